This design comes from an exercise in tuning for small area, a short achievable clock period and few clock cycles per item on the open sky130 flow, not from production work. The RTL was checked by simulation tests, not by an equivalence proof against the original design. Runs are listed by start time; runs that overlapped did not see each other's results, and the first one shown may already differ from the original design. Some runs may be left out. An edit can pass the tests and still lose a function that they never use. Power is estimated from default activity; no workload was simulated.

==> flow/design.v <==
module siab_adc_hv (
    input  wire        clk,
    input  wire        rst,
    input  wire        adc_valid,
    input  wire [31:0] adc_word,
    output wire        adc_ready,
    input  wire        cmd_valid,
    input  wire [7:0]  cmd_op,
    input  wire [7:0]  cmd_b1,
    input  wire [7:0]  cmd_b2,
    output wire        cmd_ready,
    output wire        rsp_valid,
    output wire [15:0] rsp_data,
    output reg         hv_en,
    output reg         adc_loop_en,
    output reg         adc_inited,
    output reg  [2:0]  adc_rate_code,
    output reg         hv_safety_en,
    output reg         offset_valid
);
    localparam [7:0] OP_ADC_RATE   = 8'h16;
    localparam [7:0] OP_ADC_INIT   = 8'h17;
    localparam [7:0] OP_ADC_START  = 8'h18;
    localparam [7:0] OP_ADC_STOP   = 8'h19;
    localparam [7:0] OP_ADC_RDAVG  = 8'h1A;
    localparam [7:0] OP_ADC_RDALL  = 8'h1B;
    localparam [7:0] OP_ADC_RECOFF = 8'h1C;
    localparam [7:0] OP_ADC_RDOFF  = 8'h1D;
    localparam [7:0] OP_HV_ON      = 8'h1E;
    localparam [7:0] OP_HV_OFF     = 8'h1F;
    localparam [7:0] OP_HVSAFE_EN  = 8'h20;
    localparam [7:0] OP_HV_STAT    = 8'h21;
    localparam [7:0] OP_HV_SETMAX  = 8'h22;
    localparam [31:0] ADC_ERR_MASK = 32'h0000_00F0;
    localparam [2:0] S_IDLE    = 3'd0;
    localparam [2:0] S_EXEC    = 3'd1;   
    localparam [2:0] S_LOAD    = 3'd2;   
    localparam [2:0] S_DIV     = 3'd3;   
    localparam [2:0] S_STORE   = 3'd4;   
    localparam [2:0] S_RESP    = 3'd5;   
    reg [31:0] acc_sum [0:15];
    reg [15:0] acc_cnt [0:15];
    reg [31:0] acc_off [0:15];
    reg [21:0] hv_max_delta;    
    reg [2:0]  state;
    reg [7:0]  op;
    reg [7:0]  b1;
    reg [7:0]  b2;
    reg [3:0]  ch;              
    reg [15:0] rsp_q;
    reg [31:0] dvd;             
    reg [15:0] dvs;
    reg [15:0] rem;
    reg [4:0]  bitn;
    wire [16:0] rem_sh  = {rem[15:0], dvd[31]};
    wire [17:0] rem_sub = {1'b0, rem_sh} - {2'b00, dvs};
    wire        q_bit   = ~rem_sub[17];
    assign adc_ready = (state == S_IDLE) ||
                       ((op == OP_ADC_RDAVG) &&
                        (state == S_DIV || state == S_STORE || state == S_RESP));
    wire        samp_fire = adc_valid & adc_ready;
    wire        samp_err  = |(adc_word & ADC_ERR_MASK);
    wire [3:0]  samp_ch   = adc_word[3:0];
    wire [31:0] samp_val  = {8'h00, adc_word[31:8]};
    wire        samp_take = samp_fire & adc_loop_en & ~samp_err;
    wire [31:0] samp_thr  = acc_off[samp_ch] + {10'd0, hv_max_delta};
    wire        samp_cut  = hv_safety_en & offset_valid & (samp_val > samp_thr);
    assign cmd_ready = (state == S_IDLE);
    wire   cmd_fire  = cmd_valid & cmd_ready;
    assign rsp_valid = (state == S_EXEC) || (state == S_RESP);
    reg [15:0] exec_rsp;
    always @(*) begin
        case (op)
            OP_ADC_RDOFF: exec_rsp = acc_off[b1[3:0]][19:4];
            OP_HV_STAT:   exec_rsp = {7'd0, hv_en, 8'h00};
            default:      exec_rsp = 16'h0000;
        endcase
    end
    assign rsp_data = (state == S_EXEC) ? exec_rsp : rsp_q;
    wire [23:0] ua_x194 = {b1, b2} * 8'd194;
    integer i;
    always @(posedge clk) begin
        if (rst) begin
            state         <= S_IDLE;
            op            <= 8'h00;
            b1            <= 8'h00;
            b2            <= 8'h00;
            ch            <= 4'd0;
            rsp_q         <= 16'h0000;
            dvd           <= 32'd0;
            dvs           <= 16'd0;
            rem           <= 16'd0;
            bitn          <= 5'd0;
            hv_en         <= 1'b0;
            adc_loop_en   <= 1'b0;
            adc_inited    <= 1'b0;
            adc_rate_code <= 3'd0;
            hv_safety_en  <= 1'b0;
            offset_valid  <= 1'b0;
            hv_max_delta  <= 22'd0;
            for (i = 0; i < 16; i = i + 1) begin
                acc_sum[i] <= 32'd0;
                acc_cnt[i] <= 16'd0;
                acc_off[i] <= 32'd0;
            end
        end else begin
            if (samp_take) begin
                if (samp_cut)
                    hv_en <= 1'b0;
                acc_sum[samp_ch] <= acc_sum[samp_ch] + samp_val;
                acc_cnt[samp_ch] <= acc_cnt[samp_ch] + 16'd1;
            end
            case (state)
                S_IDLE: begin
                    if (cmd_fire) begin
                        op <= cmd_op;
                        b1 <= cmd_b1;
                        b2 <= cmd_b2;
                        ch <= 4'd0;
                        if (cmd_op == OP_ADC_RDAVG || cmd_op == OP_ADC_RECOFF ||
                            cmd_op == OP_HV_SETMAX)
                            state <= S_LOAD;
                        else
                            state <= S_EXEC;
                    end
                end
                S_EXEC: begin
                    state <= S_IDLE;
                    case (op)
                        OP_ADC_RATE:
                            if (b1 >= 8'd1 && b1 <= 8'd6)
                                adc_rate_code <= b1[2:0];
                        OP_ADC_INIT:  adc_inited   <= 1'b1;
                        OP_ADC_START: adc_loop_en  <= 1'b1;
                        OP_ADC_STOP:  adc_loop_en  <= 1'b0;
                        OP_HV_ON: begin
                            for (i = 0; i < 16; i = i + 1) begin
                                acc_sum[i] <= 32'd0;
                                acc_cnt[i] <= 16'd0;
                            end
                            hv_en <= 1'b1;
                        end
                        OP_HV_OFF:    hv_en        <= 1'b0;
                        OP_HVSAFE_EN: hv_safety_en <= 1'b1;
                        default: ;
                    endcase
                end
                S_LOAD: begin
                    rem  <= 16'd0;
                    bitn <= 5'd0;
                    if (op == OP_HV_SETMAX) begin
                        dvd <= {8'h00, ua_x194};
                        dvs <= 16'd5;
                    end else begin
                        if (op == OP_ADC_RDAVG) begin
                            dvd <= acc_sum[b1[3:0]];
                            dvs <= acc_cnt[b1[3:0]];
                            acc_sum[b1[3:0]] <= 32'd0;
                            acc_cnt[b1[3:0]] <= 16'd0;
                        end else begin
                            dvd <= acc_sum[ch];
                            dvs <= acc_cnt[ch];
                            acc_sum[ch] <= 32'd0;
                            acc_cnt[ch] <= 16'd0;
                        end
                    end
                    state <= S_DIV;
                end
                S_DIV: begin
                    rem  <= q_bit ? rem_sub[15:0] : rem_sh[15:0];
                    dvd  <= {dvd[30:0], q_bit};
                    bitn <= bitn + 5'd1;
                    if (bitn == 5'd31)
                        state <= S_STORE;
                end
                S_STORE: begin
                    case (op)
                        OP_ADC_RDAVG: begin
                            rsp_q <= dvd[19:4];
                            state <= S_RESP;
                        end
                        OP_HV_SETMAX: begin
                            hv_max_delta <= dvd[21:0];
                            rsp_q <= 16'h0000;
                            state <= S_RESP;
                        end
                        default: begin   
                            acc_off[ch] <= dvd;
                            ch <= ch + 4'd1;
                            if (ch == 4'd15) begin
                                offset_valid <= 1'b1;
                                rsp_q <= 16'h0000;
                                state <= S_RESP;
                            end else begin
                                state <= S_LOAD;
                            end
                        end
                    endcase
                end
                S_RESP: begin
                    state <= S_IDLE;
                end
                default: state <= S_IDLE;
            endcase
        end
    end
endmodule
==> flow/run.sh <==
#!/bin/bash
# synth_recipe.tcl (not shown) runs the flow's synth.tcl, then flattens the netlist and writes it again
# the make line also repeats each setting of config.mk as NAME=value (left out here)
make -C /OpenROAD-flow-scripts/flow DESIGN_CONFIG=/design/flow/config.mk WORK_HOME=/design/flow/orfs CLKGATE_MAP_FILE= SYNTH_SCRIPT=/design/flow/synth_recipe.tcl finish
==> flow/config.mk <==
export PLATFORM = sky130hd
export DESIGN_NAME = siab_adc_hv
export DESIGN_NICKNAME = siab_adc_hv
export VERILOG_FILES = /design/flow/design.v
export SDC_FILE = /design/flow/constraint.sdc
export NUM_CORES = 4
export LEC_CHECK = 0
export CAP_MARGIN = 20
export CORE_MARGIN = 2
export CORE_UTILIZATION = 40
export SLEW_MARGIN = 20
==> flow/constraint.sdc <==
create_clock -name core_clock -period 8.0 [get_ports {clk}]
set_input_delay 1.6000 -clock core_clock [delete_from_list [all_inputs] [get_ports {clk}]]
set_output_delay 1.6000 -clock core_clock [all_outputs]
set_load 0.01 [all_outputs]
==> results.ini, run 1 <==
[worst_setup_path]
endpoint_kind = flop
r2r-start = op[7]
startpoint_type = primary input
required_ns = 8.72
arrival_ns = 7.33
crit_start = adc_word[0]
crit_fanout = 30
worstSetupPathType = in2reg

[cells_and_area]
area_delta_synth_final_pct = 10.8
fin_nets = 6019
layout-drive-gt1-share_pct = 24.2

[floorplan]
fp.dieW_um = 456
ios = 87
fp-row-count = 166
dieArea_sq_mm = 0.208
dieHeight_um = 456
start_util_pct = 40.1
floorplan.core_area_sq_mm = 0.204

[clock_network]
h-tree-depth = 4
cts_tree = built
cts_max_path_buffers = 3
cts_setup_buffers = 0
post_cts_resized = 0
clkLatencyLatePin_ns = 0.81
cts_hold_buffers = 0
cts_root_buf = clkbuf_16
numCtsBuffers = 156
numClockSinks = 1434
clk_pin_slew_ns = 0.06

[min_path]
hold_path_class = reg2reg
hp-start = rsp_q[3]

[drt]
vias = 56600
drt_pass1_iterations = 6
vias_per_cell = 6.58
drtIter0Drc = 7490
drtAntennaViolNets = 0
finalWirelength_um = 282000
route.detailed.drc = 0
wl_per_cell_um = 32.7

[synth]
synth.top_cell.area_share_pct = 47.0
synth_cell_type_count = 83
synthFlopType = edfxtp_1
yosys-top-cells-area = edfxtp_1, mux4_2, and3_1
ys_ff_latch = 1434
async_flop_share_pct = 0
synth-edff-count = 1280
yosysSeqAreaShare_pct = 50.7
syn_inst = 5946
syn_area_sq_mm = 0.0819
syn_avg_cell_area_sq_um = 13.8
yosys_warnings = 1
synth_fp_nets = 6187
yosys.area.top_type = edfxtp_1

[flow_run]
maxCapViolations = 0

[timing]
hold_violations = 0
holdWs_ns = 0.451
setup_viol = 0
skew_ns = 0.0316
fin_crit_sh_pct = 82.6
maxSlewHeadroom_pct = 26.0
max_freq_ghz = 0.151
finalMaxSlewViolations = 0
fin_crit_ns = 6.61
setup-tns-final_ns = 0
worst_pin_slew_ns = 1.11
rsz0062_at_grt = false

[global_route]
antenna_found_initial = 20
track_usage_pct = 26.8
grt_pass1_wl_um = 407000
first_global_vias = 56400
grt_max_degree = 133
overflow = 0

[placement]
hpwl_um = 163000
io_buffers = 86
gp_congestion = 0.906

[pwr]
power_leakage_uw = 0.0325
vdd_drop_max_uv = 217
power.density_mw_per_mm2 = 201

[run_status]
status = no timing/DRC/antenna violations

==> per-layer routing <==
layer	share of wire [%]	vias to the layer above	GRT usage, %
met5	0.079	-	0
met4	5.2	34	12.2
met3	11	778	7.17
met2	47	3652	42.4
met1	37	29200	34.5
li1	-	23000	-
==> where the power goes <==
group	internal (uW)	total (uW)	switching, uW
Clock	4290	7420	3130
Sequential	8370	8530	165
Combinational	895	2280	1380
==> stage by stage <==
step	cell area [sq um]	utilization (%)	power (uW)	instances	setup slack (ns)
floorplan	81900	-	10200	5946	0.256
global placement	85400	41.9	10900	8306	0.704
detailed placement	85400	41.9	10900	8306	0.647
CTS	90600	44.4	18200	8591	1.47
global route	90700	44.4	18700	8599	1.10
finish	90700	44.5	18200	8613	1.39
==> placed cells by master, fill, tap and decap left out, types with 31 or more instances in the layout <==
master           instances
edfxtp_1              1280
mux4_2                 893
nor2_1                 838
and3_1                 530
nand2_1                278
a21oi_1                218
ha_1                   166
buf_4                  165
clkbuf_16              161
dfxtp_1                145
a211oi_1                94
inv_1                   82
clkdlybuf4s50_1         81
nor2b_1                 77
nand3_1                 73
mux2i_1                 68
o21ai_0                 67
xor2_1                  42
xnor2_1                 42
nor3_1                  32
a221oi_1                31
clkbuf_1                31
==> layout make-up <==
cell class                 count  area (sq um)
tap                         2688          3360
clock inverter                76           762
fill                       18000        113000
sequential                  1434         41600
timing repair buffer         266          2410
inverter                      84           315
multi-input combinational   3836         37900
antenna                       20          50.0
clock buffer                 209          4370
==> cell families after synthesis <==
kind of cell	after synthesis	share of synthesized area, %
compound gates	623	5.02
xor+xnor	88	0.978
fa+ha+maj	181	2.87
buf+inv	676	3.44
flops	1434	50.7
mux	965	25.5
simple gates	1979	11.5
==> worst paths after layout <==
kind,cells past startpoint,slack (ns),endpoint
setup / recovery,25,1.39,hv_en
hold reg to reg,2,0.45,rsp_q[3]
hold / removal,2,0.45,rsp_q[3]
setup reg to reg,12,2.13,acc_sum[12][13]
==> worst max-delay path, stage by stage <==
cell,delay [ns]
buf_8,0.23
buf_12,0.31
mux4_2,0.54
mux4_2,0.55
ha_1,0.40
a21o_1,0.14
nand2_1,0.07
and3_1,0.19
o31ai_1,0.61
a31oi_1,0.24
o21bai_1,0.20
a21o_1,0.17
a21o_1,0.12
a21oi_1,0.07
xnor2_1,0.14
ha_1,0.28
nand4_1,0.09
nor2_1,0.09
nand2_1,0.08
or4_1,0.53
nand3_1,0.11
nor4_1,0.06
o21ai_0,0.15
a211oi_2,0.07
a31oi_1,0.19
==> state kept, by name, summed over array words and instances (netlist names), 4 cells and up, named ones only <==
name,flops
acc_off,512
op,8
bitn,5
rem,16
acc_sum,512
rsp_q,16
hv_max_delta,22
b2,8
dvd,32
b1,8
acc_cnt,256
dvs,16
ch,4
==> cell usage after synthesis (58+ instances only) <==
cell type  count
buf_1         58
nand3_1       74
inv_1         82
nand2_1      315
edfxtp_1    1280
buf_2         66
mux4_2       893
o21ai_0       67
a21oi_1      218
dfxtp_1      154
ha_1         170
nor2b_1       78
a211oi_1      96
and3_1       531
clkbuf_1     440
mux2i_1       68
nor2_1       843
Testbench counts, summed over its fixed seeds: cycles 135,190, cmds 2,400.
==> run 2, diff against run 1 <==
==> flow/design.v (replaced) <==
module siab_adc_hv (
    input  wire        clk,
    input  wire        rst,
    input  wire        adc_valid,
    input  wire [31:0] adc_word,
    output wire        adc_ready,
    input  wire        cmd_valid,
    input  wire [7:0]  cmd_op,
    input  wire [7:0]  cmd_b1,
    input  wire [7:0]  cmd_b2,
    output wire        cmd_ready,
    output wire        rsp_valid,
    output wire [15:0] rsp_data,
    output reg         hv_en,
    output reg         adc_loop_en,
    output reg         adc_inited,
    output reg  [2:0]  adc_rate_code,
    output reg         hv_safety_en,
    output reg         offset_valid
);
    localparam [7:0] OP_ADC_RATE   = 8'h16;
    localparam [7:0] OP_ADC_INIT   = 8'h17;
    localparam [7:0] OP_ADC_START  = 8'h18;
    localparam [7:0] OP_ADC_STOP   = 8'h19;
    localparam [7:0] OP_ADC_RDAVG  = 8'h1A;
    localparam [7:0] OP_ADC_RECOFF = 8'h1C;
    localparam [7:0] OP_ADC_RDOFF  = 8'h1D;
    localparam [7:0] OP_HV_ON      = 8'h1E;
    localparam [7:0] OP_HV_OFF     = 8'h1F;
    localparam [7:0] OP_HVSAFE_EN  = 8'h20;
    localparam [7:0] OP_HV_STAT    = 8'h21;
    localparam [7:0] OP_HV_SETMAX  = 8'h22;
    localparam [1:0] C_IDLE = 2'd0;    
    localparam [1:0] C_EXEC = 2'd1;    
    localparam [1:0] C_DIV  = 2'd2;    
    localparam [1:0] C_RESP = 2'd3;    
    localparam [1:0] E_IDLE  = 2'd0;
    localparam [1:0] E_DIV   = 2'd1;   
    localparam [1:0] E_RLOAD = 2'd2;   
    localparam [1:0] E_DSTO  = 2'd3;   
    localparam [1:0] M_AVG = 2'd0;
    localparam [1:0] M_REC = 2'd1;
    localparam [1:0] M_SET = 2'd2;
    reg [31:0] acc_sum [0:15];
    reg [15:0] acc_cnt [0:15];
    reg [31:0] acc_off [0:15];
    reg [15:0] zs;              
    reg [21:0] hv_max_delta;
    reg [1:0]  cstate;
    reg [7:0]  op_q;
    reg [7:0]  b1_q;
    reg [7:0]  b2_q;
    reg [1:0]  estate;
    reg [1:0]  emode;
    reg        recoff_active;   
    reg [4:0]  lch;             
    reg [4:0]  wch;             
    reg        sto_pend;        
    reg [31:0] dvd;             
    reg [15:0] dvs;
    reg [15:0] rem;
    reg [3:0]  itn;             
    wire       op_avg = (op_q == OP_ADC_RDAVG);
    wire       op_off = (op_q == OP_ADC_RDOFF);
    wire       in_exec = (cstate == C_EXEC);
    wire       sum_sel = (in_exec & op_avg) | (estate == E_RLOAD);
    wire [3:0] sum_cad = (estate == E_RLOAD) ? lch[3:0] : b1_q[3:0];
    wire [3:0] sum_ad  = sum_sel ? sum_cad : adc_word[3:0];
    wire       off_sel = in_exec & op_off;
    wire [3:0] off_ad  = off_sel ? b1_q[3:0] : adc_word[3:0];
    wire        p_zs  = zs[sum_ad];
    wire [31:0] p_sum = p_zs ? 32'd0 : acc_sum[sum_ad];
    wire [15:0] p_cnt = p_zs ? 16'd0 : acc_cnt[sum_ad];
    wire [31:0] p_off = acc_off[off_ad];
    wire eng_busy = (estate != E_IDLE);
    wire recoff_busy = recoff_active | (in_exec & (op_q == OP_ADC_RECOFF));
    wire hold = sum_sel | off_sel | recoff_active |
                (eng_busy & (emode == M_SET)) |
                (in_exec & ((op_q == OP_ADC_RECOFF) | (op_q == OP_HV_SETMAX)));
    assign adc_ready = ~hold;
    wire        samp_take = adc_valid & ~hold & adc_loop_en & ~(|adc_word[7:4]);
    wire [3:0]  samp_ch   = adc_word[3:0];
    wire [23:0] samp_val  = adc_word[31:8];
    wire [24:0] sd    = {1'b0, samp_val} - {3'b000, hv_max_delta};
    wire        sd_ng = sd[24];
    wire [31:0] sdm   = {{7{sd[24]}}, sd};
    wire        gt    = sdm > p_off;
    wire        wrap  = (&p_off[31:22]) & (p_off[21:0] > ~hv_max_delta);
    wire        samp_cut = hv_safety_en & offset_valid &
                           (sd_ng ? (wrap & gt) : (wrap | gt));
    wire [31:0] samp_sum = p_sum + {8'h00, samp_val};
    wire [15:0] samp_cnt = p_cnt + 16'd1;
    wire [31:0] ld_x = (estate == E_RLOAD) ? p_sum : {p_sum[31:4], 4'h0};
    reg  [3:0]  ld_lz;
    integer k;
    always @(*) begin
        ld_lz = 4'd8;
        for (k = 0; k < 8; k = k + 1)
            if (ld_x[4*k +: 4] != 4'h0) ld_lz = 4'd7 - k[3:0];
    end
    wire [31:0] ld_sh = ld_x << {ld_lz, 2'b00};
    wire [3:0]  ld_nm = (estate == E_RLOAD) ? 4'd8 : 4'd7;
    wire [3:0]  ld_n  = ld_nm - ld_lz;
    wire        ld_n0 = (ld_lz >= ld_nm);            
    wire        cnt_le1 = (p_cnt[15:1] == 15'd0);
    wire        cnt_1   = cnt_le1 & p_cnt[0];
    wire [23:0] ua_x194 = {b1_q, b2_q} * 8'd194;
    reg [31:0] st_dvd;
    reg [15:0] st_rem;
    reg [16:0] st_sh;
    reg [17:0] st_sub;
    integer j;
    always @(*) begin
        st_dvd = dvd;
        st_rem = rem;
        for (j = 0; j < 4; j = j + 1) begin
            st_sh  = {st_rem, st_dvd[31]};
            st_sub = {1'b0, st_sh} - {2'b00, dvs};
            st_rem = st_sub[17] ? st_sh[15:0] : st_sub[15:0];
            st_dvd = {st_dvd[30:0], ~st_sub[17]};
        end
    end
    wire rdoff_ok = ~recoff_active | ({1'b0, b1_q[3:0]} < wch);
    reg        ex_done;
    reg [15:0] ex_rsp;
    always @(*) begin
        ex_done = 1'b1;
        ex_rsp  = 16'h0000;
        case (op_q)
            OP_ADC_RDAVG: begin
                if (recoff_active)          ex_rsp = 16'hFFFF;
                else if (cnt_le1) begin
                    ex_rsp = cnt_1 ? p_sum[19:4] : 16'hFFFF;
                    ex_done = 1'b1;
                end else
                    ex_done = 1'b0;
            end
            OP_ADC_RDOFF: begin
                ex_done = rdoff_ok;
                ex_rsp  = offset_valid ? p_off[19:4] : 16'h0000;
            end
            OP_HV_STAT:    ex_rsp  = {7'd0, hv_en, 8'h00};
            OP_ADC_RECOFF: ex_done = ~eng_busy;
            OP_HV_SETMAX:  ex_done = ~eng_busy;
            default: ;
        endcase
    end
    assign rsp_valid = (in_exec & ex_done) | (cstate == C_RESP);
    assign rsp_data  = (cstate == C_RESP) ? dvd[15:0] : ex_rsp;
    assign cmd_ready = (cstate == C_IDLE) | rsp_valid;
    wire   cmd_fire  = cmd_valid & cmd_ready;
    wire avg_start = in_exec & op_avg & ~recoff_active & ~cnt_le1 & ~eng_busy;
    integer i;
    always @(posedge clk) begin
        if (rst) begin
            cstate        <= C_IDLE;
            estate        <= E_IDLE;
            emode         <= M_AVG;
            op_q          <= 8'h00;
            b1_q          <= 8'h00;
            b2_q          <= 8'h00;
            recoff_active <= 1'b0;
            lch           <= 5'd0;
            wch           <= 5'd0;
            sto_pend      <= 1'b0;
            zs            <= 16'hFFFF;
            hv_en         <= 1'b0;
            adc_loop_en   <= 1'b0;
            adc_inited    <= 1'b0;
            adc_rate_code <= 3'd0;
            hv_safety_en  <= 1'b0;
            offset_valid  <= 1'b0;
            hv_max_delta  <= 22'd0;
        end else begin
            if (samp_take) begin
                if (samp_cut)
                    hv_en <= 1'b0;
                acc_sum[samp_ch] <= samp_sum;
                acc_cnt[samp_ch] <= samp_cnt;
                zs[samp_ch]      <= 1'b0;
            end
            case (cstate)
                C_EXEC: begin
                    if (avg_start) begin
                        zs[b1_q[3:0]] <= 1'b1;
                        emode <= M_AVG;
                        rem   <= 16'd0;
                        dvs   <= p_cnt;
                        dvd   <= ld_sh;
                        itn   <= ld_n;
                        if (ld_n0) begin
                            dvd    <= 32'd0;
                            cstate <= C_RESP;
                        end else begin
                            estate <= E_DIV;
                            cstate <= C_DIV;
                        end
                    end else if (ex_done) begin
                        cstate <= C_IDLE;
                        if (op_avg & ~recoff_active)
                            zs[b1_q[3:0]] <= 1'b1;
                        if (op_q == OP_ADC_RECOFF) begin
                            recoff_active <= 1'b1;
                            lch      <= 5'd0;
                            wch      <= 5'd0;
                            sto_pend <= 1'b0;
                            emode    <= M_REC;
                            estate   <= E_RLOAD;
                        end
                        if (op_q == OP_HV_SETMAX) begin
                            emode  <= M_SET;
                            estate <= E_DIV;
                            rem    <= 16'd0;
                            dvs    <= 16'd5;
                            dvd    <= {ua_x194, 8'h00};
                            itn    <= 4'd6;
                        end
                    end
                end
                C_RESP: cstate <= C_IDLE;
                default: ;
            endcase
            case (estate)
                E_DIV: begin
                    dvd <= st_dvd;
                    rem <= st_rem;
                    itn <= itn - 4'd1;
                    if (itn == 4'd1) begin
                        case (emode)
                            M_AVG: begin
                                estate <= E_IDLE;
                                cstate <= C_RESP;
                            end
                            M_REC: begin
                                sto_pend <= 1'b1;
                                estate   <= E_RLOAD;
                            end
                            default: estate <= E_DSTO;
                        endcase
                    end
                end
                E_RLOAD: begin
                    if (sto_pend) begin
                        acc_off[wch[3:0]] <= dvd;
                        wch <= wch + 5'd1;
                    end
                    if (lch[4]) begin
                        sto_pend      <= 1'b0;
                        recoff_active <= 1'b0;
                        estate        <= E_IDLE;
                    end else begin
                        zs[lch[3:0]] <= 1'b1;
                        lch <= lch + 5'd1;
                        rem <= 16'd0;
                        dvs <= p_cnt;
                        itn <= ld_n;
                        if (cnt_le1) begin
                            dvd      <= cnt_1 ? p_sum : 32'hFFFF_FFFF;
                            sto_pend <= 1'b1;
                        end else if (ld_n0) begin
                            dvd      <= 32'd0;
                            sto_pend <= 1'b1;
                        end else begin
                            dvd      <= ld_sh;
                            sto_pend <= 1'b0;
                            estate   <= E_DIV;
                        end
                    end
                end
                E_DSTO: begin
                    hv_max_delta <= dvd[21:0];
                    estate <= E_IDLE;
                end
                default: ;
            endcase
            if (cmd_fire) begin
                cstate <= C_EXEC;
                op_q   <= cmd_op;
                b1_q   <= cmd_b1;
                b2_q   <= cmd_b2;
                case (cmd_op)
                    OP_ADC_RATE:
                        if (cmd_b1 >= 8'd1 && cmd_b1 <= 8'd6)
                            adc_rate_code <= cmd_b1[2:0];
                    OP_ADC_INIT:   adc_inited   <= 1'b1;
                    OP_ADC_START:  adc_loop_en  <= 1'b1;
                    OP_ADC_STOP:   adc_loop_en  <= 1'b0;
                    OP_ADC_RECOFF: offset_valid <= 1'b1;
                    OP_HV_ON: begin
                        hv_en <= 1'b1;
                        if (~recoff_busy)
                            zs <= 16'hFFFF;
                    end
                    OP_HV_OFF:     hv_en        <= 1'b0;
                    OP_HVSAFE_EN:  hv_safety_en <= 1'b1;
                    default: ;
                endcase
            end
        end
    end
endmodule
==> run 2 against run 1 <==
Net effect: the layout now fails its checks (setup timing); final cell count grew 0.81%; utilization grew 3.7 points; register-to-register slack lost 3.9 ns; clock skew grew 0.037 ns; design area shrank 5.0%; die area shrank 12%; sequential power shrank 1%; flip-flop and latch count grew 2; sequential share of layout area grew 3.2 points; clock power shrank 4.6%; largest cell class unchanged.
==> results.ini, run 2 <==
[clock_network]
h-tree-depth = 4  ; unchanged
cts_max_path_buffers = 3  ; unchanged
clkLatencyLatePin_ns = 0.83  ; +0.02 ns
cts_tree = built
cts_root_buf = clkbuf_16
clk_pin_slew_ns = 0.06  ; about the same
numClockSinks = 1436  ; +0.14%
numCtsBuffers = 154  ; -1.3%

[global_route]
grt_max_degree = 93  ; -30%
track_usage_pct = 24.1  ; -2.7 points
antenna_found_initial = 3  ; -85%
grt_pass1_wl_um = 332000  ; -18%
first_global_vias = 50200  ; -11%
overflow = 0  ; unchanged

[floorplan]
fp-row-count = 155  ; -6.6%
dieArea_sq_mm = 0.184  ; -12%
ios = 87  ; unchanged
dieHeight_um = 429  ; -6.0%
fp.dieW_um = 429  ; -6.0%
start_util_pct = 40.3  ; +0.21 points
floorplan.core_area_sq_mm = 0.179  ; -12%

[synth]
synth_compound_area_share_pct = 11.5  ; +6.4 points
yosys.area_share.simple_pct = 9.12  ; -2.4 points
synthMuxAreaShare_pct = 11.2  ; -14 points
synth_comb_area_leader = compound AO/OA/AOI/OAI gates
yosys-top-cells-area = edfxtp_1, mux2i_1, ha_1
synthFlopType = edfxtp_1
syn_avg_cell_area_sq_um = 12.9  ; -6.2%
synthTopCellsByCount = edfxtp_1, nand2_1, mux2i_1
synth_xor_area_share_pct = 1.36  ; +0.38 points
synth_fa_ha_area_share_pct = 5.11  ; +2.2 points
syn_inst = 5595  ; -5.9%
yosysSeqAreaShare_pct = 58.5  ; +7.8 points
ys_ff_latch = 1436  ; +0.14%
yosysMostFrequentCell = edfxtp_1
synth.top_cell.area_share_pct = 56.0  ; +9.1 points
syn_area_sq_mm = 0.0722  ; -12%
synth_fp_nets = 5940  ; -4.0%
synth-edff-count = 1348  ; +5.3%
synth_cell_type_count = 110  ; +33%
async_flop_share_pct = 0  ; unchanged
yosys_warnings = 1  ; unchanged
yosys.area.top_type = edfxtp_1

[worst_setup_path]
crit_fanout = 6  ; -80%
slowest_stage = o41a_1
required_ns = 8.53  ; -0.19 ns
arrival_ns = 10.35  ; +3.02 ns
critical-path-max-stage-delay_ns = 0.43  ; -0.18 ns
cpMostUsedCell = buf_4
worstSetupPathType = reg2reg
endpoint_kind = flop
startpoint_type = flop

[placement]
gp_congestion = 0.945  ; +4.2%
placed_cells = 8333  ; +0.33%
hpwl_um = 150000  ; -8.3%
io_buffers = 86  ; unchanged

[timing]
worst_pin_slew_ns = 1.14  ; +0.0340 ns
setup-tns-final_ns = -30.31  ; -30.31 ns
rsz0062_at_grt = true
setup_viol = 17  ; +17
finalMaxSlewViolations = 0  ; unchanged
fin_crit_ns = 9.81  ; +3.21 ns
max_freq_ghz = 0.102  ; -33%
fin_crit_sh_pct = 123  ; +40 points
maxSlewHeadroom_pct = 23.8  ; -2.3 points
skew_ns = 0.0685  ; +0.0369 ns
postLayoutSetupSlackWorst_ns = -1.81  ; -3.21 ns
hold_violations = 0  ; unchanged

[drt]
vias_per_cell = 5.88  ; -10%
dr.max_layer_used = met4
vias = 51100  ; -9.8%
finalWirelength_um = 227000  ; -20%
drt_pass1_iterations = 8  ; +2
drtIter0Drc = 4849  ; -35%
wl_met1_um = 93300  ; -10%
drtAntennaViolNets = 0  ; unchanged
met2_length_um = 110000  ; -16%
met3_length_um = 14500  ; -55%
route.detailed.drc = 0  ; unchanged
wl_per_cell_um = 26.1  ; -20%

[pwr]
power.density_mw_per_mm2 = 234  ; +16%
power_leakage_uw = 0.0313  ; -3.7%
vdd_drop_max_uv = 221  ; +1.4%

[run_status]
status = failed layout checks
violations = setup timing

[cells_and_area]
fin_nets = 6539  ; +8.6%
final_common_cell = edfxtp_1
layout-drive-gt1-share_pct = 20.6  ; -3.6 points
stdcell_count = 8683  ; +0.81%
layout_common_cells = edfxtp_1, buf_4, nand2_1
area_delta_synth_final_pct = 19.3
finish.utilization_pct = 48.1  ; +3.7 points

[min_path]
hold_path_class = reg2reg

[flow_run]
maxCapViolations = 0  ; unchanged

-- run 2: final timing paths --
kind,from,endpoint,slack [ns],cells after the start
max,rem[4],rem[14],-1.81,52
min,zs[9],zs[9],0.48,2
max reg2reg,rem[4],rem[14],-1.81,52
min reg2reg,zs[9],zs[9],0.48,2
-- run 2: worst max-delay path, delay by kind of cell, from the launching register on --
family	cells	cell delay, ns
AO/OA/AOI/OAI	25	5.03
buffers and inverters	17	2.02
AND/OR/NAND/NOR	6	1.13
adder cells (fa/ha/maj)	3	0.68
flip-flops	1	0.40
multiplexers	1	0.31
-- run 2: power breakdown --
group	leakage, uW	switching (uW)	internal, uW
clock	0.00243	3080	4000
sequential	0.0130	69.2	8350
combinational	0.0159	2490	2180
total	0.0313	5640	14500
-- run 2: area by class of cell --
cell class | count | area, sq um
inverters | 221 | 831
repair buffers | 756 | 6560
clock inverters | 89 | 936
multi-input cells | 3625 | 28600
fillers | 15500 | 92800
diodes | 3 | 7.51
well taps | 2355 | 2950
clock buffers | 198 | 4100
flip-flops and latches | 1436 | 42200
-- run 2: through the flow --
step	hold WS [ns]	setup slack, ns	cell area (sq um)	total power (uW)
2_1_floorplan	0.450	-2.31	72400	11100
3_3_place_gp	0.473	-2.29	80300	12700
3_5_place_dp	0.468	-2.46	80300	12800
4_1_cts	0.482	-1.78	85900	20000
5_1_grt	0.512	-2.22	86200	20900
6_report	0.477	-1.81	86200	20200
-- run 2: kinds of logic after synthesis --
| logic type | after synthesis |
|---|---|
| DFF | 1436 |
| buffers and inverters | 534 |
| xor gates and xnor gates | 112 |
| and+or+nand+nor | 1394 |
| muxes | 638 |
| AOI/OAI and AO/OA | 1195 |
| adders and majority gates | 286 |
-- run 2: per-layer routing --
layer  track usage [%]  vias up
met4              9.50        0
li1                  -    22900
met3              3.27      422
met5                 0        -
met2              40.4     1960
met1              31.6    25800
-- run 2: repair_timing --
action / in CTS / in global routing
hold buffers: 0 / 0
pin swaps: 26 / 21
gates resized for setup: 41 / 31
setup endpoints to repair: 20 / 32
setup buffers: 49 / 10
gates cloned: 0 / 1
Testbench counts for the RTL of run 2, summed over its fixed seeds: cycles 4,790, cmds 2,400.
==> run 3, diff against run 2 <==
==> flow/design.v (replaced) <==
module siab_adc_hv (
    input  wire        clk,
    input  wire        rst,
    input  wire        adc_valid,
    input  wire [31:0] adc_word,
    output wire        adc_ready,
    input  wire        cmd_valid,
    input  wire [7:0]  cmd_op,
    input  wire [7:0]  cmd_b1,
    input  wire [7:0]  cmd_b2,
    output wire        cmd_ready,
    output wire        rsp_valid,
    output wire [15:0] rsp_data,
    output reg         hv_en,
    output reg         adc_loop_en,
    output reg         adc_inited,
    output reg  [2:0]  adc_rate_code,
    output reg         hv_safety_en,
    output reg         offset_valid
);
    localparam [7:0] OP_ADC_RATE   = 8'h16;
    localparam [7:0] OP_ADC_INIT   = 8'h17;
    localparam [7:0] OP_ADC_START  = 8'h18;
    localparam [7:0] OP_ADC_STOP   = 8'h19;
    localparam [7:0] OP_ADC_RDAVG  = 8'h1A;
    localparam [7:0] OP_ADC_RECOFF = 8'h1C;
    localparam [7:0] OP_ADC_RDOFF  = 8'h1D;
    localparam [7:0] OP_HV_ON      = 8'h1E;
    localparam [7:0] OP_HV_OFF     = 8'h1F;
    localparam [7:0] OP_HVSAFE_EN  = 8'h20;
    localparam [7:0] OP_HV_STAT    = 8'h21;
    localparam [7:0] OP_HV_SETMAX  = 8'h22;
    localparam [1:0] C_IDLE = 2'd0;    
    localparam [1:0] C_EXEC = 2'd1;    
    localparam [1:0] C_DIV  = 2'd2;    
    localparam [1:0] C_RESP = 2'd3;    
    localparam [2:0] E_IDLE  = 3'd0;
    localparam [2:0] E_DIV   = 3'd1;   
    localparam [2:0] E_RLOAD = 3'd2;   
    localparam [2:0] E_RSTO  = 3'd3;   
    localparam [2:0] E_DSTO  = 3'd4;   
    localparam [1:0] M_AVG = 2'd0;
    localparam [1:0] M_REC = 2'd1;
    localparam [1:0] M_SET = 2'd2;
    reg [31:0] acc_sum [0:15];
    reg [15:0] acc_cnt [0:15];
    reg [23:0] acc_off [0:15];
    reg        off_hz  [0:15];      
    reg        off_ho  [0:15];      
    reg [15:0] off_ff;              
    reg [15:0] zs;                  
    reg [15:0] pend;                
    reg [21:0] hv_max_delta;
    reg [1:0]  cstate;
    reg [7:0]  op_q;
    reg [7:0]  b1_q;
    reg [7:0]  b2_q;
    reg [2:0]  estate;
    reg [1:0]  emode;
    reg [3:0]  cur;             
    reg [31:0] dvd;             
    reg [15:0] dvs;
    reg [17:0] dvs3;            
    reg [15:0] rem;
    reg [3:0]  itn;             
    reg        stg_v;
    reg        stg_err;
    reg [3:0]  stg_ch;
    reg [23:0] stg_s;
    reg [3:0]  pa_q;            
    reg [3:0]  oa_q;            
    wire        p_zs  = zs[pa_q];
    wire [31:0] p_sum = p_zs ? 32'd0 : acc_sum[pa_q];
    wire [15:0] p_cnt = p_zs ? 16'd0 : acc_cnt[pa_q];
    wire        p_off_ff = off_ff[oa_q];
    wire [23:0] p_off = p_off_ff ? 24'hFF_FFFF : acc_off[oa_q];
    wire        p_ohz = ~p_off_ff & off_hz[oa_q];
    wire        p_oho = p_off_ff | off_ho[oa_q];
    wire in_exec  = (cstate == C_EXEC);
    wire op_avg   = (op_q == OP_ADC_RDAVG);
    wire op_off   = (op_q == OP_ADC_RDOFF);
    wire eng_busy = (estate != E_IDLE);
    wire rload   = (estate == E_RLOAD);
    wire sum_sel = (in_exec & op_avg) | rload;
    wire off_sel = in_exec & op_off;
    wire hold    = sum_sel | off_sel | pend[stg_ch] |
                   (eng_busy & (emode == M_SET)) |
                   (in_exec & ((op_q == OP_ADC_RECOFF) | (op_q == OP_HV_SETMAX)));
    assign adc_ready = stg_v & ~hold;
    wire samp_acc  = adc_valid & stg_v & ~hold;
    wire samp_take = samp_acc & adc_loop_en & ~stg_err;
    wire [24:0] sd    = {1'b0, stg_s} - {3'b000, hv_max_delta};
    wire        sd_ng = sd[24];
    wire [31:0] sdm   = {{7{sd[24]}}, sd};
    wire [31:0] off32 = {p_oho ? 8'hFF : {7'd0, ~p_ohz}, p_off};
    wire        gt    = sdm > off32;
    wire        wrap  = p_oho & (p_off[21:0] > ~hv_max_delta);
    wire        samp_cut = hv_safety_en & offset_valid &
                           (sd_ng ? (wrap & gt) : (wrap | gt));
    wire [31:0] samp_sum = p_sum + {8'h00, stg_s};
    wire [15:0] samp_cnt = p_cnt + 16'd1;
    wire [31:0] ld_x  = rload ? p_sum : {p_sum[31:4], 4'h0};
    reg  [3:0]  ld_lz;
    integer k;
    always @(*) begin
        ld_lz = 4'd8;
        for (k = 0; k < 8; k = k + 1)
            if (ld_x[4*k +: 4] != 4'h0) ld_lz = 4'd7 - k[3:0];
    end
    wire [31:0] ld_sh = ld_x << {ld_lz, 2'b00};
    wire [3:0]  ld_nm = rload ? 4'd8 : 4'd7;
    wire [3:0]  ld_n  = ld_nm - ld_lz;
    wire        ld_n0 = (ld_lz >= ld_nm);            
    wire        cnt_le1 = (p_cnt[15:1] == 15'd0);
    wire        cnt_1   = cnt_le1 & p_cnt[0];
    wire [17:0] ld_d3   = {2'b00, p_cnt} + {1'b0, p_cnt, 1'b0};
    wire [23:0] ua_x194 = {b1_q, b2_q} * 8'd194;
    reg [31:0] st_dvd;
    reg [15:0] st_rem;
    reg [17:0] st_x;
    reg [18:0] st_s1, st_s2, st_s3;
    integer j;
    always @(*) begin
        st_dvd = dvd;
        st_rem = rem;
        for (j = 0; j < 2; j = j + 1) begin
            st_x  = {st_rem, st_dvd[31:30]};
            st_s1 = {1'b0, st_x} - {3'b000, dvs};
            st_s2 = {1'b0, st_x} - {2'b00, dvs, 1'b0};
            st_s3 = {1'b0, st_x} - {1'b0, dvs3};
            if (!st_s3[18]) begin
                st_rem = st_s3[15:0];
                st_dvd = {st_dvd[29:0], 2'd3};
            end else if (!st_s2[18]) begin
                st_rem = st_s2[15:0];
                st_dvd = {st_dvd[29:0], 2'd2};
            end else if (!st_s1[18]) begin
                st_rem = st_s1[15:0];
                st_dvd = {st_dvd[29:0], 2'd1};
            end else begin
                st_rem = st_x[15:0];
                st_dvd = {st_dvd[29:0], 2'd0};
            end
        end
    end
    wire c_empty = zs[b1_q[3:0]] | pend[b1_q[3:0]];
    reg        ex_done;
    reg [15:0] ex_rsp;
    always @(*) begin
        ex_done = 1'b1;
        ex_rsp  = 16'h0000;
        case (op_q)
            OP_ADC_RDAVG: begin
                if (c_empty)        ex_rsp = 16'hFFFF;
                else if (eng_busy)  ex_done = 1'b0;
                else if (cnt_le1)   ex_rsp = cnt_1 ? p_sum[19:4] : 16'hFFFF;
                else                ex_done = 1'b0;
            end
            OP_ADC_RDOFF: begin
                ex_done = ~pend[b1_q[3:0]];
                ex_rsp  = offset_valid ? p_off[19:4] : 16'h0000;
            end
            OP_HV_STAT:    ex_rsp  = {7'd0, hv_en, 8'h00};
            OP_ADC_RECOFF: ex_done = ~eng_busy;
            OP_HV_SETMAX:  ex_done = ~eng_busy;
            default: ;
        endcase
    end
    assign rsp_valid = (in_exec & ex_done) | (cstate == C_RESP);
    assign rsp_data  = (cstate == C_RESP) ? dvd[15:0] : ex_rsp;
    assign cmd_ready = (cstate == C_IDLE) | rsp_valid;
    wire   cmd_fire  = cmd_valid & cmd_ready;
    wire avg_start = in_exec & op_avg & ~c_empty & ~cnt_le1 & ~eng_busy;
    wire rec_start = in_exec & ex_done & (op_q == OP_ADC_RECOFF);
    function [3:0] ffs16(input [15:0] m);
        integer f;
        begin
            ffs16 = 4'd0;
            for (f = 15; f >= 0; f = f - 1)
                if (m[f]) ffs16 = f[3:0];
        end
    endfunction
    reg [1:0]  cstate_n;
    reg [2:0]  estate_n;
    reg [7:0]  op_n, b1_n;
    reg [15:0] pend_n, zs_n;
    reg        stg_v_n;
    reg [3:0]  stg_ch_n;
    always @(*) begin
        cstate_n = cstate;
        estate_n = estate;
        op_n     = op_q;
        b1_n     = b1_q;
        pend_n   = pend;
        zs_n     = zs;
        if (samp_take)
            zs_n[stg_ch] = 1'b0;
        case (cstate)
            C_EXEC:
                if (avg_start)
                    cstate_n = ld_n0 ? C_RESP : C_DIV;
                else if (ex_done)
                    cstate_n = C_IDLE;
            C_RESP: cstate_n = C_IDLE;
            default: ;
        endcase
        if (avg_start & ~ld_n0)
            estate_n = E_DIV;
        if (avg_start | (in_exec & ex_done & op_avg & ~c_empty))
            zs_n[b1_q[3:0]] = 1'b1;
        if (rec_start) begin
            pend_n = ~zs;
            if (~zs != 16'd0)
                estate_n = E_RLOAD;
        end
        if (in_exec & ex_done & (op_q == OP_HV_SETMAX))
            estate_n = E_DIV;
        case (estate)
            E_DIV:
                if (itn == 4'd1) begin
                    case (emode)
                        M_AVG: begin
                            estate_n = E_IDLE;
                            cstate_n = C_RESP;
                        end
                        M_REC:   estate_n = E_RSTO;
                        default: estate_n = E_DSTO;
                    endcase
                end
            E_RLOAD: begin
                zs_n[pa_q] = 1'b1;
                estate_n = (~cnt_le1 & ~ld_n0) ? E_DIV : E_RSTO;
            end
            E_RSTO: begin
                pend_n[cur] = 1'b0;
                estate_n = (pend_n != 16'd0) ? E_RLOAD : E_IDLE;
            end
            E_DSTO: estate_n = E_IDLE;
            default: ;
        endcase
        if (cmd_fire) begin
            cstate_n = C_EXEC;
            op_n     = cmd_op;
            b1_n     = cmd_b1;
            if (cmd_op == OP_HV_ON)
                zs_n = zs_n | ~pend_n;
        end
        stg_v_n  = stg_v ? ~samp_acc : adc_valid;
        stg_ch_n = stg_v ? stg_ch : adc_word[3:0];
    end
    wire [3:0] pa_n = (estate_n == E_RLOAD) ? ffs16(pend_n) :
                      ((cstate_n == C_EXEC) & (op_n == OP_ADC_RDAVG)) ?
                      b1_n[3:0] : stg_ch_n;
    wire [3:0] oa_n = ((cstate_n == C_EXEC) & (op_n == OP_ADC_RDOFF)) ?
                      b1_n[3:0] : stg_ch_n;
    integer i;
    always @(posedge clk) begin
        if (!stg_v) begin
            stg_s   <= adc_word[31:8];
            stg_err <= |adc_word[7:4];
        end
        pa_q <= pa_n;
        oa_q <= oa_n;
        b2_q <= cmd_fire ? cmd_b2 : b2_q;
        if (samp_take) begin
            acc_sum[stg_ch] <= samp_sum;
            acc_cnt[stg_ch] <= samp_cnt;
        end
        if (estate == E_RSTO) begin
            acc_off[cur] <= dvd[23:0];
            off_hz[cur]  <= (dvd[31:24] == 8'h00);
            off_ho[cur]  <= (&dvd[31:22]);
        end
        if (estate == E_DIV) begin
            dvd <= st_dvd;
            rem <= st_rem;
            itn <= itn - 4'd1;
        end
        if (avg_start | rload) begin
            rem  <= 16'd0;
            dvs  <= p_cnt;
            dvs3 <= ld_d3;
            itn  <= ld_n;
            if (cnt_le1)
                dvd <= cnt_1 ? p_sum : 32'hFFFF_FFFF;
            else if (ld_n0)
                dvd <= 32'd0;
            else
                dvd <= ld_sh;
        end
        if (in_exec & ex_done & (op_q == OP_HV_SETMAX) & ~avg_start) begin
            rem  <= 16'd0;
            dvs  <= 16'd5;
            dvs3 <= 18'd15;
            dvd  <= {ua_x194, 8'h00};
            itn  <= 4'd6;
        end
    end
    always @(posedge clk) begin
        if (rst) begin
            cstate        <= C_IDLE;
            estate        <= E_IDLE;
            emode         <= M_AVG;
            op_q          <= 8'h00;
            b1_q          <= 8'h00;
            pend          <= 16'd0;
            off_ff        <= 16'd0;
            cur           <= 4'd0;
            stg_v         <= 1'b0;
            stg_ch        <= 4'd0;
            zs            <= 16'hFFFF;
            hv_en         <= 1'b0;
            adc_loop_en   <= 1'b0;
            adc_inited    <= 1'b0;
            adc_rate_code <= 3'd0;
            hv_safety_en  <= 1'b0;
            offset_valid  <= 1'b0;
            hv_max_delta  <= 22'd0;
        end else begin
            cstate        <= cstate_n;
            estate        <= estate_n;
            op_q          <= op_n;
            b1_q          <= b1_n;
            pend          <= pend_n;
            zs            <= zs_n;
            stg_v         <= stg_v_n;
            stg_ch        <= stg_ch_n;
            if (samp_take & samp_cut)
                hv_en <= 1'b0;
            if (avg_start)
                emode <= M_AVG;
            else if (in_exec & ex_done) begin
                if (op_q == OP_ADC_RECOFF) begin
                    emode  <= M_REC;
                    off_ff <= zs;
                end
                if (op_q == OP_HV_SETMAX)
                    emode <= M_SET;
            end
            case (estate)
                E_RLOAD: cur <= pa_q;
                E_RSTO:  off_ff[cur] <= 1'b0;
                E_DSTO:  hv_max_delta <= dvd[21:0];
                default: ;
            endcase
            if (cmd_fire) begin
                case (cmd_op)
                    OP_ADC_RATE:
                        if (cmd_b1 >= 8'd1 && cmd_b1 <= 8'd6)
                            adc_rate_code <= cmd_b1[2:0];
                    OP_ADC_INIT:   adc_inited   <= 1'b1;
                    OP_ADC_START:  adc_loop_en  <= 1'b1;
                    OP_ADC_STOP:   adc_loop_en  <= 1'b0;
                    OP_ADC_RECOFF: offset_valid <= 1'b1;
                    OP_HV_ON:      hv_en        <= 1'b1;
                    OP_HV_OFF:     hv_en        <= 1'b0;
                    OP_HVSAFE_EN:  hv_safety_en <= 1'b1;
                    default: ;
                endcase
            end
        end
    end
endmodule
==> run 3 against run 2 <==
Net effect: the run now finishes clean; non-clock buffer count fell by 538; setup slack better by 2.2 ns; combinational power is 98% higher; clock power shrank 5.8%; register-to-register slack gained 2.7 ns; critical endpoint is now rsp_data[8]; largest cell class unchanged.
==> results.ini, run 3 <==
[run_status]
status = no timing/DRC/antenna violations

[clock_network]
cts_root_buf = clkbuf_16
h-tree-depth = 4  ; unchanged
cts_hold_buffers = 0  ; unchanged
numCtsBuffers = 149  ; -3.2%
cts_max_path_buffers = 3  ; unchanged
cts_tree = built
post_cts_resized = 0  ; -100%
clkLatencyLatePin_ns = 0.80  ; -0.03 ns
clk_pin_slew_ns = 0.06  ; about the same
cts_setup_buffers = 0  ; -100%
numClockSinks = 1420  ; -1.1%

[worst_setup_path]
required_ns = 6.40  ; -2.13 ns
startpoint_type = flop
worstSetupPathType = reg2out
endpoint_kind = output pin
r2r-end = rem[2]
ff2ff_path_depth = 25  ; -52%
r2r-start = dvd[30]
rrSetupSlack_ns = 0.93  ; +2.74 ns
crit_fanout = 45  ; +39
arrival_ns = 6.02  ; -4.33 ns

[drt]
drtIter0Drc = 4739  ; -2.3%
finalWirelength_um = 201000  ; -11%
drt_pass1_iterations = 5  ; -3
vias_per_cell = 5.88  ; -0.13%
drtAntennaViolNets = 0  ; unchanged
vias = 43800  ; -14%
route.detailed.drc = 0  ; unchanged
wl_per_cell_um = 26.9  ; +3.2%

[cells_and_area]
final_common_cell = edfxtp_1
largest_register = acc_sum
layout-drive-gt1-share_pct = 16.5  ; -4.1 points
fin_nets = 5422  ; -17%
area_delta_synth_final_pct = 13.2
fillers = 15200  ; -1.8%
layout_common_cells = edfxtp_1, mux4_2, nand2_1
diodes = 0  ; -3
largest_reg_flops = 512

[global_route]
antenna_found_initial = 8  ; +5
grt_pass1_wl_um = 293000  ; -12%
overflow = 0  ; unchanged
first_global_vias = 43300  ; -14%
track_usage_pct = 22.7  ; -1.3 points
grt_max_degree = 79  ; -15%

[placement]
hpwl_um = 133000  ; -11%
io_buffers = 86  ; unchanged
gp_congestion = 0.962  ; +1.9%

[floorplan]
ios = 87  ; unchanged
dieArea_sq_mm = 0.176  ; -4.5%
fp-row-count = 152  ; -1.9%
dieHeight_um = 419  ; -2.3%
floorplan.core_area_sq_mm = 0.171  ; -4.3%
fp.dieW_um = 419  ; -2.3%
start_util_pct = 40.2  ; -0.12 points

[synth]
synthTopCellsByCount = edfxtp_1, mux4_2, nand2_1
synth_fp_nets = 5258  ; -11%
yosys_warnings = 1  ; unchanged
syn_inst = 4869  ; -13%
syn_area_sq_mm = 0.0689  ; -4.6%
yosysMostFrequentCell = edfxtp_1
synth-edff-count = 1240  ; -8.0%
synth_cell_type_count = 94  ; -15%
synth.top_cell.area_share_pct = 54.0  ; -2.0 points
async_flop_share_pct = 0  ; unchanged
yosysSeqAreaShare_pct = 59.2  ; +0.76 points
synthFlopType = edfxtp_1
yosys.area.top_type = edfxtp_1
ys_ff_latch = 1420  ; -1.1%
yosys-top-cells-area = edfxtp_1, mux4_2, ha_1
syn_avg_cell_area_sq_um = 14.2  ; +9.7%

[timing]
worst_pin_slew_ns = 1.10  ; -0.0472 ns
hold_violations = 0  ; unchanged
holdWs_ns = 0.447  ; -0.0303 ns
setup_viol = 0  ; -17
rsz0062_at_grt = false
setup-tns-final_ns = 0  ; +30.31 ns
maxSlewHeadroom_pct = 26.9  ; +3.1 points
max_freq_ghz = 0.131  ; +29%
finalMaxSlewViolations = 0  ; unchanged
skew_ns = 0.0460  ; -0.0225 ns
fin_crit_sh_pct = 95.3  ; -27 points
fin_crit_ns = 7.62  ; -2.19 ns

[min_path]
hold_path_class = reg2reg
hold_depth = 2  ; unchanged
whs_endpoint = dvs[8]
hp-start = dvs[8]

[pwr]
vdd_drop_max_uv = 262  ; +19%
power.density_mw_per_mm2 = 316  ; +35%
power_leakage_uw = 0.0270  ; -14%

[flow_run]
maxCapViolations = 0  ; unchanged

run 3: cell count changes in the layout (fill, tap and decap cells not counted), sizes merged, moves of 70 or more:
cell,delta
mux4,+243
nand3,-88
o21ai,-70
buf,-538
nand2,-136
edfxtp,-108
a21oi,+71
dfxtp,+92
mux2i,-343
o211ai,-88
mux2,-82
run 3: logic make-up (layout without fill, tap and decap cells):
group                      Yosys count  in the layout  share of synthesized area, %
buffers and inverters              423            703                          2.44
AOI/OAI and AO/OA                  957            957                          9.18
xor gates and xnor gates           159            159                          2.02
adders and majority gates          329            329                          6.17
muxes                              456            456                          13.4
and+or+nand+nor                   1125           1125                          7.54
DFF                               1420           1420                          59.2
run 3: worst max-delay path, stage by stage (launching register included):
cell,delay [ns]
dfxtp_4,0.87
buf_12,0.32
mux4_2,0.33
mux4_2,0.55
nor2b_1,0.23
inv_1,0.11
ha_1,0.22
nand4_1,0.20
o41ai_4,0.84
nand2_2,0.43
o221ai_1,0.29
a22o_1,0.19
clkdlybuf4s50_1,0.54
run 3: how the worst max path moves through the flow:
stage / from / end / cells past startpoint
after floorplan: pa_q[0] / rsp_data[10] / 18
after global placement: pa_q[0] / rsp_data[8] / 12
after detailed placement: pa_q[0] / rsp_data[8] / 12
after CTS: pa_q[0] / rsp_data[8] / 12
after global routing: pa_q[0] / rsp_data[8] / 12
final: pa_q[2] / rsp_data[8] / 12
run 3: routing by layer:
metal	share of wire [%]	up-vias	track usage (%)
li1	-	19300	-
met1	42	22400	30.8
met2	47	1690	36.1
met3	7.1	369	3.77
met4	4.4	0	9.95
met5	0	-	0
run 3: where the power goes:
part / total (uW) / leakage, uW / switching, uW / internal [uW]
Sequential: 8730 / 0.0128 / 405 / 8330
Clock: 6670 / 0.00225 / 2930 / 3740
Combinational: 9260 / 0.0119 / 5330 / 3930
Total: 24700 / 0.0270 / 8660 / 16000
run 3: area by class of cell:
cell class                      instances  area, sq um  share of cell area (%)
Sequential cell                      1420        40900                    52.3
Multi-Input combinational cell       3026        26900                    34.4
Clock buffer                          186         3930                    5.04
Tap cell                             2310         2890                    3.70
Timing Repair Buffer                  218         1950                    2.50
Inverter                              218          818                    1.05
Clock inverter                         81          753                   0.965
run 3: stage by stage:
step | power, uW | area [sq um] | worst slack, ns | util, % | instances
finish | 24700 | 78100 | 0.379 | 45.6 | 7459
global route | 26000 | 78100 | 0.287 | 45.6 | 7459
CTS | 24700 | 77900 | 0.142 | 45.5 | 7458
detailed placement | 18000 | 73200 | 1.04 | 42.7 | 7191
global placement | 17900 | 73200 | 1.07 | 42.7 | 7191
floorplan | 15500 | 68900 | 1.58 | - | 4869
Testbench counts for the RTL of run 3, summed over its fixed seeds: cycles 2,931, cmds 2,400.
==> run 4, diff against run 3 <==
--- a/flow/design.v
+++ b/flow/design.v
@@ -45,10 +45,11 @@
     reg [31:0] acc_sum [0:15];
     reg [15:0] acc_cnt [0:15];
     reg [23:0] acc_off [0:15];
-    reg        off_hz  [0:15];      
-    reg        off_ho  [0:15];      
+    reg [15:0] off_hz;              
+    reg [15:0] off_ho;              
     reg [15:0] off_ff;              
     reg [15:0] zs;                  
+    reg [15:0] le1;                 
     reg [15:0] pend;                
     reg [21:0] hv_max_delta;
     reg [1:0]  cstate;
@@ -57,7 +58,7 @@
     reg [7:0]  b2_q;
     reg [2:0]  estate;
     reg [1:0]  emode;
-    reg [3:0]  cur;             
+    reg [15:0] cur;             
     reg [31:0] dvd;             
     reg [15:0] dvs;
     reg [17:0] dvs3;            
@@ -67,25 +68,48 @@
     reg        stg_err;
     reg [3:0]  stg_ch;
     reg [23:0] stg_s;
-    reg [3:0]  pa_q;            
-    reg [3:0]  oa_q;            
-    wire        p_zs  = zs[pa_q];
-    wire [31:0] p_sum = p_zs ? 32'd0 : acc_sum[pa_q];
-    wire [15:0] p_cnt = p_zs ? 16'd0 : acc_cnt[pa_q];
-    wire        p_off_ff = off_ff[oa_q];
-    wire [23:0] p_off = p_off_ff ? 24'hFF_FFFF : acc_off[oa_q];
-    wire        p_ohz = ~p_off_ff & off_hz[oa_q];
-    wire        p_oho = p_off_ff | off_ho[oa_q];
+    reg [15:0] pa;              
+    reg [15:0] oa;              
+    integer i;
+    reg [31:0] r_sum;
+    reg [15:0] r_cnt;
+    reg [23:0] r_off;
+    reg        p_zs, r_ff, r_hz, r_ho;
+    always @(*) begin
+        r_sum = 32'd0;
+        r_cnt = 16'd0;
+        p_zs  = 1'b0;
+        r_off = 24'd0;
+        r_ff  = 1'b0;
+        r_hz  = 1'b0;
+        r_ho  = 1'b0;
+        for (i = 0; i < 16; i = i + 1) begin
+            r_sum = r_sum | (acc_sum[i] & {32{pa[i]}});
+            r_cnt = r_cnt | (acc_cnt[i] & {16{pa[i]}});
+            p_zs  = p_zs  | (zs[i] & pa[i]);
+            r_off = r_off | (acc_off[i] & {24{oa[i]}});
+            r_ff  = r_ff  | (off_ff[i] & oa[i]);
+            r_hz  = r_hz  | (off_hz[i] & oa[i]);
+            r_ho  = r_ho  | (off_ho[i] & oa[i]);
+        end
+    end
+    wire [31:0] p_sum = p_zs ? 32'd0 : r_sum;
+    wire [15:0] p_cnt = p_zs ? 16'd0 : r_cnt;
+    wire [23:0] p_off = r_ff ? 24'hFF_FFFF : r_off;
+    wire        p_ohz = ~r_ff & r_hz;
+    wire        p_oho = r_ff | r_ho;
     wire in_exec  = (cstate == C_EXEC);
     wire op_avg   = (op_q == OP_ADC_RDAVG);
     wire op_off   = (op_q == OP_ADC_RDOFF);
+    wire op_rec   = (op_q == OP_ADC_RECOFF);
+    wire op_set   = (op_q == OP_HV_SETMAX);
     wire eng_busy = (estate != E_IDLE);
     wire rload   = (estate == E_RLOAD);
     wire sum_sel = (in_exec & op_avg) | rload;
     wire off_sel = in_exec & op_off;
     wire hold    = sum_sel | off_sel | pend[stg_ch] |
                    (eng_busy & (emode == M_SET)) |
-                   (in_exec & ((op_q == OP_ADC_RECOFF) | (op_q == OP_HV_SETMAX)));
+                   (in_exec & (op_rec | op_set));
     assign adc_ready = stg_v & ~hold;
     wire samp_acc  = adc_valid & stg_v & ~hold;
     wire samp_take = samp_acc & adc_loop_en & ~stg_err;
@@ -99,6 +123,7 @@
                            (sd_ng ? (wrap & gt) : (wrap | gt));
     wire [31:0] samp_sum = p_sum + {8'h00, stg_s};
     wire [15:0] samp_cnt = p_cnt + 16'd1;
+    wire        samp_le1 = (p_cnt == 16'h0000) | (p_cnt == 16'hFFFF);
     wire [31:0] ld_x  = rload ? p_sum : {p_sum[31:4], 4'h0};
     reg  [3:0]  ld_lz;
     integer k;
@@ -144,6 +169,7 @@
         end
     end
     wire c_empty = zs[b1_q[3:0]] | pend[b1_q[3:0]];
+    wire c_le1   = le1[b1_q[3:0]];
     reg        ex_done;
     reg [15:0] ex_rsp;
     always @(*) begin
@@ -151,10 +177,9 @@
         ex_rsp  = 16'h0000;
         case (op_q)
             OP_ADC_RDAVG: begin
-                if (c_empty)        ex_rsp = 16'hFFFF;
-                else if (eng_busy)  ex_done = 1'b0;
-                else if (cnt_le1)   ex_rsp = cnt_1 ? p_sum[19:4] : 16'hFFFF;
-                else                ex_done = 1'b0;
+                if (c_empty)                ex_rsp = 16'hFFFF;
+                else if (eng_busy | ~c_le1) ex_done = 1'b0;
+                else                        ex_rsp = p_cnt[0] ? p_sum[19:4] : 16'hFFFF;
             end
             OP_ADC_RDOFF: begin
                 ex_done = ~pend[b1_q[3:0]];
@@ -170,29 +195,25 @@
     assign rsp_data  = (cstate == C_RESP) ? dvd[15:0] : ex_rsp;
     assign cmd_ready = (cstate == C_IDLE) | rsp_valid;
     wire   cmd_fire  = cmd_valid & cmd_ready;
-    wire avg_start = in_exec & op_avg & ~c_empty & ~cnt_le1 & ~eng_busy;
-    wire rec_start = in_exec & ex_done & (op_q == OP_ADC_RECOFF);
-    function [3:0] ffs16(input [15:0] m);
-        integer f;
-        begin
-            ffs16 = 4'd0;
-            for (f = 15; f >= 0; f = f - 1)
-                if (m[f]) ffs16 = f[3:0];
-        end
+    wire avg_start = in_exec & op_avg & ~c_empty & ~c_le1 & ~eng_busy;
+    wire rec_start = in_exec & ~eng_busy & op_rec;
+    wire set_start = in_exec & ~eng_busy & op_set;
+    wire avg_wait  = in_exec & op_avg & ~c_empty & eng_busy;
+    function [15:0] lsb16(input [15:0] m);
+        lsb16 = m & (~m + 16'd1);
     endfunction
     reg [1:0]  cstate_n;
     reg [2:0]  estate_n;
-    reg [7:0]  op_n, b1_n;
     reg [15:0] pend_n, zs_n;
     reg        stg_v_n;
     reg [3:0]  stg_ch_n;
+    reg        rload_n;         
     always @(*) begin
         cstate_n = cstate;
         estate_n = estate;
-        op_n     = op_q;
-        b1_n     = b1_q;
         pend_n   = pend;
         zs_n     = zs;
+        rload_n  = 1'b0;
         if (samp_take)
             zs_n[stg_ch] = 1'b0;
         case (cstate)
@@ -204,16 +225,18 @@
             C_RESP: cstate_n = C_IDLE;
             default: ;
         endcase
-        if (avg_start & ~ld_n0)
-            estate_n = E_DIV;
         if (avg_start | (in_exec & ex_done & op_avg & ~c_empty))
             zs_n[b1_q[3:0]] = 1'b1;
+        if (avg_start & ~ld_n0)
+            estate_n = E_DIV;
         if (rec_start) begin
             pend_n = ~zs;
-            if (~zs != 16'd0)
+            if (~zs != 16'd0) begin
                 estate_n = E_RLOAD;
+                rload_n  = 1'b1;
+            end
         end
-        if (in_exec & ex_done & (op_q == OP_HV_SETMAX))
+        if (set_start)
             estate_n = E_DIV;
         case (estate)
             E_DIV:
@@ -228,49 +251,58 @@
                     endcase
                 end
             E_RLOAD: begin
-                zs_n[pa_q] = 1'b1;
+                zs_n = zs_n | pa;
                 estate_n = (~cnt_le1 & ~ld_n0) ? E_DIV : E_RSTO;
             end
             E_RSTO: begin
-                pend_n[cur] = 1'b0;
-                estate_n = (pend_n != 16'd0) ? E_RLOAD : E_IDLE;
+                pend_n = pend & ~cur;
+                if (pend_n != 16'd0) begin
+                    estate_n = E_RLOAD;
+                    rload_n  = 1'b1;
+                end else
+                    estate_n = E_IDLE;
             end
             E_DSTO: estate_n = E_IDLE;
             default: ;
         endcase
         if (cmd_fire) begin
             cstate_n = C_EXEC;
-            op_n     = cmd_op;
-            b1_n     = cmd_b1;
             if (cmd_op == OP_HV_ON)
                 zs_n = zs_n | ~pend_n;
         end
         stg_v_n  = stg_v ? ~samp_acc : adc_valid;
         stg_ch_n = stg_v ? stg_ch : adc_word[3:0];
     end
-    wire [3:0] pa_n = (estate_n == E_RLOAD) ? ffs16(pend_n) :
-                      ((cstate_n == C_EXEC) & (op_n == OP_ADC_RDAVG)) ?
-                      b1_n[3:0] : stg_ch_n;
-    wire [3:0] oa_n = ((cstate_n == C_EXEC) & (op_n == OP_ADC_RDOFF)) ?
-                      b1_n[3:0] : stg_ch_n;
-    integer i;
+    wire        avg_n = cmd_fire ? (cmd_op == OP_ADC_RDAVG) : avg_wait;
+    wire        off_n = cmd_fire ? (cmd_op == OP_ADC_RDOFF) :
+                        (in_exec & op_off & ~ex_done);
+    wire [3:0]  ch_n  = cmd_fire ? cmd_b1[3:0] : b1_q[3:0];
+    wire [15:0] pa_n  = rload_n ? lsb16(pend_n) :
+                        (16'd1 << (avg_n ? ch_n : stg_ch_n));
+    wire [15:0] oa_n  = 16'd1 << (off_n ? ch_n : stg_ch_n);
     always @(posedge clk) begin
         if (!stg_v) begin
             stg_s   <= adc_word[31:8];
             stg_err <= |adc_word[7:4];
         end
-        pa_q <= pa_n;
-        oa_q <= oa_n;
-        b2_q <= cmd_fire ? cmd_b2 : b2_q;
-        if (samp_take) begin
-            acc_sum[stg_ch] <= samp_sum;
-            acc_cnt[stg_ch] <= samp_cnt;
-        end
-        if (estate == E_RSTO) begin
-            acc_off[cur] <= dvd[23:0];
-            off_hz[cur]  <= (dvd[31:24] == 8'h00);
-            off_ho[cur]  <= (&dvd[31:22]);
+        pa <= pa_n;
+        oa <= oa_n;
+        if (cmd_fire)
+            b2_q <= cmd_b2;
+        for (i = 0; i < 16; i = i + 1) begin
+            if (samp_take && stg_ch == i) begin
+                acc_sum[i] <= samp_sum;
+                acc_cnt[i] <= samp_cnt;
+                le1[i]     <= samp_le1;
+            end
+            if (estate == E_RSTO && cur[i]) begin
+                acc_off[i] <= dvd[23:0];
+                off_hz[i]  <= (dvd[31:24] == 8'h00);
+                off_ho[i]  <= (&dvd[31:22]);
+            end
         end
+        if (rload)
+            cur <= pa;
         if (estate == E_DIV) begin
             dvd <= st_dvd;
             rem <= st_rem;
@@ -288,7 +320,7 @@
             else
                 dvd <= ld_sh;
         end
-        if (in_exec & ex_done & (op_q == OP_HV_SETMAX) & ~avg_start) begin
+        if (set_start) begin
             rem  <= 16'd0;
             dvs  <= 16'd5;
             dvs3 <= 18'd15;
@@ -305,7 +337,6 @@
             b1_q          <= 8'h00;
             pend          <= 16'd0;
             off_ff        <= 16'd0;
-            cur           <= 4'd0;
             stg_v         <= 1'b0;
             stg_ch        <= 4'd0;
             zs            <= 16'hFFFF;
@@ -319,8 +350,6 @@
         end else begin
             cstate        <= cstate_n;
             estate        <= estate_n;
-            op_q          <= op_n;
-            b1_q          <= b1_n;
             pend          <= pend_n;
             zs            <= zs_n;
             stg_v         <= stg_v_n;
@@ -329,21 +358,19 @@
                 hv_en <= 1'b0;
             if (avg_start)
                 emode <= M_AVG;
-            else if (in_exec & ex_done) begin
-                if (op_q == OP_ADC_RECOFF) begin
-                    emode  <= M_REC;
-                    off_ff <= zs;
-                end
-                if (op_q == OP_HV_SETMAX)
-                    emode <= M_SET;
+            if (rec_start) begin
+                emode  <= M_REC;
+                off_ff <= zs;
             end
-            case (estate)
-                E_RLOAD: cur <= pa_q;
-                E_RSTO:  off_ff[cur] <= 1'b0;
-                E_DSTO:  hv_max_delta <= dvd[21:0];
-                default: ;
-            endcase
+            if (set_start)
+                emode <= M_SET;
+            if (estate == E_RSTO)
+                off_ff <= off_ff & ~cur;
+            if (estate == E_DSTO)
+                hv_max_delta <= dvd[21:0];
             if (cmd_fire) begin
+                op_q <= cmd_op;
+                b1_q <= cmd_b1;
                 case (cmd_op)
                     OP_ADC_RATE:
                         if (cmd_b1 >= 8'd1 && cmd_b1 <= 8'd6)
==> run 4 against run 3 <==
Net effect: still clean; die area down 2.1%; count of clock-buffer cells in the layout grew 9; utilization is 0.36 points higher; synthesized cell count is 7.5% higher; via count is 8.7% higher; flip-flop and latch count increased by 52; critical path type is now reg2reg.
==> results.ini, run 4 <==
[run_status]
status = no timing/DRC/antenna violations

[drt]
wl_per_cell_um = 29.3  ; +8.6%
vias = 47700  ; +8.7%
drtAntennaViolNets = 0  ; unchanged
route.detailed.drc = 0  ; unchanged
met3_length_um = 19000  ; +33%
vias_per_cell = 6.19  ; +5.3%
wl_met1_um = 94400  ; +12%
drt_pass1_iterations = 6  ; +1
met2_length_um = 104000  ; +11%
finalWirelength_um = 225000  ; +12%
dr.max_layer_used = met4
drtIter0Drc = 5561  ; +17%

[clock_network]
numClockSinks = 1472  ; +3.7%
cts_setup_buffers = 0  ; unchanged
numCtsBuffers = 155  ; +4.0%
post_cts_resized = 0  ; unchanged
cts_max_path_buffers = 3  ; unchanged
clk_pin_slew_ns = 0.06  ; about the same
cts_hold_buffers = 0  ; unchanged
clkLatencyLatePin_ns = 0.82  ; +0.02 ns
cts_tree = built
h-tree-depth = 4  ; unchanged
cts_root_buf = clkbuf_16

[pwr]
p_total_uw = 29000  ; +18%
vdd_drop_max_uv = 406  ; +55%
power.density_mw_per_mm2 = 378  ; +20%
power_leakage_uw = 0.0267  ; -1.1%

[flow_run]
maxCapViolations = 0  ; unchanged

[cells_and_area]
fin_nets = 5757  ; +6.2%
final_common_cell = edfxtp_1
finish.utilization_pct = 45.9  ; +0.36 points
layout-drive-gt1-share_pct = 9.66  ; -6.8 points
area_delta_synth_final_pct = 13.9
layout_common_cells = edfxtp_1, nand2_1, a21oi_1
stdcell_area_sq_mm = 0.0769  ; -1.5%
fillers = 14900  ; -1.8%
largest_register = acc_sum
largest_reg_flops = 512  ; unchanged

[worst_setup_path]
r2r-end = rem[0]
critical-path-max-stage-delay_ns = 0.73  ; -0.14 ns
arrival_ns = 7.65  ; +1.63 ns
path_cells = inv_1 -> ha_1 -> fa_1 -> nor2b_1 -> o31ai_1 -> a2111oi_1 -> o211ai_1 -> buf_4 -> and2_0 -> nor2_1 -> nor2_1 -> o21ai_0 -> ha_1 -> nor2b_1 -> o2111ai_1 -> a31oi_1 -> nand4_1 -> and3_1 -> o31ai_1 -> a21oi_1 -> o21ai_1 -> a31oi_1 -> mux2i_1 -> o2bb2ai_1
worst-path-stages = 24  ; +12
crit_start = dvd[30]
worstSetupPathType = reg2reg
cp_num_buf_inv = 2  ; -1
endpoint_kind = flop
slowest_stage = a2111oi_1
crit_fanout = 8  ; -82%
r2r-start = dvd[30]
rrSetupSlack_ns = 0.99  ; +0.06 ns
ff2ff_path_depth = 24  ; -4.0%
required_ns = 8.64  ; +2.24 ns
critPathCapture = rem[0]
cp_top_family = compound AO/OA/AOI/OAI gates
startpoint_type = flop

[timing]
postLayoutSetupSlackWorst_ns = 0.992  ; +0.613 ns
finalMaxSlewViolations = 0  ; unchanged
setup_viol = 0  ; unchanged
fin_crit_sh_pct = 87.6  ; -7.7 points
skew_ns = 0.0791  ; +0.0330 ns
hold_violations = 0  ; unchanged
maxSlewHeadroom_pct = 23.8  ; -3.1 points
rsz0062_at_grt = false
worst_pin_slew_ns = 1.14  ; +0.0462 ns
max_freq_ghz = 0.143  ; +8.8%
fin_crit_ns = 7.01  ; -0.613 ns
setup-tns-final_ns = 0  ; unchanged

[placement]
io_buffers = 86  ; unchanged
place_area_sq_mm = 0.0716  ; -2.2%
place_worst_setup_slack_ns = 1.06  ; +0.0204 ns
hpwl_um = 142000  ; +7.0%
gp_congestion = 0.960  ; -0.24%

[min_path]
hold_path_class = reg2reg
hp-start = dvs[15]

[synth]
synth.top_cell.area_share_pct = 56.6  ; +2.6 points
syn_area_sq_mm = 0.0675  ; -2.1%
synth_fp_nets = 5620  ; +6.9%
yosys_warnings = 4  ; +3
yosys-top-cells-area = edfxtp_1, dfxtp_1, ha_1
async_flop_share_pct = 0  ; unchanged
yosysMostFrequentCell = edfxtp_1
syn_inst = 5232  ; +7.5%
synth_xor_area_share_pct = 2.18  ; +0.16 points
synth_compound_area_share_pct = 16.3  ; +7.1 points
synth-edff-count = 1272  ; +2.6%
synth_fa_ha_area_share_pct = 6.28  ; +0.11 points
synth_cell_type_count = 89  ; -5.3%
yosys.area.top_type = edfxtp_1
syn_avg_cell_area_sq_um = 12.9  ; -8.9%
synth_comb_area_leader = compound AO/OA/AOI/OAI gates
ys_ff_latch = 1472  ; +3.7%
yosysSeqAreaShare_pct = 62.5  ; +3.3 points
synthFlopType = edfxtp_1
synthTopCellsByCount = edfxtp_1, nand2_1, a21oi_1
synthMuxAreaShare_pct = 1.55  ; -12 points
yosys.area_share.simple_pct = 8.40  ; +0.85 points

[global_route]
first_global_vias = 45900  ; +5.9%
track_usage_pct = 25.7  ; +2.9 points
grt_pass1_wl_um = 324000  ; +11%
grt_max_degree = 81  ; +2.5%
overflow = 0  ; unchanged
antenna_found_initial = 6  ; -2

[floorplan]
dieHeight_um = 415  ; -1.0%
fp-row-count = 150  ; -1.3%
fp.dieW_um = 415  ; -1.0%
floorplan.core_area_sq_mm = 0.167  ; -2.3%
dieArea_sq_mm = 0.172  ; -2.1%
start_util_pct = 40.3  ; +0.095 points
ios = 87  ; unchanged

[run 4: cell types whose count changed after synthesis, sizes merged, moves of 53 or more]
| cell | before | now |
|---|---|---|
| mux4 | 371 | 19 |
| a22o | 26 | 222 |
| a221oi | 37 | 218 |
| a22oi | 46 | 196 |
| nor2 | 327 | 261 |
| a21oi | 274 | 327 |
[run 4: worst min path at each step]
stage,endpoint,depth (start not counted)
2_1_floorplan,dvs[15],2
3_3_place_gp,dvs[15],2
3_5_place_dp,dvs[15],2
4_1_cts,dvs[15],2
5_1_grt,dvs[15],2
6_report,dvs[15],2
[run 4: report_power, final]
group | switching, uW | internal (uW)
sequential | 376 | 9130
combinational | 7670 | 4730
clock | 3140 | 4000
[run 4: stage by stage]
step           std cells  hold slack (ns)
2_1_floorplan       5232            0.432
3_3_place_gp        7415            0.451
3_5_place_dp        7415            0.457
4_1_cts             7698            0.463
5_1_grt             7699            0.480
6_report            7701            0.456
[run 4: tightest hold or removal path, stage by stage (launching register included)]
cell and delay [ns]:
dfxtp_1 0.31, nand2_1 0.05, a21oi_1 0.05
[run 4: final cells by class]
type	count	area (sq um)	share of cell area, %
well taps	2204	2760	3.59
multi-input cells	3278	23800	31.0
clock inverters	88	956	1.24
inverters	222	833	1.08
repair buffers	240	2190	2.85
flip-flops and latches	1472	42200	54.9
diodes	2	5.00	0.00651
clock buffers	195	4090	5.32
[run 4: per-layer routing]
metal | track usage [%] | vias up
li1 | - | 20700
met4 | 8.80 | 0
met5 | 0 | -
met2 | 41.1 | 2360
met1 | 35.6 | 24200
met3 | 3.92 | 405
[run 4: kinds of logic after synthesis]
group / after synthesis
XOR/XNOR: 168
AND/OR/NAND/NOR: 1154
AO/OA/AOI/OAI: 1550
multiplexers: 78
buffers and inverters: 482
flip-flops: 1472
adder cells (fa/ha/maj): 328
Testbench counts for the RTL of run 4, summed over its fixed seeds: cycles 2,931, cmds 2,400.
==> run 5, diff against run 4 <==
==> flow/design.v (replaced) <==
module siab_adc_hv (
    input  wire        clk,
    input  wire        rst,
    input  wire        adc_valid,
    input  wire [31:0] adc_word,
    output wire        adc_ready,
    input  wire        cmd_valid,
    input  wire [7:0]  cmd_op,
    input  wire [7:0]  cmd_b1,
    input  wire [7:0]  cmd_b2,
    output wire        cmd_ready,
    output wire        rsp_valid,
    output wire [15:0] rsp_data,
    output reg         hv_en,
    output reg         adc_loop_en,
    output reg         adc_inited,
    output reg  [2:0]  adc_rate_code,
    output reg         hv_safety_en,
    output reg         offset_valid
);
    localparam [7:0] OP_ADC_RATE   = 8'h16;
    localparam [7:0] OP_ADC_INIT   = 8'h17;
    localparam [7:0] OP_ADC_START  = 8'h18;
    localparam [7:0] OP_ADC_STOP   = 8'h19;
    localparam [7:0] OP_ADC_RDAVG  = 8'h1A;
    localparam [7:0] OP_ADC_RECOFF = 8'h1C;
    localparam [7:0] OP_ADC_RDOFF  = 8'h1D;
    localparam [7:0] OP_HV_ON      = 8'h1E;
    localparam [7:0] OP_HV_OFF     = 8'h1F;
    localparam [7:0] OP_HVSAFE_EN  = 8'h20;
    localparam [7:0] OP_HV_STAT    = 8'h21;
    localparam [7:0] OP_HV_SETMAX  = 8'h22;
    localparam [2:0] E_IDLE  = 3'd0;
    localparam [2:0] E_DIV   = 3'd1;   
    localparam [2:0] E_RLOAD = 3'd2;   
    localparam [2:0] E_RSTO  = 3'd3;   
    localparam [1:0] M_AVG = 2'd0;
    localparam [1:0] M_REC = 2'd1;
    reg [31:0] acc_sum [0:15];
    reg [15:0] acc_cnt [0:15];
    reg [23:0] acc_off [0:15];
    reg [15:0] off_hz;              
    reg [15:0] off_ho;              
    reg [15:0] off_ff;              
    reg [15:0] zs;                  
    reg [15:0] le1;                 
    reg [15:0] pend;                
    reg [21:0] hv_max_delta;
    reg [23:0] sy;              
    reg [2:0]  sr;              
    reg [2:0]  scnt;            
    reg        busy;            
    reg        cdiv;            
    reg [7:0]  op_q;
    reg [7:0]  b1_q;
    reg [7:0]  b2_q;
    reg        rsp_v;
    reg [15:0] rsp_d;
    reg [2:0]  estate;
    reg [1:0]  emode;
    reg [15:0] cur;             
    reg [31:0] dvd;             
    reg [15:0] dvs;
    reg [15:0] rem;
    reg [5:0]  itn;             
    reg        stg_v;
    reg        stg_err;
    reg [3:0]  stg_ch;
    reg [23:0] stg_s;
    reg        adc_rdy;
    reg [15:0] pa;              
    reg [15:0] oa;              
    assign adc_ready = adc_rdy;
    assign cmd_ready = ~busy;
    assign rsp_valid = rsp_v;
    assign rsp_data  = rsp_d;
    integer i;
    wire [3:0]  qc = cmd_b1[3:0];           
    wire [15:0] qa = 16'd1 << qc;
    reg [31:0] r_sum;
    reg [15:0] r_cnt;
    reg [23:0] r_off;
    reg        p_zs, r_ff, r_hz, r_ho;
    reg [15:0] q_sum, q_off;
    reg        q_cnt0, q_ff;
    always @(*) begin
        r_sum = 32'd0;
        r_cnt = 16'd0;
        p_zs  = 1'b0;
        r_off = 24'd0;
        r_ff  = 1'b0;
        r_hz  = 1'b0;
        r_ho  = 1'b0;
        q_sum  = 16'd0;
        q_cnt0 = 1'b0;
        q_off  = 16'd0;
        q_ff   = 1'b0;
        for (i = 0; i < 16; i = i + 1) begin
            r_sum = r_sum | (acc_sum[i] & {32{pa[i]}});
            r_cnt = r_cnt | (acc_cnt[i] & {16{pa[i]}});
            p_zs  = p_zs  | (zs[i] & pa[i]);
            r_off = r_off | (acc_off[i] & {24{oa[i]}});
            r_ff  = r_ff  | (off_ff[i] & oa[i]);
            r_hz  = r_hz  | (off_hz[i] & oa[i]);
            r_ho  = r_ho  | (off_ho[i] & oa[i]);
            q_sum  = q_sum  | (acc_sum[i][19:4] & {16{qa[i]}});
            q_cnt0 = q_cnt0 | (acc_cnt[i][0] & qa[i]);
            q_off  = q_off  | (acc_off[i][19:4] & {16{qa[i]}});
            q_ff   = q_ff   | (off_ff[i] & qa[i]);
        end
    end
    wire [31:0] p_sum = p_zs ? 32'd0 : r_sum;
    wire [15:0] p_cnt = p_zs ? 16'd0 : r_cnt;
    wire [23:0] p_off = r_ff ? 24'hFF_FFFF : r_off;
    wire        p_ohz = ~r_ff & r_hz;
    wire        p_oho = r_ff | r_ho;
    wire op_avg   = (op_q == OP_ADC_RDAVG);
    wire op_off   = (op_q == OP_ADC_RDOFF);
    wire waiting  = busy & ~cdiv;
    wire eng_busy = (estate != E_IDLE);
    wire set_busy = (scnt != 3'd0);
    wire rload    = (estate == E_RLOAD);
    wire samp_acc  = adc_valid & adc_rdy;
    wire samp_take = samp_acc & adc_loop_en & ~stg_err;
    wire [24:0] sd    = {1'b0, stg_s} - {3'b000, hv_max_delta};
    wire        sd_ng = sd[24];
    wire [31:0] sdm   = {{7{sd[24]}}, sd};
    wire [31:0] off32 = {p_oho ? 8'hFF : {7'd0, ~p_ohz}, p_off};
    wire        gt    = sdm > off32;
    wire        wrap  = p_oho & (p_off[21:0] > ~hv_max_delta);
    wire        samp_cut = hv_safety_en & offset_valid &
                           (sd_ng ? (wrap & gt) : (wrap | gt));
    wire [31:0] samp_sum = p_sum + {8'h00, stg_s};
    wire [15:0] samp_cnt = p_cnt + 16'd1;
    wire        samp_le1 = (p_cnt == 16'h0000) | (p_cnt == 16'hFFFF);
    reg [15:0] zs_s;
    always @(*) begin
        zs_s = zs;
        if (samp_take)
            zs_s[stg_ch] = 1'b0;
    end
    wire hv_s = hv_en & ~(samp_take & samp_cut);
    wire [15:0] rec_new = ~zs_s & ~pend;
    wire [31:0] ld_x    = rload ? p_sum : {p_sum[31:4], 4'h0};
    wire [5:0]  ld_n    = rload ? 6'd32 : 6'd28;
    wire        cnt_le1 = (p_cnt[15:1] == 15'd0);
    wire        cnt_1   = cnt_le1 & p_cnt[0];
    wire [23:0] ua_x194 = {b1_q, b2_q} * 8'd194;
    wire [16:0] st_sh  = {rem, dvd[31]};
    wire [17:0] st_sub = {1'b0, st_sh} - {2'b00, dvs};
    wire [15:0] st_rem = st_sub[17] ? st_sh[15:0] : st_sub[15:0];
    wire [31:0] st_dvd = {dvd[30:0], ~st_sub[17]};
    wire        div_last = (estate == E_DIV) & (itn == 6'd1);
    reg [23:0] sy_n;
    reg [2:0]  sr_n;
    reg [21:0] sq_n;
    reg [3:0]  sx;
    integer m;
    always @(*) begin
        sy_n = sy;
        sr_n = sr;
        sq_n = hv_max_delta;
        for (m = 0; m < 6; m = m + 1) begin
            sx   = {sr_n, sy_n[23]};
            sy_n = {sy_n[22:0], 1'b0};
            if (sx >= 4'd5) begin
                sr_n = sx[2:0] - 3'd5;
                sq_n = {sq_n[20:0], 1'b1};
            end else begin
                sr_n = sx[2:0];
                sq_n = {sq_n[20:0], 1'b0};
            end
        end
    end
    wire cmd_fire = cmd_valid & ~busy;
    wire q_hit   = samp_take & (stg_ch == qc);
    wire q_empty = zs_s[qc] | pend[qc];
    wire q_le1   = q_hit ? samp_le1 : le1[qc];
    wire q_one   = q_hit ? samp_cnt[0] : q_cnt0;
    wire [15:0] q_avg = q_hit ? samp_sum[19:4] : q_sum;
    reg        q_quick;         
    reg [15:0] q_rsp;
    always @(*) begin
        q_quick = 1'b1;
        q_rsp   = 16'h0000;
        case (cmd_op)
            OP_ADC_RDAVG: begin
                if (q_empty)                    q_rsp = 16'hFFFF;
                else if (~q_le1)                q_quick = 1'b0;
                else                            q_rsp = q_one ? q_avg : 16'hFFFF;
            end
            OP_ADC_RDOFF: begin
                q_quick = ~pend[qc];
                q_rsp   = ~offset_valid ? 16'h0000 :
                          q_ff ? 16'hFFFF : q_off;
            end
            OP_HV_STAT:    q_rsp   = {7'd0, hv_s, 8'h00};
            default: ;
        endcase
    end
    wire c_empty = zs[b1_q[3:0]] | pend[b1_q[3:0]];
    wire c_le1   = le1[b1_q[3:0]];
    reg        w_done;
    reg [15:0] w_rsp;
    always @(*) begin
        w_done = 1'b1;
        w_rsp  = 16'h0000;
        case (op_q)
            OP_ADC_RDAVG: begin
                if (c_empty)                w_rsp = 16'hFFFF;
                else if (eng_busy | ~c_le1) w_done = 1'b0;
                else                        w_rsp = p_cnt[0] ? p_sum[19:4] : 16'hFFFF;
            end
            OP_ADC_RDOFF: begin
                w_done = ~pend[b1_q[3:0]];
                w_rsp  = ~offset_valid ? 16'h0000 : p_off[19:4];
            end
            default: ;
        endcase
    end
    wire w_fin     = waiting & w_done;
    wire avg_start = waiting & op_avg & ~c_empty & ~c_le1 & ~eng_busy;
    wire q_fin     = cmd_fire & q_quick;
    wire rec_start = cmd_fire & (cmd_op == OP_ADC_RECOFF);
    wire set_start = cmd_fire & (cmd_op == OP_HV_SETMAX);
    wire avg_clear = (q_fin & (cmd_op == OP_ADC_RDAVG) & ~q_empty) |
                     (w_fin & op_avg) | avg_start;
    wire [3:0] avg_ch = cmd_fire ? qc : b1_q[3:0];
    function [15:0] lsb16(input [15:0] m);
        lsb16 = m & (~m + 16'd1);
    endfunction
    reg [2:0]  estate_n;
    reg [1:0]  emode_n;
    reg [15:0] pend_n, zs_n;
    reg        busy_n, cdiv_n, rsp_v_n;
    reg [15:0] rsp_d_n;
    reg [7:0]  op_n, b1_n;
    reg        stg_v_n;
    reg [3:0]  stg_ch_n;
    always @(*) begin
        estate_n = estate;
        emode_n  = emode;
        pend_n   = pend;
        zs_n     = zs_s;
        busy_n   = busy;
        cdiv_n   = cdiv;
        rsp_v_n  = 1'b0;
        rsp_d_n  = rsp_d;
        op_n     = op_q;
        b1_n     = b1_q;
        case (estate)
            E_DIV:
                if (itn == 6'd1) begin
                    case (emode)
                        M_REC:   estate_n = E_RSTO;
                        default: estate_n = E_IDLE;
                    endcase
                end
            E_RLOAD: begin
                zs_n = zs_n | pa;
                estate_n = cnt_le1 ? E_RSTO : E_DIV;
            end
            E_RSTO: begin
                pend_n = pend & ~cur;
                estate_n = (pend_n != 16'd0) ? E_RLOAD : E_IDLE;
            end
            default: ;
        endcase
        if (cdiv & div_last) begin
            busy_n  = 1'b0;
            cdiv_n  = 1'b0;
            rsp_v_n = 1'b1;
            rsp_d_n = st_dvd[15:0];
        end
        if (w_fin) begin
            busy_n  = 1'b0;
            rsp_v_n = 1'b1;
            rsp_d_n = w_rsp;
        end
        if (avg_start) begin
            cdiv_n   = 1'b1;
            estate_n = E_DIV;
            emode_n  = M_AVG;
        end
        if (cmd_fire) begin
            op_n = cmd_op;
            b1_n = cmd_b1;
            if (q_quick) begin
                rsp_v_n = 1'b1;
                rsp_d_n = q_rsp;
            end else
                busy_n = 1'b1;
            if (cmd_op == OP_HV_ON)
                zs_n = zs_n | ~pend;
        end
        if (avg_clear)
            zs_n[avg_ch] = 1'b1;
        if (rec_start) begin
            pend_n = rec_new;
            zs_n   = zs_n | pend;
            emode_n = M_REC;
            estate_n = (rec_new != 16'd0) ? E_RLOAD : E_IDLE;
        end
        stg_v_n  = stg_v ? ~samp_acc : adc_valid;
        stg_ch_n = stg_v ? stg_ch : adc_word[3:0];
    end
    wire        rload_n = (estate_n == E_RLOAD);
    wire        wait_n  = busy_n & ~cdiv_n;
    wire        avg_n   = wait_n & (op_n == OP_ADC_RDAVG);
    wire        off_n   = wait_n & (op_n == OP_ADC_RDOFF);
    wire [15:0] pa_n    = rload_n ? lsb16(pend_n) :
                          (16'd1 << (avg_n ? b1_n[3:0] : stg_ch_n));
    wire [15:0] oa_n    = 16'd1 << (off_n ? b1_n[3:0] : stg_ch_n);
    wire        hold_n  = rload_n | avg_n | off_n | pend_n[stg_ch_n] |
                          set_start | (scnt > 3'd1);
    always @(posedge clk) begin
        if (!stg_v) begin
            stg_s   <= adc_word[31:8];
            stg_err <= |adc_word[7:4];
        end
        pa <= pa_n;
        oa <= oa_n;
        if (cmd_fire)
            b2_q <= cmd_b2;
        rsp_d <= rsp_d_n;
        for (i = 0; i < 16; i = i + 1) begin
            if (samp_take && stg_ch == i) begin
                acc_sum[i] <= samp_sum;
                acc_cnt[i] <= samp_cnt;
                le1[i]     <= samp_le1;
            end
            if (estate == E_RSTO && cur[i]) begin
                acc_off[i] <= dvd[23:0];
                off_hz[i]  <= (dvd[31:24] == 8'h00);
                off_ho[i]  <= (&dvd[31:22]);
            end
        end
        if (rload)
            cur <= pa;
        if (estate == E_DIV) begin
            dvd <= st_dvd;
            rem <= st_rem;
            itn <= itn - 6'd1;
        end
        if (avg_start | rload) begin
            rem <= 16'd0;
            dvs <= p_cnt;
            itn <= ld_n;
            if (cnt_le1)
                dvd <= cnt_1 ? p_sum : 32'hFFFF_FFFF;
            else
                dvd <= ld_x;
        end
        if (scnt == 3'd5) begin
            sy <= ua_x194;
            sr <= 3'd0;
        end else begin
            sy <= sy_n;
            sr <= sr_n;
        end
    end
    always @(posedge clk) begin
        if (rst) begin
            busy          <= 1'b0;
            cdiv          <= 1'b0;
            rsp_v         <= 1'b0;
            estate        <= E_IDLE;
            emode         <= M_AVG;
            op_q          <= 8'h00;
            b1_q          <= 8'h00;
            pend          <= 16'd0;
            off_ff        <= 16'd0;
            stg_v         <= 1'b0;
            stg_ch        <= 4'd0;
            adc_rdy       <= 1'b0;
            zs            <= 16'hFFFF;
            hv_en         <= 1'b0;
            adc_loop_en   <= 1'b0;
            adc_inited    <= 1'b0;
            adc_rate_code <= 3'd0;
            hv_safety_en  <= 1'b0;
            offset_valid  <= 1'b0;
            hv_max_delta  <= 22'd0;
            scnt          <= 3'd0;
        end else begin
            busy          <= busy_n;
            cdiv          <= cdiv_n;
            rsp_v         <= rsp_v_n;
            estate        <= estate_n;
            emode         <= emode_n;
            op_q          <= op_n;
            b1_q          <= b1_n;
            pend          <= pend_n;
            zs            <= zs_n;
            stg_v         <= stg_v_n;
            stg_ch        <= stg_ch_n;
            adc_rdy       <= stg_v_n & ~hold_n;
            hv_en <= hv_s;
            if (rec_start)
                off_ff <= ~rec_new;
            else if (estate == E_RSTO)
                off_ff <= off_ff & ~cur;
            if (set_start)
                scnt <= 3'd5;
            else if (set_busy)
                scnt <= scnt - 3'd1;
            if (set_busy & (scnt != 3'd5))
                hv_max_delta <= sq_n;
            if (cmd_fire) begin
                case (cmd_op)
                    OP_ADC_RATE:
                        if (cmd_b1 >= 8'd1 && cmd_b1 <= 8'd6)
                            adc_rate_code <= cmd_b1[2:0];
                    OP_ADC_INIT:   adc_inited   <= 1'b1;
                    OP_ADC_START:  adc_loop_en  <= 1'b1;
                    OP_ADC_STOP:   adc_loop_en  <= 1'b0;
                    OP_ADC_RECOFF: offset_valid <= 1'b1;
                    OP_HV_ON:      hv_en        <= 1'b1;
                    OP_HV_OFF:     hv_en        <= 1'b0;
                    OP_HVSAFE_EN:  hv_safety_en <= 1'b1;
                    default: ;
                endcase
            end
        end
    end
endmodule
--- a/flow/config.mk
+++ b/flow/config.mk
@@ -8,4 +8,5 @@
 export CAP_MARGIN = 20
 export CORE_MARGIN = 2
 export CORE_UTILIZATION = 40
+export SETUP_SLACK_MARGIN = 3.0
 export SLEW_MARGIN = 20
==> run 5 against run 4 <==
Net effect: still clean on timing, DRC and antenna; register-to-register slack improved by 1.4 ns; combinational power fell by about 60%; synthesized cell count fell by 1.8%; utilization rose by 0.63 points; design area rose by 1.3%; hold slack got worse by 0.032 ns; maximum frequency rose by 24%; largest power group is now registers.
==> results.ini, run 5 <==
[run_status]
status = no timing/DRC/antenna violations

[floorplan]
dieHeight_um = 414  ; -0.10%
start_util_pct = 40.3  ; -0.041 points
fp.dieW_um = 414  ; -0.10%
ios = 87  ; unchanged
fp-row-count = 150  ; unchanged
floorplan.core_area_sq_mm = 0.167  ; -0.11%
dieArea_sq_mm = 0.172  ; -0.21%

[flow_run]
maxCapViolations = 0  ; unchanged

[pwr]
swShare_pct = 29.5  ; -9.0 points
power.density_mw_per_mm2 = 273  ; -28%
p_comb_share_pct = 23.3  ; -19 points
pwr-share-seq_pct = 43.3  ; +11 points
p_total_uw = 21300  ; -27%
switchingPower_uw = 6280  ; -44%
vdd_drop_max_uv = 288  ; -29%
power_leakage_uw = 0.0264  ; -1.0%
p_int_uw = 15000  ; -16%
p_clk_share_pct = 33.4  ; +8.8 points

[timing]
worst_pin_slew_ns = 1.25  ; +0.107 ns
setup_viol = 0  ; unchanged
rsz0062_at_grt = true
maxSlewHeadroom_pct = 16.4  ; -7.4 points
max_freq_ghz = 0.178  ; +24%
hold_violations = 0  ; unchanged
skew_ns = 0.0343  ; -0.0447 ns
fin_crit_sh_pct = 70.4  ; -17 points
finalMaxSlewViolations = 0  ; unchanged
fin_crit_ns = 5.63  ; -1.38 ns
setup-tns-final_ns = 0  ; unchanged

[worst_setup_path]
required_ns = 8.69  ; +0.05 ns
critical-path-max-stage-delay_ns = 0.39  ; -0.34 ns
cp_num_buf_inv = 1  ; -1
crit_fanout = 3  ; -5
slowest_stage = or4_1
cp_top_family = simple AND/OR/NAND/NOR gates
startpoint_type = flop
arrival_ns = 6.32  ; -1.33 ns
worstSetupPathType = reg2reg
cpMostUsedCell = nand2b_4
endpoint_kind = flop

[clock_network]
clkLatencyLatePin_ns = 0.81  ; about the same
cts_tree = built
numCtsBuffers = 158  ; +1.9%
numClockSinks = 1503  ; +2.1%
h-tree-depth = 4  ; unchanged
cts_root_buf = clkbuf_16
clk_pin_slew_ns = 0.06  ; about the same
cts_max_path_buffers = 3  ; unchanged

[cells_and_area]
stdcell_area_sq_mm = 0.0778  ; +1.3%
fin_nets = 5592  ; -2.9%
largest_register = acc_sum
largest_reg_flops = 512  ; unchanged
multiInputGateArea_sq_mm = 0.0234  ; -1.9%
layout-drive-gt1-share_pct = 12.7  ; +3.1 points
final_common_cell = edfxtp_1
regArea_sq_mm = 0.0432  ; +2.3%
area_delta_synth_final_pct = 15.6
fillers = 14700  ; -1.4%
finish.utilization_pct = 46.6  ; +0.63 points
layout_common_cells = edfxtp_1, a22oi_1, nand2_1

[synth]
synth_fp_nets = 5413  ; -3.7%
syn_area_sq_mm = 0.0674  ; -0.21%
syn_avg_cell_area_sq_um = 13.1  ; +1.6%
synth-edff-count = 1303  ; +2.4%
yosysMostFrequentCell = edfxtp_1
async_flop_share_pct = 0  ; unchanged
yosys-top-cells-area = edfxtp_1, dfxtp_1, ha_1
synth_cell_type_count = 103  ; +16%
synthFlopType = edfxtp_1
yosysSeqAreaShare_pct = 64.0  ; +1.5 points
synthTopCellsByCount = edfxtp_1, a22oi_1, nand2_1
syn_inst = 5137  ; -1.8%
ys_ff_latch = 1503  ; +2.1%
synth.top_cell.area_share_pct = 58.1  ; +1.5 points
yosys_warnings = 4  ; unchanged
yosys.area.top_type = edfxtp_1

[placement]
place_area_sq_mm = 0.0714  ; -0.29%
io_buffers = 86  ; unchanged
gp_congestion = 1.00  ; +4.2%
hpwl_um = 149000  ; +4.5%

[drt]
drtIter0Drc = 6944  ; +25%
finalWirelength_um = 250000  ; +11%
route.detailed.drc = 0  ; unchanged
wl_per_cell_um = 32.8  ; +12%
met2_length_um = 113000  ; +9.1%
met3_length_um = 28600  ; +50%
drtAntennaViolNets = 0  ; unchanged
dr.max_layer_used = met4
wl_met1_um = 94400  ; about the same
drt_pass1_iterations = 8  ; +2
vias_per_cell = 6.52  ; +5.4%
vias = 49900  ; +4.7%

[global_route]
grt_pass1_wl_um = 350000  ; +7.7%
track_usage_pct = 28.1  ; +2.4 points
antenna_found_initial = 1  ; -5
first_global_vias = 47900  ; +4.3%
grt_max_degree = 64  ; -21%
overflow = 0  ; unchanged

[min_path]
hold_path_class = reg2reg

==> run 5: changes by cell type in the layout (fill, tap and decap cells not counted), sizes merged, moves of 31 or more <==
cell    delta
o21ai     -79
buf       +73
a22oi    +140
a221oi    +41
ha       -105
mux2i     +34
nor2      +68
xnor2     -33
edfxtp    +31
a21oi    -133
xor2      -33
==> run 5: per-layer routing <==
metal,vias up,global-route usage (%)
li1,20800,-
met1,24800,36.4
met2,3504,44.4
met3,773,6.62
met4,0,13.5
met5,-,0
==> run 5: final cells by class <==
type,count,share of cell area [%]
Sequential cell,1503,55.5
Multi-Input combinational cell,3129,30.0
Clock buffer,196,5.36
Timing Repair Buffer,313,3.63
Tap cell,2204,3.54
Inverter,211,1.03
Clock inverter,88,0.940
Antenna cell,2,0.00643
==> run 5: metrics by stage <==
stage	hold WS (ns)	std cells	setup WS, ns
detailed placement	0.417	7288	1.70
global route	0.452	7644	2.14
global placement	0.407	7288	1.76
floorplan	0.399	5137	2.03
CTS	0.431	7613	2.49
finish	0.425	7646	2.37
==> run 5: cells by family after synthesis <==
group | synth area share (%)
AO/OA/AOI/OAI | 16.7
XOR/XNOR | 1.33
adder cells (fa/ha/maj) | 4.15
buffers and inverters | 2.93
flip-flops | 64.0
multiplexers | 2.04
AND/OR/NAND/NOR | 8.78
==> run 5: timing repair <==
action / 4_1_cts / 5_1_grt
setup buffers: 40 / 26
setup endpoints to repair: 360 / 258
pin swaps: 31 / 43
gates resized for setup: 89 / 79
gates cloned: 1 / 3
hold buffers: 0 / 0
==> run 5: worst reg2reg max path, delay by kind of cell (launching register included) <==
kind            cells  cell delay [ns]
compound gates      9             1.64
fa+ha+maj           6             1.13
flops               1             0.35
simple gates       12             1.82
buf+inv             1             0.05
xor+xnor            3             0.55
==> run 5: worst paths after layout <==
kind / from / depth (start not counted) / slack (ns) / endpoint
hold / removal: sy[2] / 2 / 0.42 / sy[8]
setup / recovery: sr[0] / 31 / 2.37 / sr[1]
setup reg to reg: sr[0] / 31 / 2.37 / sr[1]
hold reg to reg: sy[2] / 2 / 0.42 / sy[8]
==> run 5: power groups by stage <==
stage               combinational [uW]  sequential, uW  clock, uW
CTS                               4550            9210       7160
detailed placement                4110            9380          0
global route                      5340            9220       7450
global placement                  4030            9380          0
floorplan                         2860            9270          0
finish                            4960            9210       7110
Testbench counts for the RTL of run 5, summed over its fixed seeds: cycles 2,486, cmds 2,400.
==> run 6, diff against run 5 <==
--- a/flow/config.mk
+++ b/flow/config.mk
@@ -8,5 +8,5 @@
 export CAP_MARGIN = 20
 export CORE_MARGIN = 2
 export CORE_UTILIZATION = 40
-export SETUP_SLACK_MARGIN = 3.0
+export SETUP_SLACK_MARGIN = 4.0
 export SLEW_MARGIN = 20
==> run 6 against run 5 <==
Net effect: still clean; clock skew grew 0.0046 ns; sequential share of layout area shrank 3.3 points; flip-flop and latch count unchanged; synthesized area unchanged; global-route usage is 2.2 points higher; non-clock buffer count increased by 197; largest cell class unchanged; sequential power hardly changed.
==> results.ini, run 6 <==
[timing]
finalMaxSlewViolations = 0  ; unchanged
setup_viol = 0  ; unchanged
maxSlewHeadroom_pct = 7.84  ; -8.6 points
rsz0062_at_grt = true
fin_crit_sh_pct = 69.7  ; -0.64 points
hold_violations = 0  ; unchanged
postLayoutSetupSlackWorst_ns = 2.42  ; +0.0512 ns
worst_pin_slew_ns = 1.38  ; +0.133 ns
setup-tns-final_ns = 0  ; unchanged
max_freq_ghz = 0.179  ; +0.92%
fin_crit_ns = 5.58  ; -0.0512 ns
skew_ns = 0.0389  ; +0.00462 ns

[clock_network]
numCtsBuffers = 160  ; +1.3%
cts_max_path_buffers = 3  ; unchanged
cts_tree = built
clkLatencyLatePin_ns = 0.83  ; +0.02 ns
cts_root_buf = clkbuf_16
clk_pin_slew_ns = 0.06  ; about the same
cts_hold_buffers = 0  ; unchanged
h-tree-depth = 4  ; unchanged
numClockSinks = 1503  ; unchanged

[worst_setup_path]
worstSetupPathType = reg2reg
endpoint_kind = flop
arrival_ns = 6.31  ; about the same
startpoint_type = flop
crit_fanout = 3  ; unchanged
slowest_stage = or4_1
cpMostUsedCell = nand2b_4
required_ns = 8.73  ; +0.04 ns
critical-path-max-stage-delay_ns = 0.39  ; about the same

[floorplan]
start_util_pct = 40.3  ; unchanged
fp.dieW_um = 414  ; unchanged
dieArea_sq_mm = 0.172  ; unchanged
ios = 87  ; unchanged
dieHeight_um = 414  ; unchanged
fp-row-count = 150  ; unchanged
floorplan.core_area_sq_mm = 0.167  ; unchanged

[drt]
vias = 52000  ; +4.3%
drt_pass1_iterations = 8  ; unchanged
wl_per_cell_um = 34.2  ; +4.5%
route.detailed.drc = 0  ; unchanged
drtAntennaViolNets = 0  ; unchanged
vias_per_cell = 6.63  ; +1.6%
wl_met1_um = 98000  ; +3.8%
finalWirelength_um = 269000  ; +7.3%
met3_length_um = 32500  ; +14%
dr.max_layer_used = met5
drtIter0Drc = 7993  ; +15%
met2_length_um = 120000  ; +6.1%

[global_route]
first_global_vias = 49800  ; +4.0%
grt_max_degree = 62  ; -3.1%
overflow = 0  ; unchanged
track_usage_pct = 30.2  ; +2.2 points
grt_pass1_wl_um = 373000  ; +6.7%
antenna_found_initial = 8  ; +7

[synth]
synth-edff-count = 1303  ; unchanged
yosys_warnings = 4  ; unchanged
syn_avg_cell_area_sq_um = 13.1  ; unchanged
synthTopCellsByCount = edfxtp_1, a22oi_1, nand2_1
async_flop_share_pct = 0  ; unchanged
yosysMostFrequentCell = edfxtp_1
yosys-top-cells-area = edfxtp_1, dfxtp_1, ha_1
yosys.area.top_type = edfxtp_1
synthFlopType = edfxtp_1
syn_area_sq_mm = 0.0674  ; unchanged
synth_cell_type_count = 103  ; unchanged
yosysSeqAreaShare_pct = 64.0  ; unchanged
synth.top_cell.area_share_pct = 58.1  ; unchanged
syn_inst = 5137  ; unchanged
ys_ff_latch = 1503  ; unchanged
synth_fp_nets = 5413  ; unchanged

[cells_and_area]
largest_register = acc_sum
largest_reg_flops = 512  ; unchanged
layout_common_cells = edfxtp_1, a22oi_1, nand2_1
final_common_cell = edfxtp_1
area_delta_synth_final_pct = 23.0
fin_nets = 5801  ; +3.7%
layout-drive-gt1-share_pct = 20.8  ; +8.1 points

[pwr]
vdd_drop_max_uv = 436  ; +51%
power_leakage_uw = 0.0284  ; +7.4%
power.density_mw_per_mm2 = 272  ; -0.33%

[min_path]
hold_path_class = reg2reg

[placement]
place_worst_setup_slack_ns = 1.78  ; +0.0861 ns
gp_congestion = 1.01  ; +1.4%
hpwl_um = 151000  ; +1.7%
io_buffers = 86  ; unchanged

[run_status]
status = no timing/DRC/antenna violations

[flow_run]
maxCapViolations = 0  ; unchanged

[run 6: cell counts after synthesis]
Identical to the previous run, type by type.
[run 6: report_power, final]
part / internal, uW / switching, uW
sequential: 9040 / 173
combinational: 2570 / 3370
clock: 4280 / 3140
total: 15900 / 6680
[run 6: cell families after synthesis]
| kind of cell | count (synthesis) | share of synthesized area [%] |
|---|---|---|
| flip-flops | 1503 | 64.0 |
| AO/OA/AOI/OAI | 1498 | 16.7 |
| AND/OR/NAND/NOR | 1208 | 8.78 |
| buffers and inverters | 505 | 2.93 |
| adder cells (fa/ha/maj) | 217 | 4.15 |
| multiplexers | 104 | 2.04 |
| XOR/XNOR | 102 | 1.33 |
[run 6: per-stage QoR]
| stage | hold WS [ns] | total power [uW] | std cells | instance area [sq um] | utilization, % |
|---|---|---|---|---|---|
| floorplan | 0.399 | 12300 | 5137 | 68500 | - |
| global placement | 0.412 | 13500 | 7279 | 71900 | 43.0 |
| detailed placement | 0.416 | 13600 | 7280 | 71900 | 43.0 |
| CTS | 0.439 | 21900 | 7779 | 81200 | 48.6 |
| global route | 0.457 | 23300 | 7853 | 82800 | 49.5 |
| finish | 0.428 | 22600 | 7854 | 82800 | 49.5 |
[run 6: layout make-up]
class                      count  area (sq um)
fill                       14200         84400
sequential                  1503         43200
multi-input combinational   3138         25500
timing repair buffer         510          5330
clock buffer                 208          4420
tap                         2204          2760
inverter                     211           846
clock inverter                78           746
timing repair inverter         1          5.00
antenna                        1          2.50
[run 6: repair_timing]
item,in CTS,in global routing
gates cloned,23,5
gates resized for setup,414,196
pin swaps,157,141
setup buffers,190,68
endpoints found under the setup margin,1011,498
[run 6: metal layers]
metal  up-vias  GRT usage, %
met5         -             0
met4         6          16.5
met3      1000          7.88
met2      3886          46.9
met1     25900          38.7
li1      21200             -
[run 6: path summary, 6_finish.rpt]
check | start | endpoint | slack [ns] | depth (start not counted)
worst max-delay path | sr[0] | sr[0] | 2.42 | 32
worst max register to register | sr[0] | sr[0] | 2.42 | 32
worst min-delay path | sy[2] | sy[8] | 0.43 | 2
worst min register to register | sy[2] | sy[8] | 0.43 | 2
[run 6: critical path, delay by kind of cell (launching register included)]
kind                     cells  cell delay (ns)
XOR/XNOR                     3             0.48
AND/OR/NAND/NOR             13             2.00
AO/OA/AOI/OAI                8             1.30
flip-flops                   1             0.34
adder cells (fa/ha/maj)      6             1.12
buffers and inverters        2             0.22
==> run 7, diff against run 6 <==
--- a/flow/design.v
+++ b/flow/design.v
@@ -67,6 +67,7 @@
     reg        stg_err;
     reg [3:0]  stg_ch;
     reg [23:0] stg_s;
+    reg [24:0] sd;              
     reg        adc_rdy;
     reg [15:0] pa;              
     reg [15:0] oa;              
@@ -80,13 +81,12 @@
     reg [31:0] r_sum;
     reg [15:0] r_cnt;
     reg [23:0] r_off;
-    reg        p_zs, r_ff, r_hz, r_ho;
+    reg        r_ff, r_hz, r_ho;
     reg [15:0] q_sum, q_off;
     reg        q_cnt0, q_ff;
     always @(*) begin
         r_sum = 32'd0;
         r_cnt = 16'd0;
-        p_zs  = 1'b0;
         r_off = 24'd0;
         r_ff  = 1'b0;
         r_hz  = 1'b0;
@@ -98,7 +98,6 @@
         for (i = 0; i < 16; i = i + 1) begin
             r_sum = r_sum | (acc_sum[i] & {32{pa[i]}});
             r_cnt = r_cnt | (acc_cnt[i] & {16{pa[i]}});
-            p_zs  = p_zs  | (zs[i] & pa[i]);
             r_off = r_off | (acc_off[i] & {24{oa[i]}});
             r_ff  = r_ff  | (off_ff[i] & oa[i]);
             r_hz  = r_hz  | (off_hz[i] & oa[i]);
@@ -109,8 +108,8 @@
             q_ff   = q_ff   | (off_ff[i] & qa[i]);
         end
     end
-    wire [31:0] p_sum = p_zs ? 32'd0 : r_sum;
-    wire [15:0] p_cnt = p_zs ? 16'd0 : r_cnt;
+    wire [31:0] p_sum = r_sum;
+    wire [15:0] p_cnt = r_cnt;
     wire [23:0] p_off = r_ff ? 24'hFF_FFFF : r_off;
     wire        p_ohz = ~r_ff & r_hz;
     wire        p_oho = r_ff | r_ho;
@@ -122,7 +121,6 @@
     wire rload    = (estate == E_RLOAD);
     wire samp_acc  = adc_valid & adc_rdy;
     wire samp_take = samp_acc & adc_loop_en & ~stg_err;
-    wire [24:0] sd    = {1'b0, stg_s} - {3'b000, hv_max_delta};
     wire        sd_ng = sd[24];
     wire [31:0] sdm   = {{7{sd[24]}}, sd};
     wire [31:0] off32 = {p_oho ? 8'hFF : {7'd0, ~p_ohz}, p_off};
@@ -151,25 +149,34 @@
     wire [15:0] st_rem = st_sub[17] ? st_sh[15:0] : st_sub[15:0];
     wire [31:0] st_dvd = {dvd[30:0], ~st_sub[17]};
     wire        div_last = (estate == E_DIV) & (itn == 6'd1);
+    function [3:0] div5(input [3:0] x);    
+        case (x)
+            4'd0: div5 = {1'b0, 3'd0};
+            4'd1: div5 = {1'b0, 3'd1};
+            4'd2: div5 = {1'b0, 3'd2};
+            4'd3: div5 = {1'b0, 3'd3};
+            4'd4: div5 = {1'b0, 3'd4};
+            4'd5: div5 = {1'b1, 3'd0};
+            4'd6: div5 = {1'b1, 3'd1};
+            4'd7: div5 = {1'b1, 3'd2};
+            4'd8: div5 = {1'b1, 3'd3};
+            4'd9: div5 = {1'b1, 3'd4};
+            default: div5 = 4'b1000;
+        endcase
+    endfunction
     reg [23:0] sy_n;
     reg [2:0]  sr_n;
     reg [21:0] sq_n;
     reg [3:0]  sx;
     integer m;
     always @(*) begin
-        sy_n = sy;
+        sy_n = {sy[19:0], 4'h0};
         sr_n = sr;
         sq_n = hv_max_delta;
-        for (m = 0; m < 6; m = m + 1) begin
-            sx   = {sr_n, sy_n[23]};
-            sy_n = {sy_n[22:0], 1'b0};
-            if (sx >= 4'd5) begin
-                sr_n = sx[2:0] - 3'd5;
-                sq_n = {sq_n[20:0], 1'b1};
-            end else begin
-                sr_n = sx[2:0];
-                sq_n = {sq_n[20:0], 1'b0};
-            end
+        for (m = 0; m < 4; m = m + 1) begin
+            sx   = div5({sr_n, sy[23-m]});
+            sr_n = sx[2:0];
+            sq_n = {sq_n[20:0], sx[3]};
         end
     end
     wire cmd_fire = cmd_valid & ~busy;
@@ -227,7 +234,15 @@
                      (w_fin & op_avg) | avg_start;
     wire [3:0] avg_ch = cmd_fire ? qc : b1_q[3:0];
     function [15:0] lsb16(input [15:0] m);
-        lsb16 = m & (~m + 16'd1);
+        reg lower;
+        integer b;
+        begin
+            lower = 1'b0;
+            for (b = 0; b < 16; b = b + 1) begin
+                lsb16[b] = m[b] & ~lower;
+                lower = lower | m[b];
+            end
+        end
     endfunction
     reg [2:0]  estate_n;
     reg [1:0]  emode_n;
@@ -312,13 +327,14 @@
                           (16'd1 << (avg_n ? b1_n[3:0] : stg_ch_n));
     wire [15:0] oa_n    = 16'd1 << (off_n ? b1_n[3:0] : stg_ch_n);
     wire        hold_n  = rload_n | avg_n | off_n | pend_n[stg_ch_n] |
-                          set_start | (scnt > 3'd1);
+                          set_start | (scnt != 3'd0);
     always @(posedge clk) begin
         if (!stg_v) begin
             stg_s   <= adc_word[31:8];
             stg_err <= |adc_word[7:4];
         end
-        pa <= pa_n;
+        sd <= {1'b0, stg_v ? stg_s : adc_word[31:8]} - {3'b000, hv_max_delta};
+        pa <= rst ? 16'd0 : (pa_n & ~zs_n);
         oa <= oa_n;
         if (cmd_fire)
             b2_q <= cmd_b2;
@@ -351,7 +367,7 @@
             else
                 dvd <= ld_x;
         end
-        if (scnt == 3'd5) begin
+        if (scnt == 3'd7) begin
             sy <= ua_x194;
             sr <= 3'd0;
         end else begin
@@ -401,10 +417,10 @@
             else if (estate == E_RSTO)
                 off_ff <= off_ff & ~cur;
             if (set_start)
-                scnt <= 3'd5;
+                scnt <= 3'd7;
             else if (set_busy)
                 scnt <= scnt - 3'd1;
-            if (set_busy & (scnt != 3'd5))
+            if (set_busy & (scnt != 3'd7))
                 hv_max_delta <= sq_n;
             if (cmd_fire) begin
                 case (cmd_op)
==> run 7 against run 6 <==
Net effect: still clean on timing, DRC and antenna; clock skew down 0.0087 ns; flip-flop and latch count increased by 25; power fell by 18%; synthesized area is essentially flat; via count shrank 0.42%; count of clock-buffer cells in the layout down 1; combinational power decreased by 65%; register-to-register slack improved by 1.2 ns; critical path depth shrank 12; final cell count is essentially flat; highest routed layer unchanged.
==> results.ini, run 7 <==
[run_status]
status = no timing/DRC/antenna violations

[timing]
worst_pin_slew_ns = 1.13  ; -0.248 ns
skew_ns = 0.0303  ; -0.00865 ns
rsz0062_at_grt = true
fin_crit_sh_pct = 55.1  ; -15 points
finalMaxSlewViolations = 0  ; unchanged
hold_violations = 0  ; unchanged
max_freq_ghz = 0.227  ; +27%
setup_viol = 0  ; unchanged
maxSlewHeadroom_pct = 24.1  ; +16 points
setup-tns-final_ns = 0  ; unchanged
fin_crit_ns = 4.40  ; -1.17 ns

[worst_setup_path]
endpoint_kind = flop
worstSetupPathType = reg2reg
arrival_ns = 4.95  ; -1.36 ns
ff2ff_path_depth = 20  ; -38%
crit_fanout = 50  ; +47
r2r-end = acc_sum[5][26]
rrSetupSlack_ns = 3.60  ; +1.17 ns
startpoint_type = flop
crit_start = pa[12]
required_ns = 8.55  ; -0.18 ns
r2r-start = pa[12]

[min_path]
hp-start = sy[5]
hold_path_class = reg2reg
whs_endpoint = sy[9]
hold_depth = 2  ; unchanged

[cells_and_area]
fin_nets = 5774  ; -0.47%
stdcell_area_sq_mm = 0.0824  ; -0.53%
regArea_sq_mm = 0.0435  ; +0.58%
multiInputGateArea_sq_mm = 0.0249  ; -2.3%
largest_register = acc_sum
area_delta_synth_final_pct = 22.2
layout_common_cells = edfxtp_1, a22oi_1, nand2_1
largest_reg_flops = 512  ; unchanged
fillers = 14300  ; +1.1%
final_common_cell = edfxtp_1
layout-drive-gt1-share_pct = 20.3  ; -0.45 points

[global_route]
overflow = 0  ; unchanged
grt_max_degree = 65  ; +4.8%
grt_pass1_wl_um = 366000  ; -1.8%
first_global_vias = 49200  ; -1.2%
track_usage_pct = 29.6  ; -0.65 points
antenna_found_initial = 7  ; -1

[placement]
io_buffers = 86  ; unchanged
hpwl_um = 153000  ; +0.94%
gp_congestion = 0.961  ; -5.3%
place_area_sq_mm = 0.0718  ; -0.19%

[clock_network]
cts_hold_buffers = 0  ; unchanged
numClockSinks = 1528  ; +1.7%
cts_tree = built
cts_max_path_buffers = 3  ; unchanged
h-tree-depth = 4  ; unchanged
numCtsBuffers = 161  ; +0.63%
clkLatencyLatePin_ns = 0.81  ; -0.02 ns
cts_root_buf = clkbuf_16
clk_pin_slew_ns = 0.06  ; about the same

[synth]
syn_avg_cell_area_sq_um = 13.1  ; -0.22%
synth-edff-count = 1279  ; -1.8%
synthTopCellsByCount = edfxtp_1, a22oi_1, nand2_1
yosys-top-cells-area = edfxtp_1, dfxtp_1, a22oi_1
yosysMostFrequentCell = edfxtp_1
synth.top_cell.area_share_pct = 57.0  ; -1.1 points
yosys_warnings = 4  ; unchanged
synth_fp_nets = 5418  ; +0.092%
ys_ff_latch = 1528  ; +1.7%
async_flop_share_pct = 0  ; unchanged
syn_area_sq_mm = 0.0674  ; about the same
synth_cell_type_count = 94  ; -8.7%
yosysSeqAreaShare_pct = 64.4  ; +0.34 points
synthFlopType = edfxtp_1
syn_inst = 5152  ; +0.29%
yosys.area.top_type = edfxtp_1

[floorplan]
fp-row-count = 150  ; unchanged
dieArea_sq_mm = 0.172  ; about the same
fp.dieW_um = 415  ; about the same
dieHeight_um = 415  ; about the same
floorplan.core_area_sq_mm = 0.167  ; unchanged
start_util_pct = 40.3  ; about the same
ios = 87  ; unchanged

[flow_run]
maxCapViolations = 0  ; unchanged

[pwr]
power_leakage_uw = 0.0290  ; +2.4%
vdd_drop_max_uv = 228  ; -48%
power.density_mw_per_mm2 = 223  ; -18%

[drt]
wl_per_cell_um = 33.8  ; -1.1%
vias = 51800  ; -0.42%
drt_pass1_iterations = 9  ; +1
vias_per_cell = 6.60  ; -0.35%
finalWirelength_um = 266000  ; -1.2%
drtAntennaViolNets = 0  ; unchanged
drtIter0Drc = 8037  ; +0.55%
route.detailed.drc = 0  ; unchanged

==> run 7: logic make-up (layout without fill, tap and decap cells) <==
group | after synthesis | count (layout) | share of synthesized area, %
AO/OA/AOI/OAI | 1545 | 1545 | 16.9
XOR/XNOR | 91 | 91 | 1.18
adder cells (fa/ha/maj) | 208 | 208 | 3.98
buffers and inverters | 516 | 998 | 2.97
flip-flops | 1528 | 1528 | 64.4
multiplexers | 116 | 116 | 2.22
other | 0 | 7 | 0
AND/OR/NAND/NOR | 1148 | 1151 | 8.39
==> run 7: power breakdown <==
| group | leakage [uW] | switching, uW | internal, uW |
|---|---|---|---|
| Combinational | 0.0127 | 1240 | 844 |
| Clock | 0.00252 | 3200 | 4240 |
| Sequential | 0.0139 | 171 | 8720 |
| Total | 0.0290 | 4610 | 13800 |
==> run 7: layer usage <==
| metal | vias to the layer above | global-route usage [%] | routed length (um) |
|---|---|---|---|
| li1 | 21300 | - | - |
| met1 | 25900 | 38.2 | 98700 |
| met2 | 3736 | 46.5 | 119000 |
| met3 | 920 | 7.13 | 31100 |
| met4 | 2 | 14.9 | 16600 |
| met5 | - | 0 | 113 |
==> run 7: repair_timing <==
action,4_1_cts,5_1_grt
cloned,14,11
setup buffers,146,88
pin swaps,95,129
gates resized for setup,417,259
setup endpoints to repair,920,403
==> run 7: worst max-delay path by stage <==
| stage | to | depth (start not counted) |
|---|---|---|
| 6_report | acc_sum[5][26] | 20 |
| 3_5_place_dp | pa[5] | 11 |
| 3_3_place_gp | pa[5] | 11 |
| 5_1_grt | acc_sum[12][26] | 20 |
| 4_1_cts | acc_sum[10][20] | 19 |
| 2_1_floorplan | acc_cnt[12][0] | 4 |
==> run 7: metrics by stage <==
| step | util (%) | setup WS [ns] | cells | power (uW) | hold slack [ns] |
|---|---|---|---|---|---|
| after floorplan | - | 3.33 | 5152 | 10200 | 0.401 |
| after global placement | 42.9 | 1.43 | 7287 | 10800 | 0.419 |
| after detailed placement | 42.9 | 1.46 | 7288 | 10800 | 0.423 |
| after CTS | 48.0 | 3.73 | 7740 | 18300 | 0.436 |
| after global routing | 49.3 | 3.54 | 7841 | 18900 | 0.473 |
| final | 49.3 | 3.60 | 7848 | 18400 | 0.429 |
==> run 7: final cells by class <==
| type | instances | area share, % |
|---|---|---|
| Tap cell | 2204 | 3.35 |
| Sequential cell | 1528 | 52.8 |
| Inverter | 215 | 0.989 |
| Multi-Input combinational cell | 3111 | 30.2 |
| Clock inverter | 85 | 0.996 |
| Timing Repair Buffer | 491 | 6.38 |
| Clock buffer | 207 | 5.28 |
| Antenna cell | 7 | 0.0213 |
==> run 7: worst max-delay path: stages, from the launching register on <==
cell and delay [ns]:
dfxtp_2 0.33, buf_12 0.19, a22oi_1 0.27, nand2_1 0.09, nor3_2 0.21, inv_1 0.11, ha_4 0.31, a21o_4 0.17
a21oi_4 0.07, o21a_1 0.21, o31a_1 0.37, o21ai_4 0.23, a21oi_4 0.11, o211ai_1 0.28, buf_4 0.18, buf_6 0.11
nand2_8 0.06, nor4b_4 0.31, a311oi_4 0.05, buf_6 0.20, clkbuf_16 0.15
Testbench counts for the RTL of run 7, summed over its fixed seeds: cycles 2,442, cmds 2,400.
==> run 8, diff against run 7 <==
--- a/flow/config.mk
+++ b/flow/config.mk
@@ -7,6 +7,8 @@
 export LEC_CHECK = 0
 export CAP_MARGIN = 20
 export CORE_MARGIN = 2
-export CORE_UTILIZATION = 40
+export CORE_UTILIZATION = 55
+export CTS_BUF_LIST = sky130_fd_sc_hd__clkbuf_4 sky130_fd_sc_hd__clkbuf_8
 export SETUP_SLACK_MARGIN = 4.0
 export SLEW_MARGIN = 20
+export TNS_END_PERCENT = 0
==> run 8 against run 7 <==
Net effect: count of clock-buffer cells in the layout rose by 121; largest power group unchanged; utilization rose by 15 points; die area shrank 27%; sequential share of layout area increased by 3.0 points; setup slack lost 0.10 ns.
==> results.ini, run 8 <==
[run_status]
status = no timing/DRC/antenna violations

[timing]
fin_crit_sh_pct = 56.4  ; +1.3 points
setup_viol = 0  ; unchanged
max_freq_ghz = 0.222  ; -2.3%
finalMaxSlewViolations = 0  ; unchanged
rsz0062_at_grt = true
worst_pin_slew_ns = 1.18  ; +0.0488 ns
maxSlewHeadroom_pct = 21.1  ; -3.0 points
setup-tns-final_ns = 0  ; unchanged
hold_violations = 0  ; unchanged
fin_crit_ns = 4.51  ; +0.103 ns
skew_ns = 0.0379  ; +0.00764 ns

[pwr]
pwr-share-seq_pct = 50.4  ; +2.1 points
p_int_uw = 13100  ; -4.8%
p_comb_share_pct = 11.0  ; -0.3 points
switchingPower_uw = 4540  ; -1.4%
swShare_pct = 25.7  ; +0.66 points
power.density_mw_per_mm2 = 227  ; +1.5%
power_leakage_uw = 0.0277  ; -4.6%
p_clk_share_pct = 38.6  ; -1.8 points
vdd_drop_max_uv = 185  ; -19%

[cells_and_area]
final_common_cell = edfxtp_1
stdcell_count = 7240  ; -7.7%
layout-drive-gt1-share_pct = 16.1  ; -4.3 points
finish.utilization_pct = 64.1  ; +15 points
layout_common_cells = edfxtp_1, a22oi_1, nand2_1
fillers = 9268  ; -35%
largest_reg_flops = 512  ; unchanged
fin_nets = 5682  ; -1.6%
largest_register = acc_sum
area_delta_synth_final_pct = 15.7

[drt]
wl_met1_um = 92500  ; -6.3%
vias = 50600  ; -2.3%
wl_per_cell_um = 34.6  ; +2.3%
drtAntennaViolNets = 0  ; unchanged
vias_per_cell = 6.99  ; +5.9%
drt_pass1_iterations = 8  ; -1
met3_length_um = 33600  ; +8.3%
drtIter0Drc = 7870  ; -2.1%
dr.max_layer_used = met5
met2_length_um = 110000  ; -7.9%
route.detailed.drc = 0  ; unchanged
finalWirelength_um = 251000  ; -5.6%

[floorplan]
ios = 87  ; unchanged
fp.dieW_um = 354  ; -15%
dieHeight_um = 354  ; -15%
start_util_pct = 55.4  ; +15 points
floorplan.core_area_sq_mm = 0.122  ; -27%
fp-row-count = 128  ; -15%
dieArea_sq_mm = 0.125  ; -27%

[worst_setup_path]
path_cells = buf_6 -> a221oi_2 -> nand4_1 -> buf_6 -> buf_16 -> buf_4 -> or3_1 -> ha_1 -> nand4_1 -> o21ai_2 -> a21o_1 -> nand2_1 -> maj3_2 -> o21a_1 -> a31oi_4 -> o221ai_1
crit_fanout = 27  ; -46%
slowest_stage = or3_1
worstSetupPathType = reg2reg
required_ns = 8.86  ; +0.31 ns
endpoint_kind = flop
cp_num_buf_inv = 4  ; -2
cp_top_family = compound AO/OA/AOI/OAI gates
startpoint_type = flop
arrival_ns = 5.37  ; +0.42 ns
rrSetupSlack_ns = 3.49  ; -0.10 ns
critical-path-max-stage-delay_ns = 0.56  ; +0.19 ns

[synth]
yosys_warnings = 4  ; unchanged
synth_compound_area_share_pct = 16.9  ; unchanged
async_flop_share_pct = 0  ; unchanged
synth_fa_ha_area_share_pct = 3.98  ; unchanged
ys_ff_latch = 1528  ; unchanged
synth_cell_type_count = 94  ; unchanged
synth.top_cell.area_share_pct = 57.0  ; unchanged
yosys-top-cells-area = edfxtp_1, dfxtp_1, a22oi_1
yosys.area_share.simple_pct = 8.39  ; unchanged
synthMuxAreaShare_pct = 2.22  ; unchanged
syn_avg_cell_area_sq_um = 13.1  ; unchanged
synth_comb_area_leader = compound AO/OA/AOI/OAI gates
synthTopCellsByCount = edfxtp_1, a22oi_1, nand2_1
synth-edff-count = 1279  ; unchanged
syn_area_sq_mm = 0.0674  ; unchanged
syn_inst = 5152  ; unchanged
synth_fp_nets = 5418  ; unchanged
yosysMostFrequentCell = edfxtp_1
yosysSeqAreaShare_pct = 64.4  ; unchanged
synthFlopType = edfxtp_1
yosys.area.top_type = edfxtp_1
synth_xor_area_share_pct = 1.18  ; unchanged

[placement]
gp_congestion = 0.999  ; +4.0%
hpwl_um = 141000  ; -7.5%
io_buffers = 86  ; unchanged
placed_cells = 6695  ; -8.1%

[global_route]
track_usage_pct = 39.4  ; +9.8 points
overflow = 0  ; unchanged
first_global_vias = 48400  ; -1.7%
antenna_found_initial = 10  ; +3
grt_pass1_wl_um = 352000  ; -4.0%
grt_max_degree = 84  ; +29%

[clock_network]
cts_root_buf = clkbuf_8
cts_max_path_buffers = 3  ; unchanged
numCtsBuffers = 236  ; +47%
h-tree-depth = 4  ; unchanged
numClockSinks = 1528  ; unchanged
clkLatencyLatePin_ns = 1.01  ; +0.20 ns
clk_pin_slew_ns = 0.07  ; about the same
cts_tree = built

[min_path]
hold_path_class = reg2reg

[flow_run]
maxCapViolations = 0  ; unchanged

## run 8: logic make-up (layout without fill, tap and decap cells)
| logic type | count (synthesis) | after routing |
|---|---|---|
| AOI/OAI and AO/OA | 1545 | 1545 |
| DFF | 1528 | 1528 |
| and+or+nand+nor | 1148 | 1149 |
| buffers and inverters | 516 | 974 |
| adders and majority gates | 208 | 208 |
| muxes | 116 | 116 |
| xor gates and xnor gates | 91 | 91 |
| other | 0 | 4 |
## run 8: metrics by stage
| step | setup slack, ns | area [sq um] | power [uW] | hold WS (ns) |
|---|---|---|---|---|
| 3_5_place_dp | 1.45 | 70500 | 10800 | 0.418 |
| 2_1_floorplan | 3.22 | 67500 | 10200 | 0.401 |
| 6_report | 3.49 | 78000 | 17700 | 0.428 |
| 5_1_grt | 3.48 | 78000 | 18300 | 0.440 |
| 4_1_cts | 3.67 | 77600 | 17600 | 0.435 |
| 3_3_place_gp | 1.48 | 70500 | 10800 | 0.414 |
## run 8: worst reg2reg max path: cells and delay by family (launching register included)
family                   cells  cell delay (ns)
flip-flops                   1             0.30
AND/OR/NAND/NOR              4             0.94
adder cells (fa/ha/maj)      2             0.79
buffers and inverters        4             0.78
AO/OA/AOI/OAI                6             1.58
## run 8: area by class of cell
class / count / area [sq um] / share of cell area (%)
multi-input combinational: 3109 / 23200 / 29.8
timing repair buffer: 326 / 3490 / 4.48
inverter: 215 / 812 / 1.04
tap: 1625 / 2030 / 2.61
clock inverter: 105 / 898 / 1.15
clock buffer: 328 / 4000 / 5.12
antenna: 4 / 10.0 / 0.0128
sequential: 1528 / 43500 / 55.8
## run 8: path summary, 6_finish.rpt
path,startpoint,end,depth (start not counted)
min reg2reg,sy[19],sy[23],2
min,sy[19],sy[23],2
max reg2reg,oa[6],rsp_d[8],16
max,oa[6],rsp_d[8],16
## run 8: routing by layer
metal	track usage (%)	vias to the layer above
met2	59.6	3727
met4	19.5	8
met5	0	-
met3	12.0	897
met1	51.8	25000
li1	-	21100
## run 8: power by group through the flow
stage          sequential [uW]  clock [uW]  combinational, uW
2_1_floorplan             8950           0               1220
3_3_place_gp              9070           0               1690
3_5_place_dp              9070           0               1710
4_1_cts                   8900        6860               1890
5_1_grt                   8930        7200               2130
6_report                  8910        6820               1950
## run 8: what timing repair did
action | in CTS | in global routing
pin swaps | 53 | 17
hold buffers | 0 | 0
cloned | 11 | 0
setup buffers | 84 | 12
gates resized for setup | 234 | 27
setup endpoints to repair | 761 | 482
==> run 9, diff against run 8 <==
--- a/flow/design.v
+++ b/flow/design.v
@@ -333,7 +333,7 @@
             stg_s   <= adc_word[31:8];
             stg_err <= |adc_word[7:4];
         end
-        sd <= {1'b0, stg_v ? stg_s : adc_word[31:8]} - {3'b000, hv_max_delta};
+        sd <= {1'b0, stg_s} - {3'b000, hv_max_delta};
         pa <= rst ? 16'd0 : (pa_n & ~zs_n);
         oa <= oa_n;
         if (cmd_fire)
@@ -410,7 +410,7 @@
             zs            <= zs_n;
             stg_v         <= stg_v_n;
             stg_ch        <= stg_ch_n;
-            adc_rdy       <= stg_v_n & ~hold_n;
+            adc_rdy       <= stg_v & stg_v_n & ~hold_n;
             hv_en <= hv_s;
             if (rec_start)
                 off_ff <= ~rec_new;
--- a/flow/config.mk
+++ b/flow/config.mk
@@ -7,8 +7,6 @@
 export LEC_CHECK = 0
 export CAP_MARGIN = 20
 export CORE_MARGIN = 2
-export CORE_UTILIZATION = 55
-export CTS_BUF_LIST = sky130_fd_sc_hd__clkbuf_4 sky130_fd_sc_hd__clkbuf_8
+export CORE_UTILIZATION = 40
 export SETUP_SLACK_MARGIN = 4.0
 export SLEW_MARGIN = 20
-export TNS_END_PERCENT = 0
==> run 9 against run 8 <==
Net effect: die area is 36% higher; combinational power down 8%; setup slack got worse by 0.28 ns; non-clock buffer count up 153; register-to-register slack worse by 0.28 ns; maximum frequency decreased by 5.9%; still clean; synthesized area decreased by 0.94%; sequential share of layout area down 2.2 points.
==> results.ini, run 9 <==
[cells_and_area]
area_delta_synth_final_pct = 22.2
final_common_cell = edfxtp_1
layout-drive-gt1-share_pct = 19.0  ; +2.9 points
largest_reg_flops = 512  ; unchanged
layout_common_cells = edfxtp_1, a22oi_1, nand2_1
fin_nets = 5652  ; -0.53%
largest_register = acc_sum

[timing]
maxSlewHeadroom_pct = 19.7  ; -1.4 points
fin_crit_ns = 4.79  ; +0.282 ns
finalMaxSlewViolations = 0  ; unchanged
setup-tns-final_ns = 0  ; unchanged
rsz0062_at_grt = true
worst_pin_slew_ns = 1.20  ; +0.0210 ns
fin_crit_sh_pct = 59.9  ; +3.5 points
hold_violations = 0  ; unchanged
skew_ns = 0.0517  ; +0.0137 ns
max_freq_ghz = 0.209  ; -5.9%
setup_viol = 0  ; unchanged

[worst_setup_path]
slowest_stage = or4_4
required_ns = 8.72  ; -0.14 ns
critical-path-max-stage-delay_ns = 0.57  ; about the same
crit_fanout = 8  ; -70%
worstSetupPathType = reg2reg
cp_top_family = simple AND/OR/NAND/NOR gates
rrSetupSlack_ns = 3.21  ; -0.28 ns
startpoint_type = flop
cp_num_buf_inv = 2  ; -2
endpoint_kind = flop
path_cells = buf_12 -> a22oi_1 -> nand2_1 -> or4_4 -> buf_12 -> or4_4 -> ha_4 -> o21ai_1 -> a21oi_1 -> nor4_1 -> o31ai_2 -> nand2_1 -> a221o_1 -> a2111o_1 -> o311ai_4 -> nor3_4 -> or3_1 -> a22o_1
arrival_ns = 5.51  ; +0.14 ns

[floorplan]
fp-row-count = 149  ; +16%
dieArea_sq_mm = 0.170  ; +36%
fp.dieW_um = 413  ; +17%
floorplan.core_area_sq_mm = 0.165  ; +36%
ios = 87  ; unchanged
dieHeight_um = 413  ; +17%
start_util_pct = 40.4  ; -15 points

[placement]
io_buffers = 86  ; unchanged
hpwl_um = 148000  ; +5.1%
gp_congestion = 1.00  ; +0.43%

[global_route]
overflow = 0  ; unchanged
met1_usage_pct = 38.9  ; -13 points
antenna_found_initial = 10  ; unchanged
track_usage_pct = 30.3  ; -9.1 points
grt_pass1_wl_um = 365000  ; +3.6%
grtUsageMet3_pct = 8.63  ; -3.3 points
top_usage_layer = met2
grt_max_degree = 80  ; -4.8%
first_global_vias = 48400  ; -0.017%
use_met2_pct = 46.2  ; -13 points

[clock_network]
cts_root_buf = clkbuf_16
numCtsBuffers = 160  ; -32%
clk_pin_slew_ns = 0.06  ; about the same
clkLatencyLatePin_ns = 0.83  ; -0.18 ns
cts_max_path_buffers = 3  ; unchanged
cts_tree = built
h-tree-depth = 4  ; unchanged
cts_hold_buffers = 0  ; unchanged
numClockSinks = 1528  ; unchanged

[synth]
async_flop_share_pct = 0  ; unchanged
synthFlopType = edfxtp_1
yosys_warnings = 4  ; unchanged
synth-edff-count = 1303  ; +1.9%
synth.top_cell.area_share_pct = 58.6  ; +1.6 points
ys_ff_latch = 1528  ; unchanged
syn_area_sq_mm = 0.0668  ; -0.94%
syn_avg_cell_area_sq_um = 13.3  ; +1.3%
synthTopCellsByCount = edfxtp_1, a22oi_1, nand2_1
syn_inst = 5037  ; -2.2%
yosys.area.top_type = edfxtp_1
yosysSeqAreaShare_pct = 65.3  ; +0.97 points
yosysMostFrequentCell = edfxtp_1
synth_fp_nets = 5302  ; -2.1%
synth_cell_type_count = 92  ; -2.1%
yosys-top-cells-area = edfxtp_1, dfxtp_1, a22oi_1

[pwr]
p_clk_share_pct = 42.1  ; +3.5 points
p_total_uw = 18400  ; +4.4%
p_int_uw = 13900  ; +6.1%
p_comb_share_pct = 9.8  ; -1.2 points
power.density_mw_per_mm2 = 226  ; -0.33%
swShare_pct = 24.5  ; -1.2 points
switchingPower_uw = 4510  ; -0.65%
power_leakage_uw = 0.0284  ; +2.5%
pwr-share-seq_pct = 48.1  ; -2.3 points
vdd_drop_max_uv = 250  ; +35%

[drt]
route.detailed.drc = 0  ; unchanged
wl_per_cell_um = 34.2  ; -1.1%
vias = 50800  ; +0.37%
drtIter0Drc = 8441  ; +7.3%
drt_pass1_iterations = 7  ; -1
finalWirelength_um = 264000  ; +5.4%
drtAntennaViolNets = 0  ; unchanged
vias_per_cell = 6.59  ; -5.8%

[min_path]
hold_path_class = reg2reg

[run_status]
status = no timing/DRC/antenna violations

[flow_run]
maxCapViolations = 0  ; unchanged

run 9: cell count changes in the layout (fill, tap and decap cells not counted), sizes merged, moves of 13 or more:
cell / delta
a21boi: -18
a21oi: -15
a221oi: +13
a31oi: +27
buf: +146
clkbuf: -119
clkinv: -18
dfxtp: -24
edfxtp: +24
mux2: -20
mux2i: -31
nand2: -22
nor2b: -13
run 9: timing repair:
action	in CTS	in global routing
endpoints found under the setup margin	1183	417
resized for setup	321	156
setup buffers	165	54
pin swaps	84	71
gates cloned	21	6
run 9: final timing paths:
path / startpoint / endpoint / depth (start not counted)
setup / recovery: oa[1] / rsp_d[8] / 18
hold reg to reg: sy[15] / sy[19] / 2
hold / removal: sy[15] / sy[19] / 2
setup reg to reg: oa[1] / rsp_d[8] / 18
run 9: stage by stage:
stage | utilization, % | area [sq um] | setup WS [ns] | hold slack (ns) | std cells
floorplan | - | 68000 | 3.40 | 0.401 | 5037
global placement | 43.1 | 71300 | 1.92 | 0.421 | 7166
detailed placement | 43.1 | 71300 | 1.89 | 0.421 | 7168
CTS | 48.5 | 80200 | 3.26 | 0.434 | 7652
global route | 49.4 | 81600 | 3.13 | 0.449 | 7713
finish | 49.4 | 81600 | 3.21 | 0.424 | 7717
run 9: worst reg2reg max path: cells and delay by family (launching register included):
family	cells	cell delay, ns
AOI/OAI and AO/OA	8	1.82
adders and majority gates	1	0.30
buffers and inverters	2	0.32
DFF	1	0.38
and+or+nand+nor	7	1.87
run 9: cells by family (layout without fill, tap and decap cells):
kind of cell    count (synthesis)  in the layout  share of synthesized area [%]
compound gates               1528           1528                           16.9
flops                        1528           1528                           65.3
simple gates                 1093           1094                           8.11
buf+inv                       516           1000                           2.96
fa+ha+maj                     206            206                           3.98
xor+xnor                      103            103                           1.35
mux                            63             64                           1.36
other cells                     0              5                              0
run 9: power by group through the flow:
stage               Combinational [uW]  Sequential (uW)  Clock [uW]
floorplan                         1110             8930           0
CTS                               1680             8870        7820
global route                      1950             8880        8120
global placement                  1560             9040           0
detailed placement                1590             9040           0
finish                            1800             8870        7770
run 9: routing by layer:
layer  wire [um]  up-vias
li1            -    20800
met1       96800    25200
met2      116000     3827
met3       34100      949
met4       17600        6
met5          50        -
run 9: layout make-up:
cell class	instances	area, sq um
clock inverter	94	1050
tap	2189	2740
timing repair buffer	479	5230
inverter	223	837
antenna	5	12.5
sequential	1528	43700
multi-input combinational	2995	23600
clock buffer	204	4390
fill	14000	83700
Testbench counts for the RTL of run 9, summed over its fixed seeds: cycles 2,408, cmds 2,400.
==> run 10, diff against run 9 <==
--- a/flow/design.v
+++ b/flow/design.v
@@ -55,6 +55,7 @@
     reg [7:0]  b1_q;
     reg [7:0]  b2_q;
     reg        rsp_v;
+    reg        rsp_stat;        
     reg [15:0] rsp_d;
     reg [2:0]  estate;
     reg [1:0]  emode;
@@ -74,7 +75,7 @@
     assign adc_ready = adc_rdy;
     assign cmd_ready = ~busy;
     assign rsp_valid = rsp_v;
-    assign rsp_data  = rsp_d;
+    assign rsp_data  = {rsp_d[15:9], rsp_stat ? hv_en : rsp_d[8], rsp_d[7:0]};
     integer i;
     wire [3:0]  qc = cmd_b1[3:0];           
     wire [15:0] qa = 16'd1 << qc;
@@ -122,13 +123,14 @@
     wire samp_acc  = adc_valid & adc_rdy;
     wire samp_take = samp_acc & adc_loop_en & ~stg_err;
     wire        sd_ng = sd[24];
-    wire [31:0] sdm   = {{7{sd[24]}}, sd};
-    wire [31:0] off32 = {p_oho ? 8'hFF : {7'd0, ~p_ohz}, p_off};
-    wire        gt    = sdm > off32;
-    wire        wrap  = p_oho & (p_off[21:0] > ~hv_max_delta);
+    wire        gt24  = sd[23:0] > p_off;
+    wire        wrap  = p_off[21:0] > ~hv_max_delta;
     wire        samp_cut = hv_safety_en & offset_valid &
-                           (sd_ng ? (wrap & gt) : (wrap | gt));
-    wire [31:0] samp_sum = p_sum + {8'h00, stg_s};
+                           (p_ohz ? (~sd_ng & gt24) :
+                            p_oho ? (wrap & (~sd_ng | gt24)) : 1'b0);
+    wire [24:0] samp_lo  = {1'b0, p_sum[23:0]} + {1'b0, stg_s};
+    wire [7:0]  samp_hi1 = p_sum[31:24] + 8'd1;
+    wire [31:0] samp_sum = {samp_lo[24] ? samp_hi1 : p_sum[31:24], samp_lo[23:0]};
     wire [15:0] samp_cnt = p_cnt + 16'd1;
     wire        samp_le1 = (p_cnt == 16'h0000) | (p_cnt == 16'hFFFF);
     reg [15:0] zs_s;
@@ -142,7 +144,7 @@
     wire [31:0] ld_x    = rload ? p_sum : {p_sum[31:4], 4'h0};
     wire [5:0]  ld_n    = rload ? 6'd32 : 6'd28;
     wire        cnt_le1 = (p_cnt[15:1] == 15'd0);
-    wire        cnt_1   = cnt_le1 & p_cnt[0];
+    reg         rz;         
     wire [23:0] ua_x194 = {b1_q, b2_q} * 8'd194;
     wire [16:0] st_sh  = {rem, dvd[31]};
     wire [17:0] st_sub = {1'b0, st_sh} - {2'b00, dvs};
@@ -182,9 +184,6 @@
     wire cmd_fire = cmd_valid & ~busy;
     wire q_hit   = samp_take & (stg_ch == qc);
     wire q_empty = zs_s[qc] | pend[qc];
-    wire q_le1   = q_hit ? samp_le1 : le1[qc];
-    wire q_one   = q_hit ? samp_cnt[0] : q_cnt0;
-    wire [15:0] q_avg = q_hit ? samp_sum[19:4] : q_sum;
     reg        q_quick;         
     reg [15:0] q_rsp;
     always @(*) begin
@@ -193,15 +192,15 @@
         case (cmd_op)
             OP_ADC_RDAVG: begin
                 if (q_empty)                    q_rsp = 16'hFFFF;
-                else if (~q_le1)                q_quick = 1'b0;
-                else                            q_rsp = q_one ? q_avg : 16'hFFFF;
+                else if (q_hit | ~le1[qc])      q_quick = 1'b0;
+                else                            q_rsp = q_cnt0 ? q_sum : 16'hFFFF;
             end
             OP_ADC_RDOFF: begin
                 q_quick = ~pend[qc];
                 q_rsp   = ~offset_valid ? 16'h0000 :
                           q_ff ? 16'hFFFF : q_off;
             end
-            OP_HV_STAT:    q_rsp   = {7'd0, hv_s, 8'h00};
+            OP_HV_STAT:    q_rsp   = 16'h0000;
             default: ;
         endcase
     end
@@ -222,6 +221,7 @@
                 w_done = ~pend[b1_q[3:0]];
                 w_rsp  = ~offset_valid ? 16'h0000 : p_off[19:4];
             end
+            OP_HV_STAT:    w_rsp  = {7'd0, hv_en, 8'h00};
             default: ;
         endcase
     end
@@ -319,10 +319,12 @@
         stg_v_n  = stg_v ? ~samp_acc : adc_valid;
         stg_ch_n = stg_v ? stg_ch : adc_word[3:0];
     end
-    wire        rload_n = (estate_n == E_RLOAD);
-    wire        wait_n  = busy_n & ~cdiv_n;
-    wire        avg_n   = wait_n & (op_n == OP_ADC_RDAVG);
-    wire        off_n   = wait_n & (op_n == OP_ADC_RDOFF);
+    wire        rload_n = rec_start ? (rec_new != 16'd0) :
+                          ((estate == E_RSTO) & ((pend & ~cur) != 16'd0));
+    wire        avg_n   = (cmd_fire & (cmd_op == OP_ADC_RDAVG) & ~q_quick) |
+                          (waiting & op_avg & ~w_done & ~avg_start);
+    wire        off_n   = (cmd_fire & (cmd_op == OP_ADC_RDOFF) & pend[qc]) |
+                          (waiting & op_off & pend[b1_q[3:0]]);
     wire [15:0] pa_n    = rload_n ? lsb16(pend_n) :
                           (16'd1 << (avg_n ? b1_n[3:0] : stg_ch_n));
     wire [15:0] oa_n    = 16'd1 << (off_n ? b1_n[3:0] : stg_ch_n);
@@ -339,6 +341,7 @@
         if (cmd_fire)
             b2_q <= cmd_b2;
         rsp_d <= rsp_d_n;
+        rsp_stat <= cmd_fire & (cmd_op == OP_HV_STAT);
         for (i = 0; i < 16; i = i + 1) begin
             if (samp_take && stg_ch == i) begin
                 acc_sum[i] <= samp_sum;
@@ -351,8 +354,10 @@
                 off_ho[i]  <= (&dvd[31:22]);
             end
         end
-        if (rload)
+        if (rload) begin
             cur <= pa;
+            rz  <= (p_cnt == 16'd0);
+        end
         if (estate == E_DIV) begin
             dvd <= st_dvd;
             rem <= st_rem;
@@ -362,10 +367,7 @@
             rem <= 16'd0;
             dvs <= p_cnt;
             itn <= ld_n;
-            if (cnt_le1)
-                dvd <= cnt_1 ? p_sum : 32'hFFFF_FFFF;
-            else
-                dvd <= ld_x;
+            dvd <= ld_x;
         end
         if (scnt == 3'd7) begin
             sy <= ua_x194;
@@ -415,7 +417,7 @@
             if (rec_start)
                 off_ff <= ~rec_new;
             else if (estate == E_RSTO)
-                off_ff <= off_ff & ~cur;
+                off_ff <= rz ? (off_ff | cur) : (off_ff & ~cur);
             if (set_start)
                 scnt <= 3'd7;
             else if (set_busy)
--- a/flow/config.mk
+++ b/flow/config.mk
@@ -7,6 +7,8 @@
 export LEC_CHECK = 0
 export CAP_MARGIN = 20
 export CORE_MARGIN = 2
-export CORE_UTILIZATION = 40
+export CORE_UTILIZATION = 60
+export CTS_BUF_LIST = sky130_fd_sc_hd__clkbuf_4 sky130_fd_sc_hd__clkbuf_8
 export SETUP_SLACK_MARGIN = 4.0
 export SLEW_MARGIN = 20
+export TNS_END_PERCENT = 0
==> run 10 against run 9 <==
Net effect: still clean; design area fell by 5.5%; via count fell by 0.70%; flip-flop and latch count rose by 1; register-to-register slack improved by 0.63 ns; count of clock-buffer cells in the layout rose by 130; final cell count fell by 8.5%; synthesized cell count rose by 1.9%; combinational power fell by about 10%; synthesized area rose by 0.89%; non-clock buffer count fell by 166; largest power group unchanged.
==> results.ini, run 10 <==
[pwr]
power_leakage_uw = 0.0277  ; -2.6%
vdd_drop_max_uv = 215  ; -14%
p_total_uw = 17000  ; -7.9%
power.density_mw_per_mm2 = 220  ; -2.5%

[global_route]
first_global_vias = 48500  ; +0.29%
overflow = 0  ; unchanged
track_usage_pct = 40.7  ; +10 points
grt_pass1_wl_um = 336000  ; -7.7%
antenna_found_initial = 6  ; -4
grt_max_degree = 57  ; -29%

[synth]
yosys_warnings = 4  ; unchanged
syn_area_sq_mm = 0.0674  ; +0.89%
async_flop_share_pct = 0  ; unchanged
synth.top_cell.area_share_pct = 58.1  ; -0.47 points
synthFlopType = edfxtp_1
synth_fp_nets = 5397  ; +1.8%
yosys-top-cells-area = edfxtp_1, dfxtp_1, a22oi_1
yosysSeqAreaShare_pct = 64.8  ; -0.53 points
synth_cell_type_count = 95  ; +3.3%
synth-edff-count = 1304  ; +0.077%
syn_avg_cell_area_sq_um = 13.1  ; -0.96%
synthTopCellsByCount = edfxtp_1, a22oi_1, nor2_1
yosysMostFrequentCell = edfxtp_1
syn_inst = 5131  ; +1.9%
yosys.area.top_type = edfxtp_1
ys_ff_latch = 1529  ; +0.065%

[timing]
fin_crit_sh_pct = 52.9  ; -7.0 points
hold_violations = 0  ; unchanged
finalMaxSlewViolations = 0  ; unchanged
setup_viol = 0  ; unchanged
holdWs_ns = 0.428  ; +0.00399 ns
maxSlewHeadroom_pct = 18.6  ; -1.2 points
rsz0062_at_grt = true
fin_crit_ns = 4.23  ; -0.558 ns
max_freq_ghz = 0.236  ; +13%
worst_pin_slew_ns = 1.21  ; +0.00620 ns
postLayoutSetupSlackWorst_ns = 3.77  ; +0.558 ns
setup-tns-final_ns = 0  ; unchanged
skew_ns = 0.0475  ; -0.00412 ns

[cells_and_area]
fin_nets = 5628  ; -0.42%
layout_common_cells = edfxtp_1, a22oi_1, nand2_1
final_common_cell = edfxtp_1
area_delta_synth_final_pct = 14.5
largest_register = acc_sum
layout-drive-gt1-share_pct = 15.9  ; -3.1 points
largest_reg_flops = 512  ; unchanged
fillers = 7888  ; -44%

[floorplan]
floorplan.core_area_sq_mm = 0.111  ; -33%
ios = 87  ; unchanged
dieArea_sq_mm = 0.115  ; -32%
fp.dieW_um = 339  ; -18%
start_util_pct = 60.7  ; +20 points
fp-row-count = 122  ; -18%
dieHeight_um = 339  ; -18%

[clock_network]
cts_hold_buffers = 0  ; unchanged
cts_max_path_buffers = 3  ; unchanged
clk_pin_slew_ns = 0.06  ; about the same
clkLatencyLatePin_ns = 0.99  ; +0.16 ns
numClockSinks = 1529  ; +0.065%
cts_root_buf = clkbuf_8
h-tree-depth = 4  ; unchanged
cts_tree = built
numCtsBuffers = 234  ; +46%

[drt]
drt_pass1_iterations = 10  ; +3
vias = 50500  ; -0.70%
finalWirelength_um = 240000  ; -9.1%
route.detailed.drc = 0  ; unchanged
drtAntennaViolNets = 0  ; unchanged
wl_per_cell_um = 34.0  ; -0.67%
drtIter0Drc = 8118  ; -3.8%
vias_per_cell = 7.15  ; +8.5%

[worst_setup_path]
crit_fanout = 34  ; +26
arrival_ns = 5.06  ; -0.45 ns
startpoint_type = primary input
worstSetupPathType = in2reg
endpoint_kind = flop
required_ns = 8.83  ; +0.11 ns

[placement]
gp_congestion = 1.02  ; +1.2%
io_buffers = 86  ; unchanged
place_worst_setup_slack_ns = 1.98  ; +0.0911 ns
hpwl_um = 137000  ; -7.8%

[flow_run]
maxCapViolations = 0  ; unchanged

[min_path]
hold_path_class = reg2reg

[run_status]
status = no timing/DRC/antenna violations

==> run 10: changes by cell type after synthesis, sizes merged, moves of 15 or more <==
cell | before | now
a22oi | 473 | 537
nand3 | 131 | 170
a31oi | 63 | 32
a22o | 206 | 181
o21ai | 144 | 121
buf | 70 | 91
nor2 | 262 | 282
a221oi | 219 | 200
mux2i | 29 | 45
and3 | 50 | 35
==> run 10: final timing paths <==
check	startpoint	to	slack (ns)	depth (start not counted)
worst max register to register	pa[12]	acc_sum[11][22]	3.84	16
worst max-delay path	cmd_b1[3]	rsp_d[10]	3.77	12
worst min register to register	sy[14]	sy[18]	0.43	2
worst min-delay path	sy[14]	sy[18]	0.43	2
==> run 10: critical path, cell delays in order <==
cell	delay [ns]
clkdlybuf4s50_1	0.45
buf_4	0.37
nor4bb_4	0.35
buf_4	0.72
a22o_1	0.23
a221oi_1	0.05
nand3_1	0.13
nor2_1	0.13
nor3_2	0.30
buf_4	0.32
a21oi_1	0.11
o31a_1	0.25
==> run 10: per-layer routing <==
layer | global-route usage [%] | part of all wire, % | up-vias
li1 | - | - | 20900
met1 | 53.8 | 36 | 24500
met2 | 61.1 | 44 | 4086
met3 | 13.2 | 14 | 943
met4 | 19.4 | 5.7 | 8
met5 | 0 | 0.13 | -
==> run 10: power by group <==
group          switching, uW  internal (uW)
logic                   1000            619
clock network           3120           3390
registers                162           8700
==> run 10: per-stage QoR <==
stage	std cells	area, sq um	utilization, %
floorplan	5131	67400	-
global placement	6521	70200	63.2
detailed placement	6522	70200	63.2
CTS	7004	75900	68.4
global route	7058	77100	69.5
finish	7061	77100	69.5
==> run 10: final cells by class <==
| type | instances | area (sq um) | area share, % |
|---|---|---|---|
| antenna | 6 | 15.0 | 0.0195 |
| clock buffer | 334 | 4030 | 5.22 |
| clock inverter | 107 | 674 | 0.874 |
| inverter | 224 | 850 | 1.10 |
| multi-input combinational | 3059 | 22800 | 29.6 |
| sequential | 1529 | 43700 | 56.7 |
| tap | 1488 | 1860 | 2.41 |
| timing repair buffer | 313 | 3180 | 4.12 |
| timing repair inverter | 1 | 5.00 | 0.00649 |
==> run 10: kinds of logic (layout without fill, tap and decap cells) <==
logic type	after synthesis	in the layout	synth area share (%)
flip-flops	1529	1529	64.8
other	0	6	0
buffers and inverters	546	979	3.17
XOR/XNOR	99	101	1.29
multiplexers	91	92	1.84
AND/OR/NAND/NOR	1130	1130	8.17
adder cells (fa/ha/maj)	207	207	3.96
AO/OA/AOI/OAI	1529	1529	16.8
==> run 10: timing repair <==
| action | 4_1_cts | 5_1_grt |
|---|---|---|
| endpoints found under the setup margin | 885 | 518 |
| gates cloned | 3 | 9 |
| pin swaps | 18 | 37 |
| resized for setup | 132 | 145 |
| hold endpoints to repair | 0 | 0 |
| setup buffers | 38 | 42 |
Testbench counts for the RTL of run 10, summed over its fixed seeds: cycles 2,417, cmds 2,400.
==> run 11, diff against run 10 <==
--- a/flow/design.v
+++ b/flow/design.v
@@ -128,9 +128,22 @@
     wire        samp_cut = hv_safety_en & offset_valid &
                            (p_ohz ? (~sd_ng & gt24) :
                             p_oho ? (wrap & (~sd_ng | gt24)) : 1'b0);
-    wire [24:0] samp_lo  = {1'b0, p_sum[23:0]} + {1'b0, stg_s};
-    wire [7:0]  samp_hi1 = p_sum[31:24] + 8'd1;
-    wire [31:0] samp_sum = {samp_lo[24] ? samp_hi1 : p_sum[31:24], samp_lo[23:0]};
+    function [31:0] add32(input [31:0] a, input [31:0] b);
+        reg [31:0] g, p, p0;
+        integer d, n;
+        begin
+            g  = a & b;
+            p0 = a ^ b;
+            p  = p0;
+            for (d = 1; d < 32; d = d * 2)
+                for (n = 31; n >= d; n = n - 1) begin
+                    g[n] = g[n] | (p[n] & g[n-d]);
+                    p[n] = p[n] & p[n-d];
+                end
+            add32 = p0 ^ {g[30:0], 1'b0};
+        end
+    endfunction
+    wire [31:0] samp_sum = add32(p_sum, {8'h00, stg_s});
     wire [15:0] samp_cnt = p_cnt + 16'd1;
     wire        samp_le1 = (p_cnt == 16'h0000) | (p_cnt == 16'hFFFF);
     reg [15:0] zs_s;
--- a/flow/config.mk
+++ b/flow/config.mk
@@ -8,7 +8,9 @@
 export CAP_MARGIN = 20
 export CORE_MARGIN = 2
 export CORE_UTILIZATION = 60
-export CTS_BUF_LIST = sky130_fd_sc_hd__clkbuf_4 sky130_fd_sc_hd__clkbuf_8
+export CTS_BUF_LIST = sky130_fd_sc_hd__clkbuf_8
+export CTS_CLUSTER_DIAMETER = 60
+export CTS_CLUSTER_SIZE = 12
 export SETUP_SLACK_MARGIN = 4.0
 export SLEW_MARGIN = 20
 export TNS_END_PERCENT = 0
==> run 11 against run 10 <==
Net effect: clock power down 28%; synthesized cell count up 0.45%; sequential share of layout area is 1.3 points higher; utilization is 2.3 points lower; register-to-register slack worse by 0.03 ns; wire length increased by 0.83%; synthesized area rose by 0.44%; flip-flop and latch count did not move; global-route usage grew 0.55 points; die area is 0.44% higher; clock skew up 0.0033 ns; critical path type is now reg2reg; critical endpoint is now hv_en; largest power group unchanged.
==> results.ini, run 11 <==
[worst_setup_path]
arrival_ns = 4.96  ; -0.10 ns
worstSetupPathType = reg2reg
crit_fanout = 27  ; -21%
startpoint_type = flop
endpoint_kind = flop
required_ns = 8.77  ; -0.06 ns
ff2ff_path_depth = 14  ; -2
critPathCapture = hv_en
crit_start = oa[0]
rrSetupSlack_ns = 3.81  ; -0.03 ns
r2r-start = oa[0]
r2r-end = hv_en

[cells_and_area]
regArea_sq_mm = 0.0437  ; about the same
largest_register = acc_sum
layout_common_cells = edfxtp_1, a22oi_1, inv_1
multiInputGateArea_sq_mm = 0.0232  ; +1.6%
fin_nets = 5558  ; -1.2%
stdcell_count = 6891  ; -2.4%
area_delta_synth_final_pct = 11.4
stdcell_area_sq_mm = 0.0754  ; -2.2%
final_common_cell = edfxtp_1
layout-drive-gt1-share_pct = 12.2  ; -3.7 points
fillers = 8128  ; +3.0%
largest_reg_flops = 512  ; unchanged

[global_route]
antenna_found_initial = 13  ; +7
first_global_vias = 48100  ; -0.94%
grt_max_degree = 72  ; +26%
grt_pass1_wl_um = 342000  ; +1.6%
overflow = 0  ; unchanged
track_usage_pct = 41.3  ; +0.55 points

[clock_network]
clk_pin_slew_ns = 0.08  ; +0.02 ns
cts_max_path_buffers = 3  ; unchanged
cts_hold_buffers = 0  ; unchanged
cts_root_buf = clkbuf_8
cts_tree = built
clkLatencyLatePin_ns = 0.89  ; -0.10 ns
numCtsBuffers = 153  ; -35%
h-tree-depth = 4  ; unchanged
numClockSinks = 1529  ; unchanged

[placement]
io_buffers = 86  ; unchanged
gp_congestion = 1.00  ; -1.5%
placed_cells = 6557  ; +0.54%
hpwl_um = 139000  ; +1.7%
place_area_sq_mm = 0.0705  ; +0.49%

[synth]
async_flop_share_pct = 0  ; unchanged
synth.top_cell.area_share_pct = 57.9  ; -0.26 points
yosys_warnings = 4  ; unchanged
syn_avg_cell_area_sq_um = 13.1  ; about the same
syn_inst = 5154  ; +0.45%
yosysMostFrequentCell = edfxtp_1
ys_ff_latch = 1529  ; unchanged
synth_fp_nets = 5418  ; +0.39%
yosys-top-cells-area = edfxtp_1, dfxtp_1, a22oi_1
yosysSeqAreaShare_pct = 64.5  ; -0.29 points
syn_area_sq_mm = 0.0677  ; +0.44%
yosys.area.top_type = edfxtp_1
synthFlopType = edfxtp_1
synth_cell_type_count = 98  ; +3.2%
synthTopCellsByCount = edfxtp_1, a22oi_1, nor2_1
synth-edff-count = 1304  ; unchanged

[pwr]
pwr-share-seq_pct = 58.5  ; +6.3 points
p_clk_share_pct = 30.8  ; -7.5 points
switchingPower_uw = 3920  ; -8.6%
p_comb_share_pct = 10.8  ; +1.3 points
p_total_uw = 15200  ; -11%
p_int_uw = 11200  ; -12%
power_leakage_uw = 0.0262  ; -5.4%
swShare_pct = 25.9  ; +0.63 points
vdd_drop_max_uv = 190  ; -12%
power.density_mw_per_mm2 = 201  ; -8.8%

[timing]
worst_pin_slew_ns = 1.16  ; -0.0489 ns
rsz0062_at_grt = true
finalMaxSlewViolations = 0  ; unchanged
max_freq_ghz = 0.239  ; +1.0%
fin_crit_sh_pct = 52.4  ; -0.53 points
skew_ns = 0.0508  ; +0.00325 ns
fin_crit_ns = 4.19  ; -0.0427 ns
hold_violations = 0  ; unchanged
setup_viol = 0  ; unchanged
setup-tns-final_ns = 0  ; unchanged
holdWs_ns = 0.432  ; +0.00450 ns
maxSlewHeadroom_pct = 22.0  ; +3.4 points

[floorplan]
floorplan.core_area_sq_mm = 0.112  ; +1.1%
ios = 87  ; unchanged
dieArea_sq_mm = 0.115  ; +0.44%
fp.dieW_um = 340  ; +0.22%
dieHeight_um = 340  ; +0.22%
start_util_pct = 60.3  ; -0.39 points
fp-row-count = 123  ; +0.82%

[drt]
wl_per_cell_um = 35.1  ; +3.3%
drtAntennaViolNets = 0  ; unchanged
vias = 50500  ; +0.077%
drtIter0Drc = 7502  ; -7.6%
finalWirelength_um = 242000  ; +0.83%
route.detailed.drc = 0  ; unchanged
vias_per_cell = 7.33  ; +2.5%
drt_pass1_iterations = 8  ; -2

[run_status]
status = no timing/DRC/antenna violations

[flow_run]
maxCapViolations = 0  ; unchanged

[min_path]
hold_path_class = reg2reg
hold_depth = 2  ; unchanged

## run 11: changes by cell type after synthesis, sizes merged, moves of 16 or more
cell / before / now
a211oi: 24 / 58
a22oi: 537 / 506
and3: 35 / 63
nand4: 103 / 128
mux2i: 45 / 26
o221ai: 19 / 3
nand3: 170 / 144
a21o: 31 / 47
## run 11: timing repair
action                     4_1_cts  5_1_grt
gates cloned                     7        3
resized for setup              145       79
pin swaps                       30       50
setup buffers                   40       31
setup endpoints to repair      936      631
## run 11: per-stage QoR
| stage | setup WS, ns | utilization [%] |
|---|---|---|
| after global routing | 3.67 | 67.2 |
| after floorplan | 3.21 | - |
| after detailed placement | 1.89 | 62.9 |
| after global placement | 2.04 | 62.8 |
| after CTS | 3.72 | 66.4 |
| final | 3.81 | 67.2 |
## run 11: worst min path at each step
stage                       from      to
final                     sy[10]  sy[14]
after global routing       sy[5]   sy[9]
after CTS                 sy[12]  sy[16]
after detailed placement  sy[12]  sy[16]
after global placement     sy[5]   sy[9]
after floorplan           sy[16]  sy[20]
## run 11: layout make-up
cell class,count,area share [%]
multi-input combinational,3096,30.7
sequential,1529,58.0
clock inverter,88,0.664
inverter,214,1.08
tap,1500,2.49
timing repair inverter,1,0.00664
antenna,5,0.0166
timing repair buffer,299,4.14
clock buffer,159,2.90
## run 11: logic make-up (layout without fill, tap and decap cells)
kind of cell / count (synthesis) / count (layout) / share of synthesized area (%)
AOI/OAI and AO/OA: 1578 / 1579 / 17.2
DFF: 1529 / 1529 / 64.5
and+or+nand+nor: 1146 / 1146 / 8.52
buffers and inverters: 531 / 761 / 3.09
adders and majority gates: 206 / 206 / 3.92
xor gates and xnor gates: 98 / 99 / 1.27
muxes: 66 / 66 / 1.43
other: 0 / 5 / 0
## run 11: critical path, cell delays in order, from the launching register on
cell and delay [ns]:
dfxtp_1 0.30, buf_4 0.33, a22oi_1 0.28, nand2_1 0.09, or3_1 0.34, buf_4 0.27
or4_4 0.62, ha_1 0.33, nand4_1 0.24, nor3_4 0.32, o221ai_1 0.18, a211oi_2 0.27
nand3b_1 0.10, a21o_1 0.21, a31o_2 0.21
## run 11: routing by layer
| layer | wire length [um] | vias up | global-route usage [%] |
|---|---|---|---|
| li1 | - | 20700 | - |
| met1 | 87600 | 24700 | 55.2 |
| met2 | 107000 | 4096 | 62.8 |
| met3 | 34100 | 990 | 11.8 |
| met4 | 13900 | 6 | 19.3 |
| met5 | 34 | - | 0 |
## run 11: power groups by stage
stage               clock network, uW  logic (uW)  registers, uW
floorplan                           0        1120           8930
global placement                    0        1530           9040
finish                           4660        1630           8860
CTS                              4670        1580           8850
global route                     4960        1790           8870
detailed placement                  0        1550           9030
Testbench counts for the RTL of run 11, summed over its fixed seeds: cycles 2,417, cmds 2,400.
==> run 12, diff against run 11 <==
--- a/flow/design.v
+++ b/flow/design.v
@@ -70,10 +70,11 @@
     reg [23:0] stg_s;
     reg [24:0] sd;              
     reg        adc_rdy;
+    reg [7:0]  swait;           
     reg [15:0] pa;              
     reg [15:0] oa;              
     assign adc_ready = adc_rdy;
-    assign cmd_ready = ~busy;
+    assign cmd_ready = ~busy & ~swait[7];
     assign rsp_valid = rsp_v;
     assign rsp_data  = {rsp_d[15:9], rsp_stat ? hv_en : rsp_d[8], rsp_d[7:0]};
     integer i;
@@ -194,7 +195,7 @@
             sq_n = {sq_n[20:0], sx[3]};
         end
     end
-    wire cmd_fire = cmd_valid & ~busy;
+    wire cmd_fire = cmd_valid & ~busy & ~swait[7];
     wire q_hit   = samp_take & (stg_ch == qc);
     wire q_empty = zs_s[qc] | pend[qc];
     reg        q_quick;         
@@ -404,6 +405,7 @@
             stg_v         <= 1'b0;
             stg_ch        <= 4'd0;
             adc_rdy       <= 1'b0;
+            swait         <= 8'd0;
             zs            <= 16'hFFFF;
             hv_en         <= 1'b0;
             adc_loop_en   <= 1'b0;
@@ -426,6 +428,10 @@
             stg_v         <= stg_v_n;
             stg_ch        <= stg_ch_n;
             adc_rdy       <= stg_v & stg_v_n & ~hold_n;
+            if (~stg_v_n)
+                swait <= 8'd0;
+            else if (~swait[7])
+                swait <= swait + 8'd1;
             hv_en <= hv_s;
             if (rec_start)
                 off_ff <= ~rec_new;
--- a/flow/config.mk
+++ b/flow/config.mk
@@ -8,9 +8,7 @@
 export CAP_MARGIN = 20
 export CORE_MARGIN = 2
 export CORE_UTILIZATION = 60
-export CTS_BUF_LIST = sky130_fd_sc_hd__clkbuf_8
-export CTS_CLUSTER_DIAMETER = 60
-export CTS_CLUSTER_SIZE = 12
+export CTS_BUF_LIST = sky130_fd_sc_hd__clkbuf_4 sky130_fd_sc_hd__clkbuf_8
 export SETUP_SLACK_MARGIN = 4.0
 export SLEW_MARGIN = 20
 export TNS_END_PERCENT = 0
==> run 12 against run 11 <==
Net effect: still clean; non-clock buffer count is 12 lower; design area is 2.5% higher; global-route usage is 0.25 points higher; hold slack worse by 0.014 ns; critical path depth is 4 higher; die area is 0.32% lower; clock power is 52% higher; critical path type unchanged; synthesized cell count is 0.60% lower; largest cell class unchanged; via count is 0.48% higher; count of clock-buffer cells in the layout is 163 higher; sequential share of layout area is 1.2 points lower.
==> results.ini, run 12 <==
[worst_setup_path]
cp_top_family = compound AO/OA/AOI/OAI gates
cp_num_buf_inv = 3  ; +1
startpoint_type = flop
crit_fanout = 27  ; unchanged
r2r-start = oa[6]
required_ns = 8.90  ; +0.13 ns
slowest_stage = nand4_1
arrival_ns = 5.33  ; +0.37 ns
worstSetupPathType = reg2reg
path_cells = buf_6 -> a22oi_2 -> nand2_1 -> nor3_1 -> buf_4 -> nand4_1 -> inv_1 -> ha_1 -> a21o_1 -> a21oi_1 -> o21bai_1 -> a21oi_1 -> o21ai_0 -> a2111oi_1 -> nor2_1 -> a21boi_0 -> a211o_1 -> a21oi_1
crit_start = oa[6]
critical-path-max-stage-delay_ns = 0.52  ; -0.10 ns
cpMostUsedCell = a21oi_1
endpoint_kind = flop

[placement]
io_buffers = 86  ; unchanged
hpwl_um = 137000  ; -1.7%
gp_congestion = 1.01  ; +0.95%
place_area_sq_mm = 0.0704  ; -0.22%

[cells_and_area]
largest_register = acc_sum
layout_common_cells = edfxtp_1, a22oi_1, nand2_1
final_common_cell = edfxtp_1
area_delta_synth_final_pct = 14.6
finish.utilization_pct = 69.0  ; +1.8 points
stdcell_area_sq_mm = 0.0773  ; +2.5%
largest_reg_flops = 512  ; unchanged
fin_nets = 5605  ; +0.85%
layout-drive-gt1-share_pct = 15.1  ; +2.9 points

[timing]
holdWs_ns = 0.419  ; -0.0136 ns
hold_violations = 0  ; unchanged
setup-tns-final_ns = 0  ; unchanged
finalMaxSlewViolations = 0  ; unchanged
skew_ns = 0.0444  ; -0.00635 ns
fin_crit_ns = 4.43  ; +0.237 ns
max_freq_ghz = 0.226  ; -5.3%
worst_pin_slew_ns = 1.20  ; +0.0399 ns
fin_crit_sh_pct = 55.3  ; +3.0 points
maxSlewHeadroom_pct = 19.9  ; -2.1 points
setup_viol = 0  ; unchanged
rsz0062_at_grt = true

[pwr]
power.density_mw_per_mm2 = 229  ; +14%
power_leakage_uw = 0.0270  ; +3.1%
p_total_uw = 17700  ; +17%
vdd_drop_max_uv = 211  ; +11%

[clock_network]
cts_tree = built
cts_hold_buffers = 0  ; unchanged
numCtsBuffers = 235  ; +54%
numClockSinks = 1537  ; +0.52%
clkLatencyLatePin_ns = 1.00  ; +0.11 ns
cts_max_path_buffers = 3  ; unchanged
cts_root_buf = clkbuf_8
clk_pin_slew_ns = 0.07  ; about the same
h-tree-depth = 4  ; unchanged

[synth]
synth.top_cell.area_share_pct = 58.1  ; +0.19 points
syn_avg_cell_area_sq_um = 13.2  ; +0.28%
yosys_warnings = 4  ; unchanged
yosys.area.top_type = edfxtp_1
synthFlopType = edfxtp_1
syn_inst = 5123  ; -0.60%
ys_ff_latch = 1537  ; +0.52%
syn_area_sq_mm = 0.0674  ; -0.32%
synth_fp_nets = 5387  ; -0.57%
yosys-top-cells-area = edfxtp_1, dfxtp_1, a22oi_1
synth_cell_type_count = 95  ; -3.1%
synthTopCellsByCount = edfxtp_1, a22oi_1, nor2_1
synth-edff-count = 1304  ; unchanged
yosysSeqAreaShare_pct = 65.0  ; +0.45 points
yosysMostFrequentCell = edfxtp_1
async_flop_share_pct = 0  ; unchanged

[global_route]
antenna_found_initial = 8  ; -5
first_global_vias = 48700  ; +1.3%
grt_max_degree = 86  ; +19%
track_usage_pct = 41.5  ; +0.25 points
grt_pass1_wl_um = 343000  ; +0.29%
overflow = 0  ; unchanged

[min_path]
hp-start = sy[18]
hold_path_class = reg2reg

[floorplan]
dieHeight_um = 339  ; -0.16%
fp.dieW_um = 339  ; -0.16%
ios = 87  ; unchanged
dieArea_sq_mm = 0.115  ; -0.32%
start_util_pct = 60.2  ; -0.11 points
fp-row-count = 123  ; unchanged
floorplan.core_area_sq_mm = 0.112  ; -0.14%

[drt]
drtIter0Drc = 8110  ; +8.1%
drt_pass1_iterations = 8  ; unchanged
vias_per_cell = 7.20  ; -1.8%
route.detailed.drc = 0  ; unchanged
wl_per_cell_um = 34.3  ; -2.5%
finalWirelength_um = 242000  ; -0.18%
drtAntennaViolNets = 0  ; unchanged
vias = 50800  ; +0.48%

[flow_run]
maxCapViolations = 0  ; unchanged

[run_status]
status = no timing/DRC/antenna violations

-- run 12: cell count changes in the layout (fill, tap and decap cells not counted), sizes merged, moves of 14 or more --
cell / delta
clkbuf: +160
bufinv: +17
inv: -64
o22ai: +14
nand3: -15
a21o: -16
a41oi: +17
nand2: +27
nand4: -22
nor2: +25
o21ai: -19
clkinv: +76
a31oi: -16
-- run 12: worst reg2reg max path: stages, from the launching register on --
cell and delay [ns]:
dfxtp_1 0.31, buf_6 0.24, a22oi_2 0.26, nand2_1 0.09
nor3_1 0.20, buf_4 0.32, nand4_1 0.53, inv_1 0.18
ha_1 0.26, a21o_1 0.17, a21oi_1 0.14, o21bai_1 0.08
a21oi_1 0.15, o21ai_0 0.20, a2111oi_1 0.45, nor2_1 0.20
a21boi_0 0.17, a211o_1 0.27, a21oi_1 0.12
-- run 12: worst paths after layout --
kind,end,slack (ns),cells after the start
hold reg to reg,sy[22],0.42,2
setup / recovery,hv_en,3.57,18
setup reg to reg,hv_en,3.57,18
hold / removal,sy[22],0.42,2
-- run 12: power by group --
part / switching (uW) / leakage, uW / internal [uW]
registers: 176 / 0.0139 / 8750
logic: 1050 / 0.0104 / 645
clock network: 3210 / 0.00268 / 3870
-- run 12: cell families after synthesis --
group                      count (synthesis)  share of synthesized area (%)
and+or+nand+nor                         1166                           8.41
xor gates and xnor gates                 106                           1.38
AOI/OAI and AO/OA                       1526                           16.8
muxes                                     65                           1.47
adders and majority gates                205                           3.92
buffers and inverters                    518                           3.05
DFF                                     1537                           65.0
-- run 12: layer usage --
layer	vias up	GRT usage (%)	wire length (um)
li1	20800	-	-
met1	24800	55.6	87400
met2	4137	61.5	105000
met3	1013	12.4	34300
met4	2	21.6	15000
met5	-	1.10	181
-- run 12: repair_timing --
action,CTS,global route
setup buffers,35,26
cloned,5,2
pin swaps,15,26
resized for setup,103,78
endpoints found under the setup margin,667,673
-- run 12: final cells by class --
| class | count | area, sq um |
|---|---|---|
| multi-input cells | 3072 | 22700 |
| clock buffers | 322 | 4010 |
| fillers | 8121 | 34800 |
| inverters | 208 | 785 |
| diodes | 8 | 20.0 |
| well taps | 1500 | 1880 |
| flip-flops and latches | 1537 | 43900 |
| clock inverters | 119 | 1100 |
| repair buffers | 287 | 2900 |
-- run 12: stage by stage --
stage               worst slack [ns]  std cells
floorplan                       3.33       5123
global placement                1.93       6534
detailed placement              1.97       6535
CTS                             3.60       7016
global route                    3.49       7047
finish                          3.57       7053
Testbench counts for the RTL of run 12, summed over its fixed seeds: cycles 2,417, cmds 2,400.
==> run 13, diff against run 12 <==
--- a/flow/config.mk
+++ b/flow/config.mk
@@ -8,7 +8,9 @@
 export CAP_MARGIN = 20
 export CORE_MARGIN = 2
 export CORE_UTILIZATION = 60
-export CTS_BUF_LIST = sky130_fd_sc_hd__clkbuf_4 sky130_fd_sc_hd__clkbuf_8
+export CTS_BUF_LIST = sky130_fd_sc_hd__clkbuf_8
+export CTS_CLUSTER_DIAMETER = 60
+export CTS_CLUSTER_SIZE = 12
 export SETUP_SLACK_MARGIN = 4.0
 export SLEW_MARGIN = 20
 export TNS_END_PERCENT = 0
==> run 13 against run 12 <==
Net effect: still clean on timing, DRC and antenna; maximum frequency rose by 0.48%; count of clock-buffer cells in the layout is 164 lower; wire length is 0.19% lower; first-iteration DRC count fell by 1.0%; non-clock buffer count grew 29; critical endpoint is now acc_sum[6][30]; largest cell class unchanged.
==> results.ini, run 13 <==
[run_status]
status = no timing/DRC/antenna violations

[worst_setup_path]
crit_start = pa[1]
startpoint_type = flop
worstSetupPathType = reg2reg
cp_top_family = simple AND/OR/NAND/NOR gates
cp_num_buf_inv = 3  ; unchanged
critPathCapture = acc_sum[6][30]
crit_fanout = 22  ; -19%
ff2ff_path_depth = 17  ; -1
path_cells = buf_12 -> a22o_1 -> a221oi_1 -> nand3_1 -> nor2_2 -> inv_1 -> ha_1 -> nand4_1 -> or4b_4 -> nand3_4 -> nand2_4 -> o311ai_4 -> a21o_1 -> a21o_4 -> nand3b_1 -> xor2_4 -> buf_16
slowest_stage = or4b_4
required_ns = 8.62  ; -0.28 ns
arrival_ns = 5.03  ; -0.30 ns
r2r-end = acc_sum[6][30]
critical-path-max-stage-delay_ns = 0.57  ; +0.05 ns
r2r-start = pa[1]
rrSetupSlack_ns = 3.60  ; +0.02 ns
endpoint_kind = flop
worst-path-stages = 17  ; -1

[drt]
route.detailed.drc = 0  ; unchanged
drtIter0Drc = 8029  ; -1.0%
drt_pass1_iterations = 7  ; -1
wl_per_cell_um = 35.0  ; +2.2%
vias_per_cell = 7.30  ; +1.4%
vias = 50300  ; -0.94%
drtAntennaViolNets = 0  ; unchanged
finalWirelength_um = 241000  ; -0.19%

[timing]
hold_violations = 0  ; unchanged
skew_ns = 0.0594  ; +0.0149 ns
fin_crit_ns = 4.40  ; -0.0213 ns
finalMaxSlewViolations = 0  ; unchanged
holdWs_ns = 0.430  ; +0.0113 ns
maxSlewHeadroom_pct = 19.6  ; -0.33 points
fin_crit_sh_pct = 55.1  ; -0.27 points
worst_pin_slew_ns = 1.21  ; +0.00493 ns
setup-tns-final_ns = 0  ; unchanged
max_freq_ghz = 0.227  ; +0.48%
rsz0062_at_grt = true
setup_viol = 0  ; unchanged

[synth]
syn_inst = 5123  ; unchanged
ys_ff_latch = 1537  ; unchanged
synth-edff-count = 1304  ; unchanged
synth_cell_type_count = 95  ; unchanged
syn_area_sq_mm = 0.0674  ; unchanged
syn_avg_cell_area_sq_um = 13.2  ; unchanged
yosysSeqAreaShare_pct = 65.0  ; unchanged
synth_fp_nets = 5387  ; unchanged
synthTopCellsByCount = edfxtp_1, a22oi_1, nor2_1
yosys.area.top_type = edfxtp_1
yosys-top-cells-area = edfxtp_1, dfxtp_1, a22oi_1
synth.top_cell.area_share_pct = 58.1  ; unchanged
synthFlopType = edfxtp_1
yosys_warnings = 4  ; unchanged
async_flop_share_pct = 0  ; unchanged
yosysMostFrequentCell = edfxtp_1

[floorplan]
floorplan.core_area_sq_mm = 0.112  ; unchanged
fp-row-count = 123  ; unchanged
dieArea_sq_mm = 0.115  ; unchanged
start_util_pct = 60.2  ; unchanged
fp.dieW_um = 339  ; unchanged
ios = 87  ; unchanged
dieHeight_um = 339  ; unchanged

[global_route]
antenna_found_initial = 11  ; +3
grt_max_degree = 86  ; unchanged
track_usage_pct = 41.2  ; -0.27 points
overflow = 0  ; unchanged
first_global_vias = 47900  ; -1.7%
grt_pass1_wl_um = 340000  ; -0.70%

[cells_and_area]
fin_nets = 5555  ; -0.89%
layout_common_cells = edfxtp_1, a22oi_1, nand2_1
final_common_cell = edfxtp_1
stdcell_count = 6888  ; -2.3%
largest_register = acc_sum
finish.utilization_pct = 67.3  ; -1.7 points
layout-drive-gt1-share_pct = 12.7  ; -2.4 points
area_delta_synth_final_pct = 11.7
largest_reg_flops = 512  ; unchanged

[pwr]
p_total_uw = 15500  ; -12%
power_leakage_uw = 0.0261  ; -3.3%
power.density_mw_per_mm2 = 206  ; -10%
vdd_drop_max_uv = 177  ; -16%

[clock_network]
clk_pin_slew_ns = 0.08  ; about the same
cts_max_path_buffers = 3  ; unchanged
numCtsBuffers = 156  ; -34%
cts_tree = built
cts_root_buf = clkbuf_8
h-tree-depth = 4  ; unchanged
numClockSinks = 1537  ; unchanged
clkLatencyLatePin_ns = 0.91  ; -0.09 ns

[placement]
io_buffers = 86  ; unchanged
hpwl_um = 137000  ; unchanged
gp_congestion = 1.01  ; unchanged
placed_cells = 6535  ; unchanged

[min_path]
hold_depth = 2  ; unchanged
hold_path_class = reg2reg

[flow_run]
maxCapViolations = 0  ; unchanged

[run 13: cell counts after synthesis]
Identical to the previous run, type by type.
[run 13: worst reg2reg max path: cells and delay by family, from the launching register on]
| kind | cells | cell delay, ns |
|---|---|---|
| buffers and inverters | 3 | 0.48 |
| adders and majority gates | 1 | 0.42 |
| DFF | 1 | 0.43 |
| and+or+nand+nor | 7 | 1.42 |
| AOI/OAI and AO/OA | 5 | 1.11 |
| xor gates and xnor gates | 1 | 0.26 |
[run 13: metrics by stage]
stage	worst slack [ns]	area [sq um]
global placement	1.93	70300
global route	3.54	75300
finish	3.60	75400
floorplan	3.33	67600
detailed placement	1.97	70400
CTS	3.63	74300
[run 13: worst min path at each step]
stage,startpoint,slack (ns),to
after floorplan,sy[6],0.40,sy[10]
final,sy[18],0.43,sy[22]
after global placement,sy[14],0.43,sy[18]
after detailed placement,sy[18],0.42,sy[22]
after CTS,sy[18],0.43,sy[22]
after global routing,op_q[7],0.48,op_q[7]
[run 13: power breakdown]
part	switching [uW]	total (uW)	internal, uW
Clock	2820	4870	2050
Sequential	177	8910	8740
Combinational	1050	1700	653
Total	4040	15500	11400
[run 13: repair_timing]
action	CTS	global route
gates cloned	6	2
hold buffers	0	0
endpoints found under the setup margin	762	639
gates resized for setup	117	101
pin swaps	16	32
setup buffers	40	49
[run 13: routing by layer]
metal	track usage (%)	part of all wire [%]
met5	0	0.042
met4	21.3	6.2
met3	12.5	15
met2	61.3	43
met1	55.3	36
[run 13: kinds of logic after synthesis]
group | after synthesis | synth area share (%)
multiplexers | 65 | 1.47
AO/OA/AOI/OAI | 1526 | 16.8
flip-flops | 1537 | 65.0
AND/OR/NAND/NOR | 1166 | 8.41
buffers and inverters | 518 | 3.05
adder cells (fa/ha/maj) | 205 | 3.92
XOR/XNOR | 106 | 1.38
[run 13: layout make-up]
| cell class | count | area [sq um] |
|---|---|---|
| flip-flops and latches | 1537 | 43900 |
| inverters | 208 | 785 |
| multi-input cells | 3072 | 22800 |
| clock buffers | 158 | 2170 |
| repair buffers | 316 | 3200 |
| fillers | 8351 | 36700 |
| clock inverters | 93 | 649 |
| diodes | 4 | 10.0 |
| well taps | 1500 | 1880 |
==> run 14, diff against run 13 <==
--- a/flow/config.mk
+++ b/flow/config.mk
@@ -11,6 +11,6 @@
 export CTS_BUF_LIST = sky130_fd_sc_hd__clkbuf_8
 export CTS_CLUSTER_DIAMETER = 60
 export CTS_CLUSTER_SIZE = 12
-export SETUP_SLACK_MARGIN = 4.0
+export SETUP_SLACK_MARGIN = 4.4
 export SLEW_MARGIN = 20
 export TNS_END_PERCENT = 0
==> run 14 against run 13 <==
Net effect: still clean on timing, DRC and antenna; combinational power rose by 4%; register-to-register slack improved by 0.15 ns; global-route usage rose by 0.61 points; sequential share of layout area fell by 0.53 points; via count rose by 0.86%; clock power fell by 3%; maximum frequency rose by 3.6%; sequential power barely moved; synthesized area did not move; wire length rose by 1.6%; synthesized cell count did not move.
==> results.ini, run 14 <==
[cells_and_area]
layout-drive-gt1-share_pct = 13.8  ; +1.1 points
final_common_cell = edfxtp_1
largest_register = acc_sum
area_delta_synth_final_pct = 12.8
largest_reg_flops = 512  ; unchanged
layout_common_cells = edfxtp_1, a22oi_1, nand2_1
stdcell_count = 6916  ; +0.41%
fin_nets = 5597  ; +0.76%
stdcell_area_sq_mm = 0.0761  ; +0.95%
finish.utilization_pct = 67.9  ; +0.64 points

[synth]
yosysSeqAreaShare_pct = 65.0  ; unchanged
synth.top_cell.area_share_pct = 58.1  ; unchanged
synth_comb_area_leader = compound AO/OA/AOI/OAI gates
yosys-top-cells-area = edfxtp_1, dfxtp_1, a22oi_1
synth_fp_nets = 5387  ; unchanged
syn_avg_cell_area_sq_um = 13.2  ; unchanged
syn_area_sq_mm = 0.0674  ; unchanged
synthTopCellsByCount = edfxtp_1, a22oi_1, nor2_1
yosys_warnings = 4  ; unchanged
yosysMostFrequentCell = edfxtp_1
syn_inst = 5123  ; unchanged
yosys.area_share.simple_pct = 8.41  ; unchanged
synth_xor_area_share_pct = 1.38  ; unchanged
yosys.area.top_type = edfxtp_1
synthFlopType = edfxtp_1
async_flop_share_pct = 0  ; unchanged
synth-edff-count = 1304  ; unchanged
synth_fa_ha_area_share_pct = 3.92  ; unchanged
synthMuxAreaShare_pct = 1.47  ; unchanged
ys_ff_latch = 1537  ; unchanged
synth_compound_area_share_pct = 16.8  ; unchanged
synth_cell_type_count = 95  ; unchanged

[worst_setup_path]
required_ns = 8.65  ; +0.03 ns
endpoint_kind = flop
crit_fanout = 8  ; -64%
worstSetupPathType = reg2reg
arrival_ns = 4.90  ; -0.13 ns
startpoint_type = flop

[drt]
wl_per_cell_um = 35.4  ; +1.2%
route.detailed.drc = 0  ; unchanged
vias_per_cell = 7.33  ; +0.45%
finalWirelength_um = 245000  ; +1.6%
vias = 50700  ; +0.86%
drt_pass1_iterations = 7  ; unchanged
drtIter0Drc = 8314  ; +3.5%
drtAntennaViolNets = 0  ; unchanged

[timing]
skew_ns = 0.0422  ; -0.0172 ns
fin_crit_sh_pct = 53.1  ; -1.9 points
setup_viol = 0  ; unchanged
rsz0062_at_grt = true
setup-tns-final_ns = 0  ; unchanged
hold_violations = 0  ; unchanged
finalMaxSlewViolations = 0  ; unchanged
max_freq_ghz = 0.235  ; +3.6%
worst_pin_slew_ns = 1.21  ; +0.00843 ns
maxSlewHeadroom_pct = 19.0  ; -0.56 points
fin_crit_ns = 4.25  ; -0.155 ns

[floorplan]
dieArea_sq_mm = 0.115  ; unchanged
dieHeight_um = 339  ; unchanged
ios = 87  ; unchanged
fp-row-count = 123  ; unchanged
fp.dieW_um = 339  ; unchanged
start_util_pct = 60.2  ; unchanged
floorplan.core_area_sq_mm = 0.112  ; unchanged

[global_route]
antenna_found_initial = 9  ; -2
grt_max_degree = 65  ; -24%
overflow = 0  ; unchanged
grt_pass1_wl_um = 344000  ; +1.1%
track_usage_pct = 41.8  ; +0.61 points
first_global_vias = 48300  ; +0.88%

[placement]
place_area_sq_mm = 0.0704  ; about the same
io_buffers = 86  ; unchanged
hpwl_um = 137000  ; +0.17%
placed_cells = 6534  ; -0.015%
gp_congestion = 1.01  ; -0.39%

[pwr]
power_leakage_uw = 0.0264  ; +1.3%
power.density_mw_per_mm2 = 202  ; -1.6%
p_total_uw = 15400  ; -0.66%
vdd_drop_max_uv = 179  ; +0.92%

[clock_network]
numClockSinks = 1537  ; unchanged
cts_max_path_buffers = 3  ; unchanged
h-tree-depth = 4  ; unchanged
cts_root_buf = clkbuf_8
numCtsBuffers = 152  ; -2.6%
cts_tree = built
clk_pin_slew_ns = 0.09  ; about the same
clkLatencyLatePin_ns = 0.92  ; about the same

[flow_run]
maxCapViolations = 0  ; unchanged

[min_path]
hold_path_class = reg2reg

[run_status]
status = no timing/DRC/antenna violations

==> run 14: cell counts after synthesis <==
No cell type changed its count.
==> run 14: stage by stage <==
step | hold slack (ns) | setup WS [ns]
floorplan | 0.401 | 3.77
global placement | 0.418 | 2.15
detailed placement | 0.415 | 2.02
CTS | 0.434 | 3.81
global route | 0.447 | 3.71
finish | 0.434 | 3.75
==> run 14: where the power goes <==
part / switching [uW] / leakage (uW) / internal, uW / total (uW)
registers: 178 / 0.0139 / 8740 / 8910
clock network: 2770 / 0.00153 / 1940 / 4710
logic: 1070 / 0.0110 / 688 / 1760
total: 4020 / 0.0264 / 11400 / 15400
==> run 14: critical path, cell delays in order, from the launching register on <==
cell and delay (ns):
dfxtp_4 0.43, buf_12 0.16, buf_16 0.14, buf_4 0.14
a22o_1 0.19, a221oi_1 0.20, nand3_1 0.12, nor2_2 0.40
inv_1 0.11, ha_1 0.24, nor3_2 0.40, nor3_1 0.11
a21oi_2 0.18, o311ai_4 0.14, a21o_1 0.20, a21o_4 0.22
nand3b_1 0.23, xor2_4 0.14, clkbuf_16 0.19
==> run 14: final timing paths <==
| kind | start | end | slack [ns] | cells past startpoint |
|---|---|---|---|---|
| worst max-delay path | pa[0] | acc_sum[5][30] | 3.75 | 18 |
| worst min register to register | sy[5] | sy[9] | 0.43 | 2 |
| worst max register to register | pa[0] | acc_sum[5][30] | 3.75 | 18 |
| worst min-delay path | sy[5] | sy[9] | 0.43 | 2 |
==> run 14: routing by layer <==
layer,GRT usage [%],routed length (um),up-vias
li1,-,-,20700
met1,55.9,87300,24800
met2,61.6,104000,4231
met3,13.8,37500,1046
met4,21.2,15800,8
met5,0.694,135,-
==> run 14: logic make-up (layout without fill, tap and decap cells) <==
| family | count (synthesis) | after routing |
|---|---|---|
| AND/OR/NAND/NOR | 1166 | 1167 |
| flip-flops | 1537 | 1537 |
| multiplexers | 65 | 65 |
| XOR/XNOR | 106 | 106 |
| other | 0 | 6 |
| AO/OA/AOI/OAI | 1526 | 1527 |
| adder cells (fa/ha/maj) | 205 | 205 |
| buffers and inverters | 518 | 803 |
==> run 14: final cells by class <==
class,instances,area (sq um)
antenna,6,15.0
clock buffer,158,2170
clock inverter,73,489
fill,8140,36000
inverter,208,781
multi-input combinational,3070,23000
sequential,1537,43900
tap,1500,1880
timing repair buffer,364,3830
==> run 14: repair_timing <==
action | in CTS | in global routing
gates resized for setup | 232 | 60
endpoints found under the setup margin | 1228 | 1060
hold buffers | 0 | 0
pin swaps | 43 | 45
endpoints found under the hold margin | 0 | 0
cloned | 15 | 2
setup buffers | 97 | 30
==> run 15, diff against run 14 <==
--- a/flow/config.mk
+++ b/flow/config.mk
@@ -7,10 +7,10 @@
 export LEC_CHECK = 0
 export CAP_MARGIN = 20
 export CORE_MARGIN = 2
-export CORE_UTILIZATION = 60
+export CORE_UTILIZATION = 65
 export CTS_BUF_LIST = sky130_fd_sc_hd__clkbuf_8
 export CTS_CLUSTER_DIAMETER = 60
 export CTS_CLUSTER_SIZE = 12
-export SETUP_SLACK_MARGIN = 4.4
+export SETUP_SLACK_MARGIN = 4.0
 export SLEW_MARGIN = 20
 export TNS_END_PERCENT = 0
==> run 15 against run 14 <==
Net effect: first-iteration DRC count is 0.65% higher; hold slack worse by 0.0026 ns; synthesized cell count stayed put; critical path depth is 7 lower; maximum frequency is 1.3% lower; utilization is 4.7 points higher; setup slack worse by 0.056 ns; highest routed layer unchanged; sequential power hardly changed; still clean; critical path type is now in2reg; design area is 1.5% lower; final cell count is 2.4% lower; die area is 7.6% lower; count of clock-buffer cells in the layout is 3 lower.
==> results.ini, run 15 <==
[run_status]
status = no timing/DRC/antenna violations

[min_path]
hold_path_class = reg2reg
hp-start = sy[17]

[timing]
fin_crit_ns = 4.31  ; +0.0564 ns
skew_ns = 0.0537  ; +0.0115 ns
setup_viol = 0  ; unchanged
setup-tns-final_ns = 0  ; unchanged
worst_pin_slew_ns = 1.21  ; -0.00456 ns
max_freq_ghz = 0.232  ; -1.3%
maxSlewHeadroom_pct = 19.1  ; +0.078 points
finalMaxSlewViolations = 0  ; unchanged
postLayoutSetupSlackWorst_ns = 3.69  ; -0.0564 ns
hold_violations = 0  ; unchanged
holdWs_ns = 0.432  ; -0.00259 ns
rsz0062_at_grt = true
fin_crit_sh_pct = 53.8  ; +0.71 points

[cells_and_area]
layout-drive-gt1-share_pct = 12.7  ; -1.1 points
layout_common_cells = edfxtp_1, a22oi_1, nand2_1
largest_reg_flops = 512  ; unchanged
largest_register = acc_sum
stdcell_count = 6750  ; -2.4%
area_delta_synth_final_pct = 11.1
fin_nets = 5536  ; -1.1%
final_common_cell = edfxtp_1

[pwr]
switchingPower_uw = 3980  ; -0.92%
vdd_drop_max_uv = 195  ; +8.8%
p_comb_share_pct = 11.2  ; -0.2 points
power_leakage_uw = 0.0260  ; -1.7%
pwr-share-seq_pct = 58.4  ; +0.5 points
p_int_uw = 11300  ; -0.69%
swShare_pct = 26.1  ; -0.044 points
p_clk_share_pct = 30.4  ; -0.2 points
power.density_mw_per_mm2 = 204  ; +0.71%

[synth]
synthFlopType = edfxtp_1
yosys_warnings = 4  ; unchanged
async_flop_share_pct = 0  ; unchanged
syn_inst = 5123  ; unchanged
yosys.area.top_type = edfxtp_1
synthTopCellsByCount = edfxtp_1, a22oi_1, nor2_1
synth_fp_nets = 5387  ; unchanged
synth-edff-count = 1304  ; unchanged
syn_avg_cell_area_sq_um = 13.2  ; unchanged
ys_ff_latch = 1537  ; unchanged
yosysMostFrequentCell = edfxtp_1
yosysSeqAreaShare_pct = 65.0  ; unchanged
syn_area_sq_mm = 0.0674  ; unchanged
synth.top_cell.area_share_pct = 58.1  ; unchanged
yosys-top-cells-area = edfxtp_1, dfxtp_1, a22oi_1
synth_cell_type_count = 95  ; unchanged

[drt]
drtIter0Drc = 8368  ; +0.65%
route.detailed.drc = 0  ; unchanged
vias = 50600  ; -0.12%
drt_pass1_iterations = 9  ; +2
drtAntennaViolNets = 0  ; unchanged
finalWirelength_um = 235000  ; -4.0%
wl_per_cell_um = 34.9  ; -1.6%
vias_per_cell = 7.50  ; +2.3%

[global_route]
top_usage_layer = met2
antenna_found_initial = 8  ; -1
first_global_vias = 48200  ; -0.30%
use_met2_pct = 64.6  ; +3.0 points
grtUsageMet3_pct = 15.4  ; +1.6 points
overflow = 0  ; unchanged
grt_pass1_wl_um = 332000  ; -3.5%
grt_max_degree = 58  ; -11%
met1_usage_pct = 56.9  ; +1.0 points
track_usage_pct = 43.6  ; +1.7 points

[worst_setup_path]
path_cells = clkdlybuf4s50_1 -> nand4b_1 -> buf_4 -> o41a_1 -> mux4_2 -> a211oi_4 -> and3b_4 -> a21oi_4 -> mux2_4 -> nor2b_2 -> a211oi_1
startpoint_type = primary input
critical-path-max-stage-delay_ns = 0.58  ; +0.15 ns
arrival_ns = 5.04  ; +0.14 ns
endpoint_kind = flop
required_ns = 8.74  ; +0.09 ns
worstSetupPathType = in2reg
crit_fanout = 12  ; +4
crit_start = adc_valid
slowest_stage = clkdlybuf4s50_1
rrSetupSlack_ns = 3.73  ; -0.02 ns
r2r-start = oa[3]

[clock_network]
clkLatencyLatePin_ns = 0.91  ; about the same
numClockSinks = 1537  ; unchanged
cts_root_buf = clkbuf_8
clk_pin_slew_ns = 0.08  ; about the same
numCtsBuffers = 154  ; +1.3%
h-tree-depth = 4  ; unchanged
cts_hold_buffers = 0  ; unchanged
cts_max_path_buffers = 3  ; unchanged
cts_tree = built

[floorplan]
ios = 87  ; unchanged
dieHeight_um = 326  ; -3.9%
fp-row-count = 118  ; -4.1%
start_util_pct = 65.4  ; +5.2 points
floorplan.core_area_sq_mm = 0.103  ; -7.9%
fp.dieW_um = 326  ; -3.9%
dieArea_sq_mm = 0.106  ; -7.6%

[flow_run]
maxCapViolations = 0  ; unchanged

[placement]
hpwl_um = 138000  ; +0.99%
place_worst_setup_slack_ns = 1.98  ; -0.0395 ns
placed_cells = 6421  ; -1.7%
io_buffers = 86  ; unchanged
gp_congestion = 1.02  ; +1.3%

==> run 15: cell counts after synthesis <==
Identical to the previous run, type by type.
==> run 15: worst paths after layout <==
check,to,depth (start not counted)
max reg2reg,hv_en,16
max,pa[4],11
min reg2reg,sy[21],1
min,sy[21],1
==> run 15: worst max-delay path: cells and delay by family <==
kind            cells  cell delay [ns]
compound gates      4             1.03
mux                 2             0.90
buf+inv             2             0.76
simple gates        3             0.74
==> run 15: area by class of cell <==
| type | count | area (sq um) |
|---|---|---|
| Antenna cell | 10 | 25.0 |
| Clock buffer | 155 | 2130 |
| Clock inverter | 89 | 520 |
| Fill cell | 6785 | 28200 |
| Inverter | 208 | 781 |
| Multi-Input combinational cell | 3071 | 22900 |
| Sequential cell | 1537 | 43900 |
| Tap cell | 1380 | 1730 |
| Timing Repair Buffer | 300 | 2950 |
==> run 15: per-stage QoR <==
step | utilization (%) | power, uW | cell area (sq um)
4_1_cts | 71.7 | 15200 | 74000
3_5_place_dp | 68.0 | 10700 | 70200
6_report | 72.6 | 15300 | 75000
2_1_floorplan | - | 10200 | 67600
5_1_grt | 72.6 | 15700 | 74900
3_3_place_gp | 68.0 | 10700 | 70200
==> run 15: cells by family (layout without fill, tap and decap cells) <==
family | Yosys count | in the layout | synth area share (%)
AOI/OAI and AO/OA | 1526 | 1529 | 16.8
xor gates and xnor gates | 106 | 106 | 1.38
adders and majority gates | 205 | 205 | 3.92
buffers and inverters | 518 | 752 | 3.05
DFF | 1537 | 1537 | 65.0
muxes | 65 | 65 | 1.47
other | 0 | 10 | 0
and+or+nand+nor | 1166 | 1166 | 8.41
==> run 15: power groups by stage <==
stage,Combinational (uW),Clock [uW],Sequential [uW]
2_1_floorplan,1160,0,8990
3_3_place_gp,1560,0,9090
3_5_place_dp,1600,0,9090
4_1_cts,1630,4630,8910
5_1_grt,1870,4910,8930
6_report,1710,4640,8920
==> run 15: routing by layer <==
metal  share of wire (%)  up-vias
met5               0.030        -
met3                  16     1157
met2                  43     4687
met1                  34    24300
li1                    -    20500
met4                 6.6        5
==> run 15: timing repair <==
action / CTS / global route
pin swaps: 17 / 38
setup buffers: 42 / 26
gates cloned: 5 / 1
endpoints found under the setup margin: 825 / 551
gates resized for setup: 147 / 112

re-timing with driven ports:
The flow's constraints put no driver on any port. The routed layouts listed below were extracted and timed again, unchanged, in two steps.
Step 1, drivers: a clkbuf_16 drives clk and a buf_2 each remaining input, both assumed.
Step 2 times the ports against the registers' clock, not the clock port: input delays grow and output delays shrink by t, the midpoint of the rising clock arrivals with the driver on.
Slacks: ideal ports / drivers / drivers and shift; pairs: ideal ports / drivers.
run | t (ns) | setup WS [ns] | cell pins on the clock port's net
run 1 | 0.884 | 1.395 / 1.338 / 0.454 | 1
run 2 | 0.889 | -1.814 / -1.814 / -1.814 | 1
run 3 | 0.858 | 0.379 / 0.298 / 0.926 | 1
run 4 | 0.861 | 0.992 / 0.987 / 0.992 | 1
run 5 | 0.882 | 2.371 / 2.371 / 2.247 | 1
run 6 | 0.899 | 2.422 / 2.422 / 2.422 | 1
run 7 | 0.875 | 3.595 / 3.595 / 3.109 | 1
run 8 | 1.059 | 3.492 / 3.492 / 2.621 | 1
run 9 | 0.889 | 3.210 / 3.210 / 2.752 | 1
run 10 | 1.046 | 3.768 / 3.823 / 2.777 | 1
run 11 | 0.949 | 3.811 / 3.811 / 2.927 | 1
run 12 | 1.052 | 3.574 / 3.574 / 2.604 | 1
run 13 | 0.954 | 3.596 / 3.596 / 2.753 | 1
run 14 | 0.978 | 3.750 / 3.750 / 2.846 | 1
run 15 | 0.958 | 3.694 / 3.728 / 2.789 | 1
The setup slack of run 10, which loses most, moves by +0.055 ns with the drivers and by -0.991 ns with both steps.
